Context: an optimization exercise on an open-source flow, tuned for a short achievable clock period and few clock cycles. The choices shown serve that exercise and are no tape-out recipe. RTL that was checked went through simulation tests only; none was proved equivalent to the original. Runs are listed by start time; runs that overlapped did not see each other's results, and the first one shown may already differ from the original design. Some runs may be left out. An edit can pass the tests and still lose a function that they never use. The RTL of runs 2 and 5 was laid out without a check of its function. No activity file was given, so power comes from the tool's default toggle rates.

**flow/design.v**
```verilog
module sht1x_crc_table (
    input  wire [7:0] index,
    output wire [7:0] value
);
    assign value[0] = index[0] ^ index[3] ^ index[4] ^ index[6];
    assign value[1] = index[1] ^ index[4] ^ index[5] ^ index[7];
    assign value[2] = index[2] ^ index[5] ^ index[6];
    assign value[3] = index[3] ^ index[6] ^ index[7];
    assign value[4] = index[0] ^ index[3] ^ index[6] ^ index[7];
    assign value[5] = index[0] ^ index[1] ^ index[3] ^ index[6] ^ index[7];
    assign value[6] = index[1] ^ index[2] ^ index[4] ^ index[7];
    assign value[7] = index[2] ^ index[3] ^ index[5];
endmodule
module sht1x_link (
    input  wire       clk,
    input  wire       rst,
    input  wire       ld,
    input  wire [3:0] ld_proc,
    input  wire [7:0] ld_byte,
    output reg        last,       
    output reg        ev_valid,
    output reg  [1:0] ev_kind,
    output reg        ev_pin,
    output reg        ev_val,
    output reg  [1:0] ev_sleep,
    input  wire       ev_ready
);
    localparam P_TSTART  = 4'd0;
    localparam P_TRESET  = 4'd1;
    localparam P_SENDB   = 4'd2;
    localparam P_GETB    = 4'd3;
    localparam P_SACK    = 4'd4;
    localparam P_SKIPACK = 4'd5;
    localparam P_RD      = 4'd6;    
    localparam P_DIN     = 4'd7;    
    localparam P_POLL    = 4'd8;    
    localparam P_SETTLE  = 4'd9;    
    localparam P_RELEASE = 4'd10;   
    localparam K_DIR = 2'd0, K_WR = 2'd1, K_RD = 2'd2, K_SLEEP = 2'd3;
    localparam PIN_SCK = 1'b0, PIN_DATA = 1'b1;
    localparam SL_SCK = 2'd0, SL_POLL = 2'd1, SL_SETTLE = 2'd2;
    localparam H_DIRD = 4'd0;    
    localparam H_DIRS = 4'd1;    
    localparam H_DH   = 4'd2;    
    localparam H_TS   = 4'd3;    
    localparam H_DL   = 4'd4;    
    localparam H_DB   = 4'd5;    
    localparam H_CKH  = 4'd6;    
    localparam H_SLH  = 4'd7;    
    localparam H_SAMP = 4'd8;    
    localparam H_CKL  = 4'd9;    
    localparam H_SLL  = 4'd10;   
    localparam H_DIN  = 4'd11;   
    localparam H_ONE  = 4'd12;   
    reg [3:0] ph;
    reg [3:0] cproc;
    reg [7:0] sbyte;      
    reg [3:0] cnt;        
    reg       ack;        
    wire fire = ev_valid && ev_ready;
    reg [3:0] n_ph;
    reg [3:0] n_cnt;
    reg       n_ack;
    reg [7:0] n_sbyte;
    reg       n_last;
    reg [1:0] n_kind;
    reg       n_pin, n_val;
    reg [1:0] n_sleep;
    task ev(input [1:0] k, input p, input v, input [1:0] s);
        begin
            n_kind = k; n_pin = p; n_val = v; n_sleep = s;
        end
    endtask
    always @(*) begin
        n_ph    = ph;
        n_cnt   = cnt;
        n_ack   = ack;
        n_sbyte = sbyte;
        n_last  = 1'b0;
        ev(K_DIR, PIN_DATA, 1'b0, SL_SCK);
        case (ph)
            H_DIRD: begin
                n_ph   = H_DIRS;
                n_last = (cproc == P_RELEASE);
                ev(K_DIR, PIN_SCK, cproc != P_RELEASE, SL_SCK);
            end
            H_DIRS: begin
                case (cproc)
                    P_SENDB: begin n_ph = H_DB;  ev(K_WR, PIN_DATA, sbyte[7], SL_SCK); end
                    P_GETB:  begin n_ph = H_CKH; ev(K_WR, PIN_SCK, 1'b1, SL_SCK); end
                    default: begin n_ph = H_DH;  ev(K_WR, PIN_DATA, 1'b1, SL_SCK); end
                endcase
            end
            H_DH: begin
                case (cproc)
                    P_TSTART: begin n_ph = H_TS; n_cnt = 4'd0; ev(K_WR, PIN_SCK, 1'b1, SL_SCK); end
                    P_SACK:   begin n_ph = H_DL; ev(K_WR, PIN_DATA, 1'b0, SL_SCK); end
                    default:  begin n_ph = H_CKH; ev(K_WR, PIN_SCK, 1'b1, SL_SCK); end
                endcase
            end
            H_TS: begin
                n_cnt  = cnt + 4'd1;
                n_last = (cnt == 4'd8);
                case (cnt)
                    4'd0: ev(K_SLEEP, PIN_DATA, 1'b0, SL_SCK);
                    4'd1: ev(K_WR, PIN_DATA, 1'b0, SL_SCK);
                    4'd2: ev(K_WR, PIN_SCK,  1'b0, SL_SCK);
                    4'd3: ev(K_SLEEP, PIN_DATA, 1'b0, SL_SCK);
                    4'd4: ev(K_WR, PIN_SCK,  1'b1, SL_SCK);
                    4'd5: ev(K_SLEEP, PIN_DATA, 1'b0, SL_SCK);
                    4'd6: ev(K_WR, PIN_DATA, 1'b1, SL_SCK);
                    4'd7: ev(K_WR, PIN_SCK,  1'b0, SL_SCK);
                    default: ev(K_SLEEP, PIN_DATA, 1'b0, SL_SCK);
                endcase
            end
            H_DL, H_DB: begin
                n_ph    = H_CKH;
                n_sbyte = {sbyte[6:0], 1'b0};
                ev(K_WR, PIN_SCK, 1'b1, SL_SCK);
            end
            H_CKH: begin
                n_ph = H_SLH;
                ev(K_SLEEP, PIN_DATA, 1'b0, SL_SCK);
            end
            H_SLH: begin
                if (cproc == P_GETB || ack) begin
                    n_ph = H_SAMP;
                    ev(K_RD, PIN_DATA, 1'b0, SL_SCK);
                end else begin
                    n_ph = H_CKL;
                    ev(K_WR, PIN_SCK, 1'b0, SL_SCK);
                end
            end
            H_SAMP: begin
                n_ph = H_CKL;
                ev(K_WR, PIN_SCK, 1'b0, SL_SCK);
            end
            H_CKL: begin
                n_ph = H_SLL;
                case (cproc)
                    P_TRESET: n_last = (cnt == 4'd8);
                    P_GETB:   n_last = (cnt == 4'd7);
                    P_SENDB:  n_last = ack;
                    default:  n_last = 1'b1;
                endcase
                ev(K_SLEEP, PIN_DATA, 1'b0, SL_SCK);
            end
            H_SLL: begin
                n_cnt = cnt + 4'd1;
                if (cproc == P_SENDB) begin
                    if (cnt == 4'd7) begin
                        n_ph = H_DIN;
                        ev(K_DIR, PIN_DATA, 1'b0, SL_SCK);
                    end else begin
                        n_ph = H_DB;
                        ev(K_WR, PIN_DATA, sbyte[7], SL_SCK);
                    end
                end else begin
                    n_ph = H_CKH;
                    ev(K_WR, PIN_SCK, 1'b1, SL_SCK);
                end
            end
            H_DIN: begin
                n_ph  = H_CKH;
                n_ack = 1'b1;
                ev(K_WR, PIN_SCK, 1'b1, SL_SCK);
            end
            default: ;
        endcase
    end
    always @(posedge clk) begin
        if (rst) begin
            ev_valid <= 1'b0;
        end else if (ld) begin
            ev_valid <= 1'b1;
            cproc    <= ld_proc;
            sbyte    <= ld_byte;
            cnt      <= 4'd0;
            ack      <= 1'b0;
            ev_pin   <= PIN_DATA;
            ev_val   <= 1'b0;
            ev_sleep <= SL_SCK;
            case (ld_proc)
                P_RD: begin
                    ph <= H_ONE; last <= 1'b1; ev_kind <= K_RD;
                end
                P_POLL: begin
                    ph <= H_ONE; last <= 1'b1; ev_kind <= K_SLEEP; ev_sleep <= SL_POLL;
                end
                P_SETTLE: begin
                    ph <= H_ONE; last <= 1'b1; ev_kind <= K_SLEEP; ev_sleep <= SL_SETTLE;
                end
                P_DIN: begin
                    ph <= H_DIRD; last <= 1'b1; ev_kind <= K_DIR;
                end
                default: begin
                    ph <= H_DIRD; last <= 1'b0; ev_kind <= K_DIR;
                    ev_val <= !(ld_proc == P_GETB || ld_proc == P_RELEASE);
                end
            endcase
        end else if (fire) begin
            if (last) begin
                ev_valid <= 1'b0;
            end else begin
                ph       <= n_ph;
                cnt      <= n_cnt;
                ack      <= n_ack;
                sbyte    <= n_sbyte;
                last     <= n_last;
                ev_kind  <= n_kind;
                ev_pin   <= n_pin;
                ev_val   <= n_val;
                ev_sleep <= n_sleep;
            end
        end
    end
endmodule
module sht1x_engine (
    input  wire        clk,
    input  wire        rst,           
    input  wire        req_valid,
    input  wire [15:0] req_word,
    output wire        busy,
    output reg         done,
    output reg  [2:0]  rsp_err,
    output reg  [15:0] rsp_val,
    output wire        ev_valid,
    output wire [1:0]  ev_kind,
    output wire        ev_pin,
    output wire        ev_val,
    output wire [1:0]  ev_sleep,
    input  wire        ev_ready,
    input  wire        data_in
);
    localparam OP_REVB    = 8'h01, OP_CRCLUT = 8'h02, OP_CRCINIT = 8'h03,
               OP_CRCUPD  = 8'h04, OP_CRCOUT = 8'h05;
    localparam OP_TSTART  = 8'h10, OP_TRESET = 8'h11, OP_SENDB   = 8'h12,
               OP_GETB    = 8'h13, OP_SACK   = 8'h14, OP_SKIPACK = 8'h15;
    localparam OP_SRREAD  = 8'h20, OP_SRWRITE = 8'h21, OP_SRRESET = 8'h22,
               OP_INIT    = 8'h23, OP_SETHTR  = 8'h24, OP_SETOTP  = 8'h25,
               OP_SETRES  = 8'h26, OP_RELEASE = 8'h27, OP_RDREG   = 8'h28;
    localparam OP_SENDCMD = 8'h30, OP_SENDCMDM = 8'h31, OP_AWAIT  = 8'h32,
               OP_RDMEAS  = 8'h33, OP_SOFTRST  = 8'h34, OP_MEAST  = 8'h35,
               OP_MEASRH  = 8'h36;
    localparam W_TEMP = 8'h03, W_HUMI = 8'h05, W_RDSR = 8'h07,
               W_WRSR = 8'h06, W_SRST = 8'h1E, W_NOP  = 8'h00;
    localparam E_NONE = 3'd0, E_ACK = 3'd1, E_FRAME = 3'd2, E_TIMEOUT = 3'd3,
               E_CRC  = 3'd4, E_UNKNOWN = 3'd5, E_NOSESSION = 3'd6,
               E_ILLEGAL = 3'd7;
    localparam F_IDLE = 4'd0, F_CMDSENT = 4'd1, F_ACKOK = 4'd2, F_ACKFAIL = 4'd3,
               F_MEASPEND = 4'd4, F_DATAREADY = 4'd5, F_TIMEOUT = 4'd6,
               F_DATAREAD = 4'd7, F_CRCOK = 4'd8, F_CRCFAIL = 4'd9;
    localparam P_TSTART = 4'd0, P_TRESET = 4'd1, P_SENDB = 4'd2, P_GETB = 4'd3,
               P_SACK = 4'd4, P_SKIPACK = 4'd5, P_RD = 4'd6, P_DIN = 4'd7,
               P_POLL = 4'd8, P_SETTLE = 4'd9, P_RELEASE = 4'd10;
    localparam N_POLL = 6'd35;
    localparam S_IDLE     = 5'd0;
    localparam S_LINKOP   = 5'd1;
    localparam S_SC_TS    = 5'd2;
    localparam S_SC_SB    = 5'd3;
    localparam S_SC_FR    = 5'd4;
    localparam S_AW_DIR   = 5'd5;
    localparam S_AW_SLP   = 5'd6;
    localparam S_AW_RD    = 5'd7;
    localparam S_RM_HI    = 5'd8;
    localparam S_RM_SACK  = 5'd9;
    localparam S_RM_LO    = 5'd10;
    localparam S_SR_GET   = 5'd11;
    localparam S_END_SKIP = 5'd12;
    localparam S_VC_SACK  = 5'd13;
    localparam S_VC_GET   = 5'd14;
    localparam S_VC_SKIP  = 5'd15;
    localparam S_DEC      = 5'd16;   
    localparam S_SETTLE   = 5'd20;
    localparam S_TRESET   = 5'd21;
    localparam S_WMASK    = 5'd22;
    localparam S_INITREL  = 5'd23;
    localparam S_RELEASE  = 5'd24;
    reg [7:0]  sr;
    reg [7:0]  acc;
    reg [7:0]  cmd;
    reg [15:0] dat;
    reg [7:0]  crx;
    reg [3:0]  cfg;        
    reg        own;
    reg        stale;
    reg [2:0]  err;
    reg [7:0]  einfo;
    reg [3:0]  fsm;
    reg [3:0]  pins;       
    reg        busy_r;
    reg [4:0]  st;
    reg [7:0]  opc;
    reg [7:0]  imm;
    reg [7:0]  cmd_byte;
    reg        recov;
    reg        wide;
    reg [7:0]  fail_op;
    reg [5:0]  polls;
    reg        smp;        
    reg [7:0]  rx;         
    reg [1:0]  cs;         
    reg        crc_bad;
    assign busy = busy_r;
    reg        ld;
    reg [3:0]  ld_proc;
    reg [7:0]  ld_byte;
    wire       lk_last;
    sht1x_link u_link (
        .clk      (clk),
        .rst      (rst),
        .ld       (ld),
        .ld_proc  (ld_proc),
        .ld_byte  (ld_byte),
        .last     (lk_last),
        .ev_valid (ev_valid),
        .ev_kind  (ev_kind),
        .ev_pin   (ev_pin),
        .ev_val   (ev_val),
        .ev_sleep (ev_sleep),
        .ev_ready (ev_ready)
    );
    wire fire    = ev_valid && ev_ready;
    wire lk_done = fire && lk_last;
    function [7:0] rev8(input [7:0] b);
        rev8 = {b[0], b[1], b[2], b[3], b[4], b[5], b[6], b[7]};
    endfunction
    wire [7:0] seed    = rev8(sr) & 8'hF0;
    wire [7:0] cfgmask = {5'b0, cfg[2:0]};
    reg  [7:0] tbl_index;
    wire [7:0] tbl_value;
    sht1x_crc_table u_table (.index(tbl_index), .value(tbl_value));
    always @(*) begin
        if (st == S_VC_SACK) begin
            case (cs)
                2'd0:    tbl_index = seed ^ cmd;
                2'd1:    tbl_index = acc ^ (wide ? dat[15:8] : dat[7:0]);
                default: tbl_index = acc ^ dat[7:0];
            endcase
        end else begin
            case (opc)
                OP_CRCINIT: tbl_index = seed ^ imm;
                OP_CRCUPD:  tbl_index = acc ^ imm;
                default:    tbl_index = imm;
            endcase
        end
    end
    reg legal, needs_own;
    always @(*) begin
        legal     = 1'b0;
        needs_own = 1'b1;
        case (opc)
            OP_REVB, OP_CRCLUT, OP_CRCINIT, OP_CRCUPD:
                begin legal = 1'b1;               needs_own = 1'b0; end
            OP_CRCOUT:
                begin legal = (imm == 8'h00);     needs_own = 1'b0; end
            OP_TSTART, OP_TRESET, OP_GETB, OP_SACK, OP_SKIPACK:
                legal = (imm == 8'h00);
            OP_SENDB, OP_SRWRITE, OP_SENDCMD, OP_SENDCMDM:
                legal = 1'b1;
            OP_SRREAD, OP_SRRESET, OP_RELEASE:
                legal = (imm == 8'h00);
            OP_INIT:
                begin legal = (imm[7:4] == 4'h0); needs_own = 1'b0; end
            OP_SETHTR, OP_SETOTP, OP_SETRES:
                legal = (imm[7:1] == 7'h00);
            OP_RDREG:
                begin legal = (imm <= 8'd8);      needs_own = 1'b0; end
            OP_AWAIT, OP_RDMEAS, OP_SOFTRST, OP_MEAST, OP_MEASRH:
                legal = (imm == 8'h00);
            default:
                legal = 1'b0;
        endcase
    end
    wire known_wire = (imm == W_TEMP) || (imm == W_HUMI) || (imm == W_RDSR) ||
                      (imm == W_WRSR) || (imm == W_SRST) || (imm == W_NOP);
    reg [15:0] reg_view;
    always @(*) begin
        case (imm[3:0])
            4'd0:    reg_view = {8'h00, sr};
            4'd1:    reg_view = {8'h00, acc};
            4'd2:    reg_view = {8'h00, cmd};
            4'd3:    reg_view = dat;
            4'd4:    reg_view = {8'h00, crx};
            4'd5:    reg_view = {12'h000, cfg};
            4'd6:    reg_view = {einfo, 1'b0, err, 2'b00, stale, own};
            4'd7:    reg_view = {12'h000, fsm};
            default: reg_view = {12'h000, pins};
        endcase
    end
    reg [7:0]  sr_n, acc_n, cmd_n, crx_n, einfo_n, opc_n, imm_n, cmd_byte_n, fail_op_n, rx_n;
    reg [15:0] dat_n, rsp_val_n;
    reg [3:0]  cfg_n, fsm_n, pins_n;
    reg        own_n, stale_n, busy_n, done_n, recov_n, wide_n, smp_n;
    reg [2:0]  err_n, rsp_err_n;
    reg [4:0]  st_n;
    reg [5:0]  polls_n;
    reg [1:0]  cs_n;
    task complete(input [15:0] v);
        begin
            err_n     = E_NONE;
            einfo_n   = 8'h00;
            rsp_err_n = E_NONE;
            rsp_val_n = v;
            done_n    = 1'b1;
            busy_n    = 1'b0;
            st_n      = S_IDLE;
        end
    endtask
    task fail(input [2:0] code, input [7:0] info);
        begin
            if (code <= E_CRC)
                fsm_n = F_IDLE;
            err_n     = code;
            einfo_n   = info;
            rsp_err_n = code;
            rsp_val_n = {8'h00, info};
            done_n    = 1'b1;
            busy_n    = 1'b0;
            st_n      = S_IDLE;
        end
    endtask
    task link(input [3:0] p, input [7:0] b, input [4:0] next);
        begin
            ld      = 1'b1;
            ld_proc = p;
            ld_byte = b;
            st_n    = next;
        end
    endtask
    task command(input [7:0] b);
        begin
            cmd_byte_n = b;
            link(P_TSTART, 8'h00, S_SC_TS);
        end
    endtask
    task after_command;
        begin
            fsm_n = F_ACKOK;
            if (recov) begin
                link(P_SETTLE, 8'h00, S_SETTLE);
            end else begin
                case (opc)
                    OP_SENDCMD:  complete(16'h0000);
                    OP_SENDCMDM, OP_MEAST, OP_MEASRH:
                                 link(P_RD, 8'h00, S_SC_FR);
                    OP_SRREAD:   link(P_GETB, 8'h00, S_SR_GET);
                    OP_SRWRITE:  link(P_SENDB, imm, S_WMASK);
                    OP_SRRESET:  link(P_SENDB, 8'h00, S_WMASK);
                    OP_SOFTRST:  link(P_SETTLE, 8'h00, S_SETTLE);
                    default:     link(P_SENDB, cfgmask, S_WMASK);
                endcase
            end
        end
    endtask
    always @(*) begin
        sr_n = sr; acc_n = acc; cmd_n = cmd; dat_n = dat; crx_n = crx; cfg_n = cfg;
        own_n = own; stale_n = stale; err_n = err; einfo_n = einfo; fsm_n = fsm;
        pins_n = pins;
        busy_n = busy_r; st_n = st; opc_n = opc; imm_n = imm; cmd_byte_n = cmd_byte;
        recov_n = recov; wide_n = wide; fail_op_n = fail_op; polls_n = polls;
        smp_n = smp; rx_n = rx; cs_n = cs;
        done_n = 1'b0; rsp_err_n = rsp_err; rsp_val_n = rsp_val;
        ld = 1'b0; ld_proc = P_TSTART; ld_byte = 8'h00;
        if (fire) begin
            if (ev_kind == 2'd0) begin
                if (ev_pin) pins_n[3] = ev_val; else pins_n[1] = ev_val;
            end else if (ev_kind == 2'd1) begin
                if (ev_pin) pins_n[2] = ev_val; else pins_n[0] = ev_val;
            end else if (ev_kind == 2'd2) begin
                rx_n  = {rx[6:0], data_in};
                smp_n = data_in;
            end
        end
        case (st)
        S_IDLE: begin
            if (req_valid) begin
                opc_n   = req_word[15:8];
                imm_n   = req_word[7:0];
                recov_n = 1'b0;
                busy_n  = 1'b1;
                st_n    = S_DEC;
            end
        end
        S_DEC: begin
            if (!legal) begin
                fail(E_ILLEGAL, opc);
            end else if (needs_own && !own) begin
                fail(E_NOSESSION, opc);
            end else if ((opc == OP_SENDCMD || opc == OP_SENDCMDM) && !known_wire) begin
                fail(E_UNKNOWN, imm);
            end else begin
                case (opc)
                    OP_REVB:    complete({8'h00, rev8(imm)});
                    OP_CRCLUT:  complete({8'h00, tbl_value});
                    OP_CRCINIT, OP_CRCUPD: begin
                        acc_n = tbl_value;
                        complete({8'h00, tbl_value});
                    end
                    OP_CRCOUT:  complete({8'h00, rev8(acc)});
                    OP_RDREG: begin
                        rsp_err_n = E_NONE;
                        rsp_val_n = reg_view;
                        done_n    = 1'b1;
                        busy_n    = 1'b0;
                        st_n      = S_IDLE;
                    end
                    OP_TSTART:  link(P_TSTART,  8'h00, S_LINKOP);
                    OP_TRESET:  link(P_TRESET,  8'h00, S_LINKOP);
                    OP_SENDB:   link(P_SENDB,   imm,   S_LINKOP);
                    OP_GETB:    link(P_GETB,    8'h00, S_LINKOP);
                    OP_SACK:    link(P_SACK,    8'h00, S_LINKOP);
                    OP_SKIPACK: link(P_SKIPACK, 8'h00, S_LINKOP);
                    OP_SRREAD:  command(W_RDSR);
                    OP_SRWRITE, OP_SRRESET: command(W_WRSR);
                    OP_INIT: begin
                        cfg_n = imm[3:0];
                        own_n = 1'b1;
                        link(P_TRESET, 8'h00, S_TRESET);
                    end
                    OP_SETHTR: begin
                        cfg_n[2] = imm[0];
                        link(P_TRESET, 8'h00, S_TRESET);
                    end
                    OP_SETOTP: begin
                        cfg_n[1] = imm[0];
                        link(P_TRESET, 8'h00, S_TRESET);
                    end
                    OP_SETRES: begin
                        cfg_n[0] = imm[0];
                        link(P_TRESET, 8'h00, S_TRESET);
                    end
                    OP_RELEASE: link(P_RELEASE, 8'h00, S_RELEASE);
                    OP_SENDCMD, OP_SENDCMDM: command(imm);
                    OP_AWAIT:   link(P_DIN, 8'h00, S_AW_DIR);
                    OP_RDMEAS:  link(P_GETB, 8'h00, S_RM_HI);
                    OP_SOFTRST: command(W_SRST);
                    OP_MEAST:   command(W_TEMP);
                    default:    command(W_HUMI);           
                endcase
            end
        end
        S_LINKOP: if (lk_done) begin
            case (opc)
                OP_SENDB: complete({15'h0000, !smp});
                OP_GETB:  complete({8'h00, rx});
                default:  complete(16'h0000);
            endcase
        end
        S_SC_TS: if (lk_done) begin
            cmd_n = cmd_byte;
            link(P_SENDB, cmd_byte, S_SC_SB);
        end
        S_SC_SB: if (lk_done) begin
            fsm_n = F_CMDSENT;
            if (smp) begin
                fsm_n = F_ACKFAIL;
                if (opc == OP_INIT && !recov)
                    link(P_RELEASE, 8'h00, S_INITREL);
                else
                    fail(E_ACK, cmd_byte);
            end else begin
                after_command;
            end
        end
        S_SC_FR: if (lk_done) begin
            if (data_in) begin
                fail(E_FRAME, cmd);
            end else begin
                fsm_n = F_MEASPEND;
                if (opc == OP_SENDCMDM)
                    complete(16'h0000);
                else
                    link(P_DIN, 8'h00, S_AW_DIR);
            end
        end
        S_AW_DIR: if (lk_done) begin
            polls_n = 6'd0;
            link(P_POLL, 8'h00, S_AW_SLP);
        end
        S_AW_SLP: if (lk_done) begin
            polls_n = polls + 6'd1;
            link(P_RD, 8'h00, S_AW_RD);
        end
        S_AW_RD: if (lk_done) begin
            if (!data_in) begin
                fsm_n = F_DATAREADY;
                if (opc == OP_AWAIT)
                    complete({10'h000, polls});
                else
                    link(P_GETB, 8'h00, S_RM_HI);
            end else if (polls == N_POLL) begin
                fsm_n = F_TIMEOUT;
                fail(E_TIMEOUT, cmd);
            end else begin
                link(P_POLL, 8'h00, S_AW_SLP);
            end
        end
        S_RM_HI: if (lk_done) begin
            dat_n[15:8] = rx;
            link(P_SACK, 8'h00, S_RM_SACK);
        end
        S_RM_SACK: if (lk_done) begin
            link(P_GETB, 8'h00, S_RM_LO);
        end
        S_RM_LO: if (lk_done) begin
            dat_n[7:0] = rx;
            fsm_n  = F_DATAREAD;
            wide_n = 1'b1;
            cs_n   = 2'd0;
            if (cfg[3]) link(P_SACK, 8'h00, S_VC_SACK);
            else        link(P_SKIPACK, 8'h00, S_END_SKIP);
        end
        S_SR_GET: if (lk_done) begin
            dat_n  = {8'h00, rx};
            fsm_n  = F_DATAREAD;
            wide_n = 1'b0;
            cs_n   = 2'd0;
            if (cfg[3]) link(P_SACK, 8'h00, S_VC_SACK);
            else        link(P_SKIPACK, 8'h00, S_END_SKIP);
        end
        S_END_SKIP: if (lk_done) begin
            if (opc == OP_SRREAD)
                sr_n = dat[7:0];
            fsm_n = F_IDLE;
            complete(dat);
        end
        S_VC_SACK: begin
            if (fire && cs != 2'd3 && !(cs == 2'd2 && !wide)) begin
                acc_n = tbl_value;
                cs_n  = cs + 2'd1;
            end
            if (lk_done)
                link(P_GETB, 8'h00, S_VC_GET);
        end
        S_VC_GET: if (lk_done) begin
            crx_n = rx;
            link(P_SKIPACK, 8'h00, S_VC_SKIP);
        end
        S_VC_SKIP: if (lk_done) begin
            if (!crc_bad) begin
                if (opc == OP_SRREAD)
                    sr_n = dat[7:0];
                fsm_n = F_IDLE;
                complete(dat);
            end else begin
                fsm_n     = F_CRCFAIL;
                fail_op_n = cmd;
                stale_n   = 1'b1;
                recov_n   = 1'b1;
                command(W_SRST);
            end
        end
        S_SETTLE: if (lk_done) begin
            sr_n  = 8'h00;
            fsm_n = F_IDLE;
            if (recov) fail(E_CRC, fail_op);
            else       complete(16'h0000);
        end
        S_TRESET: if (lk_done) begin
            command(W_WRSR);
        end
        S_WMASK: if (lk_done) begin
            if (!smp) begin
                case (opc)
                    OP_SRWRITE: sr_n = imm;
                    OP_SRRESET: sr_n = 8'h00;
                    default:    sr_n = cfgmask;
                endcase
                stale_n = 1'b0;
                fsm_n   = F_IDLE;
                complete(16'h0000);
            end else begin
                fsm_n = F_ACKFAIL;
                if (opc == OP_INIT)
                    link(P_RELEASE, 8'h00, S_INITREL);
                else
                    fail(E_ACK, W_WRSR);
            end
        end
        S_INITREL: if (lk_done) begin
            sr_n    = 8'h00;
            acc_n   = 8'h00;
            cmd_n   = 8'h00;
            dat_n   = 16'h0000;
            crx_n   = 8'h00;
            cfg_n   = 4'h0;
            own_n   = 1'b0;
            stale_n = 1'b0;
            fsm_n   = F_IDLE;
            fail(E_ACK, W_WRSR);
        end
        S_RELEASE: if (lk_done) begin
            own_n   = 1'b0;
            stale_n = 1'b0;
            fsm_n   = F_IDLE;
            complete(16'h0000);
        end
        default: begin
            busy_n = 1'b0;
            st_n   = S_IDLE;
        end
        endcase
    end
    always @(posedge clk) begin
        if (rst) begin
            sr      <= 8'h00;
            acc     <= 8'h00;
            cmd     <= 8'h00;
            dat     <= 16'h0000;
            crx     <= 8'h00;
            cfg     <= 4'h0;
            own     <= 1'b0;
            stale   <= 1'b0;
            err     <= E_NONE;
            einfo   <= 8'h00;
            fsm     <= F_IDLE;
            pins    <= 4'h0;
            busy_r  <= 1'b0;
            st      <= S_IDLE;
            done    <= 1'b0;
        end else begin
            sr      <= sr_n;
            acc     <= acc_n;
            cmd     <= cmd_n;
            dat     <= dat_n;
            crx     <= crx_n;
            cfg     <= cfg_n;
            own     <= own_n;
            stale   <= stale_n;
            err     <= err_n;
            einfo   <= einfo_n;
            fsm     <= fsm_n;
            pins    <= pins_n;
            busy_r  <= busy_n;
            st      <= st_n;
            done    <= done_n;
        end
        opc      <= opc_n;
        imm      <= imm_n;
        cmd_byte <= cmd_byte_n;
        recov    <= recov_n;
        wide     <= wide_n;
        fail_op  <= fail_op_n;
        polls    <= polls_n;
        smp      <= smp_n;
        rx       <= rx_n;
        cs       <= cs_n;
        rsp_err  <= rsp_err_n;
        rsp_val  <= rsp_val_n;
        crc_bad  <= (rev8(acc) != crx);
    end
endmodule
```
**flow/run.sh**
```bash
#!/bin/bash
# synth_recipe.tcl (not shown) runs the flow's synth.tcl, then flattens the netlist and writes it again
# the make line also repeats each setting of config.mk as NAME=value (left out here)
make -C /OpenROAD-flow-scripts/flow DESIGN_CONFIG=/design/flow/config.mk WORK_HOME=/design/flow/orfs CLKGATE_MAP_FILE= SYNTH_SCRIPT=/design/flow/synth_recipe.tcl finish
```
**flow/config.mk**
```make
export PLATFORM = sky130hd
export DESIGN_NAME = sht1x_engine
export DESIGN_NICKNAME = sht1x_engine
export VERILOG_FILES = /design/flow/design.v
export SDC_FILE = /design/flow/constraint.sdc
export NUM_CORES = 4
export LEC_CHECK = 0
export CAP_MARGIN = 20
export CORE_MARGIN = 2
export CORE_UTILIZATION = 40
export PLACE_DENSITY = 0.6
export SLEW_MARGIN = 20
```
**flow/constraint.sdc**
```tcl
create_clock -name core_clock -period 10.0 [get_ports {clk}]
set_input_delay 2.0000 -clock core_clock [delete_from_list [all_inputs] [get_ports {clk}]]
set_output_delay 2.0000 -clock core_clock [all_outputs]
set_load 0.01 [all_outputs]
```
==> results by group, run 1 <==
Clock tree
  – Hold buffer count at cts: 0
  – CTS root buf: clkbuf_16
  – Cts bufs inserted: 17
  – Clock Path Buffers: 2
  – H-tree depth: 4
  – Post_cts resized: 0
  – CTS clk-pin slew, worst paths: roughly 80 ps
  – CTS tree: done
  – Clock latency (worst-skew pair): between 400 and 500 ps
  – Post CTS Setup Buffer Count: 0
  – CTS Sinks: around 180

Yosys
  – Seq/Total Area, Yosys: about two fifths
  – Mean Syn Cell Area: approximately 8.6 µm²
  – Synth area leader: edfxtp_1
  – Synth cell types: 105
  – Gate Count Post-Synth: 1,398
  – Yosys reg bits: between 150 and 200
  – Yosys warnings: 2
  – Synth Flop Type: edfxtp_1
  – Mapped cell area: approximately 0.012 mm²
  – Asr flop ratio synth: 0%
  – Top cell type's share of synthesized area: approximately a quarter
  – Largest cells by area after synthesis: edfxtp_1 24%, dfxtp_1 14%, nor2_1 4.6%, nand2_1 4.1%, a21oi_1 3.6%
  – Post-synth EDFFs: between 90 and 100

Cells and area
  – Final Util: around 45%
  – # fillers: ~2,900
  – Final non-filler cell area: around 0.013 mm²
  – N_diodes: 0
  – Layout overhead on the synthesized area: 11.0%
  – Share of layout cells above drive strength 1: a little over 8%
  – Nets: about 1,400

Timing
  – Hold Violations, Final: 0
  – Max-slew violations: 0
  – Final setup vio count: 0
  – Rel. slew slack: a little under a third
  – Clock skew: around 13 ps
  – FMAX: around 200 MHz
  – Final period util: approximately half
  – Slew @ Worst Pin: between 1000 and 1500 ps
  – Setup TNS: 0 ps
  – Final Critical Period: slightly above 5000 ps
  – RSZ-0062 raised after global routing: no

GRT
  – Vias in the first global route: ~11,000
  – GRT Util Overall: a little under 30%
  – GR Util met2: between 40% and 50%
  – First-pass GRT wire length: 69,300 µm
  – Met3 Usage GRT: under 10%
  – Largest net degree at the start of global routing: between 50 and 60
  – Initial antenna violation count: 0
  – Aggregate global routing overflow: 0
  – Grt met1 use: 40.7%
  – Most Crowded Layer GR: met2

Drt
  – DR WL/cell: 25.7 µm
  – Vias per cell: 6.62
  – Routed wire length: between 40,000 and 50,000 µm
  – Drt first-iter violations: about 2,100
  – DR pass1 iterations: 8
  – # DRC: 0
  – Routed vias: ~12,000
  – DRT antenna net count: 0

Flow run
  – Max cap viols: 0

Pwr
  – Switching share of power: between 30% and 40%
  – Seq pwr share: between 40% and 50%
  – Power Density: roughly 140 mW/mm²
  – Maximum VDD drop: about 0.00010 V
  – Comb power frac: about 17%
  – LEAKAGE: approximately 0.0047 µW
  – NetSw: a little over 600 µW
  – Pint: roughly 1300 µW
  – Clock share of power: between 30% and 40%

Hold path
  – Worst Hold Class: reg2reg

Floorplan
  – Die width: ~180 µm
  – Core area: about 0.03 mm²
  – Die H: 178 µm
  – Cell Rows: 63
  – Boundary Pins: 49
  – Initial Util: 40.7%
  – Die Area: between 0.03 and 0.04 mm²

Worst setup path
  – Startpoint types: input pin
  – Worst-path fanout max: 26
  – CP Class: in2reg
  – Worst endpoint required time: 10,350 ps
  – Crit path capture type: flip-flop
  – Crit path DAT: around 5400 ps

Placement
  – Routability Congestion: just over 1
  – Dpl hpwl: 34,100 µm
  – Port Buf Inserts: 48
  – Placed Area: 0.0128 mm²

Outcome
  – Outcome: finished clean
synthesized netlist by cell type, types with 16 or more instances:
| master | instances |
|---|---|
| nor2_1 | 149 |
| nand2_1 | 132 |
| edfxtp_1 | 97 |
| a21oi_1 | 88 |
| o21ai_0 | 88 |
| dfxtp_1 | 85 |
| clkbuf_1 | 65 |
| nor3_1 | 50 |
| nand3_1 | 45 |
| a22oi_1 | 43 |
| inv_1 | 32 |
| mux2i_1 | 26 |
| a22o_1 | 25 |
| and3_1 | 21 |
| nand2b_1 | 21 |
| xor2_1 | 21 |
| a211oi_1 | 18 |
| nor4_1 | 18 |
| a31oi_1 | 16 |
| buf_2 | 16 |
| xnor2_1 | 16 |
final cells by class:
cell class	count	area, µm²	area share (%)
inverter	33	124	0.923
sequential	182	4610	34.4
clock inverter	15	156	1.17
clock buffer	17	425	3.17
tap	390	488	3.64
multi-input combinational	1088	6960	51.8
timing repair buffer	72	656	4.88
power by group through the flow:
stage / registers (µW) / clock network (µW) / logic (µW)
2_1_floorplan: 876 / 0 / 232
3_3_place_gp: 908 / 0 / 323
3_5_place_dp: 909 / 0 / 325
4_1_cts: 892 / 695 / 326
5_1_grt: 898 / 724 / 357
6_report: 895 / 690 / 333
layer usage:
layer | vias up | wire, µm
met3 | 119 | 5190
li1 | 5285 | -
met5 | - | 0
met2 | 805 | 20000
met4 | 0 | 1890
met1 | 5689 | 19100
worst max-delay path, stage by stage:
cell	delay [ps]
clkdlybuf4s50_1	560
inv_1	130
nand4b_1	140
o21ai_1	110
a221oi_2	400
a21oi_1	250
nor2_4	520
o21a_1	370
mux2_4	350
ha_1	290
mux2_2	260
metrics by stage:
stage,instances,power [µW],setup slack [ps],hold slack (ps)
floorplan,1398,1110,5830,437
global placement,1765,1230,4650,472
detailed placement,1765,1230,4520,482
CTS,1797,1910,4990,493
global route,1797,1980,4800,516
finish,1797,1920,4950,496
registers in the layout, indices dropped and copies added, names as in the netlist, 5 cells and up, named ones only:
name          count
polls             6
u_link.sbyte      8
sr                8
cmd               8
fail_op           8
st                5
einfo             8
rsp_val          16
dat              16
cmd_byte          8
rx                8
opc               8
imm               8
crx               8
acc               8
placed cells by master (no fill, tap or decap), drive strengths merged, types with 14 or more instances in the layout:
master / Yosys / routed
edfxtp: 97 / 97
nand2b: 21 / 21
inv: 32 / 41
nor4: 19 / 19
nand3: 45 / 45
a21oi: 88 / 88
xor2: 22 / 22
nor2: 153 / 153
o211ai: 15 / 15
a22oi: 44 / 44
o21ai: 95 / 95
a22o: 25 / 25
nor3: 53 / 53
dfxtp: 85 / 85
o22ai: 14 / 14
buf: 30 / 25
and2: 16 / 16
mux2i: 26 / 26
nand2: 132 / 132
a211oi: 20 / 20
clkbuf: 65 / 17
a31oi: 17 / 17
and3: 21 / 21
clkdlybuf4s50: 0 / 47
xnor2: 16 / 16
nor2b: 15 / 15
logic make-up after synthesis:
| kind of cell | synth area share [%] |
|---|---|
| buffers and inverters | 4.39 |
| AND/OR/NAND/NOR | 23.7 |
| adder cells (fa/ha/maj) | 1.14 |
| XOR/XNOR | 3.37 |
| flip-flops | 38.2 |
| multiplexers | 3.77 |
| AO/OA/AOI/OAI | 25.4 |
final timing paths:
path | start | endpoint | slack (ps) | depth (start not counted)
max | data_in | flip-flop | 4950 | 11
min | stale | stale | 500 | 2
max reg2reg | opc[2] | flip-flop | 5280 | 10
min reg2reg | stale | stale | 500 | 2
Testbench counts, summed over its fixed seeds: cycles 328,989.
==> run 2: changes to the inputs <==
==> flow/design.v (replaced) <==
module sht1x_crc_table (
    input  wire [7:0] index,
    output wire [7:0] value
);
    assign value[0] = index[0] ^ index[3] ^ index[4] ^ index[6];
    assign value[1] = index[1] ^ index[4] ^ index[5] ^ index[7];
    assign value[2] = index[2] ^ index[5] ^ index[6];
    assign value[3] = index[3] ^ index[6] ^ index[7];
    assign value[4] = index[0] ^ index[3] ^ index[6] ^ index[7];
    assign value[5] = index[0] ^ index[1] ^ index[3] ^ index[6] ^ index[7];
    assign value[6] = index[1] ^ index[2] ^ index[4] ^ index[7];
    assign value[7] = index[2] ^ index[3] ^ index[5];
endmodule
module sht1x_link (
    input  wire [11:0] ph,        
    input  wire [6:0]  pr,        
    input  wire [3:0]  cnt,       
    input  wire        ack,       
    input  wire [7:0]  sbyte,     
    output wire [11:0] n_ph,
    output wire [3:0]  n_cnt,
    output wire        n_ack,
    output wire [7:0]  n_sbyte,
    output wire        n_last,
    output wire [1:0]  n_kind,
    output wire        n_pin,
    output wire        n_val,
    output wire [1:0]  n_sleep
);
    localparam H_DIRD = 0;    
    localparam H_DIRS = 1;    
    localparam H_DH   = 2;    
    localparam H_TS   = 3;    
    localparam H_DL   = 4;    
    localparam H_DB   = 5;    
    localparam H_CKH  = 6;    
    localparam H_SLH  = 7;    
    localparam H_SAMP = 8;    
    localparam H_CKL  = 9;    
    localparam H_SLL  = 10;   
    localparam H_DIN  = 11;   
    localparam R_TSTART  = 0;
    localparam R_TRESET  = 1;
    localparam R_SENDB   = 2;
    localparam R_GETB    = 3;
    localparam R_SACK    = 4;
    localparam R_SKIPACK = 5;
    localparam R_RELEASE = 6;
    wire sampling = pr[R_GETB] | ack;
    wire sll_more_bits = pr[R_SENDB] & (cnt != 4'd7);
    wire sll_to_din    = pr[R_SENDB] & (cnt == 4'd7);
    assign n_ph[H_DIRD] = 1'b0;
    assign n_ph[H_DIRS] = ph[H_DIRD];
    assign n_ph[H_DH]   = ph[H_DIRS] & ~pr[R_SENDB] & ~pr[R_GETB];
    assign n_ph[H_TS]   = (ph[H_DH] & pr[R_TSTART]) | ph[H_TS];
    assign n_ph[H_DL]   = ph[H_DH] & pr[R_SACK];
    assign n_ph[H_DB]   = (ph[H_DIRS] & pr[R_SENDB]) | (ph[H_SLL] & sll_more_bits);
    assign n_ph[H_CKH]  = (ph[H_DIRS] & pr[R_GETB]) |
                          (ph[H_DH] & ~pr[R_TSTART] & ~pr[R_SACK]) |
                          ph[H_DL] | ph[H_DB] | ph[H_DIN] |
                          (ph[H_SLL] & ~pr[R_SENDB]);
    assign n_ph[H_SLH]  = ph[H_CKH];
    assign n_ph[H_SAMP] = ph[H_SLH] & sampling;
    assign n_ph[H_CKL]  = (ph[H_SLH] & ~sampling) | ph[H_SAMP];
    assign n_ph[H_SLL]  = ph[H_CKL];
    assign n_ph[H_DIN]  = ph[H_SLL] & sll_to_din;
    assign n_cnt   = (ph[H_DH] & pr[R_TSTART]) ? 4'd0 :
                     (ph[H_TS] | ph[H_SLL])    ? cnt + 4'd1 : cnt;
    assign n_ack   = ack | ph[H_DIN];
    assign n_sbyte = (ph[H_DB] | ph[H_DL]) ? {sbyte[6:0], 1'b0} : sbyte;
    assign n_last = (ph[H_DIRD] & pr[R_RELEASE]) |
                    (ph[H_TS] & (cnt == 4'd8)) |
                    (ph[H_CKL] & ((pr[R_TRESET] & (cnt == 4'd8)) |
                                  (pr[R_GETB]   & (cnt == 4'd7)) |
                                  (pr[R_SENDB]  & ack) |
                                  pr[R_SACK] | pr[R_SKIPACK]));
    reg [1:0] ts_kind;
    reg       ts_pin, ts_val;
    always @(*) begin
        ts_kind = 2'd3; ts_pin = 1'b1; ts_val = 1'b0;
        case (cnt)
            4'd1: begin ts_kind = 2'd1; ts_pin = 1'b1; ts_val = 1'b0; end
            4'd2: begin ts_kind = 2'd1; ts_pin = 1'b0; ts_val = 1'b0; end
            4'd4: begin ts_kind = 2'd1; ts_pin = 1'b0; ts_val = 1'b1; end
            4'd6: begin ts_kind = 2'd1; ts_pin = 1'b1; ts_val = 1'b1; end
            4'd7: begin ts_kind = 2'd1; ts_pin = 1'b0; ts_val = 1'b0; end
            default: ;
        endcase
    end
    wire e_dir_s  = n_ph[H_DIRS];                   
    wire e_din    = n_ph[H_DIN];                    
    wire e_wr_dh  = n_ph[H_DH];                     
    wire e_wr_dl  = n_ph[H_DL];                     
    wire e_wr_db  = n_ph[H_DB];                     
    wire e_wr_ckh = n_ph[H_CKH] | (ph[H_DH] & pr[R_TSTART]);   
    wire e_wr_ckl = n_ph[H_CKL];                    
    wire e_rd     = n_ph[H_SAMP];
    wire e_sleep  = n_ph[H_SLH] | n_ph[H_SLL];
    wire e_ts     = ph[H_TS];
    assign n_kind  = e_ts ? ts_kind :
                     {e_rd | e_sleep, e_wr_dh | e_wr_dl | e_wr_db | e_wr_ckh | e_wr_ckl | e_sleep};
    assign n_pin   = e_ts ? ts_pin : (e_din | e_wr_dh | e_wr_dl | e_wr_db | e_rd);
    assign n_val   = e_ts ? ts_val :
                     ((e_dir_s & ~pr[R_RELEASE]) | e_wr_dh | (e_wr_db & sbyte[7]) | e_wr_ckh);
    assign n_sleep = 2'd0;
endmodule
module sht1x_engine (
    input  wire        clk,
    input  wire        rst,           
    input  wire        req_valid,
    input  wire [15:0] req_word,
    output wire        busy,
    output reg         done,
    output reg  [2:0]  rsp_err,
    output reg  [15:0] rsp_val,
    output reg         ev_valid,
    output reg  [1:0]  ev_kind,
    output reg         ev_pin,
    output reg         ev_val,
    output reg  [1:0]  ev_sleep,
    input  wire        ev_ready,
    input  wire        data_in
);
    localparam T_DEC = 0;
    reg [7:0]  sr;
    reg [7:0]  acc;
    reg [7:0]  cmd;
    reg [15:0] dat;
    reg [7:0]  crx;
    reg [3:0]  cfg;        
    reg        own;
    reg        stale;
    reg [2:0]  err;
    reg [7:0]  einfo;
    reg [3:0]  fsm;
    reg [3:0]  pins;       
    reg        busy_r;
    reg [20:0] st;         
    reg [7:0]  opc;
    reg [7:0]  imm;
    reg        k_init, k_sendcmdm, k_await, k_srread, k_sendb, k_getb;
    reg        ac_done, ac_rd, ac_getb, ac_sendb, ac_settle;
    reg [7:0]  ac_byte;    
    reg [7:0]  cmd_byte;
    reg        recov;
    reg        wide;
    reg [7:0]  fail_op;
    reg [5:0]  polls;
    reg        p35;        
    reg        smp;
    reg [7:0]  rx;
    reg [1:0]  cs;
    reg        crc_bad;
    reg        last;
    reg [11:0] ph;
    reg [6:0]  pr;
    reg [3:0]  cnt;
    reg        ack;
    reg [7:0]  sbyte;
    assign busy = busy_r;
    wire fire = ev_valid & ev_ready;
    wire [11:0] a_ph;
    wire [3:0]  a_cnt;
    wire        a_ack, a_last, a_pin, a_val;
    wire [7:0]  a_sbyte;
    wire [1:0]  a_kind, a_sleep;
    sht1x_link u_link (
        .ph(ph), .pr(pr), .cnt(cnt), .ack(ack), .sbyte(sbyte),
        .n_ph(a_ph), .n_cnt(a_cnt), .n_ack(a_ack), .n_sbyte(a_sbyte), .n_last(a_last),
        .n_kind(a_kind), .n_pin(a_pin), .n_val(a_val), .n_sleep(a_sleep)
    );
    wire        f_done [0:1];
    wire        f_busy [0:1];
    wire [2:0]  f_rsp_err [0:1];
    wire [15:0] f_rsp_val [0:1];
    wire [2:0]  f_err [0:1];
    wire [7:0]  f_einfo [0:1];
    wire [3:0]  f_fsm [0:1];
    wire [7:0]  f_sr [0:1], f_acc [0:1], f_cmd [0:1], f_crx [0:1];
    wire [15:0] f_dat [0:1];
    wire [3:0]  f_cfg [0:1], f_pins [0:1];
    wire        f_own [0:1], f_stale [0:1];
    wire [1:0]  f_cs [0:1];
    wire [7:0]  f_fail_op [0:1], f_cmd_byte [0:1], f_rx [0:1];
    wire        f_recov [0:1], f_p35 [0:1], f_smp [0:1];
    wire [5:0]  f_polls [0:1];
    wire [20:0] f_st [0:1];
    wire        f_ev_valid [0:1], f_ev_pin [0:1], f_ev_val [0:1], f_last [0:1], f_ack [0:1];
    wire [1:0]  f_ev_kind [0:1], f_ev_sleep [0:1];
    wire [11:0] f_ph [0:1];
    wire [6:0]  f_pr [0:1];
    wire [3:0]  f_cnt [0:1];
    wire [7:0]  f_sbyte [0:1];
    genvar g;
    generate
        for (g = 0; g < 2; g = g + 1) begin : gs
            sht1x_step #(.DIN(g)) u_step (
                .st(st), .last(last), .smp(smp), .rx(rx), .recov(recov),
                .k_init(k_init), .k_sendcmdm(k_sendcmdm), .k_await(k_await),
                .k_srread(k_srread), .k_sendb(k_sendb), .k_getb(k_getb),
                .ac_done(ac_done), .ac_rd(ac_rd), .ac_getb(ac_getb), .ac_sendb(ac_sendb),
                .ac_settle(ac_settle), .ac_byte(ac_byte), .cmd_byte(cmd_byte),
                .fail_op(fail_op), .polls(polls), .p35(p35), .crc_bad(crc_bad),
                .wide(wide), .cs(cs),
                .sr(sr), .acc(acc), .cmd(cmd), .dat(dat), .crx(crx), .cfg(cfg),
                .own(own), .stale(stale), .err(err), .einfo(einfo), .fsm(fsm), .pins(pins),
                .ev_kind(ev_kind), .ev_pin(ev_pin), .ev_val(ev_val),
                .a_ph(a_ph), .a_cnt(a_cnt), .a_ack(a_ack), .a_sbyte(a_sbyte), .a_last(a_last),
                .a_kind(a_kind), .a_pin(a_pin), .a_val(a_val), .a_sleep(a_sleep),
                .pr(pr),
                .done_n(f_done[g]), .busy_n(f_busy[g]), .rsp_err_n(f_rsp_err[g]),
                .rsp_val_n(f_rsp_val[g]), .err_n(f_err[g]), .einfo_n(f_einfo[g]),
                .fsm_n(f_fsm[g]), .sr_n(f_sr[g]), .acc_n(f_acc[g]), .cmd_n(f_cmd[g]),
                .dat_n(f_dat[g]), .crx_n(f_crx[g]), .cfg_n(f_cfg[g]), .own_n(f_own[g]),
                .stale_n(f_stale[g]), .pins_n(f_pins[g]), .cs_n(f_cs[g]),
                .fail_op_n(f_fail_op[g]), .recov_n(f_recov[g]), .cmd_byte_n(f_cmd_byte[g]),
                .polls_n(f_polls[g]), .p35_n(f_p35[g]), .smp_n(f_smp[g]), .rx_n(f_rx[g]),
                .st_n(f_st[g]),
                .ev_valid_n(f_ev_valid[g]), .ev_kind_n(f_ev_kind[g]), .ev_pin_n(f_ev_pin[g]),
                .ev_val_n(f_ev_val[g]), .ev_sleep_n(f_ev_sleep[g]), .last_n(f_last[g]),
                .ph_n(f_ph[g]), .pr_n(f_pr[g]), .cnt_n(f_cnt[g]), .ack_n(f_ack[g]),
                .sbyte_n(f_sbyte[g])
            );
        end
    endgenerate
    wire        d_done, d_busy, d_own, d_wide;
    wire [2:0]  d_rsp_err, d_err;
    wire [15:0] d_rsp_val;
    wire [7:0]  d_einfo, d_acc, d_cmd_byte, d_ac_byte;
    wire [3:0]  d_cfg;
    wire [20:0] d_st;
    wire        d_k_init, d_k_sendcmdm, d_k_await, d_k_srread, d_k_sendb, d_k_getb;
    wire        d_ac_done, d_ac_rd, d_ac_getb, d_ac_sendb, d_ac_settle;
    wire        d_ev_valid, d_ev_val, d_last;
    wire [6:0]  d_pr;
    sht1x_dec u_dec (
        .opc(opc), .imm(imm),
        .sr(sr), .acc(acc), .cmd(cmd), .dat(dat), .crx(crx), .cfg(cfg),
        .own(own), .stale(stale), .err(err), .einfo(einfo), .fsm(fsm), .pins(pins),
        .done_n(d_done), .busy_n(d_busy), .rsp_err_n(d_rsp_err), .rsp_val_n(d_rsp_val),
        .err_n(d_err), .einfo_n(d_einfo), .acc_n(d_acc), .cfg_n(d_cfg), .own_n(d_own),
        .st_n(d_st), .cmd_byte_n(d_cmd_byte), .ac_byte_n(d_ac_byte), .wide_n(d_wide),
        .k_init_n(d_k_init), .k_sendcmdm_n(d_k_sendcmdm), .k_await_n(d_k_await),
        .k_srread_n(d_k_srread), .k_sendb_n(d_k_sendb), .k_getb_n(d_k_getb),
        .ac_done_n(d_ac_done), .ac_rd_n(d_ac_rd), .ac_getb_n(d_ac_getb),
        .ac_sendb_n(d_ac_sendb), .ac_settle_n(d_ac_settle),
        .ev_valid_n(d_ev_valid), .ev_val_n(d_ev_val), .last_n(d_last), .pr_n(d_pr)
    );
    always @(posedge clk) begin
        if (rst) begin
            sr       <= 8'h00;
            acc      <= 8'h00;
            cmd      <= 8'h00;
            dat      <= 16'h0000;
            crx      <= 8'h00;
            cfg      <= 4'h0;
            own      <= 1'b0;
            stale    <= 1'b0;
            err      <= 3'd0;
            einfo    <= 8'h00;
            fsm      <= 4'd0;
            pins     <= 4'h0;
            busy_r   <= 1'b0;
            done     <= 1'b0;
            ev_valid <= 1'b0;
            ev_kind  <= 2'd0;
            ev_pin   <= 1'b0;
            ev_val   <= 1'b0;
            ev_sleep <= 2'd0;
        end else if (!busy_r) begin
            done     <= 1'b0;
            if (req_valid)
                busy_r <= 1'b1;
        end else if (fire) begin
            sr       <= f_sr[0];
            acc      <= f_acc[0];
            cmd      <= f_cmd[0];
            dat      <= f_dat[0];
            crx      <= f_crx[0];
            cfg      <= f_cfg[0];
            own      <= f_own[0];
            stale    <= f_stale[0];
            pins     <= f_pins[0];
            err      <= data_in ? f_err[1]      : f_err[0];
            einfo    <= data_in ? f_einfo[1]    : f_einfo[0];
            fsm      <= data_in ? f_fsm[1]      : f_fsm[0];
            busy_r   <= data_in ? f_busy[1]     : f_busy[0];
            done     <= data_in ? f_done[1]     : f_done[0];
            ev_valid <= data_in ? f_ev_valid[1] : f_ev_valid[0];
            ev_kind  <= data_in ? f_ev_kind[1]  : f_ev_kind[0];
            ev_pin   <= data_in ? f_ev_pin[1]   : f_ev_pin[0];
            ev_val   <= data_in ? f_ev_val[1]   : f_ev_val[0];
            ev_sleep <= data_in ? f_ev_sleep[1] : f_ev_sleep[0];
        end else if (st[T_DEC]) begin
            acc      <= d_acc;
            cfg      <= d_cfg;
            own      <= d_own;
            err      <= d_err;
            einfo    <= d_einfo;
            busy_r   <= d_busy;
            done     <= d_done;
            ev_valid <= d_ev_valid;
            ev_kind  <= 2'd0;
            ev_pin   <= 1'b1;
            ev_val   <= d_ev_val;
            ev_sleep <= 2'd0;
        end
    end
    always @(posedge clk) begin
        rsp_err <= st[T_DEC] ? d_rsp_err : data_in ? f_rsp_err[1] : f_rsp_err[0];
        rsp_val <= st[T_DEC] ? d_rsp_val : data_in ? f_rsp_val[1] : f_rsp_val[0];
    end
    always @(posedge clk) begin
        if (!busy_r) begin
            if (req_valid) begin
                opc   <= req_word[15:8];
                imm   <= req_word[7:0];
                st    <= 21'd1 << T_DEC;
                recov <= 1'b0;
            end
        end else if (fire) begin
            cs       <= f_cs[0];
            fail_op  <= f_fail_op[0];
            recov    <= f_recov[0];
            cmd_byte <= f_cmd_byte[0];
            polls    <= f_polls[0];
            p35      <= f_p35[0];
            smp      <= data_in ? f_smp[1]      : f_smp[0];
            rx       <= data_in ? f_rx[1]       : f_rx[0];
            st       <= data_in ? f_st[1]       : f_st[0];
            last     <= data_in ? f_last[1]     : f_last[0];
            ph       <= data_in ? f_ph[1]       : f_ph[0];
            pr       <= data_in ? f_pr[1]       : f_pr[0];
            cnt      <= data_in ? f_cnt[1]      : f_cnt[0];
            ack      <= data_in ? f_ack[1]      : f_ack[0];
            sbyte    <= data_in ? f_sbyte[1]    : f_sbyte[0];
        end else if (st[T_DEC]) begin
            st         <= d_st;
            cmd_byte   <= d_cmd_byte;
            ac_byte    <= d_ac_byte;
            wide       <= d_wide;
            cs         <= 2'd0;
            k_init     <= d_k_init;
            k_sendcmdm <= d_k_sendcmdm;
            k_await    <= d_k_await;
            k_srread   <= d_k_srread;
            k_sendb    <= d_k_sendb;
            k_getb     <= d_k_getb;
            ac_done    <= d_ac_done;
            ac_rd      <= d_ac_rd;
            ac_getb    <= d_ac_getb;
            ac_sendb   <= d_ac_sendb;
            ac_settle  <= d_ac_settle;
            last       <= d_last;
            ph         <= 12'd1;
            pr         <= d_pr;
            cnt        <= 4'd0;
            ack        <= 1'b0;
            sbyte      <= imm;
        end
        crc_bad <= ({acc[0], acc[1], acc[2], acc[3], acc[4], acc[5], acc[6], acc[7]} != crx);
    end
endmodule
module sht1x_dec (
    input  wire [7:0]  opc,
    input  wire [7:0]  imm,
    input  wire [7:0]  sr,
    input  wire [7:0]  acc,
    input  wire [7:0]  cmd,
    input  wire [15:0] dat,
    input  wire [7:0]  crx,
    input  wire [3:0]  cfg,
    input  wire        own,
    input  wire        stale,
    input  wire [2:0]  err,
    input  wire [7:0]  einfo,
    input  wire [3:0]  fsm,
    input  wire [3:0]  pins,
    output wire        done_n,
    output wire        busy_n,
    output wire [2:0]  rsp_err_n,
    output wire [15:0] rsp_val_n,
    output wire [2:0]  err_n,
    output wire [7:0]  einfo_n,
    output wire [7:0]  acc_n,
    output wire [3:0]  cfg_n,
    output wire        own_n,
    output wire [20:0] st_n,
    output wire [7:0]  cmd_byte_n,
    output wire [7:0]  ac_byte_n,
    output wire        wide_n,
    output wire        k_init_n, k_sendcmdm_n, k_await_n, k_srread_n, k_sendb_n, k_getb_n,
    output wire        ac_done_n, ac_rd_n, ac_getb_n, ac_sendb_n, ac_settle_n,
    output wire        ev_valid_n,
    output wire        ev_val_n,
    output wire        last_n,
    output wire [6:0]  pr_n
);
    localparam T_LINKOP = 1, T_SC_TS = 2, T_TRESET = 17, T_RELEASE = 20,
               T_AW_DIR = 5, T_RM_HI = 8;
    function [7:0] rev8(input [7:0] b);
        rev8 = {b[0], b[1], b[2], b[3], b[4], b[5], b[6], b[7]};
    endfunction
    wire o_revb    = (opc == 8'h01);
    wire o_crclut  = (opc == 8'h02);
    wire o_crcinit = (opc == 8'h03);
    wire o_crcupd  = (opc == 8'h04);
    wire o_crcout  = (opc == 8'h05);
    wire o_tstart  = (opc == 8'h10);
    wire o_treset  = (opc == 8'h11);
    wire o_sendb   = (opc == 8'h12);
    wire o_getb    = (opc == 8'h13);
    wire o_sack    = (opc == 8'h14);
    wire o_skipack = (opc == 8'h15);
    wire o_srread  = (opc == 8'h20);
    wire o_srwrite = (opc == 8'h21);
    wire o_srreset = (opc == 8'h22);
    wire o_init    = (opc == 8'h23);
    wire o_sethtr  = (opc == 8'h24);
    wire o_setotp  = (opc == 8'h25);
    wire o_setres  = (opc == 8'h26);
    wire o_release = (opc == 8'h27);
    wire o_rdreg   = (opc == 8'h28);
    wire o_sendcmd = (opc == 8'h30);
    wire o_sendcmdm= (opc == 8'h31);
    wire o_await   = (opc == 8'h32);
    wire o_rdmeas  = (opc == 8'h33);
    wire o_softrst = (opc == 8'h34);
    wire o_meast   = (opc == 8'h35);
    wire o_measrh  = (opc == 8'h36);
    wire imm0   = (imm == 8'h00);
    wire o_set  = o_sethtr | o_setotp | o_setres;
    wire legal = o_revb | o_crclut | o_crcinit | o_crcupd | o_sendb | o_srwrite |
                 o_sendcmd | o_sendcmdm |
                 (imm0 & (o_crcout | o_tstart | o_treset | o_getb | o_sack | o_skipack |
                          o_srread | o_srreset | o_release | o_await | o_rdmeas |
                          o_softrst | o_meast | o_measrh)) |
                 (o_init & (imm[7:4] == 4'h0)) |
                 (o_set & (imm[7:1] == 7'h00)) |
                 (o_rdreg & (imm <= 8'd8));
    wire free_op = o_revb | o_crclut | o_crcinit | o_crcupd | o_crcout | o_init | o_rdreg;
    wire known = (imm == 8'h03) || (imm == 8'h05) || (imm == 8'h07) ||
                 (imm == 8'h06) || (imm == 8'h1E) || (imm == 8'h00);
    wire e_ill = ~legal;
    wire e_nos = legal & ~free_op & ~own;
    wire e_unk = legal & (free_op | own) & (o_sendcmd | o_sendcmdm) & ~known;
    wire bad   = e_ill | e_nos | e_unk;
    wire ok    = ~bad;
    wire [7:0] t_imm, t_acc, t_seed;
    sht1x_crc_table u_t0 (.index(imm), .value(t_imm));
    sht1x_crc_table u_t1 (.index(acc), .value(t_acc));
    sht1x_crc_table u_t2 (.index(rev8(sr) & 8'hF0), .value(t_seed));
    wire [7:0] crc_v = t_imm ^ ({8{o_crcinit}} & t_seed) ^ ({8{o_crcupd}} & t_acc);
    reg [15:0] reg_view;
    always @(*) begin
        case (imm[3:0])
            4'd0:    reg_view = {8'h00, sr};
            4'd1:    reg_view = {8'h00, acc};
            4'd2:    reg_view = {8'h00, cmd};
            4'd3:    reg_view = dat;
            4'd4:    reg_view = {8'h00, crx};
            4'd5:    reg_view = {12'h000, cfg};
            4'd6:    reg_view = {einfo, 1'b0, err, 2'b00, stale, own};
            4'd7:    reg_view = {12'h000, fsm};
            default: reg_view = {12'h000, pins};
        endcase
    end
    wire c_rev  = ok & o_revb;
    wire c_crc  = ok & (o_crclut | o_crcinit | o_crcupd);
    wire c_out  = ok & o_crcout;
    wire c_rd   = ok & o_rdreg;
    wire cmpl   = c_rev | c_crc | c_out;           
    assign done_n = bad | cmpl | c_rd;
    assign busy_n = ~done_n;
    wire [2:0] code = e_ill ? 3'd7 : e_nos ? 3'd6 : 3'd5;
    wire [7:0] info = e_unk ? imm : opc;
    assign rsp_err_n = bad ? code : 3'd0;
    assign rsp_val_n = ({16{bad}}   & {8'h00, info}) |
                       ({16{c_rev}} & {8'h00, rev8(imm)}) |
                       ({16{c_crc}} & {8'h00, crc_v}) |
                       ({16{c_out}} & {8'h00, rev8(acc)}) |
                       ({16{c_rd}}  & reg_view);
    assign err_n   = bad ? code : cmpl ? 3'd0 : err;
    assign einfo_n = bad ? info : cmpl ? 8'h00 : einfo;
    assign acc_n   = (ok & (o_crcinit | o_crcupd)) ? crc_v : acc;
    reg [3:0] cfg_x;
    always @(*) begin
        cfg_x = cfg;
        if (ok & o_init)    cfg_x = imm[3:0];
        if (ok & o_sethtr)  cfg_x[2] = imm[0];
        if (ok & o_setotp)  cfg_x[1] = imm[0];
        if (ok & o_setres)  cfg_x[0] = imm[0];
    end
    assign cfg_n = cfg_x;
    assign own_n = own | (ok & o_init);
    wire o_meas  = o_meast | o_measrh;
    wire o_cmds  = o_srread | o_srwrite | o_srreset | o_sendcmd | o_sendcmdm |
                   o_softrst | o_meas;
    wire p_tstart  = o_tstart | o_cmds;
    wire p_treset  = o_treset | o_init | o_set;
    wire p_release = o_release;
    wire p_getb    = o_getb | o_rdmeas;
    wire p_din     = o_await;
    wire linkop    = o_tstart | o_treset | o_sendb | o_getb | o_sack | o_skipack;
    assign ev_valid_n = ok & (p_tstart | p_treset | o_sendb | p_getb | o_sack | o_skipack |
                              p_release | p_din);
    assign ev_val_n   = p_tstart | p_treset | o_sendb | o_sack | o_skipack;
    assign last_n     = p_din;
    assign pr_n       = {p_release, o_skipack, o_sack, p_getb, o_sendb, p_treset, p_tstart};
    wire [20:0] one = 21'd1;
    assign st_n = ({21{linkop}}                      & (one << T_LINKOP)) |
                  ({21{o_cmds}}                      & (one << T_SC_TS)) |
                  ({21{o_init | o_set}}              & (one << T_TRESET)) |
                  ({21{o_release}}                   & (one << T_RELEASE)) |
                  ({21{o_await}}                     & (one << T_AW_DIR)) |
                  ({21{o_rdmeas}}                    & (one << T_RM_HI));
    assign cmd_byte_n = o_srread              ? 8'h07 :
                        (o_sendcmd | o_sendcmdm) ? imm :
                        o_softrst             ? 8'h1E :
                        o_meast               ? 8'h03 :
                        o_measrh              ? 8'h05 : 8'h06;
    assign ac_byte_n  = o_srwrite ? imm : o_srreset ? 8'h00 : {5'b0, cfg_x[2:0]};
    assign wide_n     = ~o_srread;
    assign k_init_n     = o_init;
    assign k_sendcmdm_n = o_sendcmdm;
    assign k_await_n    = o_await;
    assign k_srread_n   = o_srread;
    assign k_sendb_n    = o_sendb;
    assign k_getb_n     = o_getb;
    assign ac_done_n    = o_sendcmd;
    assign ac_rd_n      = o_sendcmdm | o_meas;
    assign ac_getb_n    = o_srread;
    assign ac_sendb_n   = o_srwrite | o_srreset | o_init | o_set;
    assign ac_settle_n  = o_softrst;
endmodule
module sht1x_step #(parameter DIN = 0) (
    input  wire [20:0] st,
    input  wire        last,
    input  wire        smp,
    input  wire [7:0]  rx,
    input  wire        recov,
    input  wire        k_init, k_sendcmdm, k_await, k_srread, k_sendb, k_getb,
    input  wire        ac_done, ac_rd, ac_getb, ac_sendb, ac_settle,
    input  wire [7:0]  ac_byte,
    input  wire [7:0]  cmd_byte,
    input  wire [7:0]  fail_op,
    input  wire [5:0]  polls,
    input  wire        p35,
    input  wire        crc_bad,
    input  wire        wide,
    input  wire [1:0]  cs,
    input  wire [7:0]  sr,
    input  wire [7:0]  acc,
    input  wire [7:0]  cmd,
    input  wire [15:0] dat,
    input  wire [7:0]  crx,
    input  wire [3:0]  cfg,
    input  wire        own,
    input  wire        stale,
    input  wire [2:0]  err,
    input  wire [7:0]  einfo,
    input  wire [3:0]  fsm,
    input  wire [3:0]  pins,
    input  wire [1:0]  ev_kind,
    input  wire        ev_pin,
    input  wire        ev_val,
    input  wire [11:0] a_ph,
    input  wire [3:0]  a_cnt,
    input  wire        a_ack,
    input  wire [7:0]  a_sbyte,
    input  wire        a_last,
    input  wire [1:0]  a_kind,
    input  wire        a_pin,
    input  wire        a_val,
    input  wire [1:0]  a_sleep,
    input  wire [6:0]  pr,
    output wire        done_n,
    output wire        busy_n,
    output wire [2:0]  rsp_err_n,
    output wire [15:0] rsp_val_n,
    output wire [2:0]  err_n,
    output wire [7:0]  einfo_n,
    output wire [3:0]  fsm_n,
    output wire [7:0]  sr_n,
    output wire [7:0]  acc_n,
    output wire [7:0]  cmd_n,
    output wire [15:0] dat_n,
    output wire [7:0]  crx_n,
    output wire [3:0]  cfg_n,
    output wire        own_n,
    output wire        stale_n,
    output wire [3:0]  pins_n,
    output wire [1:0]  cs_n,
    output wire [7:0]  fail_op_n,
    output wire        recov_n,
    output wire [7:0]  cmd_byte_n,
    output wire [5:0]  polls_n,
    output wire        p35_n,
    output wire        smp_n,
    output wire [7:0]  rx_n,
    output wire [20:0] st_n,
    output wire        ev_valid_n,
    output wire [1:0]  ev_kind_n,
    output wire        ev_pin_n,
    output wire        ev_val_n,
    output wire [1:0]  ev_sleep_n,
    output wire        last_n,
    output wire [11:0] ph_n,
    output wire [6:0]  pr_n,
    output wire [3:0]  cnt_n,
    output wire        ack_n,
    output wire [7:0]  sbyte_n
);
    localparam T_DEC = 0, T_LINKOP = 1, T_SC_TS = 2, T_SC_SB = 3, T_SC_FR = 4,
               T_AW_DIR = 5, T_AW_SLP = 6, T_AW_RD = 7, T_RM_HI = 8, T_RM_SACK = 9,
               T_RM_LO = 10, T_SR_GET = 11, T_END_SKIP = 12, T_VC_SACK = 13,
               T_VC_GET = 14, T_VC_SKIP = 15, T_SETTLE = 16, T_TRESET = 17,
               T_WMASK = 18, T_INITREL = 19, T_RELEASE = 20;
    localparam [0:0] D = DIN;
    function [7:0] rev8(input [7:0] b);
        rev8 = {b[0], b[1], b[2], b[3], b[4], b[5], b[6], b[7]};
    endfunction
    wire lk = last;
    wire t_linkop    = lk & st[T_LINKOP];
    wire t_scts      = lk & st[T_SC_TS];
    wire t_scsb      = lk & st[T_SC_SB];
    wire t_scsb_rel  = t_scsb & smp & k_init & ~recov;
    wire t_scsb_fail = t_scsb & smp & ~(k_init & ~recov);
    wire t_scsb_ok   = t_scsb & ~smp;
    wire t_ac_settle = t_scsb_ok & (recov | ac_settle);
    wire t_ac_done   = t_scsb_ok & ~recov & ac_done;
    wire t_ac_rd     = t_scsb_ok & ~recov & ac_rd;
    wire t_ac_getb   = t_scsb_ok & ~recov & ac_getb;
    wire t_ac_sendb  = t_scsb_ok & ~recov & ac_sendb;
    wire t_fr        = lk & st[T_SC_FR];
    wire t_fr_fail   = t_fr & D;
    wire t_fr_done   = t_fr & ~D & k_sendcmdm;
    wire t_fr_din    = t_fr & ~D & ~k_sendcmdm;
    wire t_awdir     = lk & st[T_AW_DIR];
    wire t_awslp     = lk & st[T_AW_SLP];
    wire t_awrd      = lk & st[T_AW_RD];
    wire t_awrd_done = t_awrd & ~D & k_await;
    wire t_awrd_getb = t_awrd & ~D & ~k_await;
    wire t_awrd_to   = t_awrd & D & p35;
    wire t_awrd_poll = t_awrd & D & ~p35;
    wire t_rmhi      = lk & st[T_RM_HI];
    wire t_rmsack    = lk & st[T_RM_SACK];
    wire t_rmlo      = lk & st[T_RM_LO];
    wire t_srget     = lk & st[T_SR_GET];
    wire t_rd_end    = t_rmlo | t_srget;
    wire t_rd_vc     = t_rd_end & cfg[3];
    wire t_rd_skip   = t_rd_end & ~cfg[3];
    wire t_endskip   = lk & st[T_END_SKIP];
    wire t_vcsack    = lk & st[T_VC_SACK];
    wire t_vcget     = lk & st[T_VC_GET];
    wire t_vcskip    = lk & st[T_VC_SKIP];
    wire t_vc_ok     = t_vcskip & ~crc_bad;
    wire t_vc_bad    = t_vcskip & crc_bad;
    wire t_settle    = lk & st[T_SETTLE];
    wire t_settle_ok = t_settle & ~recov;
    wire t_settle_crc= t_settle & recov;
    wire t_treset    = lk & st[T_TRESET];
    wire t_wm        = lk & st[T_WMASK];
    wire t_wm_ok     = t_wm & ~smp;
    wire t_wm_rel    = t_wm & smp & k_init;
    wire t_wm_fail   = t_wm & smp & ~k_init;
    wire t_initrel   = lk & st[T_INITREL];
    wire t_release   = lk & st[T_RELEASE];
    wire c_ok  = t_linkop | t_ac_done | t_fr_done | t_awrd_done | t_endskip | t_vc_ok |
                 t_settle_ok | t_wm_ok | t_release;
    wire c_ack = t_scsb_fail | t_wm_fail | t_initrel;
    wire c_bad = c_ack | t_fr_fail | t_awrd_to | t_settle_crc;
    wire fin   = c_ok | c_bad;
    assign done_n = fin;
    assign busy_n = ~fin;
    wire [2:0] code = ({3{c_ack}} & 3'd1) | ({3{t_fr_fail}} & 3'd2) |
                      ({3{t_awrd_to}} & 3'd3) | ({3{t_settle_crc}} & 3'd4);
    wire [7:0] info = ({8{t_scsb_fail}} & cmd_byte) |
                      ({8{t_fr_fail | t_awrd_to}} & cmd) |
                      ({8{t_settle_crc}} & fail_op) |
                      ({8{t_wm_fail | t_initrel}} & 8'h06);
    wire [15:0] okval = ({16{t_linkop & k_sendb}} & {15'h0000, ~smp}) |
                        ({16{t_linkop & k_getb}}  & {8'h00, rx}) |
                        ({16{t_awrd_done}}        & {10'h000, polls}) |
                        ({16{t_endskip | t_vc_ok}} & dat);
    assign rsp_err_n = code;
    assign rsp_val_n = okval | {8'h00, info};
    assign err_n   = c_bad ? code : c_ok ? 3'd0 : err;
    assign einfo_n = c_bad ? info : c_ok ? 8'h00 : einfo;
    wire fsm_w = t_scsb | t_fr | t_awrd_done | t_awrd_getb | t_awrd_to | t_rd_end |
                 t_endskip | t_vcskip | t_settle | t_wm | t_initrel | t_release;
    assign fsm_n = ({4{~fsm_w}} & fsm) |
                   ({4{t_scsb_rel | t_wm_rel}} & 4'd3) |
                   ({4{t_scsb_ok}} & 4'd2) |
                   ({4{t_fr_done | t_fr_din}} & 4'd4) |
                   ({4{t_awrd_done | t_awrd_getb}} & 4'd5) |
                   ({4{t_rd_end}} & 4'd7) |
                   ({4{t_vc_bad}} & 4'd9);
    wire sr_from_dat = (t_endskip | t_vc_ok) & k_srread;
    wire sr_w = sr_from_dat | t_settle | t_wm_ok | t_initrel;
    assign sr_n = ({8{~sr_w}} & sr) | ({8{sr_from_dat}} & dat[7:0]) | ({8{t_wm_ok}} & ac_byte);
    wire acc_step = st[T_VC_SACK] & ((cs == 2'd0) | (cs == 2'd1) | ((cs == 2'd2) & wide));
    wire [7:0] seed = rev8(sr) & 8'hF0;
    wire [7:0] tbl_index = (cs == 2'd0) ? (seed ^ cmd) :
                           ((cs == 2'd1) & wide) ? (acc ^ dat[15:8]) : (acc ^ dat[7:0]);
    wire [7:0] tbl_value;
    sht1x_crc_table u_table (.index(tbl_index), .value(tbl_value));
    assign acc_n = acc_step ? tbl_value : t_initrel ? 8'h00 : acc;
    assign cs_n  = acc_step ? cs + 2'd1 : cs;
    assign cmd_n = t_scts ? cmd_byte : t_initrel ? 8'h00 : cmd;
    assign dat_n[15:8] = (t_rmhi ? rx : dat[15:8]) & {8{~(t_srget | t_initrel)}};
    assign dat_n[7:0]  = (t_rmlo | t_srget) ? rx : t_initrel ? 8'h00 : dat[7:0];
    assign crx_n   = t_vcget ? rx : t_initrel ? 8'h00 : crx;
    assign cfg_n   = t_initrel ? 4'h0 : cfg;
    assign own_n   = own & ~(t_initrel | t_release);
    assign stale_n = t_vc_bad | (stale & ~(t_wm_ok | t_initrel | t_release));
    assign fail_op_n  = t_vc_bad ? cmd : fail_op;
    assign recov_n    = recov | t_vc_bad;
    assign cmd_byte_n = t_vc_bad ? 8'h1E : cmd_byte;
    assign polls_n    = t_awdir ? 6'd0 : t_awslp ? polls + 6'd1 : polls;
    assign p35_n      = t_awdir ? 1'b0 : t_awslp ? (polls == 6'd34) : p35;
    assign pins_n[3] = (ev_kind == 2'd0 &&  ev_pin) ? ev_val : pins[3];
    assign pins_n[1] = (ev_kind == 2'd0 && !ev_pin) ? ev_val : pins[1];
    assign pins_n[2] = (ev_kind == 2'd1 &&  ev_pin) ? ev_val : pins[2];
    assign pins_n[0] = (ev_kind == 2'd1 && !ev_pin) ? ev_val : pins[0];
    wire is_rd = (ev_kind == 2'd2);
    assign smp_n = is_rd ? D : smp;
    assign rx_n  = is_rd ? {rx[6:0], D} : rx;
    wire l_tstart  = t_vc_bad | t_treset;
    wire l_sendb   = t_scts | t_ac_sendb;
    wire l_release = t_scsb_rel | t_wm_rel;
    wire l_settle  = t_ac_settle;
    wire l_rd      = t_ac_rd | t_awslp;
    wire l_getb    = t_ac_getb | t_awrd_getb | t_rmsack | t_vcsack;
    wire l_din     = t_fr_din;
    wire l_poll    = t_awdir | t_awrd_poll;
    wire l_sack    = t_rmhi | t_rd_vc;
    wire l_skipack = t_rd_skip | t_vcget;
    wire l_any = l_tstart | l_sendb | l_release | l_settle | l_rd | l_getb | l_din |
                 l_poll | l_sack | l_skipack;
    wire [20:0] one = 21'd1;
    wire [20:0] st_t = ({21{t_scts}}                   & (one << T_SC_SB)) |
                       ({21{l_release}}                & (one << T_INITREL)) |
                       ({21{t_ac_settle}}              & (one << T_SETTLE)) |
                       ({21{t_ac_rd}}                  & (one << T_SC_FR)) |
                       ({21{t_ac_getb}}                & (one << T_SR_GET)) |
                       ({21{t_ac_sendb}}               & (one << T_WMASK)) |
                       ({21{t_fr_din}}                 & (one << T_AW_DIR)) |
                       ({21{l_poll}}                   & (one << T_AW_SLP)) |
                       ({21{t_awslp}}                  & (one << T_AW_RD)) |
                       ({21{t_awrd_getb}}              & (one << T_RM_HI)) |
                       ({21{t_rmhi}}                   & (one << T_RM_SACK)) |
                       ({21{t_rmsack}}                 & (one << T_RM_LO)) |
                       ({21{t_rd_vc}}                  & (one << T_VC_SACK)) |
                       ({21{t_rd_skip}}                & (one << T_END_SKIP)) |
                       ({21{t_vcsack}}                 & (one << T_VC_GET)) |
                       ({21{t_vcget}}                  & (one << T_VC_SKIP)) |
                       ({21{l_tstart}}                 & (one << T_SC_TS));
    assign st_n = lk ? st_t : st;
    assign ev_valid_n = ~lk | l_any;
    assign ev_kind_n  = lk ? {l_rd | l_poll | l_settle, l_poll | l_settle} : a_kind;
    assign ev_pin_n   = lk ? 1'b1 : a_pin;
    assign ev_val_n   = lk ? (l_tstart | l_sendb | l_sack | l_skipack) : a_val;
    assign ev_sleep_n = lk ? {l_settle, l_poll} : a_sleep;
    assign last_n     = lk ? (l_rd | l_poll | l_settle | l_din) : a_last;
    assign ph_n       = lk ? 12'd1 : a_ph;
    assign pr_n       = lk ? {l_release, l_skipack, l_sack, l_getb, l_sendb, 1'b0, l_tstart} : pr;
    assign cnt_n      = lk ? 4'd0 : a_cnt;
    assign ack_n      = lk ? 1'b0 : a_ack;
    assign sbyte_n    = lk ? (t_scts ? cmd_byte : ac_byte) : a_sbyte;
endmodule
==> flow/flow/run.sh (new file) <==
#!/bin/bash
set -euo pipefail
MARGIN=${MARGIN:-7.5}
bash standard.sh synth > flow_synth.log 2>&1
bash standard.sh SETUP_SLACK_MARGIN=$MARGIN finish > flow_layout.log 2>&1
test -s out/final.def
==> flow/standard.sh (new file) <==
#!/bin/bash
# synth_recipe.tcl (not shown) runs the flow's synth.tcl, then flattens the netlist and writes it again
# the make line also repeats each setting of config.mk as NAME=value (left out here)
make -C /OpenROAD-flow-scripts/flow DESIGN_CONFIG=/design/flow/config.mk WORK_HOME=/design/flow/orfs CLKGATE_MAP_FILE= SYNTH_SCRIPT=/design/flow/synth_recipe.tcl "${@:-finish}"
--- a/flow/config.mk
+++ b/flow/config.mk
@@ -5,8 +5,10 @@
 export SDC_FILE = /design/flow/constraint.sdc
 export NUM_CORES = 4
 export LEC_CHECK = 0
+export ABC_CLOCK_PERIOD_IN_PS = 1500
 export CAP_MARGIN = 20
 export CORE_MARGIN = 2
 export CORE_UTILIZATION = 40
 export PLACE_DENSITY = 0.6
 export SLEW_MARGIN = 20
+export SYNTH_HIERARCHICAL = 1
removed: flow/run.sh
==> results by group, run 2 <==
Cells and area
  – Nets: between 2,000 and 2,500
  – Share of layout cells above drive strength 1: around a quarter
  – Sequential cell area: 0.00584 mm²
  – Reg with most FFs: st
  – Post-Layout Cell Count: roughly 2,800
  – Commonest non-fill, non-tap cell in the layout: nand2_1
  – Biggest regs: st (21), dat (16), rsp_val (16)
  – Layout overhead on the synthesized area: 24.1%
  – Multi-input logic area: around 0.012 mm²
  – Most frequent cells in the layout: 316 x nand2_1, 125 x edfxtp_1, 124 x mux2i_1
  – Largest register FFs: 21
  – # fillers: just under 4,000
  – N_diodes: 0

Floorplan
  – Die H: roughly 210 µm
  – Die Area: 0.0455 mm²
  – Initial Util: 40.6%
  – Boundary Pins: between 40 and 50
  – Cell Rows: 76
  – Core area: about 0.043 mm²
  – Die width: about 210 µm

Placement
  – Routability Congestion: roughly 0.96
  – Port Buf Inserts: between 40 and 50
  – Dpl hpwl: 43,500 µm
  – Post-Place Cells: 2,543

Worst setup path
  – CP Class: reg2out
  – Startpoint types: flip-flop
  – Worst-path fanout max: 2
  – CP max-delay cell: dfxtp_4
  – Crit path capture type: output pin
  – Worst path max stage delay: between 300 and 400 ps
  – Crit path DAT: around 1200 ps
  – Worst endpoint required time: 8000 ps
  – Crit-path cells: buf_12 -> buf_6

GRT
  – Largest net degree at the start of global routing: 79
  – Initial antenna violation count: 0
  – Aggregate global routing overflow: 0
  – First-pass GRT wire length: between 100,000 and 150,000 µm
  – GRT Util Overall: ~30%
  – Vias in the first global route: approximately 16,000

Timing
  – Final period util: around a third
  – Final setup vio count: 0
  – Rel. slew slack: roughly a third
  – FMAX: 315 MHz
  – RSZ-0062 raised after global routing: yes
  – Clock skew: ~13 ps
  – Hold slack final: about 480 ps
  – Max-slew violations: 0
  – Setup TNS: 0 ps
  – Final Critical Period: between 3000 and 4000 ps
  – Slew @ Worst Pin: 993 ps
  – Hold Violations, Final: 0

Clock tree
  – CTS Sinks: ~230
  – H-tree depth: 1
  – CTS clk-pin slew, worst paths: 60 ps
  – Cts bufs inserted: 29
  – CTS tree: done
  – Clock Path Buffers: 3
  – Clock latency (worst-skew pair): around 600 ps
  – CTS root buf: clkbuf_16

Yosys
  – Mean Syn Cell Area: ~8.5 µm²
  – Gate Count Post-Synth: between 2,000 and 2,500
  – Mapped cell area: roughly 0.018 mm²
  – Yosys warnings: 11

Drt
  – DR pass1 iterations: 7
  – DR WL/cell: approximately 25 µm
  – DRT antenna net count: 0
  – Routed vias: roughly 17,000
  – # DRC: 0
  – Routed wire length: roughly 70,000 µm
  – Drt first-iter violations: around 2,300
  – Vias per cell: around 6.2

Flow run
  – Max cap viols: 0

Pwr
  – Maximum VDD drop: between 0.0001 and 0.00015 V
  – LEAKAGE: around 0.0084 µW
  – Power Density: between 100 and 150 mW/mm²

Hold path
  – Worst Hold Class: reg2reg

Outcome
  – Outcome: finished clean
[run 2: area by class of cell]
cell class	instances	share of cell area [%]
Inverter	69	1.41
Clock inverter	20	1.02
Sequential cell	227	26.9
Tap cell	585	3.37
Clock buffer	34	3.52
Timing Repair Buffer	212	10.7
Timing Repair inverter	1	0.0518
Multi-Input combinational cell	1606	53.0
[run 2: critical path, delay by kind of cell (launching register included)]
family                 cells  cell delay (ps)
DFF                        1              350
buffers and inverters      2              240
[run 2: power breakdown]
| part | total (µW) | switching [µW] | internal, µW |
|---|---|---|---|
| Sequential | 1080 | 64.4 | 1020 |
| Clock | 1110 | 456 | 651 |
| Combinational | 537 | 302 | 235 |
[run 2: through the flow]
stage | util (%) | power [µW] | setup slack (ps) | cell area [µm²]
after floorplan | - | 1400 | 6920 | 18000
after global placement | 41.7 | 1500 | 5400 | 18000
after detailed placement | 41.7 | 1510 | 5330 | 18000
after CTS | 49.2 | 2710 | 6810 | 21200
after global routing | 50.3 | 2810 | 6810 | 21700
final | 50.3 | 2730 | 6830 | 21700
[run 2: layer usage]
layer	GRT usage (%)	share of wire, %	vias to the layer above
li1	-	-	7588
met1	40.0	39	8193
met2	44.3	42	1151
met3	7.56	12	268
met4	16.0	6.5	0
met5	0	0	-
[run 2: repair_timing]
item                       in CTS  in global routing
hold buffers                    0                  0
gates cloned                   21                  3
setup buffers                 115                 18
resized for setup             359                 62
setup endpoints to repair     338                174
pin swaps                      85                 36
[run 2: final timing paths]
| path | start | end | slack [ps] | cells past startpoint |
|---|---|---|---|---|
| worst min-delay path | pins[3] | pins[3] | 480 | 2 |
| worst max-delay path | busy_r | busy | 6830 | 2 |
| worst max register to register | opc[1] | rsp_val[1] | 6960 | 13 |
| worst min register to register | pins[3] | pins[3] | 480 | 2 |
==> run 3: changes to the inputs <==
--- a/flow/design.v
+++ b/flow/design.v
@@ -223,6 +223,18 @@
             );
         end
     endgenerate
+    wire [26:0] p_oh;
+    wire        p_legal, p_free, p_unk;
+    wire [7:0]  p_timm;
+    wire [8:0]  p_rsel;
+    reg  [26:0] q_oh;
+    reg         q_legal, q_free, q_unk;
+    reg  [7:0]  q_timm;
+    reg  [8:0]  q_rsel;
+    sht1x_pre u_pre (
+        .word(req_word), .oh(p_oh), .legal(p_legal), .free_op(p_free), .unk(p_unk),
+        .t_imm(p_timm), .rsel(p_rsel)
+    );
     wire        d_done, d_busy, d_own, d_wide;
     wire [2:0]  d_rsp_err, d_err;
     wire [15:0] d_rsp_val;
@@ -234,7 +246,8 @@
     wire        d_ev_valid, d_ev_val, d_last;
     wire [6:0]  d_pr;
     sht1x_dec u_dec (
-        .opc(opc), .imm(imm),
+        .oh(q_oh), .legal(q_legal), .free_op(q_free), .unk(q_unk), .t_imm(q_timm),
+        .rsel(q_rsel), .opc(opc), .imm(imm),
         .sr(sr), .acc(acc), .cmd(cmd), .dat(dat), .crx(crx), .cfg(cfg),
         .own(own), .stale(stale), .err(err), .einfo(einfo), .fsm(fsm), .pins(pins),
         .done_n(d_done), .busy_n(d_busy), .rsp_err_n(d_rsp_err), .rsp_val_n(d_rsp_val),
@@ -313,8 +326,14 @@
     always @(posedge clk) begin
         if (!busy_r) begin
             if (req_valid) begin
-                opc   <= req_word[15:8];
-                imm   <= req_word[7:0];
+                opc     <= req_word[15:8];
+                imm     <= req_word[7:0];
+                q_oh    <= p_oh;
+                q_legal <= p_legal;
+                q_free  <= p_free;
+                q_unk   <= p_unk;
+                q_timm  <= p_timm;
+                q_rsel  <= p_rsel;
                 st    <= 21'd1 << T_DEC;
                 recov <= 1'b0;
             end
@@ -361,7 +380,71 @@
         crc_bad <= ({acc[0], acc[1], acc[2], acc[3], acc[4], acc[5], acc[6], acc[7]} != crx);
     end
 endmodule
+module sht1x_pre (
+    input  wire [15:0] word,
+    output wire [26:0] oh,         
+    output wire        legal,
+    output wire        free_op,    
+    output wire        unk,        
+    output wire [7:0]  t_imm,      
+    output wire [8:0]  rsel        
+);
+    wire [7:0] opc = word[15:8];
+    wire [7:0] imm = word[7:0];
+    assign oh[0]  = (opc == 8'h01);    
+    assign oh[1]  = (opc == 8'h02);    
+    assign oh[2]  = (opc == 8'h03);    
+    assign oh[3]  = (opc == 8'h04);    
+    assign oh[4]  = (opc == 8'h05);    
+    assign oh[5]  = (opc == 8'h10);    
+    assign oh[6]  = (opc == 8'h11);    
+    assign oh[7]  = (opc == 8'h12);    
+    assign oh[8]  = (opc == 8'h13);    
+    assign oh[9]  = (opc == 8'h14);    
+    assign oh[10] = (opc == 8'h15);    
+    assign oh[11] = (opc == 8'h20);    
+    assign oh[12] = (opc == 8'h21);    
+    assign oh[13] = (opc == 8'h22);    
+    assign oh[14] = (opc == 8'h23);    
+    assign oh[15] = (opc == 8'h24);    
+    assign oh[16] = (opc == 8'h25);    
+    assign oh[17] = (opc == 8'h26);    
+    assign oh[18] = (opc == 8'h27);    
+    assign oh[19] = (opc == 8'h28);    
+    assign oh[20] = (opc == 8'h30);    
+    assign oh[21] = (opc == 8'h31);    
+    assign oh[22] = (opc == 8'h32);    
+    assign oh[23] = (opc == 8'h33);    
+    assign oh[24] = (opc == 8'h34);    
+    assign oh[25] = (opc == 8'h35);    
+    assign oh[26] = (opc == 8'h36);    
+    wire imm0 = (imm == 8'h00);
+    assign legal = oh[0] | oh[1] | oh[2] | oh[3] | oh[7] | oh[12] | oh[20] | oh[21] |
+                   (imm0 & (oh[4] | oh[5] | oh[6] | oh[8] | oh[9] | oh[10] | oh[11] |
+                            oh[13] | oh[18] | oh[22] | oh[23] | oh[24] | oh[25] | oh[26])) |
+                   (oh[14] & (imm[7:4] == 4'h0)) |
+                   ((oh[15] | oh[16] | oh[17]) & (imm[7:1] == 7'h00)) |
+                   (oh[19] & (imm <= 8'd8));
+    assign free_op = oh[0] | oh[1] | oh[2] | oh[3] | oh[4] | oh[14] | oh[19];
+    wire known = (imm == 8'h03) || (imm == 8'h05) || (imm == 8'h07) ||
+                 (imm == 8'h06) || (imm == 8'h1E) || (imm == 8'h00);
+    assign unk = (oh[20] | oh[21]) & ~known;
+    sht1x_crc_table u_t (.index(imm), .value(t_imm));
+    genvar i;
+    generate
+        for (i = 0; i < 8; i = i + 1) begin : g_rsel
+            assign rsel[i] = (imm[3:0] == i);
+        end
+    endgenerate
+    assign rsel[8] = imm[3];
+endmodule
 module sht1x_dec (
+    input  wire [26:0] oh,
+    input  wire        legal,
+    input  wire        free_op,
+    input  wire        unk,
+    input  wire [7:0]  t_imm,
+    input  wire [8:0]  rsel,
     input  wire [7:0]  opc,
     input  wire [7:0]  imm,
     input  wire [7:0]  sr,
@@ -401,70 +484,52 @@
     function [7:0] rev8(input [7:0] b);
         rev8 = {b[0], b[1], b[2], b[3], b[4], b[5], b[6], b[7]};
     endfunction
-    wire o_revb    = (opc == 8'h01);
-    wire o_crclut  = (opc == 8'h02);
-    wire o_crcinit = (opc == 8'h03);
-    wire o_crcupd  = (opc == 8'h04);
-    wire o_crcout  = (opc == 8'h05);
-    wire o_tstart  = (opc == 8'h10);
-    wire o_treset  = (opc == 8'h11);
-    wire o_sendb   = (opc == 8'h12);
-    wire o_getb    = (opc == 8'h13);
-    wire o_sack    = (opc == 8'h14);
-    wire o_skipack = (opc == 8'h15);
-    wire o_srread  = (opc == 8'h20);
-    wire o_srwrite = (opc == 8'h21);
-    wire o_srreset = (opc == 8'h22);
-    wire o_init    = (opc == 8'h23);
-    wire o_sethtr  = (opc == 8'h24);
-    wire o_setotp  = (opc == 8'h25);
-    wire o_setres  = (opc == 8'h26);
-    wire o_release = (opc == 8'h27);
-    wire o_rdreg   = (opc == 8'h28);
-    wire o_sendcmd = (opc == 8'h30);
-    wire o_sendcmdm= (opc == 8'h31);
-    wire o_await   = (opc == 8'h32);
-    wire o_rdmeas  = (opc == 8'h33);
-    wire o_softrst = (opc == 8'h34);
-    wire o_meast   = (opc == 8'h35);
-    wire o_measrh  = (opc == 8'h36);
-    wire imm0   = (imm == 8'h00);
-    wire o_set  = o_sethtr | o_setotp | o_setres;
-    wire legal = o_revb | o_crclut | o_crcinit | o_crcupd | o_sendb | o_srwrite |
-                 o_sendcmd | o_sendcmdm |
-                 (imm0 & (o_crcout | o_tstart | o_treset | o_getb | o_sack | o_skipack |
-                          o_srread | o_srreset | o_release | o_await | o_rdmeas |
-                          o_softrst | o_meast | o_measrh)) |
-                 (o_init & (imm[7:4] == 4'h0)) |
-                 (o_set & (imm[7:1] == 7'h00)) |
-                 (o_rdreg & (imm <= 8'd8));
-    wire free_op = o_revb | o_crclut | o_crcinit | o_crcupd | o_crcout | o_init | o_rdreg;
-    wire known = (imm == 8'h03) || (imm == 8'h05) || (imm == 8'h07) ||
-                 (imm == 8'h06) || (imm == 8'h1E) || (imm == 8'h00);
+    wire o_revb    = oh[0];
+    wire o_crclut  = oh[1];
+    wire o_crcinit = oh[2];
+    wire o_crcupd  = oh[3];
+    wire o_crcout  = oh[4];
+    wire o_tstart  = oh[5];
+    wire o_treset  = oh[6];
+    wire o_sendb   = oh[7];
+    wire o_getb    = oh[8];
+    wire o_sack    = oh[9];
+    wire o_skipack = oh[10];
+    wire o_srread  = oh[11];
+    wire o_srwrite = oh[12];
+    wire o_srreset = oh[13];
+    wire o_init    = oh[14];
+    wire o_sethtr  = oh[15];
+    wire o_setotp  = oh[16];
+    wire o_setres  = oh[17];
+    wire o_release = oh[18];
+    wire o_rdreg   = oh[19];
+    wire o_sendcmd = oh[20];
+    wire o_sendcmdm= oh[21];
+    wire o_await   = oh[22];
+    wire o_rdmeas  = oh[23];
+    wire o_softrst = oh[24];
+    wire o_meast   = oh[25];
+    wire o_measrh  = oh[26];
+    wire o_set     = o_sethtr | o_setotp | o_setres;
     wire e_ill = ~legal;
     wire e_nos = legal & ~free_op & ~own;
-    wire e_unk = legal & (free_op | own) & (o_sendcmd | o_sendcmdm) & ~known;
+    wire e_unk = legal & (free_op | own) & unk;
     wire bad   = e_ill | e_nos | e_unk;
     wire ok    = ~bad;
-    wire [7:0] t_imm, t_acc, t_seed;
-    sht1x_crc_table u_t0 (.index(imm), .value(t_imm));
+    wire [7:0] t_acc, t_seed;
     sht1x_crc_table u_t1 (.index(acc), .value(t_acc));
     sht1x_crc_table u_t2 (.index(rev8(sr) & 8'hF0), .value(t_seed));
     wire [7:0] crc_v = t_imm ^ ({8{o_crcinit}} & t_seed) ^ ({8{o_crcupd}} & t_acc);
-    reg [15:0] reg_view;
-    always @(*) begin
-        case (imm[3:0])
-            4'd0:    reg_view = {8'h00, sr};
-            4'd1:    reg_view = {8'h00, acc};
-            4'd2:    reg_view = {8'h00, cmd};
-            4'd3:    reg_view = dat;
-            4'd4:    reg_view = {8'h00, crx};
-            4'd5:    reg_view = {12'h000, cfg};
-            4'd6:    reg_view = {einfo, 1'b0, err, 2'b00, stale, own};
-            4'd7:    reg_view = {12'h000, fsm};
-            default: reg_view = {12'h000, pins};
-        endcase
-    end
+    wire [15:0] reg_view = ({16{rsel[0]}} & {8'h00, sr}) |
+                           ({16{rsel[1]}} & {8'h00, acc}) |
+                           ({16{rsel[2]}} & {8'h00, cmd}) |
+                           ({16{rsel[3]}} & dat) |
+                           ({16{rsel[4]}} & {8'h00, crx}) |
+                           ({16{rsel[5]}} & {12'h000, cfg}) |
+                           ({16{rsel[6]}} & {einfo, 1'b0, err, 2'b00, stale, own}) |
+                           ({16{rsel[7]}} & {12'h000, fsm}) |
+                           ({16{rsel[8]}} & {12'h000, pins});
     wire c_rev  = ok & o_revb;
     wire c_crc  = ok & (o_crclut | o_crcinit | o_crcupd);
     wire c_out  = ok & o_crcout;
@@ -514,11 +579,12 @@
                   ({21{o_release}}                   & (one << T_RELEASE)) |
                   ({21{o_await}}                     & (one << T_AW_DIR)) |
                   ({21{o_rdmeas}}                    & (one << T_RM_HI));
-    assign cmd_byte_n = o_srread              ? 8'h07 :
-                        (o_sendcmd | o_sendcmdm) ? imm :
-                        o_softrst             ? 8'h1E :
-                        o_meast               ? 8'h03 :
-                        o_measrh              ? 8'h05 : 8'h06;
+    assign cmd_byte_n = ({8{o_srread}}               & 8'h07) |
+                        ({8{o_sendcmd | o_sendcmdm}} & imm) |
+                        ({8{o_softrst}}              & 8'h1E) |
+                        ({8{o_meast}}                & 8'h03) |
+                        ({8{o_measrh}}               & 8'h05) |
+                        ({8{o_srwrite | o_srreset | o_init | o_set}} & 8'h06);
     assign ac_byte_n  = o_srwrite ? imm : o_srreset ? 8'h00 : {5'b0, cfg_x[2:0]};
     assign wide_n     = ~o_srread;
     assign k_init_n     = o_init;
==> results by group, run 3 <==
Clock tree
  – CTS clk-pin slew, worst paths: roughly 60 ps
  – CTS Sinks: approximately 270
  – Clock latency (worst-skew pair): 610 ps
  – CTS tree: done
  – Cts bufs inserted: 31
  – H-tree depth: 1
  – CTS root buf: clkbuf_16
  – Hold buffer count at cts: 0
  – Clock Path Buffers: 3

Floorplan
  – Boundary Pins: 49
  – Die width: about 220 µm
  – Die H: approximately 220 µm
  – Die Area: slightly below 0.05 mm²
  – Initial Util: between 40% and 50%
  – Cell Rows: between 70 and 80
  – Core area: 0.0466 mm²

Timing
  – FMAX: 324 MHz
  – Max-slew violations: 0
  – Rel. slew slack: 38.6%
  – Final period util: between 30 and 40%
  – Hold Violations, Final: 0
  – Final Critical Period: approximately 3100 ps
  – Clock skew: between 30 and 40 ps
  – Final setup vio count: 0
  – Slew @ Worst Pin: 913 ps
  – RSZ-0062 raised after global routing: yes
  – Setup TNS: 0 ps
  – Hold slack final: ~470 ps

Yosys
  – Mean Syn Cell Area: about 9.0 µm²
  – Mapped cell area: ~0.019 mm²
  – Gate Count Post-Synth: 2,088
  – Yosys warnings: 11

Worst setup path
  – Buf/Inv on CP: 1
  – Worst endpoint required time: 8000 ps
  – Worst-path fanout max: 2
  – CP Class: reg2out
  – Startpoint types: flip-flop
  – Crit-path cells: buf_6
  – Crit path DAT: ~1100 ps
  – Crit path capture type: output pin
  – CP max-delay cell: dfxtp_4
  – Delay-heaviest family, CP: flip-flops
  – Worst path max stage delay: between 300 and 400 ps

Flow run
  – Max cap viols: 0

GRT
  – Vias in the first global route: about 16,000
  – First-pass GRT wire length: 102,000 µm
  – Largest net degree at the start of global routing: 75
  – GRT Util Overall: a little over a quarter
  – Aggregate global routing overflow: 0
  – Initial antenna violation count: 2

Drt
  – Drt first-iter violations: ~2,000
  – DRT antenna net count: 0
  – # DRC: 0
  – DR pass1 iterations: 11
  – Routed vias: around 17,000
  – Routed wire length: approximately 71,000 µm
  – Vias per cell: about 6.1
  – DR WL/cell: between 20 and 30 µm

Cells and area
  – Share of layout cells above drive strength 1: roughly a quarter
  – Sequential cell area: 0.00725 mm²
  – # fillers: approximately 4,200
  – Commonest non-fill, non-tap cell in the layout: nand2_1
  – Layout overhead on the synthesized area: 22.0%
  – Largest register FFs: 27
  – Multi-input logic area: between 0.01 and 0.015 mm²
  – Nets: ~2,200
  – Biggest regs: q_oh (27), st (21)
  – N_diodes: 0
  – Reg with most FFs: q_oh
  – Most frequent cells in the layout: 310 x nand2_1, 172 x edfxtp_1, 130 x nor2_1

Placement
  – Port Buf Inserts: 48
  – Dpl hpwl: between 40,000 and 50,000 µm
  – Routability Congestion: roughly 1.0

Hold path
  – Worst Hold Class: reg2reg

Pwr
  – Power Density: 138 mW/mm²
  – LEAKAGE: about 0.0088 µW
  – Overall Power: about 3200 µW
  – Maximum VDD drop: 0.000121 V

Outcome
  – Outcome: finished clean
==> run 3: changes by cell type in the layout (fill, tap and decap cells not counted), sizes merged, moves of 9 or more <==
cell	before	now
a21oi	119	107
xnor2	46	60
clkbuf	36	50
a221oi	3	13
edfxtp	125	172
inv	66	46
nand3	57	46
o211ai	18	5
clkdlybuf4s50	16	0
nor2	133	147
o31ai	9	18
a31oi	14	23
==> run 3: path summary, 6_finish.rpt <==
path | from | endpoint | slack [ps] | cells past startpoint
worst max-delay path | ev_pin | ev_pin | 6920 | 1
worst max register to register | cs[1] | acc[1] | 7320 | 13
worst min register to register | ev_sleep[1] | ev_sleep[1] | 470 | 1
worst min-delay path | ev_sleep[1] | ev_sleep[1] | 470 | 1
==> run 3: layout make-up <==
cell class / count / share of cell area, %
clock buffer: 42 / 3.56
clock inverter: 16 / 0.915
inverter: 50 / 1.01
multi-input combinational: 1588 / 48.9
sequential: 274 / 31.5
tap: 607 / 3.31
timing repair buffer: 202 / 10.6
timing repair inverter: 2 / 0.152
==> run 3: routing by layer <==
layer  global-route usage [%]  up-vias  wire length (µm)
li1                         -     7617                 -
met1                     37.3     8233             28800
met2                     42.3     1047             31500
met3                     4.93      194              7170
met4                     10.4        0              3200
met5                        0        -                 0
==> run 3: timing repair <==
action,CTS,global route
setup buffers,70,48
hold endpoints to repair,0,0
cloned,22,8
endpoints found under the setup margin,432,205
resized for setup,380,89
pin swaps,52,46
==> run 3: where the power goes <==
group | leakage (µW) | switching, µW | total [µW] | internal (µW)
logic | 0.00585 | 336 | 617 | 281
clock network | 0.000502 | 497 | 1200 | 700
registers | 0.00247 | 94.6 | 1360 | 1260
==> run 3: per-stage QoR <==
step / utilization (%) / area, µm² / instances / setup slack, ps
after floorplan: - / 19700 / 2112 / 6630
after global placement: 41.7 / 19400 / 2574 / 5490
after detailed placement: 41.8 / 19400 / 2575 / 5470
after CTS: 47.4 / 22100 / 2725 / 6900
after global routing: 49.3 / 23000 / 2781 / 6910
final: 49.3 / 23000 / 2781 / 6920
Testbench counts for the RTL of run 3, summed over its fixed seeds: cycles 328,989.
==> run 4: changes to the inputs <==
--- a/flow/design.v
+++ b/flow/design.v
@@ -157,8 +157,18 @@
     reg [3:0]  cnt;
     reg        ack;
     reg [7:0]  sbyte;
+    reg        idle_i, evn_i, evp_i, evv_i;
+    reg  [1:0] evk_i, evs_i;
     assign busy = busy_r;
-    wire fire = ev_valid & ev_ready;
+    wire fire = ~evn_i & ev_ready;
+    reg        in_dec;       
+    reg        skip_q;       
+    reg  [7:0] t_acc, t_einfo;
+    reg  [3:0] t_cfg;
+    reg        t_own;
+    reg  [2:0] t_err;
+    wire match = (req_word == {opc, imm});
+    wire skip  = idle_i & req_valid & ~skip_q & match;
     wire [11:0] a_ph;
     wire [3:0]  a_cnt;
     wire        a_ack, a_last, a_pin, a_val;
@@ -204,7 +214,7 @@
                 .wide(wide), .cs(cs),
                 .sr(sr), .acc(acc), .cmd(cmd), .dat(dat), .crx(crx), .cfg(cfg),
                 .own(own), .stale(stale), .err(err), .einfo(einfo), .fsm(fsm), .pins(pins),
-                .ev_kind(ev_kind), .ev_pin(ev_pin), .ev_val(ev_val),
+                .ev_kind(~evk_i), .ev_pin(~evp_i), .ev_val(~evv_i),
                 .a_ph(a_ph), .a_cnt(a_cnt), .a_ack(a_ack), .a_sbyte(a_sbyte), .a_last(a_last),
                 .a_kind(a_kind), .a_pin(a_pin), .a_val(a_val), .a_sleep(a_sleep),
                 .pr(pr),
@@ -259,101 +269,133 @@
         .ac_sendb_n(d_ac_sendb), .ac_settle_n(d_ac_settle),
         .ev_valid_n(d_ev_valid), .ev_val_n(d_ev_val), .last_n(d_last), .pr_n(d_pr)
     );
+    reg        busy_nx, ev_valid_nx, ev_pin_nx, ev_val_nx;
+    reg  [1:0] ev_kind_nx, ev_sleep_nx;
+    always @(*) begin
+        busy_nx     = ~idle_i;
+        ev_valid_nx = ~evn_i;
+        ev_kind_nx  = ~evk_i;
+        ev_pin_nx   = ~evp_i;
+        ev_val_nx   = ~evv_i;
+        ev_sleep_nx = ~evs_i;
+        if (rst) begin
+            busy_nx     = 1'b0;
+            ev_valid_nx = 1'b0;
+            ev_kind_nx  = 2'd0;
+            ev_pin_nx   = 1'b0;
+            ev_val_nx   = 1'b0;
+            ev_sleep_nx = 2'd0;
+        end else if (idle_i) begin
+            if (req_valid) begin
+                busy_nx     = ~skip | d_busy;
+                ev_valid_nx = skip & d_ev_valid;
+                ev_kind_nx  = 2'd0;
+                ev_pin_nx   = 1'b1;
+                ev_val_nx   = d_ev_val;
+                ev_sleep_nx = 2'd0;
+            end
+        end else if (fire) begin
+            busy_nx     = data_in ? f_busy[1]     : f_busy[0];
+            ev_valid_nx = data_in ? f_ev_valid[1] : f_ev_valid[0];
+            ev_kind_nx  = data_in ? f_ev_kind[1]  : f_ev_kind[0];
+            ev_pin_nx   = data_in ? f_ev_pin[1]   : f_ev_pin[0];
+            ev_val_nx   = data_in ? f_ev_val[1]   : f_ev_val[0];
+            ev_sleep_nx = data_in ? f_ev_sleep[1] : f_ev_sleep[0];
+        end else if (in_dec) begin
+            busy_nx     = d_busy;
+            ev_valid_nx = d_ev_valid;
+            ev_kind_nx  = 2'd0;
+            ev_pin_nx   = 1'b1;
+            ev_val_nx   = d_ev_val;
+            ev_sleep_nx = 2'd0;
+        end
+    end
+    always @(posedge clk) begin
+        busy_r   <= busy_nx;
+        ev_valid <= ev_valid_nx;
+        ev_kind  <= ev_kind_nx;
+        ev_pin   <= ev_pin_nx;
+        ev_val   <= ev_val_nx;
+        ev_sleep <= ev_sleep_nx;
+        idle_i   <= ~busy_nx;
+        evn_i    <= ~ev_valid_nx;
+        evk_i    <= ~ev_kind_nx;
+        evp_i    <= ~ev_pin_nx;
+        evv_i    <= ~ev_val_nx;
+        evs_i    <= ~ev_sleep_nx;
+        done     <= ~rst & (idle_i ? (skip & d_done) :
+                                fire   ? (data_in ? f_done[1] : f_done[0]) : (in_dec & d_done));
+        in_dec   <= ~rst & idle_i & req_valid & ~skip;
+        skip_q   <= ~rst & skip;
+    end
     always @(posedge clk) begin
         if (rst) begin
             sr       <= 8'h00;
-            acc      <= 8'h00;
             cmd      <= 8'h00;
             dat      <= 16'h0000;
             crx      <= 8'h00;
-            cfg      <= 4'h0;
-            own      <= 1'b0;
             stale    <= 1'b0;
-            err      <= 3'd0;
-            einfo    <= 8'h00;
             fsm      <= 4'd0;
             pins     <= 4'h0;
-            busy_r   <= 1'b0;
-            done     <= 1'b0;
-            ev_valid <= 1'b0;
-            ev_kind  <= 2'd0;
-            ev_pin   <= 1'b0;
-            ev_val   <= 1'b0;
-            ev_sleep <= 2'd0;
-        end else if (!busy_r) begin
-            done     <= 1'b0;
-            if (req_valid)
-                busy_r <= 1'b1;
+        end else if (idle_i) begin
         end else if (fire) begin
             sr       <= f_sr[0];
-            acc      <= f_acc[0];
             cmd      <= f_cmd[0];
             dat      <= f_dat[0];
             crx      <= f_crx[0];
-            cfg      <= f_cfg[0];
-            own      <= f_own[0];
             stale    <= f_stale[0];
             pins     <= f_pins[0];
-            err      <= data_in ? f_err[1]      : f_err[0];
-            einfo    <= data_in ? f_einfo[1]    : f_einfo[0];
             fsm      <= data_in ? f_fsm[1]      : f_fsm[0];
-            busy_r   <= data_in ? f_busy[1]     : f_busy[0];
-            done     <= data_in ? f_done[1]     : f_done[0];
-            ev_valid <= data_in ? f_ev_valid[1] : f_ev_valid[0];
-            ev_kind  <= data_in ? f_ev_kind[1]  : f_ev_kind[0];
-            ev_pin   <= data_in ? f_ev_pin[1]   : f_ev_pin[0];
-            ev_val   <= data_in ? f_ev_val[1]   : f_ev_val[0];
-            ev_sleep <= data_in ? f_ev_sleep[1] : f_ev_sleep[0];
-        end else if (st[T_DEC]) begin
-            acc      <= d_acc;
-            cfg      <= d_cfg;
-            own      <= d_own;
-            err      <= d_err;
-            einfo    <= d_einfo;
-            busy_r   <= d_busy;
-            done     <= d_done;
-            ev_valid <= d_ev_valid;
-            ev_kind  <= 2'd0;
-            ev_pin   <= 1'b1;
-            ev_val   <= d_ev_val;
-            ev_sleep <= 2'd0;
         end
     end
     always @(posedge clk) begin
-        rsp_err <= st[T_DEC] ? d_rsp_err : data_in ? f_rsp_err[1] : f_rsp_err[0];
-        rsp_val <= st[T_DEC] ? d_rsp_val : data_in ? f_rsp_val[1] : f_rsp_val[0];
+        if (rst) begin
+            acc   <= 8'h00;
+            cfg   <= 4'h0;
+            own   <= 1'b0;
+            err   <= 3'd0;
+            einfo <= 8'h00;
+        end else if (skip_q) begin
+            acc   <= t_acc;
+            cfg   <= t_cfg;
+            own   <= t_own;
+            err   <= t_err;
+            einfo <= t_einfo;
+        end else if (idle_i) begin
+        end else if (fire) begin
+            acc   <= f_acc[0];
+            cfg   <= f_cfg[0];
+            own   <= f_own[0];
+            err   <= data_in ? f_err[1]   : f_err[0];
+            einfo <= data_in ? f_einfo[1] : f_einfo[0];
+        end else if (in_dec) begin
+            acc   <= d_acc;
+            cfg   <= d_cfg;
+            own   <= d_own;
+            err   <= d_err;
+            einfo <= d_einfo;
+        end
+        t_acc   <= d_acc;
+        t_cfg   <= d_cfg;
+        t_own   <= d_own;
+        t_err   <= d_err;
+        t_einfo <= d_einfo;
     end
     always @(posedge clk) begin
-        if (!busy_r) begin
-            if (req_valid) begin
-                opc     <= req_word[15:8];
-                imm     <= req_word[7:0];
-                q_oh    <= p_oh;
-                q_legal <= p_legal;
-                q_free  <= p_free;
-                q_unk   <= p_unk;
-                q_timm  <= p_timm;
-                q_rsel  <= p_rsel;
-                st    <= 21'd1 << T_DEC;
-                recov <= 1'b0;
-            end
-        end else if (fire) begin
-            cs       <= f_cs[0];
-            fail_op  <= f_fail_op[0];
-            recov    <= f_recov[0];
-            cmd_byte <= f_cmd_byte[0];
-            polls    <= f_polls[0];
-            p35      <= f_p35[0];
-            smp      <= data_in ? f_smp[1]      : f_smp[0];
-            rx       <= data_in ? f_rx[1]       : f_rx[0];
-            st       <= data_in ? f_st[1]       : f_st[0];
-            last     <= data_in ? f_last[1]     : f_last[0];
-            ph       <= data_in ? f_ph[1]       : f_ph[0];
-            pr       <= data_in ? f_pr[1]       : f_pr[0];
-            cnt      <= data_in ? f_cnt[1]      : f_cnt[0];
-            ack      <= data_in ? f_ack[1]      : f_ack[0];
-            sbyte    <= data_in ? f_sbyte[1]    : f_sbyte[0];
-        end else if (st[T_DEC]) begin
+        rsp_err <= (idle_i | in_dec) ? d_rsp_err : data_in ? f_rsp_err[1] : f_rsp_err[0];
+        rsp_val <= (idle_i | in_dec) ? d_rsp_val : data_in ? f_rsp_val[1] : f_rsp_val[0];
+    end
+    always @(posedge clk) begin
+        opc     <= req_word[15:8];
+        imm     <= req_word[7:0];
+        q_oh    <= p_oh;
+        q_legal <= p_legal;
+        q_free  <= p_free;
+        q_unk   <= p_unk;
+        q_timm  <= p_timm;
+        q_rsel  <= p_rsel;
+        if (idle_i | in_dec) begin
+            recov      <= 1'b0;
             st         <= d_st;
             cmd_byte   <= d_cmd_byte;
             ac_byte    <= d_ac_byte;
@@ -376,6 +418,22 @@
             cnt        <= 4'd0;
             ack        <= 1'b0;
             sbyte      <= imm;
+        end else if (fire) begin
+            cs       <= f_cs[0];
+            fail_op  <= f_fail_op[0];
+            recov    <= f_recov[0];
+            cmd_byte <= f_cmd_byte[0];
+            polls    <= f_polls[0];
+            p35      <= f_p35[0];
+            smp      <= data_in ? f_smp[1]      : f_smp[0];
+            rx       <= data_in ? f_rx[1]       : f_rx[0];
+            st       <= data_in ? f_st[1]       : f_st[0];
+            last     <= data_in ? f_last[1]     : f_last[0];
+            ph       <= data_in ? f_ph[1]       : f_ph[0];
+            pr       <= data_in ? f_pr[1]       : f_pr[0];
+            cnt      <= data_in ? f_cnt[1]      : f_cnt[0];
+            ack      <= data_in ? f_ack[1]      : f_ack[0];
+            sbyte    <= data_in ? f_sbyte[1]    : f_sbyte[0];
         end
         crc_bad <= ({acc[0], acc[1], acc[2], acc[3], acc[4], acc[5], acc[6], acc[7]} != crx);
     end
==> results by group, run 4 <==
Worst setup path
  – Buf/Inv on CP: 1
  – Crit path DAT: between 1000 and 1500 ps
  – Startpoint types: flip-flop
  – CP Class: reg2out
  – Delay-heaviest family, CP: flip-flops
  – CP max-delay cell: dfxtp_4
  – Worst-path fanout max: 1
  – Crit path capture type: output pin
  – Worst endpoint required time: ~8000 ps
  – Worst path max stage delay: 360 ps
  – Crit-path cells: buf_6

Clock tree
  – Clock latency (worst-skew pair): 570 ps
  – CTS clk-pin slew, worst paths: 60 ps
  – CTS Sinks: about 310
  – Hold buffer count at cts: 0
  – Cts bufs inserted: 37
  – CTS tree: done
  – Clock Path Buffers: 3
  – H-tree depth: 2
  – CTS root buf: clkbuf_16

Cells and area
  – Biggest regs: q_oh (27), st (20)
  – Most frequent cells in the layout: 299 x nand2_1, 195 x dfxtp_1, 134 x nor2_1
  – N_diodes: 0
  – Share of layout cells above drive strength 1: between 20% and 30%
  – Commonest non-fill, non-tap cell in the layout: nand2_1
  – Reg with most FFs: q_oh
  – Layout overhead on the synthesized area: 28.4%
  – Nets: around 2,400
  – Post-Layout Cell Count: about 3,000
  – Largest register FFs: 27

GRT
  – Vias in the first global route: between 15,000 and 20,000
  – First-pass GRT wire length: between 100,000 and 150,000 µm
  – Initial antenna violation count: 0
  – Aggregate global routing overflow: 0
  – GRT Util Overall: approximately 28%
  – Largest net degree at the start of global routing: just over 90

Timing
  – Setup TNS: 0 ps
  – Clock skew: approximately 28 ps
  – FMAX: around 330 MHz
  – Final period util: a little under a third
  – Hold Violations, Final: 0
  – Final Critical Period: ~3000 ps
  – Final setup vio count: 0
  – Max-slew violations: 0
  – Slew @ Worst Pin: between 900 and 1000 ps
  – RSZ-0062 raised after global routing: yes
  – Rel. slew slack: 36.1%

Placement
  – Post-Place Cells: ~2,800
  – Dpl hpwl: about 46,000 µm
  – Port Buf Inserts: between 40 and 50
  – Routability Congestion: slightly above 0.9

Floorplan
  – Die Area: between 0.05 and 0.06 mm²
  – Core area: around 0.048 mm²
  – Initial Util: 40.5%
  – Cell Rows: 80
  – Die H: roughly 220 µm
  – Die width: ~220 µm
  – Boundary Pins: between 40 and 50

Yosys
  – Mapped cell area: 0.0193 mm²
  – Mean Syn Cell Area: about 8.5 µm²
  – Yosys warnings: 11
  – Gate Count Post-Synth: 2,273

Drt
  – Top Layer Used: met4
  – Routed wire length on met3: 7990 µm
  – Routed vias: between 15,000 and 20,000
  – Vias per cell: roughly 6.1
  – # DRC: 0
  – M1 WL: between 30,000 and 40,000 µm
  – DR WL met2: around 33,000 µm
  – Drt first-iter violations: roughly 2,300
  – Routed wire length: 74,900 µm
  – DRT antenna net count: 0
  – DR WL/cell: 25.0 µm
  – DR pass1 iterations: 10

Pwr
  – Maximum VDD drop: 0.000115 V
  – Power Density: about 140 mW/mm²
  – LEAKAGE: 0.0102 µW

Flow run
  – Max cap viols: 0

Outcome
  – Outcome: finished clean

Hold path
  – Worst Hold Class: reg2reg
[run 4: cell count changes in the layout (fill, tap and decap cells not counted), sizes merged, moves of 11 or more]
cell / change
a221o: -12
o21ai: +62
nor3: +13
xor2: +16
a311oi: -13
nand3: +11
dfxtp: +117
clkbuf: +19
o2bb2ai: -24
nand2: +49
mux2i: +15
edfxtp: -84
a211oi: +19
[run 4: area by class of cell]
cell class / instances / area, µm²
clock inverter: 8 / 91.3
multi-input combinational: 1732 / 12800
timing repair inverter: 5 / 32.5
timing repair buffer: 204 / 2680
clock buffer: 60 / 1160
sequential: 307 / 7060
tap: 615 / 769
fill: 4279 / 22900
inverter: 60 / 255
[run 4: worst paths after layout]
kind | from | to | cells after the start | slack [ps]
max | ev_val | ev_val | 1 | 6960
max reg2reg | st[1] | einfo[4] | 9 | 7140
min | q_oh[20] | ac_done | 0 | 460
min reg2reg | q_oh[20] | ac_done | 0 | 460
[run 4: report_power, final]
part           switching, µW  internal (µW)  leakage [µW]
combinational            392            293       0.00688
sequential              96.1           1340       0.00271
clock                    579            822      0.000613
total                   1070           2460        0.0102
[run 4: layer usage]
metal	track usage [%]	vias to the layer above
met5	0	-
met4	10.9	0
met3	5.21	252
met2	43.4	1074
met1	39.4	8768
li1	-	8135
[run 4: per-stage QoR]
| step | setup slack [ps] | hold WS, ps | area (µm²) | total power (µW) | util (%) |
|---|---|---|---|---|---|
| after floorplan | 6540 | 422 | 19900 | 1800 | - |
| after global placement | 4950 | 444 | 19800 | 1940 | 41.5 |
| after detailed placement | 4910 | 440 | 19800 | 1950 | 41.5 |
| after CTS | 6940 | 461 | 23000 | 3430 | 48.1 |
| after global routing | 6950 | 483 | 24800 | 3620 | 52.0 |
| final | 6960 | 460 | 24800 | 3530 | 52.0 |
[run 4: timing repair]
action / CTS / global route
setup buffers: 64 / 56
pin swaps: 71 / 96
endpoints found under the setup margin: 351 / 235
endpoints found under the hold margin: 0 / 0
resized for setup: 492 / 237
gates cloned: 25 / 17
Testbench counts for the RTL of run 4, summed over its fixed seeds: cycles 327,133.
==> run 5: changes to the inputs <==
--- a/flow/design.v
+++ b/flow/design.v
@@ -121,7 +121,9 @@
     input  wire        ev_ready,
     input  wire        data_in
 );
-    localparam T_DEC = 0;
+    function [7:0] rev8(input [7:0] b);
+        rev8 = {b[0], b[1], b[2], b[3], b[4], b[5], b[6], b[7]};
+    endfunction
     reg [7:0]  sr;
     reg [7:0]  acc;
     reg [7:0]  cmd;
@@ -143,13 +145,13 @@
     reg [7:0]  ac_byte;    
     reg [7:0]  cmd_byte;
     reg        recov;
-    reg        wide;
     reg [7:0]  fail_op;
     reg [5:0]  polls;
     reg        p35;        
     reg        smp;
     reg [7:0]  rx;
-    reg [1:0]  cs;
+    reg [7:0]  c0;         
+    reg [7:0]  cacc;       
     reg        crc_bad;
     reg        last;
     reg [11:0] ph;
@@ -190,7 +192,7 @@
     wire [15:0] f_dat [0:1];
     wire [3:0]  f_cfg [0:1], f_pins [0:1];
     wire        f_own [0:1], f_stale [0:1];
-    wire [1:0]  f_cs [0:1];
+    wire [7:0]  f_cacc [0:1];
     wire [7:0]  f_fail_op [0:1], f_cmd_byte [0:1], f_rx [0:1];
     wire        f_recov [0:1], f_p35 [0:1], f_smp [0:1];
     wire [5:0]  f_polls [0:1];
@@ -211,7 +213,7 @@
                 .ac_done(ac_done), .ac_rd(ac_rd), .ac_getb(ac_getb), .ac_sendb(ac_sendb),
                 .ac_settle(ac_settle), .ac_byte(ac_byte), .cmd_byte(cmd_byte),
                 .fail_op(fail_op), .polls(polls), .p35(p35), .crc_bad(crc_bad),
-                .wide(wide), .cs(cs),
+                .c0(c0), .cacc(cacc),
                 .sr(sr), .acc(acc), .cmd(cmd), .dat(dat), .crx(crx), .cfg(cfg),
                 .own(own), .stale(stale), .err(err), .einfo(einfo), .fsm(fsm), .pins(pins),
                 .ev_kind(~evk_i), .ev_pin(~evp_i), .ev_val(~evv_i),
@@ -222,7 +224,7 @@
                 .rsp_val_n(f_rsp_val[g]), .err_n(f_err[g]), .einfo_n(f_einfo[g]),
                 .fsm_n(f_fsm[g]), .sr_n(f_sr[g]), .acc_n(f_acc[g]), .cmd_n(f_cmd[g]),
                 .dat_n(f_dat[g]), .crx_n(f_crx[g]), .cfg_n(f_cfg[g]), .own_n(f_own[g]),
-                .stale_n(f_stale[g]), .pins_n(f_pins[g]), .cs_n(f_cs[g]),
+                .stale_n(f_stale[g]), .pins_n(f_pins[g]), .cacc_n(f_cacc[g]),
                 .fail_op_n(f_fail_op[g]), .recov_n(f_recov[g]), .cmd_byte_n(f_cmd_byte[g]),
                 .polls_n(f_polls[g]), .p35_n(f_p35[g]), .smp_n(f_smp[g]), .rx_n(f_rx[g]),
                 .st_n(f_st[g]),
@@ -234,16 +236,17 @@
         end
     endgenerate
     wire [26:0] p_oh;
-    wire        p_legal, p_free, p_unk;
+    wire [26:0] p_ohc;
+    wire        p_free, p_unk;
     wire [7:0]  p_timm;
     wire [8:0]  p_rsel;
     reg  [26:0] q_oh;
-    reg         q_legal, q_free, q_unk;
+    reg  [26:0] q_ohc;
+    reg         q_free, q_unk;
     reg  [7:0]  q_timm;
     reg  [8:0]  q_rsel;
     sht1x_pre u_pre (
-        .word(req_word), .oh(p_oh), .legal(p_legal), .free_op(p_free), .unk(p_unk),
-        .t_imm(p_timm), .rsel(p_rsel)
+        .word(req_word), .oh(p_oh), .ohc(p_ohc), .free_op(p_free), .unk(p_unk), .t_imm(p_timm), .rsel(p_rsel)
     );
     wire        d_done, d_busy, d_own, d_wide;
     wire [2:0]  d_rsp_err, d_err;
@@ -256,7 +259,7 @@
     wire        d_ev_valid, d_ev_val, d_last;
     wire [6:0]  d_pr;
     sht1x_dec u_dec (
-        .oh(q_oh), .legal(q_legal), .free_op(q_free), .unk(q_unk), .t_imm(q_timm),
+        .oh(q_oh), .ohc(q_ohc), .free_op(q_free), .unk(q_unk), .t_imm(q_timm),
         .rsel(q_rsel), .opc(opc), .imm(imm),
         .sr(sr), .acc(acc), .cmd(cmd), .dat(dat), .crx(crx), .cfg(cfg),
         .own(own), .stale(stale), .err(err), .einfo(einfo), .fsm(fsm), .pins(pins),
@@ -269,6 +272,8 @@
         .ac_sendb_n(d_ac_sendb), .ac_settle_n(d_ac_settle),
         .ev_valid_n(d_ev_valid), .ev_val_n(d_ev_val), .last_n(d_last), .pr_n(d_pr)
     );
+    wire [7:0] c0_n;
+    sht1x_crc_table u_c0 (.index((rev8(sr) & 8'hF0) ^ cmd), .value(c0_n));
     reg        busy_nx, ev_valid_nx, ev_pin_nx, ev_val_nx;
     reg  [1:0] ev_kind_nx, ev_sleep_nx;
     always @(*) begin
@@ -327,121 +332,140 @@
                                 fire   ? (data_in ? f_done[1] : f_done[0]) : (in_dec & d_done));
         in_dec   <= ~rst & idle_i & req_valid & ~skip;
         skip_q   <= ~rst & skip;
+        rsp_err  <= (idle_i | in_dec) ? d_rsp_err : data_in ? f_rsp_err[1] : f_rsp_err[0];
+        rsp_val  <= (idle_i | in_dec) ? d_rsp_val : data_in ? f_rsp_val[1] : f_rsp_val[0];
+        opc      <= req_word[15:8];
+        imm      <= req_word[7:0];
+        q_oh     <= p_oh;
+        q_ohc    <= p_ohc;
+        q_free   <= p_free;
+        q_unk    <= p_unk;
+        q_timm   <= p_timm;
+        q_rsel   <= p_rsel;
+        t_acc    <= d_acc;
+        t_cfg    <= d_cfg;
+        t_own    <= d_own;
+        t_err    <= d_err;
+        t_einfo  <= d_einfo;
+        c0       <= c0_n;
+        crc_bad  <= (rev8(acc) != crx);
     end
+    wire seld_u = idle_i | in_dec;       
+    wire fire_a = fire & ~skip_q;        
+    wire [7:0]  sr_x, cmd_x, crx_x, acc_x, einfo_x;
+    wire [15:0] dat_x;
+    wire [3:0]  fsm_x, pins_x, cfg_x;
+    wire        stale_x, own_x;
+    wire [2:0]  err_x;
+    sht1x_commit #(8, 0)  c_sr    (fire, data_in, 1'b0, sr,    8'h00,  f_sr[0],    f_sr[1],    sr_x);
+    sht1x_commit #(8, 0)  c_cmd   (fire, data_in, 1'b0, cmd,   8'h00,  f_cmd[0],   f_cmd[1],   cmd_x);
+    sht1x_commit #(16, 0) c_dat   (fire, data_in, 1'b0, dat,   16'h0,  f_dat[0],   f_dat[1],   dat_x);
+    sht1x_commit #(8, 0)  c_crx   (fire, data_in, 1'b0, crx,   8'h00,  f_crx[0],   f_crx[1],   crx_x);
+    sht1x_commit #(1, 0)  c_stale (fire, data_in, 1'b0, stale, 1'b0,   f_stale[0], f_stale[1], stale_x);
+    sht1x_commit #(4, 1)  c_fsm   (fire, data_in, 1'b0, fsm,   4'h0,   f_fsm[0],   f_fsm[1],   fsm_x);
+    sht1x_commit #(4, 0)  c_pins  (fire, data_in, 1'b0, pins,  4'h0,   f_pins[0],  f_pins[1],  pins_x);
+    wire dsel_a = in_dec | skip_q;
+    sht1x_commit #(8, 0)  c_acc   (fire_a, data_in, dsel_a, acc,   skip_q ? t_acc   : d_acc,   f_acc[0],   f_acc[1],   acc_x);
+    sht1x_commit #(4, 0)  c_cfg   (fire_a, data_in, dsel_a, cfg,   skip_q ? t_cfg   : d_cfg,   f_cfg[0],   f_cfg[1],   cfg_x);
+    sht1x_commit #(1, 0)  c_own   (fire_a, data_in, dsel_a, own,   skip_q ? t_own   : d_own,   f_own[0],   f_own[1],   own_x);
+    sht1x_commit #(3, 1)  c_err   (fire_a, data_in, dsel_a, err,   skip_q ? t_err   : d_err,   f_err[0],   f_err[1],   err_x);
+    sht1x_commit #(8, 1)  c_einfo (fire_a, data_in, dsel_a, einfo, skip_q ? t_einfo : d_einfo, f_einfo[0], f_einfo[1], einfo_x);
     always @(posedge clk) begin
         if (rst) begin
-            sr       <= 8'h00;
-            cmd      <= 8'h00;
-            dat      <= 16'h0000;
-            crx      <= 8'h00;
-            stale    <= 1'b0;
-            fsm      <= 4'd0;
-            pins     <= 4'h0;
-        end else if (idle_i) begin
-        end else if (fire) begin
-            sr       <= f_sr[0];
-            cmd      <= f_cmd[0];
-            dat      <= f_dat[0];
-            crx      <= f_crx[0];
-            stale    <= f_stale[0];
-            pins     <= f_pins[0];
-            fsm      <= data_in ? f_fsm[1]      : f_fsm[0];
-        end
-    end
-    always @(posedge clk) begin
-        if (rst) begin
+            sr    <= 8'h00;
             acc   <= 8'h00;
+            cmd   <= 8'h00;
+            dat   <= 16'h0000;
+            crx   <= 8'h00;
             cfg   <= 4'h0;
             own   <= 1'b0;
+            stale <= 1'b0;
             err   <= 3'd0;
             einfo <= 8'h00;
-        end else if (skip_q) begin
-            acc   <= t_acc;
-            cfg   <= t_cfg;
-            own   <= t_own;
-            err   <= t_err;
-            einfo <= t_einfo;
-        end else if (idle_i) begin
-        end else if (fire) begin
-            acc   <= f_acc[0];
-            cfg   <= f_cfg[0];
-            own   <= f_own[0];
-            err   <= data_in ? f_err[1]   : f_err[0];
-            einfo <= data_in ? f_einfo[1] : f_einfo[0];
-        end else if (in_dec) begin
-            acc   <= d_acc;
-            cfg   <= d_cfg;
-            own   <= d_own;
-            err   <= d_err;
-            einfo <= d_einfo;
+            fsm   <= 4'd0;
+            pins  <= 4'h0;
+        end else begin
+            sr    <= sr_x;
+            acc   <= acc_x;
+            cmd   <= cmd_x;
+            dat   <= dat_x;
+            crx   <= crx_x;
+            cfg   <= cfg_x;
+            own   <= own_x;
+            stale <= stale_x;
+            err   <= err_x;
+            einfo <= einfo_x;
+            fsm   <= fsm_x;
+            pins  <= pins_x;
         end
-        t_acc   <= d_acc;
-        t_cfg   <= d_cfg;
-        t_own   <= d_own;
-        t_err   <= d_err;
-        t_einfo <= d_einfo;
     end
+    wire [20:0] st_x;
+    wire [7:0]  cmd_byte_x, ac_byte_x, sbyte_x, fail_op_x, rx_x, cacc_x;
+    wire [10:0] kac_x;
+    wire        recov_x, last_x, ack_x, p35_x, smp_x;
+    wire [11:0] ph_x;
+    wire [6:0]  pr_x;
+    wire [3:0]  cnt_x;
+    wire [5:0]  polls_x;
+    wire [10:0] kac = {k_init, k_sendcmdm, k_await, k_srread, k_sendb, k_getb,
+                       ac_done, ac_rd, ac_getb, ac_sendb, ac_settle};
+    wire [10:0] d_kac = {d_k_init, d_k_sendcmdm, d_k_await, d_k_srread, d_k_sendb, d_k_getb,
+                         d_ac_done, d_ac_rd, d_ac_getb, d_ac_sendb, d_ac_settle};
+    sht1x_commit #(21, 1) c_st     (fire, data_in, seld_u, st,       d_st,       f_st[0],       f_st[1],       st_x);
+    sht1x_commit #(8, 0)  c_cmdb   (fire, data_in, seld_u, cmd_byte, d_cmd_byte, f_cmd_byte[0], f_cmd_byte[1], cmd_byte_x);
+    sht1x_commit #(8, 0)  c_acb    (1'b0, data_in, seld_u, ac_byte,  d_ac_byte,  ac_byte,       ac_byte,       ac_byte_x);
+    sht1x_commit #(11, 0) c_kac    (1'b0, data_in, seld_u, kac,      d_kac,      kac,           kac,           kac_x);
+    sht1x_commit #(1, 0)  c_recov  (fire, data_in, seld_u, recov,    1'b0,       f_recov[0],    f_recov[1],    recov_x);
+    sht1x_commit #(1, 1)  c_last   (fire, data_in, seld_u, last,     d_last,     f_last[0],     f_last[1],     last_x);
+    sht1x_commit #(12, 1) c_ph     (fire, data_in, seld_u, ph,       12'd1,      f_ph[0],       f_ph[1],       ph_x);
+    sht1x_commit #(7, 1)  c_pr     (fire, data_in, seld_u, pr,       d_pr,       f_pr[0],       f_pr[1],       pr_x);
+    sht1x_commit #(4, 1)  c_cnt    (fire, data_in, seld_u, cnt,      4'd0,       f_cnt[0],      f_cnt[1],      cnt_x);
+    sht1x_commit #(1, 1)  c_ack    (fire, data_in, seld_u, ack,      1'b0,       f_ack[0],      f_ack[1],      ack_x);
+    sht1x_commit #(8, 1)  c_sbyte  (fire, data_in, seld_u, sbyte,    imm,        f_sbyte[0],    f_sbyte[1],    sbyte_x);
+    sht1x_commit #(8, 0)  c_failop (fire, data_in, 1'b0,   fail_op,  8'h00,      f_fail_op[0],  f_fail_op[1],  fail_op_x);
+    sht1x_commit #(6, 0)  c_polls  (fire, data_in, 1'b0,   polls,    6'd0,       f_polls[0],    f_polls[1],    polls_x);
+    sht1x_commit #(1, 0)  c_p35    (fire, data_in, 1'b0,   p35,      1'b0,       f_p35[0],      f_p35[1],      p35_x);
+    sht1x_commit #(1, 1)  c_smp    (fire, data_in, 1'b0,   smp,      1'b0,       f_smp[0],      f_smp[1],      smp_x);
+    sht1x_commit #(8, 1)  c_rx     (fire, data_in, 1'b0,   rx,       8'h00,      f_rx[0],       f_rx[1],       rx_x);
+    sht1x_commit #(8, 0)  c_cacc   (fire, data_in, 1'b0,   cacc,     8'h00,      f_cacc[0],     f_cacc[1],     cacc_x);
     always @(posedge clk) begin
-        rsp_err <= (idle_i | in_dec) ? d_rsp_err : data_in ? f_rsp_err[1] : f_rsp_err[0];
-        rsp_val <= (idle_i | in_dec) ? d_rsp_val : data_in ? f_rsp_val[1] : f_rsp_val[0];
-    end
-    always @(posedge clk) begin
-        opc     <= req_word[15:8];
-        imm     <= req_word[7:0];
-        q_oh    <= p_oh;
-        q_legal <= p_legal;
-        q_free  <= p_free;
-        q_unk   <= p_unk;
-        q_timm  <= p_timm;
-        q_rsel  <= p_rsel;
-        if (idle_i | in_dec) begin
-            recov      <= 1'b0;
-            st         <= d_st;
-            cmd_byte   <= d_cmd_byte;
-            ac_byte    <= d_ac_byte;
-            wide       <= d_wide;
-            cs         <= 2'd0;
-            k_init     <= d_k_init;
-            k_sendcmdm <= d_k_sendcmdm;
-            k_await    <= d_k_await;
-            k_srread   <= d_k_srread;
-            k_sendb    <= d_k_sendb;
-            k_getb     <= d_k_getb;
-            ac_done    <= d_ac_done;
-            ac_rd      <= d_ac_rd;
-            ac_getb    <= d_ac_getb;
-            ac_sendb   <= d_ac_sendb;
-            ac_settle  <= d_ac_settle;
-            last       <= d_last;
-            ph         <= 12'd1;
-            pr         <= d_pr;
-            cnt        <= 4'd0;
-            ack        <= 1'b0;
-            sbyte      <= imm;
-        end else if (fire) begin
-            cs       <= f_cs[0];
-            fail_op  <= f_fail_op[0];
-            recov    <= f_recov[0];
-            cmd_byte <= f_cmd_byte[0];
-            polls    <= f_polls[0];
-            p35      <= f_p35[0];
-            smp      <= data_in ? f_smp[1]      : f_smp[0];
-            rx       <= data_in ? f_rx[1]       : f_rx[0];
-            st       <= data_in ? f_st[1]       : f_st[0];
-            last     <= data_in ? f_last[1]     : f_last[0];
-            ph       <= data_in ? f_ph[1]       : f_ph[0];
-            pr       <= data_in ? f_pr[1]       : f_pr[0];
-            cnt      <= data_in ? f_cnt[1]      : f_cnt[0];
-            ack      <= data_in ? f_ack[1]      : f_ack[0];
-            sbyte    <= data_in ? f_sbyte[1]    : f_sbyte[0];
-        end
-        crc_bad <= ({acc[0], acc[1], acc[2], acc[3], acc[4], acc[5], acc[6], acc[7]} != crx);
+        st       <= st_x;
+        cmd_byte <= cmd_byte_x;
+        ac_byte  <= ac_byte_x;
+        {k_init, k_sendcmdm, k_await, k_srread, k_sendb, k_getb,
+         ac_done, ac_rd, ac_getb, ac_sendb, ac_settle} <= kac_x;
+        recov    <= recov_x;
+        last     <= last_x;
+        ph       <= ph_x;
+        pr       <= pr_x;
+        cnt      <= cnt_x;
+        ack      <= ack_x;
+        sbyte    <= sbyte_x;
+        fail_op  <= fail_op_x;
+        polls    <= polls_x;
+        p35      <= p35_x;
+        smp      <= smp_x;
+        rx       <= rx_x;
+        cacc     <= cacc_x;
     end
 endmodule
+module sht1x_commit #(parameter W = 1, parameter DD = 0) (
+    input  wire         fire,
+    input  wire         din,
+    input  wire         seld,
+    input  wire [W-1:0] q,
+    input  wire [W-1:0] d,
+    input  wire [W-1:0] f0,
+    input  wire [W-1:0] f1,
+    output wire [W-1:0] nx
+);
+    wire [W-1:0] f = (DD != 0 && din) ? f1 : f0;
+    assign nx = fire ? f : seld ? d : q;
+endmodule
 module sht1x_pre (
     input  wire [15:0] word,
     output wire [26:0] oh,         
-    output wire        legal,
+    output wire [26:0] ohc,        
     output wire        free_op,    
     output wire        unk,        
     output wire [7:0]  t_imm,      
@@ -476,16 +500,25 @@
     assign oh[24] = (opc == 8'h34);    
     assign oh[25] = (opc == 8'h35);    
     assign oh[26] = (opc == 8'h36);    
-    wire imm0 = (imm == 8'h00);
-    assign legal = oh[0] | oh[1] | oh[2] | oh[3] | oh[7] | oh[12] | oh[20] | oh[21] |
-                   (imm0 & (oh[4] | oh[5] | oh[6] | oh[8] | oh[9] | oh[10] | oh[11] |
-                            oh[13] | oh[18] | oh[22] | oh[23] | oh[24] | oh[25] | oh[26])) |
-                   (oh[14] & (imm[7:4] == 4'h0)) |
-                   ((oh[15] | oh[16] | oh[17]) & (imm[7:1] == 7'h00)) |
-                   (oh[19] & (imm <= 8'd8));
-    assign free_op = oh[0] | oh[1] | oh[2] | oh[3] | oh[4] | oh[14] | oh[19];
+    wire imm0  = (imm == 8'h00);
+    wire immh0 = (imm[7:4] == 4'h0);
+    wire imm71 = (imm[7:1] == 7'h00);
+    wire imml8 = (imm <= 8'd8);
     wire known = (imm == 8'h03) || (imm == 8'h05) || (imm == 8'h07) ||
                  (imm == 8'h06) || (imm == 8'h1E) || (imm == 8'h00);
+    localparam [26:0] R_NONE = 27'b000001100000001000010001111;
+    localparam [26:0] R_ZERO = 27'b111110001000010111101110000;
+    genvar j;
+    generate
+        for (j = 0; j < 27; j = j + 1) begin : g_ohc
+            if (R_NONE[j])      assign ohc[j] = oh[j];
+            else if (R_ZERO[j]) assign ohc[j] = oh[j] & imm0;
+            else if (j == 14)   assign ohc[j] = oh[j] & immh0;
+            else if (j == 19)   assign ohc[j] = oh[j] & imml8;
+            else                assign ohc[j] = oh[j] & imm71;
+        end
+    endgenerate
+    assign free_op = oh[0] | oh[1] | oh[2] | oh[3] | oh[4] | oh[14] | oh[19];
     assign unk = (oh[20] | oh[21]) & ~known;
     sht1x_crc_table u_t (.index(imm), .value(t_imm));
     genvar i;
@@ -498,7 +531,7 @@
 endmodule
 module sht1x_dec (
     input  wire [26:0] oh,
-    input  wire        legal,
+    input  wire [26:0] ohc,
     input  wire        free_op,
     input  wire        unk,
     input  wire [7:0]  t_imm,
@@ -570,6 +603,7 @@
     wire o_meast   = oh[25];
     wire o_measrh  = oh[26];
     wire o_set     = o_sethtr | o_setotp | o_setres;
+    wire legal = |ohc;
     wire e_ill = ~legal;
     wire e_nos = legal & ~free_op & ~own;
     wire e_unk = legal & (free_op | own) & unk;
@@ -671,8 +705,8 @@
     input  wire [5:0]  polls,
     input  wire        p35,
     input  wire        crc_bad,
-    input  wire        wide,
-    input  wire [1:0]  cs,
+    input  wire [7:0]  c0,        
+    input  wire [7:0]  cacc,      
     input  wire [7:0]  sr,
     input  wire [7:0]  acc,
     input  wire [7:0]  cmd,
@@ -714,7 +748,7 @@
     output wire        own_n,
     output wire        stale_n,
     output wire [3:0]  pins_n,
-    output wire [1:0]  cs_n,
+    output wire [7:0]  cacc_n,
     output wire [7:0]  fail_op_n,
     output wire        recov_n,
     output wire [7:0]  cmd_byte_n,
@@ -823,14 +857,11 @@
     wire sr_from_dat = (t_endskip | t_vc_ok) & k_srread;
     wire sr_w = sr_from_dat | t_settle | t_wm_ok | t_initrel;
     assign sr_n = ({8{~sr_w}} & sr) | ({8{sr_from_dat}} & dat[7:0]) | ({8{t_wm_ok}} & ac_byte);
-    wire acc_step = st[T_VC_SACK] & ((cs == 2'd0) | (cs == 2'd1) | ((cs == 2'd2) & wide));
-    wire [7:0] seed = rev8(sr) & 8'hF0;
-    wire [7:0] tbl_index = (cs == 2'd0) ? (seed ^ cmd) :
-                           ((cs == 2'd1) & wide) ? (acc ^ dat[15:8]) : (acc ^ dat[7:0]);
+    wire [7:0] tbl_index = t_rmhi ? (c0 ^ rx) : ((k_srread ? c0 : cacc) ^ rx);
     wire [7:0] tbl_value;
     sht1x_crc_table u_table (.index(tbl_index), .value(tbl_value));
-    assign acc_n = acc_step ? tbl_value : t_initrel ? 8'h00 : acc;
-    assign cs_n  = acc_step ? cs + 2'd1 : cs;
+    assign cacc_n = t_rmhi ? tbl_value : cacc;
+    assign acc_n  = t_rd_vc ? tbl_value : t_initrel ? 8'h00 : acc;
     assign cmd_n = t_scts ? cmd_byte : t_initrel ? 8'h00 : cmd;
     assign dat_n[15:8] = (t_rmhi ? rx : dat[15:8]) & {8{~(t_srget | t_initrel)}};
     assign dat_n[7:0]  = (t_rmlo | t_srget) ? rx : t_initrel ? 8'h00 : dat[7:0];
--- a/flow/config.mk
+++ b/flow/config.mk
@@ -8,7 +8,7 @@
 export ABC_CLOCK_PERIOD_IN_PS = 1500
 export CAP_MARGIN = 20
 export CORE_MARGIN = 2
-export CORE_UTILIZATION = 40
-export PLACE_DENSITY = 0.6
+export CORE_UTILIZATION = 60
+export PLACE_DENSITY = 0.75
 export SLEW_MARGIN = 20
 export SYNTH_HIERARCHICAL = 1
==> results by group, run 5 <==
Outcome
  – Outcome: finished clean

Clock tree
  – Clock latency (worst-skew pair): about 600 ps
  – CTS tree: done
  – CTS root buf: clkbuf_16
  – CTS clk-pin slew, worst paths: about 60 ps
  – Clock Path Buffers: 3
  – H-tree depth: 2
  – Cts bufs inserted: 39
  – Hold buffer count at cts: 0
  – CTS Sinks: between 300 and 400

Drt
  – Drt first-iter violations: 3,288
  – Vias per cell: about 6.6
  – Routed vias: around 21,000
  – DR pass1 iterations: 9
  – DR WL/cell: 26.3 µm
  – Routed wire length: about 85,000 µm
  – DRT antenna net count: 0
  – # DRC: 0

Cells and area
  – Biggest regs: q_oh (27), q_ohc (27), st (20)
  – Nets: 2,760
  – Most frequent cells in the layout: 374 x mux2i_1, 310 x dfxtp_1, 215 x nand2_1
  – Commonest non-fill, non-tap cell in the layout: mux2i_1
  – Layout overhead on the synthesized area: 27.9%
  – Share of layout cells above drive strength 1: ~27%
  – N_diodes: 0

Yosys
  – Yosys warnings: 9
  – Mean Syn Cell Area: slightly below 9 µm²
  – Mapped cell area: about 0.022 mm²
  – Gate Count Post-Synth: between 2,000 and 3,000

Timing
  – Final period util: between 30% and 40%
  – Max-slew violations: 0
  – Final Critical Period: slightly above 3000 ps
  – Hold slack final: about 500 ps
  – Slew @ Worst Pin: about 1000 ps
  – Rel. slew slack: 33.3%
  – RSZ-0062 raised after global routing: yes
  – Setup TNS: 0 ps
  – FMAX: about 320 MHz
  – Clock skew: 17.4 ps
  – Final setup vio count: 0
  – Hold Violations, Final: 0

Flow run
  – Max cap viols: 0

Floorplan
  – Initial Util: between 60% and 70%
  – Die H: between 150 and 200 µm
  – Boundary Pins: 49
  – Core area: ~0.037 mm²
  – Die width: roughly 200 µm
  – Die Area: approximately 0.039 mm²
  – Cell Rows: 70

Worst setup path
  – Crit. Startpoint: done
  – Worst path max stage delay: ~360 ps
  – Buf/Inv on CP: 1
  – FF-to-FF path depth: 14
  – Worst-path fanout max: 1
  – CP Class: reg2out
  – Register-to-register setup slack: approximately 7000 ps
  – Crit-path cells: buf_6
  – Delay-heaviest family, CP: flip-flops
  – Crit path DAT: ~1100 ps
  – CP max-delay cell: dfxtp_2
  – Startpoint types: flip-flop
  – Crit path depth: 1
  – Crit path capture type: output pin
  – Worst endpoint required time: 8000 ps
  – Reg2reg start: last
  – End point of the critical path: done
  – Crit Reg-Reg Endpoint: acc[6]

GRT
  – Vias in the first global route: 19,927
  – GRT Util Overall: 40.1%
  – Initial antenna violation count: 0
  – Aggregate global routing overflow: 0
  – First-pass GRT wire length: around 120,000 µm
  – Largest net degree at the start of global routing: 70

Pwr
  – Maximum VDD drop: approximately 0.00015 V
  – Power Density: roughly 140 mW/mm²
  – LEAKAGE: between 0.01 and 0.015 µW

Placement
  – Port Buf Inserts: 48
  – Dpl hpwl: roughly 48,000 µm
  – Routability Congestion: approximately 0.95

Hold path
  – Worst Hold Class: reg2reg
==> run 5: what timing repair did <==
item,CTS,global route
gates cloned,43,10
setup buffers,78,40
resized for setup,496,275
endpoints found under the setup margin,344,244
pin swaps,77,79
==> run 5: routing by layer <==
metal  up-vias  GRT usage, %  part of all wire, %
met3       445          8.20                   12
met4         0          25.5                  7.5
met1     10162          50.7                   37
met2      1562          62.8                   44
li1       9199             -                    -
met5         -             0                    0
==> run 5: tightest hold or removal path: stages (launching register included) <==
cell and delay [ps]:
dfxtp_1 320, o22ai_2 90, nand2b_1 60
==> run 5: power breakdown <==
group,switching [µW],internal [µW]
Sequential,166,1470
Clock,656,935
Combinational,440,461
==> run 5: area by class of cell <==
| class | instances | area (µm²) |
|---|---|---|
| Multi-Input combinational cell | 2054 | 16000 |
| Fill cell | 2252 | 8040 |
| Sequential cell | 346 | 6990 |
| Timing Repair Buffer | 234 | 3390 |
| Clock buffer | 50 | 1090 |
| Tap cell | 468 | 586 |
| Clock inverter | 21 | 309 |
| Inverter | 58 | 230 |
==> run 5: stage by stage <==
step	total power (µW)	instances	area (µm²)	utilization [%]	setup slack [ps]
global route	4220	3231	28600	78.1	6920
detailed placement	2220	2989	22800	62.2	5310
global placement	2200	2989	22800	62.2	5310
floorplan	2080	2695	23300	-	6310
finish	4130	3231	28600	78.1	6920
CTS	3920	3181	26900	73.5	6930
==> run 5: worst min path at each step <==
stage / from / cells past startpoint / to
finish: evs_i[0] / 2 / evs_i[0]
global route: evs_i[1] / 2 / evs_i[1]
CTS: evs_i[0] / 2 / evs_i[0]
detailed placement: evs_i[0] / 2 / evs_i[0]
global placement: evs_i[1] / 2 / evs_i[1]
floorplan: evs_i[0] / 2 / evs_i[0]
==> run 6: changes to the inputs <==
==> flow/design.v: back to that of run 4 <==
--- a/flow/config.mk
+++ b/flow/config.mk
@@ -8,7 +8,7 @@
 export ABC_CLOCK_PERIOD_IN_PS = 1500
 export CAP_MARGIN = 20
 export CORE_MARGIN = 2
-export CORE_UTILIZATION = 60
-export PLACE_DENSITY = 0.75
+export CORE_UTILIZATION = 65
+export PLACE_DENSITY = 0.8
 export SLEW_MARGIN = 20
 export SYNTH_HIERARCHICAL = 1
==> results by group, run 6 <==
Drt
  – Routed vias: around 19,000
  – DRT antenna net count: 0
  – Routed wire length: around 74,000 µm
  – DR WL/cell: 27.0 µm
  – Vias per cell: between 6 and 7
  – Drt first-iter violations: around 3,800
  – DR pass1 iterations: 13
  – # DRC: 0

Yosys
  – Mapped cell area: 0.0193 mm²
  – Mean Syn Cell Area: about 8.5 µm²
  – Yosys warnings: 11
  – Gate Count Post-Synth: about 2,300

Timing
  – Rel. slew slack: approximately 44%
  – Final period util: between 30% and 40%
  – FMAX: between 300 and 400 MHz
  – Setup TNS: 0 ps
  – Slew @ Worst Pin: between 800 and 900 ps
  – Max-slew violations: 0
  – Clock skew: 15.2 ps
  – Final Critical Period: 3040 ps
  – Hold Violations, Final: 0
  – Final setup vio count: 0
  – RSZ-0062 raised after global routing: yes

GRT
  – Grt met1 use: a little over half
  – GRT Util Overall: between 40% and 50%
  – Vias in the first global route: around 17,000
  – Largest net degree at the start of global routing: slightly below 100
  – Initial antenna violation count: 4
  – Met3 Usage GRT: between 10% and 20%
  – Aggregate global routing overflow: 0
  – First-pass GRT wire length: around 100,000 µm
  – Most Crowded Layer GR: met2
  – GR Util met2: 65.6%

Floorplan
  – Initial Util: about two thirds
  – Die Area: roughly 0.031 mm²
  – Core area: 0.0295 mm²
  – Die H: roughly 180 µm
  – Cell Rows: 63
  – Die width: around 180 µm
  – Boundary Pins: 49

Cells and area
  – Share of layout cells above drive strength 1: ~27%
  – Commonest non-fill, non-tap cell in the layout: nand2_1
  – Reg with most FFs: q_oh
  – Layout overhead on the synthesized area: 23.5%
  – Biggest regs: q_oh (27), st (20)
  – Final Util: around four fifths
  – Most frequent cells in the layout: 303 x nand2_1, 197 x dfxtp_1, 133 x nor2_1
  – Sequential cell area: 0.00706 mm²
  – Nets: around 2,400
  – Largest register FFs: 27
  – # fillers: between 1,500 and 2,000
  – Multi-input logic area: around 0.012 mm²

Hold path
  – Min-Delay Path Depth: 0
  – Worst hold start: q_oh[20]
  – Hold Path Sink: ac_done
  – Worst Hold Class: reg2reg

Worst setup path
  – CP max-delay cell: dfxtp_1
  – Worst path max stage delay: 340 ps
  – Crit path DAT: around 1000 ps
  – Delay-heaviest family, CP: flip-flops
  – FF-to-FF path depth: 9
  – Startpoint types: flip-flop
  – Crit path capture type: output pin
  – Reg2reg start: st[20]
  – Worst endpoint required time: approximately 8000 ps
  – Crit Reg-Reg Endpoint: einfo[3]
  – Buf/Inv on CP: 1
  – Register-to-register setup slack: about 7000 ps
  – CP Class: reg2out
  – Crit-path cells: buf_2
  – Worst-path fanout max: 1

Clock tree
  – CTS tree: done
  – Clock Path Buffers: 3
  – CTS root buf: clkbuf_16
  – Cts bufs inserted: 35
  – H-tree depth: 2
  – Hold buffer count at cts: 0
  – CTS clk-pin slew, worst paths: ~60 ps
  – Clock latency (worst-skew pair): about 560 ps
  – CTS Sinks: 307

Flow run
  – Max cap viols: 0

Outcome
  – Outcome: finished clean

Placement
  – Routability Congestion: about 0.98
  – Port Buf Inserts: 48
  – Dpl hpwl: between 40,000 and 50,000 µm

Pwr
  – Maximum VDD drop: 0.000154 V
  – LEAKAGE: ~0.0095 µW
  – Power Density: ~140 mW/mm²
[run 6: timing repair]
action / CTS / global route
setup buffers: 80 / 32
resized for setup: 434 / 248
pin swaps: 61 / 104
gates cloned: 21 / 13
endpoints found under the setup margin: 353 / 233
[run 6: layer usage]
metal / part of all wire [%] / up-vias
met1: 34 / 8848
met5: 0.079 / -
met2: 42 / 1687
met3: 15 / 495
li1: - / 8088
met4: 8.5 / 4
[run 6: worst max-delay path by stage]
stage                 end  depth (start not counted)        from
6_report       rsp_val[6]                          1  rsp_val[6]
5_1_grt        rsp_val[6]                          1  rsp_val[6]
4_1_cts              done                          1        done
3_5_place_dp       ev_val                          7    ev_ready
3_3_place_gp       ev_val                          7    ev_ready
2_1_floorplan      ev_val                          6    ev_ready
[run 6: through the flow]
step / cell area (µm²) / setup WS (ps) / total power, µW / instances / hold slack, ps
floorplan: 19900 / 6540 / 1800 / 2296 / 422
global placement: 19600 / 4730 / 1920 / 2539 / 434
detailed placement: 19600 / 4660 / 1930 / 2539 / 435
CTS: 22400 / 6980 / 3290 / 2704 / 449
global route: 23900 / 6970 / 3460 / 2749 / 464
finish: 23900 / 6960 / 3390 / 2751 / 448
[run 6: where the power goes]
group	total, µW	internal, µW	switching [µW]
clock network	1290	725	568
registers	1440	1340	100
logic	656	272	384
[run 6: area by class of cell]
cell class / count / share of cell area, %
clock inverters: 15 / 0.708
inverters: 60 / 1.07
well taps: 390 / 2.04
diodes: 2 / 0.0210
repair buffers: 195 / 10.2
clock buffers: 49 / 4.10
multi-input cells: 1727 / 52.1
repair inverters: 6 / 0.168
flip-flops and latches: 307 / 29.6
Testbench counts for the RTL of run 6, summed over its fixed seeds: cycles 327,133.

-- what the ideal ports hide --
No port has a modelled driver above. Below, the same layouts with a new extraction and two added sets of constraints. Step 1 (the two cells are an assumption about what drives the block):
set clk [get_ports {clk}]
set_driving_cell -lib_cell sky130_fd_sc_hd__clkbuf_16 $clk
set_driving_cell -lib_cell sky130_fd_sc_hd__buf_2 [delete_from_list [all_inputs] $clk]
Step 2 moves the port delays by t, midway between the first and last clock arrival at a register: inputs arrive t later, outputs are due t later. That takes back most of the time a late clock gives input paths. Three values: ideal, step 1, step 2; two values: the first two.
run	t (ns)	setup WS [ns]	hold WS [ns]	worst setup path at the end	pins driven straight from the clock port
run 1	0.508	4.950 / 4.982 / 4.474	0.496 / 0.496 / 0.496	input to register	1
run 2	0.635	6.826 / 6.769 / 6.765	0.482 / 0.482 / 0.482	input to register	1
run 3	0.645	6.918 / 6.864 / 6.602	0.473 / 0.473 / 0.473	input to register	1
run 4	0.621	6.956 / 6.897 / 6.542	0.460 / 0.460 / 0.460	input to register	1
run 5	0.647	6.920 / 6.864 / 6.543	0.500 / 0.500 / 0.500	input to register	1
run 6	0.604	6.960 / 6.905 / 6.506	0.448 / 0.448 / 0.448	input to register	1
After both steps every run listed still meets setup and hold. The setup slack of run 1, which loses most, moves by +0.032 ns with the drivers and by -0.476 ns with both steps.
